Background: an optimization exercise with open tools, aiming at small area. Do not read the settings as production practice.
At most, simulation tests tie the RTL to the original design; equivalence was not proved.
Runs are listed by start time; runs that overlapped did not see each other's results, and the first one shown may already differ from the original design.
Some runs may be left out. An edit can pass the tests and still lose a function that they never use.
Function not checked in runs 3 to 5 and 13: the RTL went through the layout flow alone. The clock port is modelled as an ideal driver; clocking choices that lean on that would not hold on a real chip.

### flow/config.mk
export PLATFORM = sky130hd
export DESIGN_NAME = eeprom_ctrl
export DESIGN_NICKNAME = eeprom_ctrl
export VERILOG_FILES = /design/flow/design.v
export SDC_FILE = /design/flow/constraint.sdc
export NUM_CORES = 4
export LEC_CHECK = 0
export CAP_MARGIN = 20
export CORE_MARGIN = 2
export CORE_UTILIZATION = 40
export SLEW_MARGIN = 20
### flow/constraint.sdc
create_clock -name core_clock -period 12.0 [get_ports {clk}]
set_input_delay 2.4000 -clock core_clock [delete_from_list [all_inputs] [get_ports {clk}]]
set_output_delay 2.4000 -clock core_clock [all_outputs]
set_load 0.01 [all_outputs]
### flow/design.v
module eeprom_ctrl (
    input  wire        clk,
    input  wire        rst,
    input  wire [7:0]  rx_data,
    input  wire        rx_valid,
    output wire        rx_ready,
    output reg  [7:0]  tx_data,
    output wire        tx_valid,
    input  wire        tx_ready,
    output wire [14:0] eep_a,
    output wire [7:0]  eep_d_out,
    output wire        eep_d_dir,
    input  wire [7:0]  eep_d_in,
    output wire        eep_ce,
    output wire        eep_oe,
    output wire        eep_we
);
    localparam LINE_CAP   = 80;
    localparam XFER_CAP   = 16;
    localparam PAGE_CAP   = 128;
    localparam T_SETTLE   = 4;      
    localparam T_WE       = 4;      
    localparam T_PAGE     = 1000;   
    localparam [7:0] CH_LF    = 8'h0a;
    localparam [7:0] CH_COLON = 8'h3a;
    localparam [7:0] CH_COMMA = 8'h2c;
    localparam [7:0] TAG_V = 8'h56, TAG_P = 8'h50, TAG_U = 8'h55,
                     TAG_R = 8'h52, TAG_W = 8'h57, TAG_B = 8'h42,
                     TAG_N = 8'h4e, TAG_S = 8'h53, TAG_T = 8'h54,
                     TAG_H = 8'h3f;
    localparam [3:0] ST_RECV  = 4'd0,    
                     ST_PARSE = 4'd1,    
                     ST_CHECK = 4'd2,    
                     ST_FILL  = 4'd3,    
                     ST_BUS   = 4'd4,    
                     ST_PWAIT = 4'd5,    
                     ST_EMIT  = 4'd6;    
    localparam [2:0] PS_ADDR  = 3'd0,
                     PS_SEP   = 3'd1,
                     PS_DATA  = 3'd2,
                     PS_DATA1 = 3'd3,
                     PS_CS0   = 3'd4,
                     PS_CS1   = 3'd5,
                     PS_IGN   = 3'd6;
    localparam [3:0] BS_DIRIN  = 4'd0,
                     BS_OEON   = 4'd1,
                     BS_RADDR  = 4'd2,
                     BS_RCE    = 4'd3,
                     BS_RWAIT  = 4'd4,
                     BS_OEOFF  = 4'd5,
                     BS_DIROUT = 4'd6,
                     BS_WADDR  = 4'd7,
                     BS_WCE    = 4'd8,
                     BS_WWE    = 4'd9,
                     BS_WWAIT  = 4'd10,
                     BS_WCEOFF = 4'd11;
    localparam [2:0] RP_OK    = 3'd0,
                     RP_ERR   = 3'd1,
                     RP_ERRCS = 3'd2,
                     RP_VER   = 3'd3,
                     RP_HELP  = 3'd4,
                     RP_RDATA = 3'd5;
    function [3:0] hexval;
        input [7:0] c;
        begin
            if (c >= 8'h30 && c <= 8'h39)      hexval = c[3:0];
            else if (c >= 8'h41 && c <= 8'h46) hexval = c[3:0] + 4'd9;
            else if (c >= 8'h61 && c <= 8'h66) hexval = c[3:0] + 4'd9;
            else                               hexval = 4'd0;
        end
    endfunction
    function [7:0] hex_lc;
        input [3:0] d;
        begin
            hex_lc = (d < 4'd10) ? (8'h30 + {4'd0, d}) : (8'h61 + {4'd0, d} - 8'd10);
        end
    endfunction
    function [7:0] hex_uc;
        input [3:0] d;
        begin
            hex_uc = (d < 4'd10) ? (8'h30 + {4'd0, d}) : (8'h41 + {4'd0, d} - 8'd10);
        end
    endfunction
    function [7:0] ver_char;
        input [5:0] i;
        begin
            case (i)
                6'd0:  ver_char = "E";  6'd1:  ver_char = "E";
                6'd2:  ver_char = "P";  6'd3:  ver_char = "R";
                6'd4:  ver_char = "O";  6'd5:  ver_char = "M";
                6'd6:  ver_char = " ";  6'd7:  ver_char = "V";
                6'd8:  ver_char = "e";  6'd9:  ver_char = "r";
                6'd10: ver_char = "s";  6'd11: ver_char = "i";
                6'd12: ver_char = "o";  6'd13: ver_char = "n";
                6'd14: ver_char = "=";  6'd15: ver_char = "0";
                6'd16: ver_char = ".";  6'd17: ver_char = "0";
                6'd18: ver_char = "3";
                default: ver_char = CH_LF;
            endcase
        end
    endfunction
    function [7:0] help_char;
        input [5:0] i;
        begin
            case (i)
                6'd0:  help_char = "C";  6'd1:  help_char = "o";
                6'd2:  help_char = "m";  6'd3:  help_char = "m";
                6'd4:  help_char = "a";  6'd5:  help_char = "n";
                6'd6:  help_char = "d";  6'd7:  help_char = "s";
                6'd8:  help_char = ":";  6'd9:  help_char = " ";
                6'd10: help_char = "V";  6'd11: help_char = " ";
                6'd12: help_char = "P";  6'd13: help_char = " ";
                6'd14: help_char = "U";  6'd15: help_char = " ";
                6'd16: help_char = "R";  6'd17: help_char = " ";
                6'd18: help_char = "W";  6'd19: help_char = " ";
                6'd20: help_char = "B";  6'd21: help_char = " ";
                6'd22: help_char = "N";  6'd23: help_char = " ";
                6'd24: help_char = "S";  6'd25: help_char = " ";
                6'd26: help_char = "T";  6'd27: help_char = " ";
                6'd28: help_char = "?";
                default: help_char = CH_LF;
            endcase
        end
    endfunction
    function [7:0] seq_byte;
        input [7:0] tag;
        input [2:0] j;
        begin
            case (j)
                3'd0: seq_byte = 8'hAA;
                3'd1: seq_byte = 8'h55;
                3'd2: seq_byte = (tag == TAG_P) ? 8'hA0 : 8'h80;
                3'd3: seq_byte = 8'hAA;
                3'd4: seq_byte = 8'h55;
                default: seq_byte = (tag == TAG_B) ? 8'h10 : 8'h20;
            endcase
        end
    endfunction
    reg [3:0]  state;
    reg [8*LINE_CAP-1:0] line;
    reg [6:0]  len;
    reg        ovf;
    reg [6:0]  p;
    reg [2:0]  ps;
    reg [7:0]  tag;
    reg [15:0] addr;
    reg [2:0]  k;           
    reg        sep_ok;      
    reg [4:0]  n;           
    reg [7:0]  c1;          
    reg [7:0]  g1;          
    reg [7:0]  given;
    reg        csp;         
    reg [7:0]  computed;    
    reg [8*XFER_CAP-1:0]  xfer;
    reg [8*PAGE_CAP-1:0] page;
    reg [15:0] base;
    reg [7:0]  sdp_saved;
    reg [3:0]  bs;
    reg [7:0]  bi;          
    reg [9:0]  cnt;         
    reg [14:0] bus_a;
    reg [7:0]  bus_dout;
    reg        ctl_ce, ctl_oe, ctl_we, ctl_dir;
    reg [2:0]  rkind;
    reg [5:0]  ridx;
    integer j;
    assign eep_a     = bus_a;
    assign eep_d_out = bus_dout;
    assign eep_d_dir = ctl_dir;
    assign eep_ce    = ~ctl_ce;
    assign eep_oe    = ~ctl_oe;
    assign eep_we    = ~ctl_we;
    assign rx_ready  = (state == ST_RECV);
    assign tx_valid  = (state == ST_EMIT);
    wire [7:0] ch     = line[p*8 +: 8];
    wire       at_end = (p == len);
    wire       is_f3  = (tag == TAG_W) || (tag == TAG_S);
    wire [7:0] pair_b = {hexval(c1), hexval(ch)};
    wire       sdp_cmd   = (tag == TAG_P) || (tag == TAG_U);
    wire [7:0] rd_count  = (tag == TAG_R) ? 8'd16 : 8'd1;
    reg  [7:0] wr_count;
    reg [15:0] wr_addr;
    reg  [7:0] wr_data;
    always @(*) begin
        wr_count = 8'd0;
        wr_addr  = 16'd0;
        wr_data  = 8'd0;
        case (tag)
            TAG_W: begin
                wr_count = {3'd0, n};
                wr_addr  = addr + {8'd0, bi};
                wr_data  = xfer[bi[3:0]*8 +: 8];
            end
            TAG_T: begin
                wr_count = 8'd128;
                wr_addr  = base + {8'd0, bi};
                wr_data  = page[bi[6:0]*8 +: 8];
            end
            TAG_B: begin
                wr_count = 8'd6;
                wr_addr  = (seq_byte(tag, bi[2:0]) == 8'h55) ? 16'h2AAA : 16'h5555;
                wr_data  = seq_byte(tag, bi[2:0]);
            end
            TAG_P: begin
                wr_count = 8'd4;
                if (bi == 8'd3) begin
                    wr_addr = 16'h0000;
                    wr_data = sdp_saved;
                end else begin
                    wr_addr = (seq_byte(tag, bi[2:0]) == 8'h55) ? 16'h2AAA : 16'h5555;
                    wr_data = seq_byte(tag, bi[2:0]);
                end
            end
            TAG_U: begin
                wr_count = 8'd7;
                if (bi == 8'd6) begin
                    wr_addr = 16'h0000;
                    wr_data = sdp_saved;
                end else begin
                    wr_addr = (seq_byte(tag, bi[2:0]) == 8'h55) ? 16'h2AAA : 16'h5555;
                    wr_data = seq_byte(tag, bi[2:0]);
                end
            end
            default: ;
        endcase
    end
    wire [6:0]  fill_idx = addr[6:0] + bi[6:0];
    wire [15:0] rd_addr = sdp_cmd ? 16'h0000 : (addr + {8'd0, bi});
    reg [7:0] rdata_cs;
    always @(*) begin
        rdata_cs = 8'd0;
        for (j = 0; j < XFER_CAP; j = j + 1)
            rdata_cs = rdata_cs ^ xfer[j*8 +: 8];
    end
    reg [5:0] rlast;
    reg [4:0] dj;
    always @(*) begin
        dj = ridx[4:0] - 5'd5;
        tx_data = CH_LF;
        rlast = 6'd0;
        case (rkind)
            RP_OK: begin
                rlast = 6'd2;
                case (ridx[1:0])
                    2'd0: tx_data = "O";
                    2'd1: tx_data = "K";
                    default: tx_data = CH_LF;
                endcase
            end
            RP_ERR: begin
                rlast = 6'd3;
                case (ridx[1:0])
                    2'd0: tx_data = "E";
                    2'd1: tx_data = "R";
                    2'd2: tx_data = "R";
                    default: tx_data = CH_LF;
                endcase
            end
            RP_ERRCS: begin
                rlast = 6'd9;
                case (ridx[3:0])
                    4'd0: tx_data = "E";
                    4'd1: tx_data = "R";
                    4'd2: tx_data = "R";
                    4'd3: tx_data = " ";
                    4'd4: tx_data = hex_uc(given[7:4]);
                    4'd5: tx_data = hex_uc(given[3:0]);
                    4'd6: tx_data = " ";
                    4'd7: tx_data = hex_uc(computed[7:4]);
                    4'd8: tx_data = hex_uc(computed[3:0]);
                    default: tx_data = CH_LF;
                endcase
            end
            RP_VER: begin
                rlast = 6'd19;
                tx_data = ver_char(ridx);
            end
            RP_HELP: begin
                rlast = 6'd29;
                tx_data = help_char(ridx);
            end
            RP_RDATA: begin
                rlast = 6'd40;
                if (ridx == 6'd0)       tx_data = hex_lc(addr[15:12]);
                else if (ridx == 6'd1)  tx_data = hex_lc(addr[11:8]);
                else if (ridx == 6'd2)  tx_data = hex_lc(addr[7:4]);
                else if (ridx == 6'd3)  tx_data = hex_lc(addr[3:0]);
                else if (ridx == 6'd4)  tx_data = CH_COLON;
                else if (ridx <= 6'd36) begin
                    if (dj[0] == 1'b0) tx_data = hex_lc(xfer[dj[4:1]*8+4 +: 4]);
                    else               tx_data = hex_lc(xfer[dj[4:1]*8 +: 4]);
                end
                else if (ridx == 6'd37) tx_data = CH_COMMA;
                else if (ridx == 6'd38) tx_data = hex_lc(rdata_cs[7:4]);
                else if (ridx == 6'd39) tx_data = hex_lc(rdata_cs[3:0]);
                else                    tx_data = CH_LF;
            end
            default: ;
        endcase
    end
    task start_reply;
        input [2:0] kind;
        begin
            rkind <= kind;
            ridx  <= 6'd0;
            state <= ST_EMIT;
        end
    endtask
    always @(posedge clk) begin
        if (rst) begin
            state    <= ST_RECV;
            len      <= 7'd0;
            ovf      <= 1'b0;
            ctl_ce   <= 1'b0;
            ctl_oe   <= 1'b0;
            ctl_we   <= 1'b0;
            ctl_dir  <= 1'b0;
            bus_a    <= 15'd0;
            bus_dout <= 8'd0;
        end else begin
            case (state)
                ST_RECV: begin
                    if (rx_valid) begin
                        if (rx_data == CH_LF) begin
                            state    <= ST_PARSE;
                            p        <= 7'd0;
                            ps       <= PS_ADDR;
                            tag      <= 8'd0;
                            addr     <= 16'd0;
                            k        <= 3'd0;
                            sep_ok   <= 1'b0;
                            n        <= 5'd0;
                            csp      <= 1'b0;
                            computed <= 8'd0;
                        end else if (rx_data <= 8'h1f) begin
                        end else if (len < LINE_CAP) begin
                            line[len*8 +: 8] <= rx_data;
                            len       <= len + 7'd1;
                        end else begin
                            ovf <= 1'b1;
                        end
                    end
                end
                ST_PARSE: begin
                    if (ovf || len == 7'd0) begin
                        state <= ST_CHECK;
                    end else if (p == 7'd0) begin
                        tag <= ch;
                        p   <= 7'd1;
                        if (!((ch == TAG_R) || (ch == TAG_N) ||
                              (ch == TAG_W) || (ch == TAG_S)))
                            state <= ST_CHECK;
                    end else if (at_end) begin
                        state <= ST_CHECK;
                    end else begin
                        p <= p + 7'd1;
                        case (ps)
                            PS_ADDR: begin
                                if (ch == CH_COLON) begin
                                    if (is_f3) begin
                                        sep_ok <= 1'b1;
                                        ps     <= PS_DATA;
                                    end else begin
                                        ps <= PS_IGN;
                                    end
                                end else begin
                                    addr <= {addr[11:0], hexval(ch)};
                                    k    <= k + 3'd1;
                                    if (k == 3'd3)
                                        ps <= is_f3 ? PS_SEP : PS_IGN;
                                end
                            end
                            PS_SEP: begin
                                if (ch == CH_COLON) begin
                                    sep_ok <= 1'b1;
                                    ps     <= PS_DATA;
                                end else begin
                                    ps <= PS_IGN;
                                end
                            end
                            PS_DATA: begin
                                if (ch == CH_COMMA) begin
                                    ps <= PS_CS0;
                                end else if (n != XFER_CAP) begin
                                    c1 <= ch;
                                    ps <= PS_DATA1;
                                end
                            end
                            PS_DATA1: begin
                                if (ch == CH_COMMA) begin
                                    ps <= PS_CS0;       
                                end else begin
                                    xfer[n[3:0]*8 +: 8] <= pair_b;
                                    computed     <= computed ^ pair_b;
                                    n            <= n + 5'd1;
                                    ps           <= PS_DATA;
                                end
                            end
                            PS_CS0: begin
                                g1 <= ch;
                                ps <= PS_CS1;
                            end
                            PS_CS1: begin
                                given <= {hexval(g1), hexval(ch)};
                                csp   <= 1'b1;
                                ps    <= PS_IGN;
                            end
                            default: ;
                        endcase
                    end
                end
                ST_CHECK: begin
                    bi <= 8'd0;
                    if (ovf) begin
                        start_reply(RP_ERR);
                    end else if (len == 7'd0) begin
                        state <= ST_RECV;
                        len   <= 7'd0;
                        ovf   <= 1'b0;
                    end else begin
                        case (tag)
                            TAG_V: start_reply(RP_VER);
                            TAG_H: start_reply(RP_HELP);
                            TAG_P, TAG_U: begin
                                state <= ST_BUS;
                                bs    <= BS_DIRIN;
                            end
                            TAG_B, TAG_T: begin
                                state <= ST_BUS;
                                bs    <= BS_DIROUT;
                            end
                            TAG_R: begin
                                if (k == 3'd0) begin
                                    start_reply(RP_ERR);
                                end else begin
                                    state <= ST_BUS;
                                    bs    <= BS_DIRIN;
                                end
                            end
                            TAG_N: begin
                                if (k == 3'd0) begin
                                    start_reply(RP_ERR);
                                end else begin
                                    base <= addr;
                                    page <= {PAGE_CAP{8'hFF}};
                                    start_reply(RP_OK);
                                end
                            end
                            TAG_W, TAG_S: begin
                                if (k == 3'd0 || !sep_ok) begin
                                    start_reply(RP_ERR);
                                end else if (csp && given != computed) begin
                                    start_reply(RP_ERRCS);
                                end else if (tag == TAG_W) begin
                                    state <= ST_BUS;
                                    bs    <= BS_DIROUT;
                                end else begin
                                    state <= ST_FILL;
                                end
                            end
                            default: start_reply(RP_ERR);
                        endcase
                    end
                end
                ST_FILL: begin
                    if (bi[4:0] == n) begin
                        start_reply(RP_OK);
                    end else begin
                        page[fill_idx*8 +: 8] <= xfer[bi[3:0]*8 +: 8];
                        bi <= bi + 8'd1;
                    end
                end
                ST_BUS: begin
                    case (bs)
                        BS_DIRIN: begin
                            ctl_dir <= 1'b0;
                            bs      <= BS_OEON;
                        end
                        BS_OEON: begin
                            ctl_oe <= 1'b1;
                            bs     <= BS_RADDR;
                        end
                        BS_RADDR: begin
                            bus_a <= rd_addr[14:0];
                            bs    <= BS_RCE;
                        end
                        BS_RCE: begin
                            ctl_ce <= 1'b1;
                            cnt    <= 10'd1;
                            bs     <= BS_RWAIT;
                        end
                        BS_RWAIT: begin
                            if (cnt == T_SETTLE) begin
                                if (sdp_cmd) sdp_saved <= eep_d_in;
                                else         xfer[bi[3:0]*8 +: 8] <= eep_d_in;
                                ctl_ce <= 1'b0;
                                if (bi + 8'd1 == rd_count) begin
                                    bi <= 8'd0;
                                    bs <= BS_OEOFF;
                                end else begin
                                    bi <= bi + 8'd1;
                                    bs <= BS_RADDR;
                                end
                            end else begin
                                cnt <= cnt + 10'd1;
                            end
                        end
                        BS_OEOFF: begin
                            ctl_oe <= 1'b0;
                            if (sdp_cmd) begin
                                bs <= BS_DIROUT;
                            end else begin
                                start_reply(RP_RDATA);
                            end
                        end
                        BS_DIROUT: begin
                            ctl_dir <= 1'b1;
                            if (wr_count == 8'd0)
                                start_reply(RP_OK);
                            else
                                bs <= BS_WADDR;
                        end
                        BS_WADDR: begin
                            bus_a    <= wr_addr[14:0];
                            bus_dout <= wr_data;
                            bs       <= BS_WCE;
                        end
                        BS_WCE: begin
                            ctl_ce <= 1'b1;
                            bs     <= BS_WWE;
                        end
                        BS_WWE: begin
                            ctl_we <= 1'b1;
                            cnt    <= 10'd1;
                            bs     <= BS_WWAIT;
                        end
                        BS_WWAIT: begin
                            if (cnt == T_WE) begin
                                ctl_we <= 1'b0;
                                bs     <= BS_WCEOFF;
                            end else begin
                                cnt <= cnt + 10'd1;
                            end
                        end
                        BS_WCEOFF: begin
                            ctl_ce <= 1'b0;
                            if (bi + 8'd1 == wr_count) begin
                                if (tag == TAG_T) begin
                                    cnt   <= 10'd1;
                                    state <= ST_PWAIT;
                                end else begin
                                    start_reply(RP_OK);
                                end
                            end else begin
                                bi <= bi + 8'd1;
                                bs <= BS_WADDR;
                            end
                        end
                        default: bs <= BS_DIRIN;
                    endcase
                end
                ST_PWAIT: begin
                    if (cnt == T_PAGE)
                        start_reply(RP_OK);
                    else
                        cnt <= cnt + 10'd1;
                end
                ST_EMIT: begin
                    if (tx_ready) begin
                        if (ridx == rlast) begin
                            if (rkind == RP_RDATA) begin
                                rkind <= RP_OK;
                                ridx  <= 6'd0;
                            end else begin
                                state <= ST_RECV;
                                len   <= 7'd0;
                                ovf   <= 1'b0;
                            end
                        end else begin
                            ridx <= ridx + 6'd1;
                        end
                    end
                end
                default: state <= ST_RECV;
            endcase
        end
    end
endmodule
### flow/run.sh
#!/bin/bash
# synth_recipe.tcl (not shown) runs the flow's synth.tcl, then flattens the netlist and writes it again
# the make line also repeats each setting of config.mk as NAME=value (left out here)
make -C /OpenROAD-flow-scripts/flow DESIGN_CONFIG=/design/flow/config.mk WORK_HOME=/design/flow/orfs CLKGATE_MAP_FILE= SYNTH_SCRIPT=/design/flow/synth_recipe.tcl finish
==> summary.md, run 1 <==
| Metric | Value |
|---|---|
| Worst hold endpoint | `bus_a[3]` |
| Die height | `525 um` |
| Final Slew Violations | `0` |
| Maximum number of pins on one net before global-route repair | `197` |
| 1st-iter DRT viols | `9367` |
| Die extent in x | `525 um` |
| Arr. time, crit path | `7.12 ns` |
| Post-synth ARST share | `0%` |
| Yosys cell types | `97` |
| DPL Wire Length | `206 mm` |
| Post-cts sizing count | `0` |
| IO Pins | `57` |
| Ranking of synthesized cells by area | `edfxtp_1 53%, mux4_2 10%, mux2_2 6.8%` |
| Register Area | `0.0588 mm2` |
| Via/cell ratio | `6.31` |
| Via count | `76675` |
| Final hold viol count | `0` |
| WP data required | `9.60 ns` |
| Layout filler cell count | `24394` |
| Top_reg_cell synth | `edfxtp_1` |
| Hold-fix buffers, CTS | `0` |
| Fmax achieved | `0.105 GHz` |
| Crit Path Class | `reg -> out` |
| Synth top area share | `53.1%` |
| R2R Path Start | `p[1]` |
| Mapped Area | `0.109 mm2` |
| Port Buffers | `55` |
| Setup Viol. Count Final | `0` |
| Worst skew pair latency | `0.90 ns` |
| Flops & latches, synth | `1974` |
| Max Clock Skew | `0.118 ns` |
| WL final | `328 mm` |
| Max Buffers Root-to-Sink | `4` |
| Post-synth top area cell | `edfxtp_1` |
| CTS tree | `built` |
| Slew HR | `16.2%` |
| CTS Buf Count | `227` |
| RSZ-0062 raised after global routing | `no` |
| Core area | `0.271 mm2` |
| Reg2reg setup slack | `4.72 ns` |
| Syn Nets | `8782` |
| Commonest cells post-synth | `1922 x edfxtp_1, 1130 x nand2_1, 710 x o211ai_1, 655 x mux2_2, 630 x clkbuf_1` |
| Cells after Synth | `8683` |
| Fraction of layout cells with a size suffix above 1 | `20.5%` |
| CP Capture Type | `output port` |
| # rows | `191` |
| Synthesized area per cell | `12.5 um2` |
| # nets final | `8492` |
| Sequential share of the synthesized area | `54.1%` |
| Initial Util | `40.1%` |
| Reg clk slew, reported paths | `0.06 ns` |
| Outcome | `timing/DRC/antenna clean` |
| Die area | `0.276 mm2` |
| Grt ovf | `0` |
| Multi-input gate area | `0.0469 mm2` |
| Total GRT Usage | `22.9%` |
| Root Driver | `clkbuf_16` |
| Post-synth EDFFs | `1922` |
| Vias in the first global route | `73075` |
| GP Congestion | `0.942` |
| Antenna violations before repair | `9` |
| Hold depth | `2` |
| Post-CTS setup buffers | `0` |
| H-Tree Depth | `4` |
| R2R cell count | `14` |
| CP startpoint kind | `flop` |
| Hold_sp | `bus_a[3]` |
| Max cap viols | `0` |
| Hold_ws | `0.502 ns` |
| Worst Path Max Fanout | `26` |
| Area grow syn2layout | `10.2%` |
| Final Critical Period | `9.52 ns` |
| Count leader, synth | `edfxtp_1` |
| Routed len/inst | `27.0 um` |
| Hold Crit Class | `reg -> reg` |
| Reg2reg end | `xfer[64]` |
| Slew @ Worst Pin | `1.26 ns` |
| CP startpoint | `ridx[1]` |
| Sink Count | `1974` |
| Global-route wire length before repair | `488 mm` |
| Ys Warns | `1` |
| Period utilization | `79.4%` |
| Drt pass-1 iters | `8` |
| DR DRC count | `0` |
| Antenna Violating Nets Remaining | `0` |
[metrics by stage]
step | utilization [%] | TNS (ns) | worst slack [ns] | cell area [um2] | cells
after global placement | 41.6 | 0 | 3.54 | 112000 | 11729
after CTS | 44.2 | 0 | 2.45 | 120000 | 12135
after detailed placement | 41.6 | 0 | 3.42 | 112000 | 11730
final | 44.3 | 0 | 2.48 | 120000 | 12142
after global routing | 44.3 | 0 | 2.13 | 120000 | 12141
after floorplan | - | -412.75 | -0.645 | 109000 | 8683
[final cells by class]
type | count | area share (%)
diodes | 3 | 0.00627
repair buffers | 240 | 1.75
clock buffers | 290 | 5.00
well taps | 3570 | 3.73
multi-input cells | 5849 | 39.2
inverters | 101 | 0.335
flip-flops and latches | 1974 | 49.1
clock inverters | 115 | 0.928
[placed cells by master (no fill, tap or decap), types with 36 or more instances in the layout]
master,n
a21oi_1,424
a221o_1,82
a221oi_1,48
a22oi_1,94
a31oi_1,36
and3_1,36
buf_4,167
clkbuf_1,56
clkbuf_16,227
clkdlybuf4s50_1,46
clkinv_1,47
dfxtp_1,52
edfxtp_1,1922
ha_1,77
inv_1,92
mux2_2,655
mux2i_1,147
mux4_2,488
nand2_1,1128
nand2b_1,41
nand3_1,79
nor2_1,442
nor3_1,335
o211ai_1,710
o21ai_0,152
o31a_1,83
or3_1,36
xnor2_1,166
xor2_1,59
[worst max path at each step]
stage / slack (ns) / endpoint / cells past startpoint
2_1_floorplan: -0.64 / line[0] / 4
3_3_place_gp: 3.54 / tx_data[2] / 16
3_5_place_dp: 3.42 / tx_data[2] / 16
4_1_cts: 2.45 / tx_data[2] / 16
5_1_grt: 2.13 / tx_data[2] / 16
6_report: 2.48 / tx_data[2] / 16
[kinds of logic (layout without fill, tap and decap cells)]
kind of cell / count (synthesis) / after routing / synth area share, %
DFF: 1974 / 1974 / 54.1
muxes: 1290 / 1290 / 18.3
xor gates and xnor gates: 228 / 228 / 1.85
and+or+nand+nor: 2358 / 2358 / 9.60
buffers and inverters: 860 / 746 / 3.07
AOI/OAI and AO/OA: 1893 / 1893 / 12.2
adders and majority gates: 79 / 79 / 0.924
other: 1 / 4 / 0.00345
[critical path, stage by stage (launching register included)]
cell and delay, ns:
edfxtp_1 0.55, inv_1 0.30, ha_1 0.50, nor2b_1 0.22, nor2_4 0.13, buf_4 0.44, mux4_2 0.57, a22o_1 0.20
a221oi_1 0.83, ha_1 0.32, inv_1 0.07, or4b_2 0.67, a21oi_1 0.17, o311a_1 0.30, o41ai_1 0.12, o221ai_1 0.15
clkdlybuf4s50_1 0.63
[sequential cells by signal (all words and copies together) (netlist names), 8 cells and up, named ones only]
signal and cells:
addr 16, bus_dout 8, cnt 10, tag 8
line 640, given 8, bus_a 15, computed 8
sdp_saved 8, c1 8, xfer 128, bi 8
page 1024, g1 8, base 15
[layer usage]
layer | GRT usage (%) | part of all wire, % | vias up
met3 | 3.95 | 8.8 | 585
li1 | - | - | 33515
met5 | 0 | 0.0040 | -
met4 | 8.54 | 3.9 | 2
met2 | 34.9 | 45 | 3738
met1 | 32.7 | 42 | 38835
Power of run 1 is not shown: the default activity estimate is doubtful for this run.
==> inputs of run 2 (changes only) <==
==> flow/design.v (replaced) <==
module eeprom_ctrl (
    input  wire        clk,
    input  wire        rst,
    input  wire [7:0]  rx_data,
    input  wire        rx_valid,
    output wire        rx_ready,
    output reg  [7:0]  tx_data,
    output wire        tx_valid,
    input  wire        tx_ready,
    output wire [14:0] eep_a,
    output wire [7:0]  eep_d_out,
    output wire        eep_d_dir,
    input  wire [7:0]  eep_d_in,
    output wire        eep_ce,
    output wire        eep_oe,
    output wire        eep_we
);
    localparam [7:0] CH_LF    = 8'h0a;
    localparam [7:0] CH_COLON = 8'h3a;
    localparam [7:0] CH_COMMA = 8'h2c;
    localparam [3:0] C_OTHER = 4'd0, C_V = 4'd1, C_H = 4'd2, C_P = 4'd3,
                     C_U = 4'd4, C_B = 4'd5, C_R = 4'd6, C_W = 4'd7,
                     C_N = 4'd8, C_S = 4'd9, C_T = 4'd10;
    localparam [4:0] S_RECV   = 5'd0,
                     S_DISP   = 5'd1,
                     S_ALIGN  = 5'd2,
                     S_NFILL  = 5'd3,
                     S_SFILL  = 5'd4,
                     S_RDIR   = 5'd5,
                     S_ROE    = 5'd6,
                     S_RCE    = 5'd7,
                     S_RWAIT  = 5'd8,
                     S_RNEXT  = 5'd9,
                     S_ROEOFF = 5'd10,
                     S_WDIR   = 5'd11,
                     S_WADDR  = 5'd12,
                     S_WCE    = 5'd13,
                     S_WWE    = 5'd14,
                     S_WWAIT  = 5'd15,
                     S_WCEOFF = 5'd16,
                     S_PWAIT  = 5'd17,
                     S_EMIT   = 5'd18;
    localparam [2:0] PS_ADDR  = 3'd0,
                     PS_SEP   = 3'd1,
                     PS_DATA  = 3'd2,
                     PS_DATA1 = 3'd3,
                     PS_CS0   = 3'd4,
                     PS_CS1   = 3'd5,
                     PS_IGN   = 3'd6;
    localparam [2:0] RP_OK    = 3'd0,
                     RP_ERR   = 3'd1,
                     RP_ERRCS = 3'd2,
                     RP_VER   = 3'd3,
                     RP_HELP  = 3'd4,
                     RP_RDATA = 3'd5;
    function [3:0] hexval;
        input [7:0] c;
        begin
            if (c >= 8'h30 && c <= 8'h39)      hexval = c[3:0];
            else if (c >= 8'h41 && c <= 8'h46) hexval = c[3:0] + 4'd9;
            else if (c >= 8'h61 && c <= 8'h66) hexval = c[3:0] + 4'd9;
            else                               hexval = 4'd0;
        end
    endfunction
    function [7:0] hex_ch;
        input [3:0] d;
        input       uc;
        begin
            if (d < 4'd10) hex_ch = {4'h3, d};
            else           hex_ch = {2'b01, ~uc, 2'b00, d[2:0] - 3'd1};
        end
    endfunction
    function [3:0] tag_class;
        input [7:0] c;
        begin
            case (c)
                8'h56: tag_class = C_V;
                8'h3f: tag_class = C_H;
                8'h50: tag_class = C_P;
                8'h55: tag_class = C_U;
                8'h42: tag_class = C_B;
                8'h52: tag_class = C_R;
                8'h57: tag_class = C_W;
                8'h4e: tag_class = C_N;
                8'h53: tag_class = C_S;
                8'h54: tag_class = C_T;
                default: tag_class = C_OTHER;
            endcase
        end
    endfunction
    function [7:0] ver_char;
        input [5:0] i;
        begin
            case (i)
                6'd0:  ver_char = "E";  6'd1:  ver_char = "E";
                6'd2:  ver_char = "P";  6'd3:  ver_char = "R";
                6'd4:  ver_char = "O";  6'd5:  ver_char = "M";
                6'd6:  ver_char = " ";  6'd7:  ver_char = "V";
                6'd8:  ver_char = "e";  6'd9:  ver_char = "r";
                6'd10: ver_char = "s";  6'd11: ver_char = "i";
                6'd12: ver_char = "o";  6'd13: ver_char = "n";
                6'd14: ver_char = "=";  6'd15: ver_char = "0";
                6'd16: ver_char = ".";  6'd17: ver_char = "0";
                6'd18: ver_char = "3";
                default: ver_char = CH_LF;
            endcase
        end
    endfunction
    function [7:0] help_char;
        input [5:0] i;
        begin
            case (i)
                6'd0:  help_char = "C";  6'd1:  help_char = "o";
                6'd2:  help_char = "m";  6'd3:  help_char = "m";
                6'd4:  help_char = "a";  6'd5:  help_char = "n";
                6'd6:  help_char = "d";  6'd7:  help_char = "s";
                6'd8:  help_char = ":";  6'd9:  help_char = " ";
                6'd10: help_char = "V";  6'd11: help_char = " ";
                6'd12: help_char = "P";  6'd13: help_char = " ";
                6'd14: help_char = "U";  6'd15: help_char = " ";
                6'd16: help_char = "R";  6'd17: help_char = " ";
                6'd18: help_char = "W";  6'd19: help_char = " ";
                6'd20: help_char = "B";  6'd21: help_char = " ";
                6'd22: help_char = "N";  6'd23: help_char = " ";
                6'd24: help_char = "S";  6'd25: help_char = " ";
                6'd26: help_char = "T";  6'd27: help_char = " ";
                6'd28: help_char = "?";
                default: help_char = CH_LF;
            endcase
        end
    endfunction
    reg [4:0]   state;
    reg [6:0]   cnt;         
    reg         ovf;
    reg [2:0]   ps;
    reg [3:0]   cls;         
    reg [15:0]  addr;
    reg [2:0]   k;           
    reg         sep_ok;
    reg [4:0]   n;           
    reg [7:0]   given;       
    reg         csp;
    reg [7:0]   computed;    
    reg [14:0]  base;
    reg [6:0]   pos;         
    reg [1023:0] page;
    reg [127:0] xfer;
    reg [14:0]  bus_a;
    reg [7:0]   bus_dout;
    reg         ctl_ce, ctl_oe, ctl_we, ctl_dir;
    reg [2:0]   rkind;
    assign eep_a     = bus_a;
    assign eep_d_out = bus_dout;
    assign eep_d_dir = ctl_dir;
    assign eep_ce    = ~ctl_ce;
    assign eep_oe    = ~ctl_oe;
    assign eep_we    = ~ctl_we;
    assign rx_ready  = (state == S_RECV);
    assign tx_valid  = (state == S_EMIT);
    wire [7:0] xhead = xfer[7:0];
    wire [7:0] phead = page[7:0];
    wire [5:0] ridx  = cnt[5:0];
    reg [5:0] rlast;
    always @(*) begin
        tx_data = CH_LF;
        rlast = 6'd0;
        case (rkind)
            RP_OK: begin
                rlast = 6'd2;
                case (ridx[1:0])
                    2'd0: tx_data = "O";
                    2'd1: tx_data = "K";
                    default: tx_data = CH_LF;
                endcase
            end
            RP_ERR: begin
                rlast = 6'd3;
                case (ridx[1:0])
                    2'd0: tx_data = "E";
                    2'd1: tx_data = "R";
                    2'd2: tx_data = "R";
                    default: tx_data = CH_LF;
                endcase
            end
            RP_ERRCS: begin
                rlast = 6'd9;
                case (ridx[3:0])
                    4'd0: tx_data = "E";
                    4'd1: tx_data = "R";
                    4'd2: tx_data = "R";
                    4'd3: tx_data = " ";
                    4'd4: tx_data = hex_ch(given[7:4], 1'b1);
                    4'd5: tx_data = hex_ch(given[3:0], 1'b1);
                    4'd6: tx_data = " ";
                    4'd7: tx_data = hex_ch(computed[7:4], 1'b1);
                    4'd8: tx_data = hex_ch(computed[3:0], 1'b1);
                    default: tx_data = CH_LF;
                endcase
            end
            RP_VER: begin
                rlast = 6'd19;
                tx_data = ver_char(ridx);
            end
            RP_HELP: begin
                rlast = 6'd29;
                tx_data = help_char(ridx);
            end
            RP_RDATA: begin
                rlast = 6'd40;
                if (ridx == 6'd0)       tx_data = hex_ch(addr[15:12], 1'b0);
                else if (ridx == 6'd1)  tx_data = hex_ch(addr[11:8], 1'b0);
                else if (ridx == 6'd2)  tx_data = hex_ch(addr[7:4], 1'b0);
                else if (ridx == 6'd3)  tx_data = hex_ch(addr[3:0], 1'b0);
                else if (ridx == 6'd4)  tx_data = CH_COLON;
                else if (ridx <= 6'd36) tx_data = hex_ch(ridx[0] ? xhead[7:4] : xhead[3:0], 1'b0);
                else if (ridx == 6'd37) tx_data = CH_COMMA;
                else if (ridx == 6'd38) tx_data = hex_ch(computed[7:4], 1'b0);
                else if (ridx == 6'd39) tx_data = hex_ch(computed[3:0], 1'b0);
                else                    tx_data = CH_LF;
            end
            default: ;
        endcase
    end
    wire       seq_last_jedec = (cls == C_P) ? (cnt[2:0] == 3'd2) : (cnt[2:0] == 3'd5);
    wire       seq_saved = ((cls == C_P) && cnt[2:0] == 3'd3) || ((cls == C_U) && cnt[2:0] == 3'd6);
    reg  [7:0] seq_d;
    always @(*) begin
        case (cnt[2:0])
            3'd0, 3'd3: seq_d = 8'hAA;
            3'd1, 3'd4: seq_d = 8'h55;
            3'd2:       seq_d = (cls == C_P) ? 8'hA0 : 8'h80;
            default:    seq_d = (cls == C_B) ? 8'h10 : 8'h20;
        endcase
    end
    wire [7:0] ch     = rx_data;
    wire [3:0] chv    = hexval(ch);
    wire       is_f3  = (cls == C_W) || (cls == C_S);
    wire [7:0] pair_b = {given[7:4], chv};
    wire       storable = rx_valid && (rx_data > 8'h1f) && (rx_data != CH_LF);
    reg        pwr;
    reg        xsh;
    reg  [7:0] xin;
    always @(*) begin
        pwr = 1'b0;
        if (state == S_NFILL) pwr = 1'b1;
        if (state == S_SFILL && cnt[4:0] != n && pos == bus_a[6:0]) pwr = 1'b1;
    end
    wire [7:0] pwdata = (state == S_NFILL) ? 8'hFF : xhead;
    always @(posedge clk)
        page <= {pwr ? pwdata : phead, page[1023:8]};
    always @(*) begin
        xsh = 1'b0;
        xin = xhead;
        case (state)
            S_RECV:
                if (storable && cnt != 7'd0 && cnt < 7'd80 && ps == PS_DATA1 &&
                    ch != CH_COMMA) begin
                    xsh = 1'b1;
                    xin = pair_b;
                end
            S_RWAIT:
                if (k[1:0] == 2'd3) begin
                    xsh = 1'b1;
                    xin = eep_d_in;
                end
            S_ALIGN:  xsh = !cnt[4];
            S_SFILL:  xsh = pwr;
            S_WADDR:  xsh = (cls == C_W);
            S_EMIT:   xsh = tx_ready && (rkind == RP_RDATA) && !ridx[0] &&
                            (ridx >= 6'd6) && (ridx <= 6'd36);
            default: ;
        endcase
    end
    always @(posedge clk)
        if (xsh) xfer <= {xin, xfer[127:8]};
    task line_init;
        begin
            state    <= S_RECV;
            cnt      <= 7'd0;
            ovf      <= 1'b0;
            ps       <= PS_ADDR;
            addr     <= 16'd0;
            k        <= 3'd0;
            sep_ok   <= 1'b0;
            n        <= 5'd0;
            csp      <= 1'b0;
            computed <= 8'd0;
        end
    endtask
    task start_reply;
        input [2:0] kind;
        begin
            rkind <= kind;
            cnt   <= 7'd0;
            state <= S_EMIT;
        end
    endtask
    always @(posedge clk) begin
        if (rst) begin
            line_init;
            pos     <= 7'd0;
            ctl_ce  <= 1'b0;
            ctl_oe  <= 1'b0;
            ctl_we  <= 1'b0;
            ctl_dir <= 1'b0;
        end else begin
            pos <= pos + 7'd1;
            case (state)
                S_RECV: begin
                    if (rx_valid) begin
                        if (ch == CH_LF) begin
                            state <= S_DISP;
                        end else if (ch <= 8'h1f) begin
                        end else if (cnt == 7'd80) begin
                            ovf <= 1'b1;
                        end else begin
                            cnt <= cnt + 7'd1;
                            if (cnt == 7'd0) begin
                                cls <= tag_class(ch);
                                if (!((ch == 8'h52) || (ch == 8'h4e) ||
                                      (ch == 8'h57) || (ch == 8'h53)))
                                    ps <= PS_IGN;
                            end else begin
                                case (ps)
                                    PS_ADDR: begin
                                        if (ch == CH_COLON) begin
                                            if (is_f3) begin
                                                sep_ok <= 1'b1;
                                                ps     <= PS_DATA;
                                            end else begin
                                                ps <= PS_IGN;
                                            end
                                        end else begin
                                            addr <= {addr[11:0], chv};
                                            k    <= k + 3'd1;
                                            if (k == 3'd3)
                                                ps <= is_f3 ? PS_SEP : PS_IGN;
                                        end
                                    end
                                    PS_SEP: begin
                                        if (ch == CH_COLON) begin
                                            sep_ok <= 1'b1;
                                            ps     <= PS_DATA;
                                        end else begin
                                            ps <= PS_IGN;
                                        end
                                    end
                                    PS_DATA: begin
                                        if (ch == CH_COMMA) begin
                                            ps <= PS_CS0;
                                        end else if (n != 5'd16) begin
                                            given[7:4] <= chv;
                                            ps <= PS_DATA1;
                                        end
                                    end
                                    PS_DATA1: begin
                                        if (ch == CH_COMMA) begin
                                            ps <= PS_CS0;
                                        end else begin
                                            computed <= computed ^ pair_b;
                                            n        <= n + 5'd1;
                                            ps       <= PS_DATA;
                                        end
                                    end
                                    PS_CS0: begin
                                        given[7:4] <= chv;
                                        ps <= PS_CS1;
                                    end
                                    PS_CS1: begin
                                        given[3:0] <= chv;
                                        csp <= 1'b1;
                                        ps  <= PS_IGN;
                                    end
                                    default: ;
                                endcase
                            end
                        end
                    end
                end
                S_DISP: begin
                    k <= 3'd0;
                    if (ovf) begin
                        start_reply(RP_ERR);
                    end else if (cnt == 7'd0) begin
                        line_init;
                    end else begin
                        cnt <= 7'd0;
                        case (cls)
                            C_V: start_reply(RP_VER);
                            C_H: start_reply(RP_HELP);
                            C_P, C_U: begin
                                bus_a <= 15'd0;
                                state <= S_RDIR;
                            end
                            C_B, C_T: state <= S_WDIR;
                            C_R: begin
                                if (k == 3'd0) begin
                                    start_reply(RP_ERR);
                                end else begin
                                    bus_a <= addr[14:0];
                                    state <= S_RDIR;
                                end
                            end
                            C_N: begin
                                if (k == 3'd0) begin
                                    start_reply(RP_ERR);
                                end else begin
                                    base  <= addr[14:0];
                                    state <= S_NFILL;
                                end
                            end
                            C_W, C_S: begin
                                if (k == 3'd0 || !sep_ok) begin
                                    start_reply(RP_ERR);
                                end else if (csp && given != computed) begin
                                    start_reply(RP_ERRCS);
                                end else begin
                                    bus_a <= addr[14:0];
                                    cnt   <= {2'd0, n};
                                    state <= S_ALIGN;
                                end
                            end
                            default: start_reply(RP_ERR);
                        endcase
                    end
                end
                S_ALIGN: begin
                    if (cnt[4]) begin
                        cnt <= 7'd0;
                        state <= (cls == C_S) ? S_SFILL : S_WDIR;
                    end else begin
                        cnt <= cnt + 7'd1;
                    end
                end
                S_NFILL: begin
                    cnt <= cnt + 7'd1;
                    if (cnt == 7'd127)
                        start_reply(RP_OK);
                end
                S_SFILL: begin
                    if (cnt[4:0] == n) begin
                        start_reply(RP_OK);
                    end else if (pwr) begin
                        cnt   <= cnt + 7'd1;
                        bus_a <= bus_a + 15'd1;
                    end
                end
                S_RDIR: begin
                    ctl_dir <= 1'b0;
                    state   <= S_ROE;
                end
                S_ROE: begin
                    ctl_oe <= 1'b1;
                    state  <= S_RCE;
                end
                S_RCE: begin
                    ctl_ce <= 1'b1;
                    k      <= 3'd0;
                    state  <= S_RWAIT;
                end
                S_RWAIT: begin
                    k <= k + 3'd1;
                    if (k[1:0] == 2'd3) begin
                        ctl_ce   <= 1'b0;
                        computed <= computed ^ eep_d_in;
                        n        <= n + 5'd1;
                        state    <= S_RNEXT;
                    end
                end
                S_RNEXT: begin
                    bus_a <= bus_a + 15'd1;
                    if (cls == C_R && !n[4])
                        state <= S_RCE;
                    else
                        state <= S_ROEOFF;
                end
                S_ROEOFF: begin
                    ctl_oe <= 1'b0;
                    if (cls == C_R) begin
                        start_reply(RP_RDATA);
                    end else begin
                        cnt   <= {2'd0, n};
                        state <= S_ALIGN;
                    end
                end
                S_WDIR: begin
                    ctl_dir <= 1'b1;
                    if (cls == C_W && n == 5'd0)
                        start_reply(RP_OK);
                    else
                        state <= S_WADDR;
                end
                S_WADDR: begin
                    case (cls)
                        C_W: begin
                            bus_dout <= xhead;
                            if (cnt != 7'd0) bus_a <= bus_a + 15'd1;
                            state <= S_WCE;
                        end
                        C_T: begin
                            if (pos == cnt) begin
                                bus_dout <= phead;
                                bus_a    <= (cnt == 7'd0) ? base : bus_a + 15'd1;
                                state    <= S_WCE;
                            end
                        end
                        default: begin
                            if (seq_saved) begin
                                bus_dout <= xhead;
                                bus_a    <= 15'h0000;
                            end else begin
                                bus_dout <= seq_d;
                                bus_a    <= (seq_d == 8'h55) ? 15'h2AAA : 15'h5555;
                            end
                            state <= S_WCE;
                        end
                    endcase
                end
                S_WCE: begin
                    ctl_ce <= 1'b1;
                    state  <= S_WWE;
                end
                S_WWE: begin
                    ctl_we <= 1'b1;
                    k      <= 3'd0;
                    state  <= S_WWAIT;
                end
                S_WWAIT: begin
                    k <= k + 3'd1;
                    if (k[1:0] == 2'd3) begin
                        ctl_we <= 1'b0;
                        state  <= S_WCEOFF;
                    end
                end
                S_WCEOFF: begin
                    ctl_ce <= 1'b0;
                    cnt    <= cnt + 7'd1;
                    state  <= S_WADDR;
                    case (cls)
                        C_W: if (cnt[4:0] + 5'd1 == n) start_reply(RP_OK);
                        C_T: if (cnt == 7'd127) begin
                                 cnt   <= 7'd0;
                                 state <= S_PWAIT;
                             end
                        C_B: if (seq_last_jedec) start_reply(RP_OK);
                        default: if (seq_saved) start_reply(RP_OK);
                    endcase
                end
                S_PWAIT: begin
                    if (pos == 7'd127) begin
                        cnt <= cnt + 7'd1;
                        if (cnt == 7'd8)
                            start_reply(RP_OK);
                    end
                end
                S_EMIT: begin
                    if (tx_ready) begin
                        if (ridx == rlast) begin
                            if (rkind == RP_RDATA)
                                start_reply(RP_OK);
                            else
                                line_init;
                        end else begin
                            cnt <= cnt + 7'd1;
                        end
                    end
                end
                default: line_init;
            endcase
        end
    end
endmodule
==> summary.md, run 2 <==
| Metric | Value |
|---|---|
| Outcome | `timing/DRC/antenna clean` |
| CP top delay family | `compound AO/OA/AOI/OAI gates` |
| Post-synth ARST share | `0% (unchanged)` |
| Mux share of post-synthesis cell area | `0.677% (-18 points)` |
| GP Congestion | `0.904 (-4.0%)` |
| Adder and majority cell fraction of the synthesized area | `1.25% (+0.33 points)` |
| WL met2 | `30.3 mm (-80%)` |
| Syn Nets | `2608 (-70%)` |
| Post-CTS setup buffers | `0 (unchanged)` |
| Ys Warns | `1 (unchanged)` |
| DR DRC count | `0 (unchanged)` |
| Crit Path Class | `reg -> out` |
| Critical path's slowest cell | `dfxtp_1` |
| Die height | `299 um (-43%)` |
| Cells after Synth | `2553 (-71%)` |
| Max Buffers Root-to-Sink | `3 (-1)` |
| Max Clock Skew | `0.0587 ns (-0.0591 ns)` |
| Die extent in x | `299 um (-43%)` |
| # nets final | `2701 (-68%)` |
| Grt ovf | `0 (unchanged)` |
| Buffers and inverters on the worst path | `2 (-2)` |
| TNS Setup | `0 ns (unchanged)` |
| Area grow syn2layout | `16.7%` |
| Arr. time, crit path | `4.63 ns (-2.49 ns)` |
| Multi-input gate area | `0.00684 mm2 (-85%)` |
| Final core occ | `47.1% (+2.8 points)` |
| Top Metal Used | `met4` |
| Post-synthesis compound-gate area fraction | `7.83% (-4.4 points)` |
| Slew HR | `28.9% (+13 points)` |
| M1 wire length | `36.9 mm (-73%)` |
| Synthesized area per cell | `13.7 um2 (+9.4%)` |
| Fin cells | `3903 (-68%)` |
| Maximum number of pins on one net before global-route repair | `85 (-57%)` |
| Yosys cell types | `93 (-4.1%)` |
| Top_reg_cell synth | `dfxtp_1` |
| CP Capture Type | `output port` |
| Total GRT Usage | `16.4% (-6.5 points)` |
| Post-synth top area cell | `dfxtp_1` |
| Layout filler cell count | `7476 (-69%)` |
| CP max stage delay | `0.86 ns (+0.03 ns)` |
| Worst Path Max Fanout | `18 (-31%)` |
| Antenna Violating Nets Remaining | `0 (unchanged)` |
| Flops & latches, synth | `1280 (-35%)` |
| Antenna violations before repair | `1 (-8)` |
| Ranking of synthesized cells by area | `dfxtp_1 63%, edfxtp_1 16%, a21oi_1 1.9%` |
| H-Tree Depth | `3 (-1)` |
| Fraction of layout cells with a size suffix above 1 | `9.61% (-11 points)` |
| Setup Viol. Count Final | `0 (unchanged)` |
| IO Pins | `57 (unchanged)` |
| DPL Wire Length | `48.8 mm (-76%)` |
| Mapped Area | `0.0349 mm2 (-68%)` |
| Number of flip-flops in the largest register | `1024 (unchanged)` |
| Final hold viol count | `0 (unchanged)` |
| WL final | `73.6 mm (-78%)` |
| Count leader, synth | `dfxtp_1` |
| Via count | `18774 (-76%)` |
| CTS Buf Count | `115 (-49%)` |
| Hold Crit Class | `reg -> reg` |
| Max cap viols | `0 (unchanged)` |
| Final Slew Violations | `0 (unchanged)` |
| Global-route wire length before repair | `113 mm (-77%)` |
| Die area | `0.0897 mm2 (-67%)` |
| Placed Cells | `3683 (-69%)` |
| Post-synth EDFFs | `181 (-91%)` |
| Met3 WL | `4.05 mm (-86%)` |
| Initial Util | `40.3% (+0.18 points)` |
| CP cell instances | `inv_1 > ha_1 > nand2_1 > nand3_1 > o22ai_1 > a21oi_1 > o32ai_1 > a221oi_1 > o311ai_0 > clkdlybuf4s50_1` |
| 1st-iter DRT viols | `1578 (-83%)` |
| # rows | `108 (-43%)` |
| Sink Count | `1280 (-35%)` |
| Hold-fix buffers, CTS | `0 (unchanged)` |
| Period utilization | `58.5% (-21 points)` |
| Core area | `0.0866 mm2 (-68%)` |
| Register Area | `0.0274 mm2 (-53%)` |
| Commonest cells post-synth | `1099 x dfxtp_1, 181 x edfxtp_1, 158 x nand2_1, 137 x nor2_1, 132 x a21oi_1` |
| Final Critical Period | `7.03 ns (-2.50 ns)` |
| Drt pass-1 iters | `5 (-3)` |
| Port Buffers | `55 (unchanged)` |
| Post-cts sizing count | `0 (unchanged)` |
| Fmax achieved | `0.142 GHz (+36%)` |
| Commonest non-fill, non-tap cells in the layout | `1099 x dfxtp_1, 181 x edfxtp_1, 158 x nand2_1` |
| Commonest non-fill, non-tap cell in the layout | `dfxtp_1` |
| Largest family of logic cells by synthesized area | `compound AO/OA/AOI/OAI gates` |
| Vias in the first global route | `18167 (-75%)` |
| Reg clk slew, reported paths | `0.06 ns (about the same)` |
| WP data required | `9.60 ns (about the same)` |
| Worst skew pair latency | `0.70 ns (-0.20 ns)` |
| CP startpoint kind | `flop` |
| CTS tree | `built` |
| Routed len/inst | `18.9 um (-30%)` |
| Post-synthesis simple-gate area fraction | `7.75% (-1.8 points)` |
| Biggest register | `page` |
| Slew @ Worst Pin | `1.06 ns (-0.199 ns)` |
| Synth top area share | `63.0% (+9.8 points)` |
| Xor/xnor cell area share of the yosys netlist | `2.00% (+0.15 points)` |
| Via/cell ratio | `4.81 (-24%)` |
| Sequential share of the synthesized area | `78.6% (+24 points)` |
| RSZ-0062 raised after global routing | `no` |
| Root Driver | `clkbuf_16` |
[run 2: cell types whose count changed after synthesis, moves of 567 or more]
cell      before   now
o211ai_1     710     7
nand2_1     1130   158
mux2_2       655     3
dfxtp_1       52  1099
edfxtp_1    1922   181
clkbuf_1     630    63
[run 2: cells by family (layout without fill, tap and decap cells)]
logic type,count (synthesis),after routing
buf+inv,162,356
other cells,1,2
mux,23,23
xor+xnor,79,79
simple gates,547,547
compound gates,426,426
fa+ha+maj,35,35
flops,1280,1280
[run 2: through the flow]
step           hold WS [ns]  worst slack (ns)  instance area (um2)
2_1_floorplan         0.310              3.68                34900
3_3_place_gp          0.311              5.63                36700
3_5_place_dp          0.312              5.43                36700
4_1_cts               0.262              4.77                40700
5_1_grt               0.276              4.57                40800
6_report              0.268              4.97                40800
[run 2: worst paths after layout]
check | from | end | slack (ns) | cells after the start
setup / recovery | cnt[0] | tx_data[6] | 4.97 | 10
hold / removal | page[266] | page[258] | 0.27 | 0
setup reg to reg | cnt[0] | xfer[45] | 6.56 | 11
hold reg to reg | page[266] | page[258] | 0.27 | 0
[run 2: layout make-up]
cell class / instances / share of cell area, %
clock buffer: 155 / 8.28
inverter: 57 / 0.525
timing repair buffer: 81 / 1.82
antenna: 1 / 0.00614
multi-input combinational: 1111 / 16.8
clock inverter: 63 / 1.73
sequential: 1280 / 67.3
tap: 1155 / 3.55
[run 2: metal layers]
| metal | up-vias | track usage (%) |
|---|---|---|
| li1 | 8991 | - |
| met1 | 9093 | 25.1 |
| met2 | 550 | 22.9 |
| met3 | 140 | 2.86 |
| met4 | 0 | 6.55 |
| met5 | - | 0 |
[run 2: worst reg2reg max path: stages (launching register included)]
cell and delay (ns):
dfxtp_1 0.86, inv_1 0.25, ha_1 0.47, nand2b_1 0.44, nor4_2 0.09, buf_4 0.21, a2111oi_0 0.48, and3_1 0.47
nor2_1 0.25, o211ai_1 0.16, buf_4 0.49, buf_4 0.88
Power of run 2 is not shown: the default activity estimate is doubtful for this run.
==> inputs of run 3 (changes only) <==
==> flow/design.v (replaced) <==
module eeprom_ctrl (
    input  wire        clk,
    input  wire        rst,
    input  wire [7:0]  rx_data,
    input  wire        rx_valid,
    output wire        rx_ready,
    output reg  [7:0]  tx_data,
    output wire        tx_valid,
    input  wire        tx_ready,
    output wire [14:0] eep_a,
    output wire [7:0]  eep_d_out,
    output wire        eep_d_dir,
    input  wire [7:0]  eep_d_in,
    output wire        eep_ce,
    output wire        eep_oe,
    output wire        eep_we
);
    localparam [7:0] CH_LF    = 8'h0a;
    localparam [7:0] CH_COLON = 8'h3a;
    localparam [7:0] CH_COMMA = 8'h2c;
    localparam [3:0] C_OTHER = 4'd0, C_V = 4'd1, C_H = 4'd2, C_P = 4'd3,
                     C_U = 4'd4, C_B = 4'd5, C_R = 4'd6, C_W = 4'd7,
                     C_N = 4'd8, C_S = 4'd9, C_T = 4'd10;
    localparam [4:0] S_RECV   = 5'd0,
                     S_DISP   = 5'd1,
                     S_ALIGN  = 5'd2,
                     S_NFILL  = 5'd3,
                     S_SFILL  = 5'd4,
                     S_RDIR   = 5'd5,
                     S_ROE    = 5'd6,
                     S_RADDR  = 5'd7,
                     S_RCE    = 5'd8,
                     S_RWAIT  = 5'd9,
                     S_ROEOFF = 5'd10,
                     S_WDIR   = 5'd11,
                     S_WADDR  = 5'd12,
                     S_TWAIT  = 5'd13,
                     S_WCE    = 5'd14,
                     S_WWE    = 5'd15,
                     S_WWAIT  = 5'd16,
                     S_WCEOFF = 5'd17,
                     S_PWAIT  = 5'd18,
                     S_EMIT   = 5'd19,
                     S_WEND   = 5'd20;
    localparam [2:0] PS_ADDR  = 3'd0,
                     PS_SEP   = 3'd1,
                     PS_DATA  = 3'd2,
                     PS_DATA1 = 3'd3,
                     PS_CS0   = 3'd4,
                     PS_CS1   = 3'd5,
                     PS_IGN   = 3'd6;
    localparam [2:0] RP_OK    = 3'd0,
                     RP_ERR   = 3'd1,
                     RP_ERRCS = 3'd2,
                     RP_VER   = 3'd3,
                     RP_HELP  = 3'd4,
                     RP_RDATA = 3'd5;
    function [3:0] hexval;
        input [7:0] c;
        begin
            if (c >= 8'h30 && c <= 8'h39)      hexval = c[3:0];
            else if (c >= 8'h41 && c <= 8'h46) hexval = c[3:0] + 4'd9;
            else if (c >= 8'h61 && c <= 8'h66) hexval = c[3:0] + 4'd9;
            else                               hexval = 4'd0;
        end
    endfunction
    function [3:0] tag_class;
        input [7:0] c;
        begin
            case (c)
                8'h56: tag_class = C_V;
                8'h3f: tag_class = C_H;
                8'h50: tag_class = C_P;
                8'h55: tag_class = C_U;
                8'h42: tag_class = C_B;
                8'h52: tag_class = C_R;
                8'h57: tag_class = C_W;
                8'h4e: tag_class = C_N;
                8'h53: tag_class = C_S;
                8'h54: tag_class = C_T;
                default: tag_class = C_OTHER;
            endcase
        end
    endfunction
    function [7:0] ver_char;
        input [5:0] i;
        begin
            case (i)
                6'd0:  ver_char = "E";  6'd1:  ver_char = "E";
                6'd2:  ver_char = "P";  6'd3:  ver_char = "R";
                6'd4:  ver_char = "O";  6'd5:  ver_char = "M";
                6'd6:  ver_char = " ";  6'd7:  ver_char = "V";
                6'd8:  ver_char = "e";  6'd9:  ver_char = "r";
                6'd10: ver_char = "s";  6'd11: ver_char = "i";
                6'd12: ver_char = "o";  6'd13: ver_char = "n";
                6'd14: ver_char = "=";  6'd15: ver_char = "0";
                6'd16: ver_char = ".";  6'd17: ver_char = "0";
                6'd18: ver_char = "3";
                default: ver_char = CH_LF;
            endcase
        end
    endfunction
    function [7:0] help_char;
        input [5:0] i;
        begin
            case (i)
                6'd0:  help_char = "C";  6'd1:  help_char = "o";
                6'd2:  help_char = "m";  6'd3:  help_char = "m";
                6'd4:  help_char = "a";  6'd5:  help_char = "n";
                6'd6:  help_char = "d";  6'd7:  help_char = "s";
                6'd8:  help_char = ":";  6'd9:  help_char = " ";
                6'd10: help_char = "V";  6'd11: help_char = " ";
                6'd12: help_char = "P";  6'd13: help_char = " ";
                6'd14: help_char = "U";  6'd15: help_char = " ";
                6'd16: help_char = "R";  6'd17: help_char = " ";
                6'd18: help_char = "W";  6'd19: help_char = " ";
                6'd20: help_char = "B";  6'd21: help_char = " ";
                6'd22: help_char = "N";  6'd23: help_char = " ";
                6'd24: help_char = "S";  6'd25: help_char = " ";
                6'd26: help_char = "T";  6'd27: help_char = " ";
                6'd28: help_char = "?";
                default: help_char = CH_LF;
            endcase
        end
    endfunction
    reg [4:0]   state;
    reg [6:0]   cnt;         
    reg         ovf;
    reg [2:0]   ps;
    reg [3:0]   cls;         
    reg [15:0]  addr;        
    reg [2:0]   k;           
    reg         sep_ok;
    reg [4:0]   n;           
    reg [7:0]   given;       
    reg         csp;
    reg [7:0]   computed;    
    reg [14:0]  base;
    reg [6:0]   pos;         
    reg [1023:0] page;
    reg [127:0] xfer;
    reg         ctl_ce, ctl_oe, ctl_we, ctl_dir;
    reg [2:0]   rkind;
    wire [7:0] xhead = xfer[7:0];
    wire [7:0] xtail = xfer[127:120];
    wire [7:0] phead = page[7:0];
    wire [5:0] ridx  = cnt[5:0];
    wire       jseq    = (cls == C_P) || (cls == C_U) || (cls == C_B);
    wire       saved   = cnt[4];
    wire       is55    = (cnt[2:0] == 3'd1) || (cnt[2:0] == 3'd4);
    reg  [7:0] seq_d;
    always @(*) begin
        case (cnt[2:0])
            3'd0, 3'd3: seq_d = 8'hAA;
            3'd1, 3'd4: seq_d = 8'h55;
            3'd2:       seq_d = (cls == C_P) ? 8'hA0 : 8'h80;
            default:    seq_d = (cls == C_B) ? 8'h10 : 8'h20;
        endcase
    end
    reg wlast;
    always @(*) begin
        case (cls)
            C_W:     wlast = (cnt[4:0] + 5'd1 == n);
            C_T:     wlast = (cnt == 7'd127);
            C_B:     wlast = (cnt[2:0] == 3'd5);
            default: wlast = saved || (cnt[2:0] == ((cls == C_P) ? 3'd2 : 3'd5));
        endcase
    end
    wire [14:0] sum_a = addr[14:0] + {8'd0, cnt};
    wire        jwr   = jseq && ctl_dir;
    assign eep_a     = !jwr ? sum_a : saved ? 15'h0000 : (15'h5555 ^ {15{is55}});
    assign eep_d_out = (jwr && !saved) ? seq_d : xtail;
    assign eep_d_dir = ctl_dir;
    assign eep_ce    = ~ctl_ce;
    assign eep_oe    = ~ctl_oe;
    assign eep_we    = ~ctl_we;
    assign rx_ready  = (state == S_RECV);
    assign tx_valid  = (state == S_EMIT);
    reg [5:0] rlast;
    reg [7:0] txt;
    reg [3:0] nib;
    reg       hex, uc;
    always @(*) begin
        txt = CH_LF;
        rlast = 6'd0;
        hex = 1'b0;
        uc = 1'b0;
        nib = xhead[3:0];
        case (rkind)
            RP_OK: begin
                rlast = 6'd2;
                case (ridx[1:0])
                    2'd0: txt = "O";
                    2'd1: txt = "K";
                    default: txt = CH_LF;
                endcase
            end
            RP_ERR, RP_ERRCS: begin
                uc = 1'b1;
                rlast = (rkind == RP_ERR) ? 6'd3 : 6'd9;
                case (ridx[3:0])
                    4'd0: txt = "E";
                    4'd1: txt = "R";
                    4'd2: txt = "R";
                    4'd3: txt = (rkind == RP_ERR) ? CH_LF : " ";
                    4'd4: begin hex = 1'b1; nib = given[7:4]; end
                    4'd5: begin hex = 1'b1; nib = given[3:0]; end
                    4'd6: txt = " ";
                    4'd7: begin hex = 1'b1; nib = computed[7:4]; end
                    4'd8: begin hex = 1'b1; nib = computed[3:0]; end
                    default: txt = CH_LF;
                endcase
            end
            RP_VER: begin
                rlast = 6'd19;
                txt = ver_char(ridx);
            end
            RP_HELP: begin
                rlast = 6'd29;
                txt = help_char(ridx);
            end
            RP_RDATA: begin
                rlast = 6'd40;
                if (ridx == 6'd0)       begin hex = 1'b1; nib = addr[15:12]; end
                else if (ridx == 6'd1)  begin hex = 1'b1; nib = addr[11:8]; end
                else if (ridx == 6'd2)  begin hex = 1'b1; nib = addr[7:4]; end
                else if (ridx == 6'd3)  begin hex = 1'b1; nib = addr[3:0]; end
                else if (ridx == 6'd4)  txt = CH_COLON;
                else if (ridx <= 6'd36) begin hex = 1'b1; nib = ridx[0] ? xhead[7:4] : xhead[3:0]; end
                else if (ridx == 6'd37) txt = CH_COMMA;
                else if (ridx == 6'd38) begin hex = 1'b1; nib = computed[7:4]; end
                else if (ridx == 6'd39) begin hex = 1'b1; nib = computed[3:0]; end
                else                    txt = CH_LF;
            end
            default: ;
        endcase
        if (!hex)             tx_data = txt;
        else if (nib < 4'd10) tx_data = {4'h3, nib};
        else                  tx_data = {2'b01, ~uc, 2'b00, nib[2:0] - 3'd1};
    end
    wire [7:0] ch     = rx_data;
    wire [3:0] chv    = hexval(ch);
    wire       is_f3  = (cls == C_W) || (cls == C_S);
    wire [7:0] pair_b = {given[7:4], chv};
    wire       take   = rx_valid && (ch > 8'h1f) && (ch != CH_LF) && (cnt != 7'd80);
    wire       s_hit = (pos == sum_a[6:0]) && (cnt[4:0] != n);
    wire       pwr   = (state == S_NFILL) || ((state == S_SFILL) && s_hit);
    wire [7:0] pwdata = (state == S_NFILL) ? 8'hFF : xhead;
    always @(posedge clk)
        page <= {pwr ? pwdata : phead, page[1023:8]};
    reg        xsh;
    reg  [7:0] xin;
    always @(*) begin
        xsh = 1'b0;
        xin = xhead;
        case (state)
            S_RECV:
                if (take && cnt != 7'd0 && ps == PS_DATA1 && ch != CH_COMMA) begin
                    xsh = 1'b1;
                    xin = pair_b;
                end
            S_RWAIT:
                if (k[1:0] == 2'd3) begin
                    xsh = 1'b1;
                    xin = eep_d_in;
                end
            S_TWAIT:
                if (pos == cnt) begin
                    xsh = 1'b1;
                    xin = phead;
                end
            S_ALIGN:  xsh = !cnt[4];
            S_SFILL:  xsh = s_hit;
            S_WADDR:  xsh = (cls == C_W);
            S_EMIT:   xsh = tx_ready && (rkind == RP_RDATA) && !ridx[0] &&
                            (ridx >= 6'd6) && (ridx <= 6'd36);
            default: ;
        endcase
    end
    always @(posedge clk)
        if (xsh) xfer <= {xin, xfer[127:8]};
    task line_init;
        begin
            state    <= S_RECV;
            cnt      <= 7'd0;
            ovf      <= 1'b0;
            ps       <= PS_ADDR;
            addr     <= 16'd0;
            k        <= 3'd0;
            sep_ok   <= 1'b0;
            n        <= 5'd0;
            csp      <= 1'b0;
            computed <= 8'd0;
        end
    endtask
    task start_reply;
        input [2:0] kind;
        begin
            rkind <= kind;
            cnt   <= 7'd0;
            state <= S_EMIT;
        end
    endtask
    always @(posedge clk) begin
        if (rst) begin
            line_init;
            pos     <= 7'd0;
            ctl_ce  <= 1'b0;
            ctl_oe  <= 1'b0;
            ctl_we  <= 1'b0;
            ctl_dir <= 1'b0;
        end else begin
            pos <= pos + 7'd1;
            case (state)
                S_RECV: begin
                    if (rx_valid) begin
                        if (ch == CH_LF)
                            state <= S_DISP;
                        else if (ch > 8'h1f && cnt == 7'd80)
                            ovf <= 1'b1;
                    end
                    if (take) begin
                        cnt <= cnt + 7'd1;
                        if (cnt == 7'd0) begin
                            cls <= tag_class(ch);
                            if (!((ch == 8'h52) || (ch == 8'h4e) ||
                                  (ch == 8'h57) || (ch == 8'h53)))
                                ps <= PS_IGN;
                        end else begin
                            case (ps)
                                PS_ADDR: begin
                                    if (ch == CH_COLON) begin
                                        if (is_f3) begin
                                            sep_ok <= 1'b1;
                                            ps     <= PS_DATA;
                                        end else begin
                                            ps <= PS_IGN;
                                        end
                                    end else begin
                                        addr <= {addr[11:0], chv};
                                        k    <= k + 3'd1;
                                        if (k == 3'd3)
                                            ps <= is_f3 ? PS_SEP : PS_IGN;
                                    end
                                end
                                PS_SEP: begin
                                    if (ch == CH_COLON) begin
                                        sep_ok <= 1'b1;
                                        ps     <= PS_DATA;
                                    end else begin
                                        ps <= PS_IGN;
                                    end
                                end
                                PS_DATA: begin
                                    if (ch == CH_COMMA) begin
                                        ps <= PS_CS0;
                                    end else if (n != 5'd16) begin
                                        given[7:4] <= chv;
                                        ps <= PS_DATA1;
                                    end
                                end
                                PS_DATA1: begin
                                    if (ch == CH_COMMA) begin
                                        ps <= PS_CS0;
                                    end else begin
                                        computed <= computed ^ pair_b;
                                        n        <= n + 5'd1;
                                        ps       <= PS_DATA;
                                    end
                                end
                                PS_CS0: begin
                                    given[7:4] <= chv;
                                    ps <= PS_CS1;
                                end
                                PS_CS1: begin
                                    given[3:0] <= chv;
                                    csp <= 1'b1;
                                    ps  <= PS_IGN;
                                end
                                default: ;
                            endcase
                        end
                    end
                end
                S_DISP: begin
                    if (ovf) begin
                        start_reply(RP_ERR);
                    end else if (cnt == 7'd0) begin
                        line_init;
                    end else begin
                        cnt <= 7'd127;
                        case (cls)
                            C_V: start_reply(RP_VER);
                            C_H: start_reply(RP_HELP);
                            C_P, C_U: state <= S_RDIR;
                            C_B: state <= S_WDIR;
                            C_T: begin
                                addr  <= {1'b0, base};
                                state <= S_WDIR;
                            end
                            C_R: begin
                                if (k == 3'd0) start_reply(RP_ERR);
                                else           state <= S_RDIR;
                            end
                            C_N: begin
                                if (k == 3'd0) begin
                                    start_reply(RP_ERR);
                                end else begin
                                    base  <= addr[14:0];
                                    cnt   <= 7'd0;
                                    state <= S_NFILL;
                                end
                            end
                            C_W, C_S: begin
                                if (k == 3'd0 || !sep_ok) begin
                                    start_reply(RP_ERR);
                                end else if (csp && given != computed) begin
                                    start_reply(RP_ERRCS);
                                end else begin
                                    cnt   <= {2'd0, n};
                                    state <= S_ALIGN;
                                end
                            end
                            default: start_reply(RP_ERR);
                        endcase
                    end
                end
                S_ALIGN: begin
                    if (cnt[4]) begin
                        if (cls == C_S) begin
                            cnt   <= 7'd0;
                            state <= S_SFILL;
                        end else begin
                            cnt   <= 7'd127;
                            state <= S_WDIR;
                        end
                    end else begin
                        cnt <= cnt + 7'd1;
                    end
                end
                S_NFILL: begin
                    cnt <= cnt + 7'd1;
                    if (cnt == 7'd127)
                        start_reply(RP_OK);
                end
                S_SFILL: begin
                    if (cnt[4:0] == n)
                        start_reply(RP_OK);
                    else if (s_hit)
                        cnt <= cnt + 7'd1;
                end
                S_RDIR: begin
                    ctl_dir <= 1'b0;
                    state   <= S_ROE;
                end
                S_ROE: begin
                    ctl_oe <= 1'b1;
                    state  <= S_RADDR;
                end
                S_RADDR: begin
                    cnt   <= cnt + 7'd1;
                    state <= S_RCE;
                end
                S_RCE: begin
                    ctl_ce <= 1'b1;
                    k      <= 3'd0;
                    state  <= S_RWAIT;
                end
                S_RWAIT: begin
                    k <= k + 3'd1;
                    if (k[1:0] == 2'd3) begin
                        ctl_ce   <= 1'b0;
                        computed <= computed ^ eep_d_in;
                        if (cls == C_R && cnt[3:0] != 4'd15)
                            state <= S_RADDR;
                        else
                            state <= S_ROEOFF;
                    end
                end
                S_ROEOFF: begin
                    ctl_oe <= 1'b0;
                    if (cls == C_R) begin
                        start_reply(RP_RDATA);
                    end else begin
                        cnt   <= 7'd127;
                        state <= S_WDIR;
                    end
                end
                S_WDIR: begin
                    ctl_dir <= 1'b1;
                    if (cls == C_W && n == 5'd0)
                        start_reply(RP_OK);
                    else
                        state <= S_WADDR;
                end
                S_WADDR: begin
                    cnt   <= cnt + 7'd1;
                    state <= (cls == C_T) ? S_TWAIT : S_WCE;
                end
                S_TWAIT: begin
                    if (pos == cnt)
                        state <= S_WCE;
                end
                S_WCE: begin
                    ctl_ce <= 1'b1;
                    state  <= S_WWE;
                end
                S_WWE: begin
                    ctl_we <= 1'b1;
                    k      <= 3'd0;
                    state  <= S_WWAIT;
                end
                S_WWAIT: begin
                    k <= k + 3'd1;
                    if (k[1:0] == 2'd3) begin
                        ctl_we <= 1'b0;
                        state  <= S_WCEOFF;
                    end
                end
                S_WCEOFF: begin
                    ctl_ce <= 1'b0;
                    state  <= wlast ? S_WEND : S_WADDR;
                end
                S_WEND: begin
                    case (cls)
                        C_T: begin
                            cnt   <= 7'd0;
                            state <= S_PWAIT;
                        end
                        C_P, C_U: begin
                            if (saved) begin
                                start_reply(RP_OK);
                            end else begin
                                cnt   <= 7'd15;
                                state <= S_WADDR;
                            end
                        end
                        default: start_reply(RP_OK);
                    endcase
                end
                S_PWAIT: begin
                    if (pos == 7'd127) begin
                        cnt <= cnt + 7'd1;
                        if (cnt == 7'd8)
                            start_reply(RP_OK);
                    end
                end
                S_EMIT: begin
                    if (tx_ready) begin
                        if (ridx == rlast) begin
                            if (rkind == RP_RDATA)
                                start_reply(RP_OK);
                            else
                                line_init;
                        end else begin
                            cnt <= cnt + 7'd1;
                        end
                    end
                end
                default: line_init;
            endcase
        end
    end
endmodule
--- a/flow/config.mk
+++ b/flow/config.mk
@@ -9,3 +9,5 @@
 export CORE_MARGIN = 2
-export CORE_UTILIZATION = 40
+export CORE_UTILIZATION = 60
+export CTS_BUF_LIST = sky130_fd_sc_hd__clkbuf_8
+export CTS_CLUSTER_SIZE = 30
 export SLEW_MARGIN = 20
==> summary.md, run 3 <==
| Metric | Value |
|---|---|
| Outcome | `timing/DRC/antenna clean` |
| Commonest non-fill, non-tap cell in the layout | `dfxtp_1` |
| Final hold viol count | `0 (unchanged)` |
| Biggest register | `page` |
| Syn Nets | `2480 (-4.9%)` |
| WL final | `67.6 mm (-8.2%)` |
| Slew HR | `31.0% (+2.1 points)` |
| Top_reg_cell synth | `dfxtp_1` |
| Post-synthesis compound-gate area fraction | `8.35% (+0.52 points)` |
| H-Tree Depth | `4 (+1)` |
| Core area | `0.0554 mm2 (-36%)` |
| Post-synth top area cell | `dfxtp_1` |
| Synth top area share | `65.1% (+2.1 points)` |
| Reg clk slew, reported paths | `0.06 ns (about the same)` |
| Post-synth ARST share | `0% (unchanged)` |
| Count leader, synth | `dfxtp_1` |
| Mapped Area | `0.0338 mm2 (-3.3%)` |
| DR DRC count | `0 (unchanged)` |
| WP data required | `9.60 ns (about the same)` |
| Flops & latches, synth | `1257 (-1.8%)` |
| Routed len/inst | `19.5 um (+3.3%)` |
| Post-synthesis simple-gate area fraction | `7.40% (-0.35 points)` |
| Adder and majority cell fraction of the synthesized area | `1.17% (-0.083 points)` |
| Largest family of logic cells by synthesized area | `compound AO/OA/AOI/OAI gates` |
| Multi-input gate area | `0.00654 mm2 (-4.4%)` |
| Slew @ Worst Pin | `1.03 ns (-0.0308 ns)` |
| Register Area | `0.0267 mm2 (-2.5%)` |
| Commonest non-fill, non-tap cells in the layout | `1099 x dfxtp_1, 205 x clkbuf_8, 158 x edfxtp_1` |
| Max Buffers Root-to-Sink | `3 (unchanged)` |
| Setup Viol. Count Final | `0 (unchanged)` |
| Hold_ws | `0.302 ns (+0.0344 ns)` |
| Final Slew Violations | `0 (unchanged)` |
| Post-CTS setup buffers | `0 (unchanged)` |
| Area grow syn2layout | `14.3%` |
| TNS Setup | `0 ns (unchanged)` |
| Hold-fix buffers, CTS | `0 (unchanged)` |
| Xor/xnor cell area share of the yosys netlist | `1.61% (-0.40 points)` |
| CTS tree | `built` |
| Number of flip-flops in the largest register | `1024 (unchanged)` |
| Antenna violations before repair | `3 (+2)` |
| Commonest cells post-synth | `1099 x dfxtp_1, 158 x edfxtp_1, 144 x nor2_1, 121 x nand2_1, 90 x o21ai_0` |
| Placed Cells | `3163 (-14%)` |
| Vias in the first global route | `18463 (+1.6%)` |
| Sequential share of the synthesized area | `79.2% (+0.62 points)` |
| Via count | `18350 (-2.3%)` |
| Final Critical Period | `7.88 ns (+0.853 ns)` |
| Fmax achieved | `0.127 GHz (-11%)` |
| Maximum number of pins on one net before global-route repair | `77 (-9.4%)` |
| CTS Buf Count | `173 (+50%)` |
| Die area | `0.0582 mm2 (-35%)` |
| Ranking of synthesized cells by area | `dfxtp_1 65%, edfxtp_1 14%, nor2_1 1.6%` |
| Initial Util | `61.0% (+21 points)` |
| Hold Crit Class | `reg -> reg` |
| RSZ-0062 raised after global routing | `no` |
| Port Buffers | `55 (unchanged)` |
| Via/cell ratio | `5.29 (+9.9%)` |
| Total GRT Usage | `23.9% (+7.5 points)` |
| Ys Warns | `1 (unchanged)` |
| Worst skew pair latency | `0.82 ns (+0.12 ns)` |
| Crit Path Class | `reg -> out` |
| Sink Count | `1257 (-1.8%)` |
| CP Capture Type | `output port` |
| Final core occ | `69.7% (+23 points)` |
| Layout filler cell count | `3560 (-52%)` |
| Fin cells | `3470 (-11%)` |
| Post-synth EDFFs | `158 (-13%)` |
| Grt ovf | `0 (unchanged)` |
| # nets final | `2641 (-2.2%)` |
| Synthesized area per cell | `13.9 um2 (+1.7%)` |
| Antenna Violating Nets Remaining | `0 (unchanged)` |
| Root Driver | `clkbuf_8` |
| Arr. time, crit path | `5.48 ns (+0.85 ns)` |
| Max cap viols | `0 (unchanged)` |
| Die extent in x | `241 um (-19%)` |
| Max Clock Skew | `0.0381 ns (-0.0206 ns)` |
| 1st-iter DRT viols | `1465 (-7.2%)` |
| Period utilization | `65.7% (+7.1 points)` |
| Worst Path Max Fanout | `22 (+4)` |
| IO Pins | `57 (unchanged)` |
| Post-cts sizing count | `0 (unchanged)` |
| CP startpoint kind | `flop` |
| DPL Wire Length | `42.4 mm (-13%)` |
| Cells after Synth | `2429 (-4.9%)` |
| Fraction of layout cells with a size suffix above 1 | `10.9% (+1.3 points)` |
| GP Congestion | `0.943 (+4.3%)` |
| # rows | `86 (-20%)` |
| Yosys cell types | `94 (+1.1%)` |
| Mux share of post-synthesis cell area | `0.715% (+0.038 points)` |
| Drt pass-1 iters | `7 (+2)` |
| Die height | `241 um (-19%)` |
| Global-route wire length before repair | `105 mm (-6.5%)` |
-- run 3: cell count changes after synthesis, moves of 14 or more --
| cell | previous run | this run |
|---|---|---|
| o221ai_1 | 19 | 2 |
| nand3_1 | 59 | 41 |
| inv_1 | 55 | 41 |
| a222oi_1 | 0 | 14 |
| edfxtp_1 | 181 | 158 |
| a21oi_1 | 132 | 82 |
| nand2_1 | 158 | 121 |
-- run 3: through the flow --
| stage | instance area, um2 | setup WS, ns |
|---|---|---|
| 2_1_floorplan | 33800 | 3.63 |
| 3_3_place_gp | 35100 | 5.08 |
| 3_5_place_dp | 35100 | 4.85 |
| 4_1_cts | 38600 | 4.09 |
| 5_1_grt | 38600 | 3.74 |
| 6_report | 38600 | 4.12 |
-- run 3: kinds of logic after synthesis --
family / Yosys count
simple gates: 507
buf+inv: 135
mux: 24
flops: 1257
other cells: 1
xor+xnor: 62
fa+ha+maj: 31
compound gates: 412
-- run 3: cell type report --
cell class | count | share of cell area [%]
Multi-Input combinational cell | 1037 | 16.9
Inverter | 44 | 0.428
Timing Repair Buffer | 77 | 1.84
Tap cell | 748 | 2.42
Clock inverter | 100 | 1.81
Antenna cell | 2 | 0.0130
Clock buffer | 205 | 7.31
Sequential cell | 1257 | 69.3
-- run 3: worst max-delay path, cell delays in order (launching register included) --
cell and delay (ns):
dfxtp_1 0.87, inv_2 0.26, ha_1 0.57, nand4b_1 0.41, o21ai_1 0.24, o21ai_0 0.22, a21oi_1 0.10, a221o_1 0.27
a221oi_1 0.45, ha_1 0.33, a22o_1 0.21, mux2i_1 0.17, clkdlybuf4s50_1 0.57
-- run 3: final timing paths --
kind                  start         end  slack, ns  depth (start not counted)
hold reg to reg   page[432]   page[424]       0.30                          0
hold / removal    page[432]   page[424]       0.30                          0
setup / recovery     cnt[0]  tx_data[1]       4.12                         12
setup reg to reg     cnt[0]    xfer[44]       5.89                         10
-- run 3: metal layers --
layer  up-vias  global-route usage, %  wire, um
li1       8790                      -         -
met1      8862                   33.9     31800
met2       578                   36.1     30300
met3       120                   5.64      3790
met4         0                   8.60      1610
met5         -                      0         0
Power of run 3 is not shown: the default activity estimate is doubtful for this run.
==> inputs of run 4 (changes only) <==
==> flow/flow/run.sh (new file) <==
#!/bin/bash
# Standard layout, with the clock tree built without dummy loads.
set -o pipefail
ls -la > ls.log 2>&1
cat standard.sh > standard_copy.log 2>&1
export CTS_ARGS="-sink_clustering_enable -repair_clock_nets -dont_use_dummy_load"
bash standard.sh > standard.log 2>&1
==> flow/standard.sh (new file) <==
#!/bin/bash
# synth_recipe.tcl (not shown) runs the flow's synth.tcl, then flattens the netlist and writes it again
# the make line also repeats each setting of config.mk as NAME=value (left out here)
make -C /OpenROAD-flow-scripts/flow DESIGN_CONFIG=/design/flow/config.mk WORK_HOME=/design/flow/orfs CLKGATE_MAP_FILE= SYNTH_SCRIPT=/design/flow/synth_recipe.tcl "${@:-finish}"
--- a/flow/config.mk
+++ b/flow/config.mk
@@ -10,4 +10,2 @@
 export CORE_UTILIZATION = 60
-export CTS_BUF_LIST = sky130_fd_sc_hd__clkbuf_8
-export CTS_CLUSTER_SIZE = 30
 export SLEW_MARGIN = 20
removed: flow/run.sh
==> summary.md, run 4 <==
| Metric | Value |
|---|---|
| Outcome | `timing/DRC/antenna clean` |
| Layout filler cell count | `3657 (+2.7%)` |
| CP Capture Type | `output port` |
| Maximum number of pins on one net before global-route repair | `77 (unchanged)` |
| WL met2 | `33.2 mm (+9.4%)` |
| CP max stage delay | `0.89 ns (+0.02 ns)` |
| Most used cell, CP | `ha_1` |
| Cells after Synth | `2429 (unchanged)` |
| Reg clk slew, reported paths | `0.07 ns (about the same)` |
| Syn Nets | `2480 (unchanged)` |
| Crit Path Class | `reg -> out` |
| WP data required | `9.60 ns (about the same)` |
| Die extent in x | `241 um (unchanged)` |
| Yosys cell types | `94 (unchanged)` |
| Worst Path Max Fanout | `22 (unchanged)` |
| Max Clock Skew | `0.0955 ns (+0.0575 ns)` |
| Post-cts sizing count | `0 (unchanged)` |
| Global-route wire length before repair | `110 mm (+4.7%)` |
| Ys Warns | `1 (unchanged)` |
| Multi-input gate area | `0.00654 mm2 (unchanged)` |
| Die height | `241 um (unchanged)` |
| Final hold viol count | `0 (unchanged)` |
| DR DRC count | `0 (unchanged)` |
| Slew @ Worst Pin | `1.04 ns (+0.00778 ns)` |
| Mapped Area | `0.0338 mm2 (unchanged)` |
| Synthesized area per cell | `13.9 um2 (unchanged)` |
| Met3 WL | `4.02 mm (+6.0%)` |
| Max Buffers Root-to-Sink | `3 (unchanged)` |
| Core area | `0.0554 mm2 (unchanged)` |
| Drt pass-1 iters | `7 (unchanged)` |
| Commonest non-fill, non-tap cells in the layout | `1099 x dfxtp_1, 158 x edfxtp_1, 144 x nor2_1` |
| RSZ-0062 raised after global routing | `no` |
| Critical path's slowest cell | `dfxtp_1` |
| Max cap viols | `0 (unchanged)` |
| Port Buffers | `55 (unchanged)` |
| DPL Wire Length | `42.4 mm (unchanged)` |
| Area grow syn2layout | `11.7%` |
| Worst skew pair latency | `0.68 ns (-0.14 ns)` |
| IO Pins | `57 (unchanged)` |
| Commonest cells post-synth | `1099 x dfxtp_1, 158 x edfxtp_1, 144 x nor2_1, 121 x nand2_1, 90 x o21ai_0` |
| Register Area | `0.0267 mm2 (unchanged)` |
| Post-synthesis simple-gate area fraction | `7.40% (unchanged)` |
| Hold Crit Class | `reg -> reg` |
| Post-synth top area cell | `dfxtp_1` |
| Placed inst area | `0.0351 mm2 (unchanged)` |
| 1st-iter DRT viols | `1334 (-8.9%)` |
| CP cell instances | `inv_2 > ha_1 > nand4b_1 > o21ai_1 > o21ai_0 > a21oi_1 > a221o_1 > a221oi_1 > ha_1 > a22o_1 > mux2i_1 > clkdlybuf4s50_1` |
| Fraction of layout cells with a size suffix above 1 | `6.39% (-4.5 points)` |
| Via count | `18066 (-1.5%)` |
| CP top delay family | `compound AO/OA/AOI/OAI gates` |
| Top_reg_cell synth | `dfxtp_1` |
| Antenna violations before repair | `2 (-1)` |
| Period utilization | `64.0% (-1.7 points)` |
| Slew HR | `30.5% (-0.52 points)` |
| Post-synth ARST share | `0% (unchanged)` |
| CP startpoint kind | `flop` |
| Xor/xnor cell area share of the yosys netlist | `1.61% (unchanged)` |
| Total GRT Usage | `25.1% (+1.2 points)` |
| Design area | `0.0377 mm2 (-2.3%)` |
| Arr. time, crit path | `5.28 ns (-0.20 ns)` |
| Fmax achieved | `0.130 GHz (+2.6%)` |
| Root Driver | `clkbuf_16` |
| Mux share of post-synthesis cell area | `0.715% (unchanged)` |
| TNS Setup | `0 ns (unchanged)` |
| Flops & latches, synth | `1257 (unchanged)` |
| Post-synthesis compound-gate area fraction | `8.35% (unchanged)` |
| CTS Buf Count | `105 (-39%)` |
| Setup Viol. Count Final | `0 (unchanged)` |
| Post-CTS setup buffers | `0 (unchanged)` |
| Count leader, synth | `dfxtp_1` |
| Buffers and inverters on the worst path | `2 (unchanged)` |
| Commonest non-fill, non-tap cell in the layout | `dfxtp_1` |
| Largest family of logic cells by synthesized area | `compound AO/OA/AOI/OAI gates` |
| Grt ovf | `0 (unchanged)` |
| Hold-fix buffers, CTS | `0 (unchanged)` |
| # nets final | `2573 (-2.6%)` |
| H-Tree Depth | `3 (-1)` |
| Sink Count | `1257 (unchanged)` |
| Vias in the first global route | `18308 (-0.84%)` |
| CTS tree | `built` |
| # rows | `86 (unchanged)` |
| Die area | `0.0582 mm2 (unchanged)` |
| Sequential share of the synthesized area | `79.2% (unchanged)` |
| Antenna Violating Nets Remaining | `0 (unchanged)` |
| M1 wire length | `32.3 mm (+1.4%)` |
| Synth top area share | `65.1% (unchanged)` |
| Final Slew Violations | `0 (unchanged)` |
| Initial Util | `61.0% (unchanged)` |
| Adder and majority cell fraction of the synthesized area | `1.17% (unchanged)` |
| GP Congestion | `0.943 (unchanged)` |
| Via/cell ratio | `5.52 (+4.4%)` |
| Routed len/inst | `21.9 um (+12%)` |
| Post-synth EDFFs | `158 (unchanged)` |
| Number of flip-flops in the largest register | `1024 (unchanged)` |
| Top Metal Used | `met5` |
| Final Critical Period | `7.68 ns (-0.198 ns)` |
| Ranking of synthesized cells by area | `dfxtp_1 65%, edfxtp_1 14%, nor2_1 1.6%` |
| Biggest register | `page` |
| WL final | `71.6 mm (+5.9%)` |
==> run 4: logic make-up after synthesis <==
group,count (synthesis)
buffers and inverters,135
other,1
multiplexers,24
flip-flops,1257
AO/OA/AOI/OAI,412
XOR/XNOR,62
AND/OR/NAND/NOR,507
adder cells (fa/ha/maj),31
==> run 4: area by class of cell <==
| type | count | area share, % |
|---|---|---|
| Antenna cell | 3 | 0.0199 |
| Clock buffer | 105 | 6.96 |
| Inverter | 44 | 0.438 |
| Multi-Input combinational cell | 1037 | 17.3 |
| Sequential cell | 1257 | 70.9 |
| Tap cell | 748 | 2.48 |
| Timing Repair Buffer | 77 | 1.88 |
==> run 4: metal layers <==
metal | GRT usage [%] | vias to the layer above
met2 | 39.9 | 645
met5 | 0 | -
met4 | 8.74 | 2
met1 | 35.2 | 8745
li1 | - | 8534
met3 | 4.41 | 140
==> run 4: path summary, 6_finish.rpt <==
kind	from	to	slack (ns)	cells after the start
setup reg to reg	cnt[0]	xfer[103]	5.88	10
hold reg to reg	page[157]	page[149]	0.24	0
setup / recovery	cnt[0]	tx_data[1]	4.32	12
hold / removal	page[157]	page[149]	0.24	0
==> run 4: stage by stage <==
step                      instances  utilization [%]  setup WS (ns)  hold slack (ns)
final                          3271             68.1           4.32            0.242
after detailed placement       3163             63.3           4.85            0.312
after global routing           3268             68.1           3.97            0.244
after CTS                      3268             68.1           4.34            0.240
after global placement         3163             63.3           5.08            0.310
after floorplan                2429                -           3.63            0.310
Power of run 4 is not shown: the default activity estimate is doubtful for this run.
==> inputs of run 5 (changes only) <==
--- a/flow/design.v
+++ b/flow/design.v
@@ -42,4 +42,3 @@
                      S_PWAIT  = 5'd18,
-                     S_EMIT   = 5'd19,
-                     S_WEND   = 5'd20;
+                     S_WEND   = 5'd19;
     localparam [2:0] PS_ADDR  = 3'd0,
@@ -132,3 +131,2 @@
     reg [2:0]   k;           
-    reg         sep_ok;
     reg [4:0]   n;           
@@ -136,2 +134,4 @@
     reg         csp;
+    wire        sep_ok = (ps == PS_DATA) || (ps == PS_DATA1) || (ps == PS_CS0) ||
+                         (ps == PS_CS1) || csp;
     reg [7:0]   computed;    
@@ -142,3 +142,5 @@
     reg         ctl_ce, ctl_oe, ctl_we, ctl_dir;
-    reg [2:0]   rkind;
+    wire        emit  = state[4] & state[3];
+    wire [2:0]  rkind = state[2:0];
+    wire       tick  = (pos[1:0] == 2'd3);
     wire [7:0] xhead = xfer[7:0];
@@ -177,3 +179,3 @@
     assign rx_ready  = (state == S_RECV);
-    assign tx_valid  = (state == S_EMIT);
+    assign tx_valid  = emit;
     reg [5:0] rlast;
@@ -262,3 +264,3 @@
             S_RWAIT:
-                if (k[1:0] == 2'd3) begin
+                if (tick) begin
                     xsh = 1'b1;
@@ -274,6 +276,7 @@
             S_WADDR:  xsh = (cls == C_W);
-            S_EMIT:   xsh = tx_ready && (rkind == RP_RDATA) && !ridx[0] &&
-                            (ridx >= 6'd6) && (ridx <= 6'd36);
             default: ;
         endcase
+        if (emit)
+            xsh = tx_ready && (rkind == RP_RDATA) && !ridx[0] &&
+                  (ridx >= 6'd6) && (ridx <= 6'd36);
     end
@@ -289,3 +292,2 @@
             k        <= 3'd0;
-            sep_ok   <= 1'b0;
             n        <= 5'd0;
@@ -298,5 +300,4 @@
         begin
-            rkind <= kind;
             cnt   <= 7'd0;
-            state <= S_EMIT;
+            state <= {2'b11, kind};
         end
@@ -333,3 +334,2 @@
                                         if (is_f3) begin
-                                            sep_ok <= 1'b1;
                                             ps     <= PS_DATA;
@@ -347,3 +347,2 @@
                                     if (ch == CH_COLON) begin
-                                        sep_ok <= 1'b1;
                                         ps     <= PS_DATA;
@@ -464,9 +463,9 @@
                 S_RCE: begin
-                    ctl_ce <= 1'b1;
-                    k      <= 3'd0;
-                    state  <= S_RWAIT;
+                    if (tick) begin
+                        ctl_ce <= 1'b1;
+                        state  <= S_RWAIT;
+                    end
                 end
                 S_RWAIT: begin
-                    k <= k + 3'd1;
-                    if (k[1:0] == 2'd3) begin
+                    if (tick) begin
                         ctl_ce   <= 1'b0;
@@ -508,9 +507,9 @@
                 S_WWE: begin
-                    ctl_we <= 1'b1;
-                    k      <= 3'd0;
-                    state  <= S_WWAIT;
+                    if (tick) begin
+                        ctl_we <= 1'b1;
+                        state  <= S_WWAIT;
+                    end
                 end
                 S_WWAIT: begin
-                    k <= k + 3'd1;
-                    if (k[1:0] == 2'd3) begin
+                    if (tick) begin
                         ctl_we <= 1'b0;
@@ -547,4 +546,4 @@
                 end
-                S_EMIT: begin
-                    if (tx_ready) begin
+                default: begin
+                    if (emit && tx_ready) begin
                         if (ridx == rlast) begin
@@ -559,3 +558,2 @@
                 end
-                default: line_init;
             endcase
==> flow/flow/run.sh (replaced) <==
#!/bin/bash
# Own layout flow:
# 1. the standard synthesis, unchanged;
# 2. the combinational logic re-mapped for area by ABC, registers untouched
#    (same instances, names and cell types); the result is proven equivalent
#    to the standard netlist, else the standard netlist is kept;
# 3. the rest of the standard flow, with a clock tree built from larger
#    sink clusters and without dummy loads.
# Each tool's output goes to its own log file in this folder.
set -euo pipefail
R=orfs/results/${FLOW_PLATFORM}/eeprom_ctrl/base
NET=$R/1_2_yosys.v
LIB=${FLOW_HOME}/platforms/${FLOW_PLATFORM}/lib/sky130_fd_sc_hd__tt_025C_1v80.lib

bash standard.sh synth > 1_standard_synth.log 2>&1

cp $NET $NET.std
for f in resyn equiv check; do
  sed -e "s#@LIB@#${LIB}#g" -e "s#@NET@#${NET}#g" -e "s#@TOP@#${FLOW_TOP}#g" \
      -e "s#@T@#60#g" flow/$f.ys.in > $f.ys
done
if yosys -s resyn.ys > 2_resyn_yosys.log 2>&1 &&
   yosys -s check.ys > 3_check_yosys.log 2>&1 &&
   yosys -s equiv.ys > 4_equiv_yosys.log 2>&1; then
  echo "re-mapped netlist used" > resyn_status.log
else
  echo "re-mapping failed or not proven; standard netlist kept" > resyn_status.log
  cp $NET.std $NET
fi
rm -f $R/1_synth.odb $R/1_synth.sdc

export CTS_ARGS="-sink_clustering_enable -repair_clock_nets -dont_use_dummy_load -buf_list sky130_fd_sc_hd__clkbuf_16 -sink_clustering_size 30 -sink_clustering_max_diameter 100"
bash standard.sh > 5_standard_layout.log 2>&1
==> flow/flow/check.ys.in (new file) <==
read_liberty -lib @LIB@
read_verilog @NET@
hierarchy -check -top @TOP@
check -assert
==> flow/flow/equiv.ys.in (new file) <==
# Prove that the re-mapped netlist computes the same register inputs and
# outputs as the standard synthesis: registers are cut by name and the two
# combinational netlists are compared by SAT.
read_liberty -ignore_miss_func @LIB@
read_verilog -overwrite flow/tie_cell.v
setattr -mod -set blackbox 1 sky130_fd_sc_hd__*df*
read_verilog @NET@.std
rename @TOP@ gold
read_verilog @NET@
rename @TOP@ gate
hierarchy -check
flatten -noscopeinfo gold gate
expose -evert gold/t:sky130_fd_sc_hd__*df* gate/t:sky130_fd_sc_hd__*df*
opt_clean
stat gold gate
miter -equiv -flatten -make_assert gold gate miter
hierarchy -top miter
sat -verify -prove-asserts -set-def-inputs miter
==> flow/flow/resyn.ys.in (new file) <==
# Re-map the combinational logic of the standard synthesis for area.
# Registers (and their names and cell types) are left exactly as they are.
read_liberty -ignore_miss_func @LIB@
read_verilog @NET@.std
hierarchy -top @TOP@
setattr -mod -set blackbox 1 sky130_fd_sc_hd__*df* sky130_fd_sc_hd__conb_1
flatten
opt -full
abc -liberty @LIB@ -dont_use *lpflow* -dont_use *probe* -script +strash;&get,-n;&deepsyn,-T,@T@;&dch,-f;&nf,-R,1000;&put;&get,-n;&dch;&nf,-R,1000;&put;topo
opt_clean -purge
hilomap -singleton -hicell sky130_fd_sc_hd__conb_1 HI -locell sky130_fd_sc_hd__conb_1 LO
splitnets
opt_clean -purge
insbuf -buf sky130_fd_sc_hd__buf_4 A X
stat -liberty @LIB@
write_verilog -noattr -nohex -nodec @NET@
==> flow/flow/tie_cell.v (new file) <==
module sky130_fd_sc_hd__conb_1(output HI, output LO);
assign HI = 1'b1;
assign LO = 1'b0;
endmodule
==> summary.md, run 5 <==
| Metric | Value |
|---|---|
| Commonest non-fill, non-tap cell in the layout | `dfxtp_1` |
| Commonest non-fill, non-tap cells in the layout | `1098 x dfxtp_1, 155 x edfxtp_1, 123 x nor2_1` |
| Met3 WL | `2.74 mm (-32%)` |
| Number of flip-flops in the largest register | `1024 (unchanged)` |
| Total GRT Usage | `21.8% (-3.3 points)` |
| GP Congestion | `0.926 (-1.8%)` |
| # nets final | `2201 (-14%)` |
| Ant diodes | `0 (-3)` |
| Root Driver | `clkbuf_16` |
| Final WS setup | `3.88 ns (-0.436 ns)` |
| Slew HR | `31.8% (+1.3 points)` |
| R2R cell count | `27 (+17)` |
| Top Metal Used | `met4` |
| CTS tree | `built` |
| Critical path's slowest cell | `dfxtp_1` |
| Syn Nets | `2072 (-16%)` |
| Die height | `232 um (-3.9%)` |
| CP startpoint kind | `flop` |
| R2R Path Start | `cnt[1]` |
| Worst slack at placement | `3.77 ns (-1.09 ns)` |
| DR DRC count | `0 (unchanged)` |
| Final Critical Period | `8.12 ns (+0.436 ns)` |
| H-Tree Depth | `2 (-1)` |
| Antenna violations before repair | `0 (-2)` |
| Outcome | `timing/DRC/antenna clean` |
| Core area | `0.0513 mm2 (-7.4%)` |
| # rows | `83 (-3.5%)` |
| IO Pins | `57 (unchanged)` |
| Hold depth | `0 (unchanged)` |
| Fraction of layout cells with a size suffix above 1 | `3.44% (-2.9 points)` |
| Final hold viol count | `0 (unchanged)` |
| Area grow syn2layout | `8.99%` |
| Arr. time, crit path | `5.72 ns (+0.44 ns)` |
| Synthesized area per cell | `15.2 um2 (+9.1%)` |
| Worst skew pair latency | `0.59 ns (-0.09 ns)` |
| Via count | `15020 (-17%)` |
| Port Buffers | `55 (unchanged)` |
| Hold_ws | `0.271 ns (+0.0284 ns)` |
| Mapped Area | `0.0311 mm2 (-7.8%)` |
| Initial Util | `60.7% (-0.28 points)` |
| WP data required | `9.60 ns (about the same)` |
| CTS Buf Count | `48 (-54%)` |
| Reg2reg setup slack | `4.43 ns (-1.45 ns)` |
| Layout filler cell count | `3561 (-2.6%)` |
| Register Area | `0.0266 mm2 (-0.41%)` |
| Max Buffers Root-to-Sink | `3 (unchanged)` |
| Via/cell ratio | `5.25 (-4.9%)` |
| Hold Crit Class | `reg -> reg` |
| Sink Count | `1253 (-0.32%)` |
| 1st-iter DRT viols | `1309 (-1.9%)` |
| Antenna Violating Nets Remaining | `0 (unchanged)` |
| TNS Setup | `0 ns (unchanged)` |
| Fmax achieved | `0.123 GHz (-5.4%)` |
| Slew @ Worst Pin | `1.02 ns (-0.0120 ns)` |
| Setup Viol. Count Final | `0 (unchanged)` |
| Max cap viols | `0 (unchanged)` |
| WL final | `57.7 mm (-19%)` |
| Reg clk slew, reported paths | `0.11 ns (+0.04 ns)` |
| Die extent in x | `232 um (-3.9%)` |
| Global-route wire length before repair | `89.3 mm (-19%)` |
| CP cell instances | `or2_0 > nand3_1 > a21oi_1 > nor2_1 > a21oi_1 > maj3_1 > maj3_1 > nor2_1 > nor2_1 > a21oi_1 > nor3b_1 > and3_1 > and3_1 > nand3_1 > xor2_1 > o21ai_0 > clkdlybuf4s50_1` |
| Crit Path Class | `reg -> out` |
| DPL Wire Length | `36.1 mm (-15%)` |
| Post-cts sizing count | `0 (unchanged)` |
| CP top delay family | `simple AND/OR/NAND/NOR gates` |
| Hold-fix buffers, CTS | `0 (unchanged)` |
| CP Capture Type | `output port` |
| Ys Warns | `1 (unchanged)` |
| Max Clock Skew | `0.0571 ns (-0.0384 ns)` |
| Buffers and inverters on the worst path | `1 (-1)` |
| Worst Path Max Fanout | `19 (-14%)` |
| Maximum number of pins on one net before global-route repair | `94 (+22%)` |
| Routed len/inst | `20.2 um (-7.8%)` |
| Period utilization | `67.6% (+3.6 points)` |
| Vias in the first global route | `15207 (-17%)` |
| Biggest register | `page` |
| Multi-input gate area | `0.00437 mm2 (-33%)` |
| Grt ovf | `0 (unchanged)` |
| Hold_sp | `page[593]` |
| Post-CTS setup buffers | `0 (unchanged)` |
| Final Slew Violations | `0 (unchanged)` |
| WL met2 | `26.4 mm (-21%)` |
| M1 wire length | `26.8 mm (-17%)` |
| Die area | `0.0537 mm2 (-7.7%)` |
| Drt pass-1 iters | `6 (-1)` |
| Worst hold endpoint | `page[585]` |
| CP max stage delay | `0.84 ns (-0.05 ns)` |
| Cells after Synth | `2052 (-16%)` |
| RSZ-0062 raised after global routing | `no` |
-- run 5: cell count changes in the layout (fill, tap and decap cells not counted), sizes merged, moves of 11 or more --
cell,change
ha,-30
clkbuf,-57
nor2,-21
a22oi,+12
inv,-43
a211oi,-19
or3,-11
clkinv,+32
a21oi,-12
o21ai,-34
mux2i,-21
-- run 5: how the worst max path moves through the flow --
stage,start,endpoint,slack (ns),cells past startpoint
after floorplan,rx_data[5],xfer[0],2.81,7
after global placement,rx_data[6],flop,3.95,22
after detailed placement,rx_data[6],flop,3.77,22
after CTS,cnt[1],eep_a[14],3.91,17
after global routing,cnt[1],eep_a[14],3.43,17
final,cnt[1],eep_a[14],3.88,17
-- run 5: layout make-up --
class                   count  share of cell area [%]
repair buffers             80                    2.19
clock buffers              48                    3.54
flip-flops and latches   1253                    78.5
multi-input cells         765                    12.9
inverters                  33                   0.365
well taps                 680                    2.51
-- run 5: stage by stage --
stage / utilization [%] / instance area, um2 / cells
floorplan: - / 31100 / 2052
global placement: 63.8 / 32700 / 2810
detailed placement: 63.8 / 32700 / 2811
CTS: 66.1 / 33900 / 2859
global route: 66.1 / 33900 / 2859
finish: 66.1 / 33900 / 2859
-- run 5: metal layers --
layer	global-route usage (%)	up-vias
met2	34.5	389
met1	31.3	7284
met5	0	-
met4	7.19	0
li1	-	7239
met3	3.18	108
Power of run 5 is not shown: the default activity estimate is doubtful for this run.
==> inputs of run 6 (changes only) <==
--- a/flow/design.v
+++ b/flow/design.v
@@ -83,43 +83,4 @@
     endfunction
-    function [7:0] ver_char;
-        input [5:0] i;
-        begin
-            case (i)
-                6'd0:  ver_char = "E";  6'd1:  ver_char = "E";
-                6'd2:  ver_char = "P";  6'd3:  ver_char = "R";
-                6'd4:  ver_char = "O";  6'd5:  ver_char = "M";
-                6'd6:  ver_char = " ";  6'd7:  ver_char = "V";
-                6'd8:  ver_char = "e";  6'd9:  ver_char = "r";
-                6'd10: ver_char = "s";  6'd11: ver_char = "i";
-                6'd12: ver_char = "o";  6'd13: ver_char = "n";
-                6'd14: ver_char = "=";  6'd15: ver_char = "0";
-                6'd16: ver_char = ".";  6'd17: ver_char = "0";
-                6'd18: ver_char = "3";
-                default: ver_char = CH_LF;
-            endcase
-        end
-    endfunction
-    function [7:0] help_char;
-        input [5:0] i;
-        begin
-            case (i)
-                6'd0:  help_char = "C";  6'd1:  help_char = "o";
-                6'd2:  help_char = "m";  6'd3:  help_char = "m";
-                6'd4:  help_char = "a";  6'd5:  help_char = "n";
-                6'd6:  help_char = "d";  6'd7:  help_char = "s";
-                6'd8:  help_char = ":";  6'd9:  help_char = " ";
-                6'd10: help_char = "V";  6'd11: help_char = " ";
-                6'd12: help_char = "P";  6'd13: help_char = " ";
-                6'd14: help_char = "U";  6'd15: help_char = " ";
-                6'd16: help_char = "R";  6'd17: help_char = " ";
-                6'd18: help_char = "W";  6'd19: help_char = " ";
-                6'd20: help_char = "B";  6'd21: help_char = " ";
-                6'd22: help_char = "N";  6'd23: help_char = " ";
-                6'd24: help_char = "S";  6'd25: help_char = " ";
-                6'd26: help_char = "T";  6'd27: help_char = " ";
-                6'd28: help_char = "?";
-                default: help_char = CH_LF;
-            endcase
-        end
-    endfunction
+    localparam [159:0] VER_TXT  = {"EEPROM Version=0.03", 8'h0a};
+    localparam [239:0] HELP_TXT = {"Commands: V P U R W B N S T ?", 8'h0a};
     reg [4:0]   state;
@@ -217,3 +178,3 @@
                 rlast = 6'd19;
-                txt = ver_char(ridx);
+                txt = VER_TXT[8*(5'd19-ridx[4:0]) +: 8];
             end
@@ -221,3 +182,3 @@
                 rlast = 6'd29;
-                txt = help_char(ridx);
+                txt = HELP_TXT[8*(5'd29-ridx[4:0]) +: 8];
             end
==> summary.md, run 6 <==
| Metric | Value |
|---|---|
| Outcome | `timing/DRC/antenna clean` |
| Vias in the first global route | `15120 (-0.57%)` |
| Post-cts sizing count | `0 (unchanged)` |
| 1st-iter DRT viols | `1443 (+10%)` |
| Buffers and inverters on the worst path | `1 (unchanged)` |
| Via count | `15104 (+0.56%)` |
| Most used cell, CP | `a21oi_1` |
| IO Pins | `57 (unchanged)` |
| Fraction of layout cells with a size suffix above 1 | `3.25% (-0.20 points)` |
| Core area | `0.0510 mm2 (-0.61%)` |
| # nets final | `2178 (-1.0%)` |
| H-Tree Depth | `2 (unchanged)` |
| # rows | `83 (unchanged)` |
| Layout filler cell count | `3447 (-3.2%)` |
| Area grow syn2layout | `8.95% (about the same)` |
| Drt pass-1 iters | `5 (-1)` |
| Maximum number of pins on one net before global-route repair | `76 (-19%)` |
| Arr. time, crit path | `5.71 ns (about the same)` |
| Design area | `0.0335 mm2 (-1.1%)` |
| Crit Path Class | `reg -> out` |
| Final Slew Violations | `0 (unchanged)` |
| Final core occ | `65.8% (-0.36 points)` |
| Antenna Violating Nets Remaining | `0 (unchanged)` |
| Slew HR | `32.9% (+1.1 points)` |
| Post-CTS setup buffers | `0 (unchanged)` |
| Max Clock Skew | `0.0523 ns (-0.00478 ns)` |
| Port Buffers | `55 (unchanged)` |
| TNS Setup | `0 ns (unchanged)` |
| Routed len/inst | `21.1 um (+4.7%)` |
| Worst skew pair latency | `0.63 ns (+0.04 ns)` |
| Slew @ Worst Pin | `0.997 ns (-0.0258 ns)` |
| Reg clk slew, reported paths | `0.11 ns (about the same)` |
| Synthesized area per cell | `15.1 um2 (-0.28%)` |
| CTS tree | `built` |
| Period utilization | `67.5% (-0.087 points)` |
| GP Congestion | `0.873 (-5.7%)` |
| WL final | `59.9 mm (+3.9%)` |
| Syn Nets | `2055 (-0.82%)` |
| Initial Util | `60.4% (-0.30 points)` |
| Setup Viol. Count Final | `0 (unchanged)` |
| CTS Buf Count | `48 (unchanged)` |
| Commonest non-fill, non-tap cells in the layout | `1084 x dfxtp_1, 155 x edfxtp_1, 144 x nand2_1` |
| CP top delay family | `simple AND/OR/NAND/NOR gates` |
| Number of flip-flops in the largest register | `1024 (unchanged)` |
| DPL Wire Length | `36.7 mm (+1.8%)` |
| Fmax achieved | `0.123 GHz (+0.13%)` |
| Final hold viol count | `0 (unchanged)` |
| Hold-fix buffers, CTS | `0 (unchanged)` |
| Max Buffers Root-to-Sink | `3 (unchanged)` |
| Critical path's slowest cell | `dfxtp_1` |
| Via/cell ratio | `5.32 (+1.3%)` |
| CP cell instances | `nand2_1 > a21oi_1 > and2_0 > or3_1 > and2_0 > nand2_1 > nand2_1 > or2_0 > a21oi_1 > a21oi_1 > nor2b_1 > a21oi_1 > nor2b_1 > and3_1 > and2_0 > and3_1 > and2_0 > a21oi_1 > o21ai_0 > nand2_1 > clkdlybuf4s50_1` |
| CP Capture Type | `output port` |
| Max cap viols | `0 (unchanged)` |
| Die area | `0.0531 mm2 (-1.1%)` |
| Die height | `231 um (-0.55%)` |
| Grt ovf | `0 (unchanged)` |
| Die extent in x | `231 um (-0.55%)` |
| Worst Path Max Fanout | `23 (+4)` |
| Placed inst area | `0.0323 mm2 (-1.2%)` |
| CP startpoint kind | `flop` |
| Root Driver | `clkbuf_16` |
| Total GRT Usage | `22.8% (+0.97 points)` |
| RSZ-0062 raised after global routing | `no` |
| Final Critical Period | `8.11 ns (-0.0104 ns)` |
| WP data required | `9.60 ns (about the same)` |
| Antenna violations before repair | `1 (+1)` |
| Cells after Synth | `2035 (-0.83%)` |
| Commonest non-fill, non-tap cell in the layout | `dfxtp_1` |
| Hold Crit Class | `reg -> reg` |
| Global-route wire length before repair | `91.7 mm (+2.6%)` |
| Hold_ws | `0.290 ns (+0.0194 ns)` |
| Biggest register | `page` |
| DR DRC count | `0 (unchanged)` |
| Mapped Area | `0.0308 mm2 (-1.1%)` |
| CP max stage delay | `0.94 ns (+0.10 ns)` |
| Ys Warns | `1 (unchanged)` |
| Sink Count | `1239 (-1.1%)` |
[run 6: per-stage QoR]
step                instances  setup slack (ns)
CTS                      2836              3.92
finish                   2837              3.89
global route             2836              3.41
floorplan                2035              2.86
detailed placement       2788              4.72
global placement         2788              4.79
[run 6: path summary, 6_finish.rpt]
kind / start / to / slack [ns] / cells after the start
max: cnt[0] / eep_a[14] / 3.89 / 21
min: page[639] / page[631] / 0.29 / 0
max reg2reg: cnt[0] / xfer[31] / 6.29 / 17
min reg2reg: page[639] / page[631] / 0.29 / 0
[run 6: final cells by class]
type | count | area (um2) | share of cell area (%)
diodes | 1 | 2.50 | 0.00746
inverters | 20 | 75.1 | 0.224
repair buffers | 74 | 693 | 2.07
multi-input cells | 775 | 4360 | 13.0
flip-flops and latches | 1239 | 26400 | 78.6
well taps | 680 | 851 | 2.54
clock buffers | 48 | 1200 | 3.58
[run 6: metal layers]
layer / GRT usage (%) / vias up / share of wire, %
met5: 0 / - / 0
met4: 6.98 / 0 / 2.7
met3: 4.27 / 94 / 6.4
met2: 35.3 / 497 / 46
met1: 33.0 / 7322 / 45
li1: - / 7191 / -
[run 6: worst reg2reg max path, cell delays in order, from the launching register on]
cell and delay [ns]:
dfxtp_1 0.94, nand2_1 0.20, a21oi_1 0.27, and2_0 0.17, or3_1 0.15, and2_0 0.23, nand2_1 0.08, nand2_1 0.10
or2_0 0.17, a21oi_1 0.10, a21oi_1 0.19, xor2_1 0.31, xor2_1 0.19, nand4_1 0.20, nand2b_1 0.45, nand4_1 0.19
buf_4 0.56, buf_4 0.83
Power of run 6 is not shown: the default activity estimate is doubtful for this run.
==> inputs of run 7 (changes only) <==
--- a/flow/flow/run.sh
+++ b/flow/flow/run.sh
@@ -6,3 +6,4 @@
 #    to the standard netlist, else the standard netlist is kept;
-# 3. the rest of the standard flow, with a clock tree built from larger
+# 3. the rest of the standard flow, with the smallest buffer on the ports
+#    and a clock tree built from larger
 #    sink clusters and without dummy loads.
@@ -31,2 +32,3 @@
 
+export BUFFER_PORTS_ARGS="-buffer_cell sky130_fd_sc_hd__buf_1"
 export CTS_ARGS="-sink_clustering_enable -repair_clock_nets -dont_use_dummy_load -buf_list sky130_fd_sc_hd__clkbuf_16 -sink_clustering_size 30 -sink_clustering_max_diameter 100"
==> summary.md, run 7 <==
| Metric | Value |
|---|---|
| Max Clock Skew | `0.0572 ns (+0.00490 ns)` |
| Antenna violations before repair | `3 (+2)` |
| CTS Buf Count | `48 (unchanged)` |
| Final Critical Period | `7.15 ns (-0.959 ns)` |
| Area grow syn2layout | `7.81%` |
| Commonest non-fill, non-tap cells in the layout | `1084 x dfxtp_1, 155 x edfxtp_1, 129 x nand2_1` |
| Total GRT Usage | `22.6% (-0.20 points)` |
| Slew @ Worst Pin | `1.17 ns (+0.177 ns)` |
| CP startpoint | `addr[0]` |
| Register Area | `0.0264 mm2 (unchanged)` |
| CP Capture Type | `output port` |
| IO Pins | `57 (unchanged)` |
| Fraction of layout cells with a size suffix above 1 | `3.25% (about the same)` |
| Ys Warns | `1 (unchanged)` |
| Arr. time, crit path | `4.75 ns (-0.96 ns)` |
| Design area | `0.0332 mm2 (-1.1%)` |
| Biggest register | `page` |
| Die height | `230 um (about the same)` |
| Post-CTS setup buffers | `0 (unchanged)` |
| # nets final | `2179 (+0.046%)` |
| # rows | `82 (-1.2%)` |
| Grt ovf | `0 (unchanged)` |
| Global-route wire length before repair | `91.2 mm (-0.51%)` |
| Setup Viol. Count Final | `0 (unchanged)` |
| WL final | `58.9 mm (-1.7%)` |
| Hold Crit Class | `reg -> reg` |
| Die extent in x | `230 um (about the same)` |
| Layout filler cell count | `3420 (-0.78%)` |
| RSZ-0062 raised after global routing | `no` |
| H-Tree Depth | `2 (unchanged)` |
| Vias in the first global route | `15006 (-0.75%)` |
| Reg2reg setup slack | `6.80 ns (+0.51 ns)` |
| Crit Path Class | `reg -> out` |
| Final Slew Violations | `0 (unchanged)` |
| Final WS setup | `4.85 ns (+0.959 ns)` |
| Maximum number of pins on one net before global-route repair | `82 (+7.9%)` |
| CTS tree | `built` |
| Multi-input gate area | `0.00434 mm2 (-0.40%)` |
| DPL Wire Length | `36.1 mm (-1.8%)` |
| Outcome | `timing/DRC/antenna clean` |
| TNS Setup | `0 ns (unchanged)` |
| Max Buffers Root-to-Sink | `3 (unchanged)` |
| Via/cell ratio | `5.27 (-1.1%)` |
| Routed len/inst | `20.8 um (-1.5%)` |
| Syn Nets | `2055 (unchanged)` |
| Max cap viols | `0 (unchanged)` |
| Drt pass-1 iters | `5 (unchanged)` |
| Fmax achieved | `0.140 GHz (+13%)` |
| Number of flip-flops in the largest register | `1024 (unchanged)` |
| Slew HR | `21.0% (-12 points)` |
| Initial Util | `61.1% (+0.71 points)` |
| 1st-iter DRT viols | `1295 (-10%)` |
| Port Buffers | `55 (unchanged)` |
| Worst skew pair latency | `0.62 ns (about the same)` |
| Hold_sp | `page[464]` |
| Placed inst area | `0.0320 mm2 (-1.1%)` |
| Post-cts sizing count | `0 (unchanged)` |
| Reg clk slew, reported paths | `0.11 ns (about the same)` |
| Worst slack at placement | `5.84 ns (+1.12 ns)` |
| Final hold viol count | `0 (unchanged)` |
| R2R Path Start | `addr[0]` |
| Synthesized area per cell | `15.1 um2 (about the same)` |
| Die area | `0.0531 mm2 (about the same)` |
| Root Driver | `clkbuf_16` |
| Period utilization | `59.6% (-8.0 points)` |
| Hold-fix buffers, CTS | `0 (unchanged)` |
| CP startpoint kind | `flop` |
| Core area | `0.0504 mm2 (-1.2%)` |
| Via count | `14909 (-1.3%)` |
| Cells after Synth | `2035 (unchanged)` |
| GP Congestion | `0.923 (+5.7%)` |
| WP data required | `9.60 ns (about the same)` |
| Sink Count | `1239 (unchanged)` |
| Commonest non-fill, non-tap cell in the layout | `dfxtp_1` |
| Mapped Area | `0.0308 mm2 (about the same)` |
| DR DRC count | `0 (unchanged)` |
| Worst Path Max Fanout | `7 (-70%)` |
| Antenna Violating Nets Remaining | `0 (unchanged)` |
==> run 7: layout make-up <==
| cell class | count | share of cell area, % |
|---|---|---|
| Timing Repair Buffer | 75 | 1.07 |
| Inverter | 20 | 0.226 |
| Sequential cell | 1239 | 79.4 |
| Tap cell | 672 | 2.53 |
| Antenna cell | 2 | 0.0151 |
| Clock buffer | 48 | 3.62 |
| Multi-Input combinational cell | 775 | 13.1 |
==> run 7: path summary, 6_finish.rpt <==
path | end | cells after the start
setup / recovery | eep_a[14] | 19
hold / removal | page[456] | 0
hold reg to reg | page[456] | 0
setup reg to reg | xfer[0] | 16
==> run 7: through the flow <==
stage	cells	hold WS [ns]	util [%]
2_1_floorplan	2035	0.310	-
3_3_place_gp	2780	0.311	63.4
3_5_place_dp	2780	0.312	63.4
4_1_cts	2828	0.293	65.8
5_1_grt	2829	0.298	65.8
6_report	2831	0.292	65.9
==> run 7: worst max-delay path: stages (launching register included) <==
cell and delay [ns]:
dfxtp_1 0.38, and2_0 0.24, maj3_1 0.40, and2_0 0.18
o21ai_0 0.25, a21oi_1 0.16, a21oi_1 0.13, nor2_1 0.07
nand2_1 0.09, nand2_1 0.10, maj3_1 0.48, and2_0 0.28
and3_1 0.27, nand2_1 0.16, nor2_1 0.10, and2_0 0.22
a21oi_1 0.20, o21ai_0 0.12, nand2_1 0.09, buf_1 0.18
==> run 7: routing by layer <==
layer	vias to the layer above	global-route usage, %	part of all wire, %
li1	7142	-	-
met1	7225	33.9	47
met2	444	33.4	44
met3	98	3.84	5.9
met4	0	7.80	3.3
met5	-	0	0
Power of run 7 is not shown: the default activity estimate is doubtful for this run.
==> inputs of run 8 (changes only) <==
--- a/flow/config.mk
+++ b/flow/config.mk
@@ -9,3 +9,4 @@
 export CORE_MARGIN = 2
-export CORE_UTILIZATION = 60
+export CORE_UTILIZATION = 70
+export GPL_TIMING_DRIVEN = 0
 export SLEW_MARGIN = 20
==> summary.md, run 8 <==
| Metric | Value |
|---|---|
| Vias in the first global route | `16542 (+10%)` |
| Routed len/inst | `26.4 um (+27%)` |
| IO Pins | `57 (unchanged)` |
| CP startpoint kind | `flop` |
| Sink Count | `1239 (unchanged)` |
| Mapped Area | `0.0308 mm2 (about the same)` |
| Reg clk slew, reported paths | `0.12 ns (about the same)` |
| Antenna violations before repair | `10 (+7)` |
| Max Clock Skew | `0.0950 ns (+0.0378 ns)` |
| DR DRC count | `0 (unchanged)` |
| Period utilization | `66.5% (+6.9 points)` |
| Core area | `0.0433 mm2 (-14%)` |
| Commonest non-fill, non-tap cells in the layout | `1083 x dfxtp_1, 155 x edfxtp_1, 144 x nand2_1` |
| Worst Path Max Fanout | `23 (+16)` |
| CP Capture Type | `output port` |
| Commonest non-fill, non-tap cell in the layout | `dfxtp_1` |
| Maximum number of pins on one net before global-route repair | `31 (-62%)` |
| DPL Wire Length | `41.1 mm (+14%)` |
| R2R cell count | `13 (-3)` |
| Biggest register | `page` |
| H-Tree Depth | `2 (unchanged)` |
| # nets final | `2174 (-0.23%)` |
| Worst hold endpoint | `page[1000]` |
| CTS tree | `built` |
| Final WS setup | `4.02 ns (-0.834 ns)` |
| Max cap viols | `0 (unchanged)` |
| Via/cell ratio | `6.07 (+15%)` |
| Syn Nets | `2055 (unchanged)` |
| Post-CTS setup buffers | `0 (unchanged)` |
| RSZ-0062 raised after global routing | `no` |
| Hold_sp | `page[1008]` |
| Antenna Violating Nets Remaining | `0 (unchanged)` |
| Number of flip-flops in the largest register | `1024 (unchanged)` |
| Slew @ Worst Pin | `1.19 ns (+0.0159 ns)` |
| Via count | `16634 (+12%)` |
| Total GRT Usage | `32.4% (+9.8 points)` |
| Final hold viol count | `0 (unchanged)` |
| WL final | `72.3 mm (+23%)` |
| Hold-fix buffers, CTS | `0 (unchanged)` |
| 1st-iter DRT viols | `2328 (+80%)` |
| Outcome | `timing/DRC/antenna clean` |
| Setup Viol. Count Final | `0 (unchanged)` |
| R2R Path Start | `cnt[4]` |
| Die extent in x | `214 um (-7.3%)` |
| Post-cts sizing count | `0 (unchanged)` |
| Fraction of layout cells with a size suffix above 1 | `3.21% (-0.039 points)` |
| Synthesized area per cell | `15.1 um2 (about the same)` |
| Hold depth | `0 (unchanged)` |
| Crit Path Class | `reg -> out` |
| Arr. time, crit path | `5.58 ns (+0.83 ns)` |
| Fmax achieved | `0.125 GHz (-10%)` |
| WP data required | `9.60 ns (about the same)` |
| Reg2reg end | `xfer[105]` |
| GP Congestion | `0.948 (+2.7%)` |
| # rows | `76 (-7.3%)` |
| Port Buffers | `55 (unchanged)` |
| Worst slack at placement | `5.00 ns (-0.839 ns)` |
| Die area | `0.0457 mm2 (-14%)` |
| Drt pass-1 iters | `7 (+2)` |
| Initial Util | `71.1% (+10 points)` |
| Global-route wire length before repair | `107 mm (+17%)` |
| Layout filler cell count | `2186 (-36%)` |
| Area grow syn2layout | `7.52%` |
| Die height | `214 um (-7.3%)` |
| Ys Warns | `1 (unchanged)` |
| Worst skew pair latency | `0.66 ns (+0.04 ns)` |
| Grt ovf | `0 (unchanged)` |
| Cells after Synth | `2035 (unchanged)` |
| CTS Buf Count | `47 (-2.1%)` |
| Slew HR | `20.1% (-0.95 points)` |
| Root Driver | `clkbuf_16` |
| Hold Crit Class | `reg -> reg` |
| Final Critical Period | `7.98 ns (+0.834 ns)` |
| Final Slew Violations | `0 (unchanged)` |
| Max Buffers Root-to-Sink | `3 (unchanged)` |
| Reg2reg setup slack | `5.67 ns (-1.13 ns)` |
run 8: critical path: stages (launching register included):
cell and delay [ns]:
dfxtp_1 1.08, clkinv_1 0.68, nand2_1 0.47, or3_1 0.34, clkinv_1 0.11, nor3_1 0.66
a21oi_1 0.20, a32oi_1 0.36, nor2b_1 0.33, nor2_1 0.12, xnor2_1 0.20, nand2_1 0.13
nand3_1 0.12, buf_1 0.18
run 8: how the worst max path moves through the flow:
stage / startpoint / endpoint / slack, ns / depth (start not counted)
floorplan: rx_data[4] / xfer[0] / 2.86 / 9
global placement: rx_data[4] / xfer[88] / -0.33 / 10
detailed placement: cnt[3] / tx_data[0] / 5.00 / 13
CTS: cnt[4] / tx_data[0] / 4.32 / 13
global route: cnt[3] / tx_data[0] / 3.96 / 13
finish: cnt[4] / tx_data[0] / 4.02 / 13
run 8: layout make-up:
type	count	area [um2]	share of cell area, %
diodes	2	5.00	0.0151
well taps	585	732	2.21
inverters	20	75.1	0.227
repair buffers	70	382	1.15
multi-input cells	775	4360	13.2
flip-flops and latches	1239	26400	79.6
plain buffers	1	7.51	0.0227
clock buffers	47	1180	3.55
run 8: per-layer routing:
metal | global-route usage [%] | vias to the layer above | wire (um)
li1 | - | 7178 | -
met1 | 42.5 | 7935 | 27500
met2 | 51.8 | 1165 | 33500
met3 | 7.23 | 344 | 6780
met4 | 16.1 | 12 | 4410
met5 | 0 | - | 81
run 8: stage by stage:
stage | utilization, % | area, um2 | cells | hold slack [ns] | TNS [ns]
2_1_floorplan | - | 30800 | 2035 | 0.310 | 0
3_3_place_gp | 73.3 | 31700 | 2675 | 0.312 | -41.97
3_5_place_dp | 73.8 | 31900 | 2690 | 0.312 | 0
4_1_cts | 76.5 | 33100 | 2737 | 0.314 | 0
5_1_grt | 76.5 | 33100 | 2737 | 0.309 | 0
6_report | 76.5 | 33100 | 2739 | 0.304 | 0
Power of run 8 is not shown: the default activity estimate is doubtful for this run.
==> inputs of run 9 (changes only) <==
--- a/flow/flow/run.sh
+++ b/flow/flow/run.sh
@@ -4,4 +4,5 @@
 # 2. the combinational logic re-mapped for area by ABC, registers untouched
-#    (same instances, names and cell types); the result is proven equivalent
-#    to the standard netlist, else the standard netlist is kept;
+#    (same instances, names and cell types), best of four seeds; the result
+#    is proven equivalent to the standard netlist, else the standard netlist
+#    is kept;
 # 3. the rest of the standard flow, with the smallest buffer on the ports
@@ -18,13 +19,30 @@
 cp $NET $NET.std
-for f in resyn equiv check; do
+# Four ABC runs with different seeds, in parallel; the smallest netlist that
+# passes the checks and the equivalence proof is used.
+for f in equiv check; do
   sed -e "s#@LIB@#${LIB}#g" -e "s#@NET@#${NET}#g" -e "s#@TOP@#${FLOW_TOP}#g" \
-      -e "s#@T@#60#g" flow/$f.ys.in > $f.ys
+      flow/$f.ys.in > $f.ys
 done
-if yosys -s resyn.ys > 2_resyn_yosys.log 2>&1 &&
-   yosys -s check.ys > 3_check_yosys.log 2>&1 &&
-   yosys -s equiv.ys > 4_equiv_yosys.log 2>&1; then
-  echo "re-mapped netlist used" > resyn_status.log
-else
-  echo "re-mapping failed or not proven; standard netlist kept" > resyn_status.log
-  cp $NET.std $NET
+for s in 1 2 3 4; do
+  sed -e "s#@LIB@#${LIB}#g" -e "s#@NET@#${NET}#g" -e "s#@TOP@#${FLOW_TOP}#g" \
+      -e "s#@T@#60#g" -e "s#@S@#${s}#g" -e "s#@OUT@#resyn_${s}.v#g" flow/resyn.ys.in > resyn_${s}.ys
+  yosys -s resyn_${s}.ys > 2_resyn_yosys_${s}.log 2>&1 &
+done
+wait || true
+rm -f resyn_areas.txt
+for s in 1 2 3 4; do
+  a=$(grep "Chip area" 2_resyn_yosys_${s}.log | tail -1 | awk '{print $NF}') || true
+  if [[ -n "$a" && -s resyn_${s}.v ]]; then echo "$a $s" >> resyn_areas.txt; fi
+done
+echo "re-mapping failed or not proven; standard netlist kept" > resyn_status.log
+if [[ -s resyn_areas.txt ]]; then
+  for s in $(sort -g resyn_areas.txt | awk '{print $2}'); do
+    cp resyn_${s}.v $NET
+    if yosys -s check.ys > 3_check_yosys_${s}.log 2>&1 &&
+       yosys -s equiv.ys > 4_equiv_yosys_${s}.log 2>&1; then
+      echo "re-mapped netlist of seed ${s} used" > resyn_status.log
+      break
+    fi
+    cp $NET.std $NET
+  done
 fi
--- a/flow/flow/resyn.ys.in
+++ b/flow/flow/resyn.ys.in
@@ -8,3 +8,3 @@
 opt -full
-abc -liberty @LIB@ -dont_use *lpflow* -dont_use *probe* -script +strash;&get,-n;&deepsyn,-T,@T@;&dch,-f;&nf,-R,1000;&put;&get,-n;&dch;&nf,-R,1000;&put;topo
+abc -liberty @LIB@ -dont_use *lpflow* -dont_use *probe* -script +strash;&get,-n;&deepsyn,-S,@S@,-T,@T@;&dch,-f;&nf,-R,1000;&put;&get,-n;&dch;&nf,-R,1000;&put;topo
 opt_clean -purge
@@ -15,2 +15,2 @@
 stat -liberty @LIB@
-write_verilog -noattr -nohex -nodec @NET@
+write_verilog -noattr -nohex -nodec @OUT@
--- a/flow/config.mk
+++ b/flow/config.mk
@@ -9,4 +9,3 @@
 export CORE_MARGIN = 2
-export CORE_UTILIZATION = 70
-export GPL_TIMING_DRIVEN = 0
+export CORE_UTILIZATION = 60
 export SLEW_MARGIN = 20
==> summary.md, run 9 <==
| Metric | Value |
|---|---|
| Outcome | `timing/DRC/antenna clean` |
| Setup Viol. Count Final | `0 (unchanged)` |
| Post-CTS setup buffers | `0 (unchanged)` |
| CP Capture Type | `output port` |
| Global-route wire length before repair | `85.9 mm (-20%)` |
| Number of flip-flops in the largest register | `1024 (unchanged)` |
| Maximum number of pins on one net before global-route repair | `68 (+120%)` |
| Syn Nets | `2024 (-1.5%)` |
| CP top delay family | `simple AND/OR/NAND/NOR gates` |
| Core area | `0.0503 mm2 (+16%)` |
| Final Slew Violations | `0 (unchanged)` |
| Via/cell ratio | `5.25 (-13%)` |
| Initial Util | `61.0% (-10 points)` |
| CP startpoint kind | `flop` |
| Fraction of layout cells with a size suffix above 1 | `3.39% (+0.18 points)` |
| Root Driver | `clkbuf_16` |
| Max cap viols | `0 (unchanged)` |
| Fmax achieved | `0.138 GHz (+9.8%)` |
| Top Metal Used | `met4` |
| Buffers and inverters on the worst path | `1 (-2)` |
| DR DRC count | `0 (unchanged)` |
| WP data required | `9.60 ns (about the same)` |
| Drt pass-1 iters | `5 (-2)` |
| Hold Crit Class | `reg -> reg` |
| Crit Path Class | `reg -> out` |
| Port Buffers | `55 (unchanged)` |
| Ant diodes | `0 (-2)` |
| 1st-iter DRT viols | `1247 (-46%)` |
| CP cell instances | `nand3b_1 > o22a_1 > nor2b_1 > nor2b_1 > nand2_1 > a21oi_1 > o31ai_1 > o21ai_0 > buf_1` |
| Arr. time, crit path | `4.87 ns (-0.71 ns)` |
| Slew HR | `25.7% (+5.6 points)` |
| Area grow syn2layout | `7.90%` |
| Sink Count | `1239 (unchanged)` |
| # nets final | `2149 (-1.1%)` |
| Max Buffers Root-to-Sink | `3 (unchanged)` |
| Final hold viol count | `0 (unchanged)` |
| Via count | `14707 (-12%)` |
| CTS tree | `built` |
| Reg clk slew, reported paths | `0.11 ns (about the same)` |
| CP max stage delay | `0.85 ns (-0.23 ns)` |
| Worst slack at placement | `5.35 ns (+0.352 ns)` |
| M1 wire length | `26.8 mm (-2.4%)` |
| GP Congestion | `0.939 (-0.96%)` |
| Met3 WL | `2.93 mm (-57%)` |
| TNS Setup | `0 ns (unchanged)` |
| Cells after Synth | `2004 (-1.5%)` |
| Worst Path Max Fanout | `16 (-30%)` |
| Max Clock Skew | `0.0499 ns (-0.0451 ns)` |
| Commonest non-fill, non-tap cell in the layout | `dfxtp_1` |
| Routed len/inst | `19.8 um (-25%)` |
| Critical path's slowest cell | `nor2b_1` |
| Die height | `230 um (+7.7%)` |
| Period utilization | `60.6% (-5.9 points)` |
| Synthesized area per cell | `15.3 um2 (+1.2%)` |
| Hold-fix buffers, CTS | `0 (unchanged)` |
| WL final | `55.4 mm (-23%)` |
| Grt ovf | `0 (unchanged)` |
| H-Tree Depth | `2 (unchanged)` |
| Post-cts sizing count | `0 (unchanged)` |
| # rows | `82 (+7.9%)` |
| Vias in the first global route | `14452 (-13%)` |
| Most used cell, CP | `nor2b_1` |
| Final WS setup | `4.73 ns (+0.714 ns)` |
| Ys Warns | `1 (unchanged)` |
| Worst skew pair latency | `0.62 ns (-0.04 ns)` |
| Slew @ Worst Pin | `1.11 ns (-0.0839 ns)` |
| Layout filler cell count | `3489 (+60%)` |
| Antenna violations before repair | `0 (-10)` |
| CTS Buf Count | `48 (+2.1%)` |
| Commonest non-fill, non-tap cells in the layout | `1084 x dfxtp_1, 155 x edfxtp_1, 131 x nand2_1` |
| Die extent in x | `230 um (+7.7%)` |
| Antenna Violating Nets Remaining | `0 (unchanged)` |
| Final Critical Period | `7.27 ns (-0.714 ns)` |
| RSZ-0062 raised after global routing | `no` |
| Total GRT Usage | `21.2% (-11 points)` |
| Die area | `0.0529 mm2 (+16%)` |
| Mapped Area | `0.0307 mm2 (-0.38%)` |
| IO Pins | `57 (unchanged)` |
| WL met2 | `23.9 mm (-28%)` |
| Biggest register | `page` |
| DPL Wire Length | `35.6 mm (-13%)` |
[run 9: metrics by stage]
step	hold WS, ns	instance area, um2	cells	utilization (%)
floorplan	0.310	30700	2004	-
global placement	0.310	31900	2751	63.4
detailed placement	0.312	31900	2751	63.4
CTS	0.281	33100	2799	65.8
global route	0.282	33100	2799	65.8
finish	0.275	33100	2799	65.8
[run 9: area by class of cell]
class / instances / area, um2 / share of cell area [%]
Clock buffer: 48 / 1200 / 3.63
Inverter: 23 / 86.3 / 0.261
Multi-Input combinational cell: 741 / 4240 / 12.8
Sequential cell: 1239 / 26400 / 79.6
Tap cell: 672 / 841 / 2.54
Timing Repair Buffer: 76 / 364 / 1.10
[run 9: path summary, 6_finish.rpt]
kind / startpoint / endpoint / slack [ns] / depth (start not counted)
worst max-delay path: cls[1] / eep_d_out[5] / 4.73 / 9
worst min-delay path: page[742] / page[734] / 0.27 / 0
worst max register to register: cnt[1] / xfer[28] / 6.35 / 14
worst min register to register: page[742] / page[734] / 0.27 / 0
[run 9: per-layer routing]
| metal | track usage (%) | vias to the layer above |
|---|---|---|
| li1 | - | 7051 |
| met5 | 0 | - |
| met4 | 7.66 | 0 |
| met2 | 31.5 | 422 |
| met3 | 3.17 | 108 |
| met1 | 32.0 | 7126 |
Power of run 9 is not shown: the default activity estimate is doubtful for this run.
==> inputs of run 10 (changes only) <==
--- a/flow/config.mk
+++ b/flow/config.mk
@@ -9,3 +9,3 @@
 export CORE_MARGIN = 2
-export CORE_UTILIZATION = 60
+export CORE_UTILIZATION = 66
 export SLEW_MARGIN = 20
==> summary.md, run 10 <==
| Metric | Value |
|---|---|
| Outcome | `timing/DRC/antenna clean` |
| Root Driver | `clkbuf_16` |
| Port Buffers | `55 (unchanged)` |
| Grt ovf | `0 (unchanged)` |
| Max Clock Skew | `0.0466 ns (-0.00327 ns)` |
| RSZ-0062 raised after global routing | `no` |
| Drt pass-1 iters | `6 (+1)` |
| TNS Setup | `0 ns (unchanged)` |
| Layout filler cell count | `2670 (-23%)` |
| Critical path's slowest cell | `maj3_1` |
| Global-route wire length before repair | `93.9 mm (+9.2%)` |
| # rows | `78 (-4.9%)` |
| # nets final | `2147 (-0.093%)` |
| Period utilization | `58.4% (-2.2 points)` |
| 1st-iter DRT viols | `1342 (+7.6%)` |
| Synthesized area per cell | `15.3 um2 (unchanged)` |
| Hold_sp | `page[899]` |
| Crit Path Class | `reg -> out` |
| Die area | `0.0482 mm2 (-8.9%)` |
| Syn Nets | `2024 (unchanged)` |
| Commonest non-fill, non-tap cells in the layout | `1084 x dfxtp_1, 155 x edfxtp_1, 131 x nand2_1` |
| Max Buffers Root-to-Sink | `3 (unchanged)` |
| CTS Buf Count | `47 (-2.1%)` |
| CP startpoint kind | `flop` |
| Reg2reg end | `xfer[108]` |
| Number of flip-flops in the largest register | `1024 (unchanged)` |
| Via count | `15154 (+3.0%)` |
| Worst slack at placement | `5.27 ns (-0.0781 ns)` |
| Antenna violations before repair | `1 (+1)` |
| Setup Viol. Count Final | `0 (unchanged)` |
| Vias in the first global route | `15160 (+4.9%)` |
| Sink Count | `1239 (unchanged)` |
| CP startpoint | `cnt[2]` |
| Total GRT Usage | `26.5% (+5.2 points)` |
| Worst skew pair latency | `0.62 ns (about the same)` |
| Area grow syn2layout | `7.54%` |
| Biggest register | `page` |
| Final WS setup | `4.99 ns (+0.259 ns)` |
| CTS tree | `built` |
| DR DRC count | `0 (unchanged)` |
| Final Slew Violations | `0 (unchanged)` |
| Final Critical Period | `7.01 ns (-0.259 ns)` |
| Cells after Synth | `2004 (unchanged)` |
| Die height | `220 um (-4.6%)` |
| WP data required | `9.60 ns (about the same)` |
| CP Capture Type | `output port` |
| Final core occ | `72.4% (+6.5 points)` |
| Ys Warns | `1 (unchanged)` |
| Reg clk slew, reported paths | `0.12 ns (about the same)` |
| R2R Path Start | `cnt[1]` |
| CP max stage delay | `0.44 ns (-0.41 ns)` |
| Maximum number of pins on one net before global-route repair | `82 (+21%)` |
| Mapped Area | `0.0307 mm2 (unchanged)` |
| Initial Util | `67.3% (+6.3 points)` |
| Worst Path Max Fanout | `35 (+19)` |
| Buffers and inverters on the worst path | `2 (+1)` |
| Most used cell, CP | `nand2_1` |
| CP cell instances | `buf_4 > maj3_1 > maj3_1 > or2_0 > nand2_1 > nand2_1 > a22oi_1 > nor2_1 > a21oi_1 > nor2b_1 > and3_1 > and2_0 > and3_1 > and2_0 > a21oi_1 > o21ai_0 > nand2_1 > buf_1` |
| Die extent in x | `220 um (-4.6%)` |
| Worst hold endpoint | `page[891]` |
| Post-CTS setup buffers | `0 (unchanged)` |
| Post-cts sizing count | `0 (unchanged)` |
| Fmax achieved | `0.143 GHz (+3.7%)` |
| Final hold viol count | `0 (unchanged)` |
| WL final | `62.8 mm (+13%)` |
| Hold-fix buffers, CTS | `0 (unchanged)` |
| Hold depth | `0 (unchanged)` |
| Fraction of layout cells with a size suffix above 1 | `3.44% (+0.050 points)` |
| Hold Crit Class | `reg -> reg` |
| GP Congestion | `0.908 (-3.3%)` |
| Routed len/inst | `23.0 um (+16%)` |
| Core area | `0.0456 mm2 (-9.3%)` |
| Max cap viols | `0 (unchanged)` |
| Via/cell ratio | `5.56 (+5.8%)` |
| Antenna Violating Nets Remaining | `0 (unchanged)` |
| IO Pins | `57 (unchanged)` |
| Ant diodes | `0 (unchanged)` |
| Commonest non-fill, non-tap cell in the layout | `dfxtp_1` |
| Fin cells | `2725 (-2.6%)` |
| Slew HR | `35.5% (+9.8 points)` |
| Placed Cells | `2678 (-2.7%)` |
| H-Tree Depth | `2 (unchanged)` |
| CP top delay family | `simple AND/OR/NAND/NOR gates` |
| DPL Wire Length | `40.3 mm (+13%)` |
| Arr. time, crit path | `4.61 ns (-0.26 ns)` |
| Reg2reg setup slack | `6.55 ns (+0.20 ns)` |
| Slew @ Worst Pin | `0.968 ns (-0.138 ns)` |
| R2R cell count | `14 (unchanged)` |
-- run 10: worst max path at each step --
stage                         to  cells after the start  slack, ns
floorplan                xfer[0]                      8       3.52
global placement    eep_d_out[5]                      9       5.55
detailed placement     xfer[123]                      9       5.27
CTS                 eep_d_out[5]                      9       4.68
global route           eep_a[14]                     19       4.71
finish                 eep_a[14]                     18       4.99
-- run 10: per-layer routing --
metal	routed length, um	vias to the layer above	track usage, %
met2	29800	643	43.5
met5	21	-	0
li1	-	7042	-
met3	4090	148	4.15
met4	2080	2	9.12
met1	26800	7319	36.2
-- run 10: cell type report --
type / count / area [um2] / share of cell area [%]
Sequential cell: 1239 / 26400 / 79.9
Multi-Input combinational cell: 741 / 4260 / 12.9
Clock buffer: 47 / 1180 / 3.57
Tap cell: 600 / 751 / 2.28
Timing Repair Buffer: 75 / 357 / 1.08
Inverter: 23 / 86.3 / 0.262
-- run 10: metrics by stage --
stage | instance area, um2 | hold WS, ns
3_3_place_gp | 31800 | 0.309
4_1_cts | 33000 | 0.325
3_5_place_dp | 31800 | 0.312
2_1_floorplan | 30700 | 0.310
5_1_grt | 33000 | 0.335
6_report | 33000 | 0.324
Power of run 10 is not shown: the default activity estimate is doubtful for this run.
==> inputs of run 11 (changes only) <==
--- a/flow/config.mk
+++ b/flow/config.mk
@@ -9,3 +9,3 @@
 export CORE_MARGIN = 2
-export CORE_UTILIZATION = 66
+export CORE_UTILIZATION = 50
 export SLEW_MARGIN = 20
==> summary.md, run 11 <==
| Metric | Value |
|---|---|
| Post-CTS setup buffers | `0 (unchanged)` |
| CP startpoint kind | `flop` |
| Reg2reg end | `xfer[1]` |
| Worst hold endpoint | `page[977]` |
| Hold_sp | `page[985]` |
| Grt ovf | `0 (unchanged)` |
| Area grow syn2layout | `8.32%` |
| TNS Setup | `0 ns (unchanged)` |
| Final hold viol count | `0 (unchanged)` |
| Worst skew pair latency | `0.61 ns (about the same)` |
| Post-cts sizing count | `0 (unchanged)` |
| Slew HR | `21.2% (-14 points)` |
| Placed Cells | `2857 (+6.7%)` |
| Slew @ Worst Pin | `1.17 ns (+0.200 ns)` |
| Reg2reg setup slack | `6.06 ns (-0.49 ns)` |
| Mapped Area | `0.0307 mm2 (unchanged)` |
| Buffers and inverters on the worst path | `1 (-1)` |
| Die area | `0.0633 mm2 (+31%)` |
| Cells after Synth | `2004 (unchanged)` |
| Fmax achieved | `0.138 GHz (-3.0%)` |
| Ant diodes | `0 (unchanged)` |
| Synthesized area per cell | `15.3 um2 (unchanged)` |
| Number of flip-flops in the largest register | `1024 (unchanged)` |
| Crit Path Class | `reg -> out` |
| Final Slew Violations | `0 (unchanged)` |
| Via/cell ratio | `5.03 (-9.6%)` |
| CP cell instances | `nor2_1 > a21oi_1 > maj3_1 > maj3_1 > or2_0 > nand2_1 > nand2_1 > a22oi_1 > nor2_1 > a21oi_1 > nor2b_1 > and3_1 > and2_0 > and3_1 > and2_0 > a21oi_1 > o21ai_0 > nand2_1 > buf_1` |
| CP top delay family | `simple AND/OR/NAND/NOR gates` |
| Max Clock Skew | `0.116 ns (+0.0691 ns)` |
| CTS Buf Count | `48 (+2.1%)` |
| Syn Nets | `2024 (unchanged)` |
| # rows | `90 (+15%)` |
| Layout filler cell count | `4893 (+83%)` |
| GP Congestion | `0.900 (-0.95%)` |
| R2R Path Start | `cnt[1]` |
| Arr. time, crit path | `4.83 ns (+0.22 ns)` |
| DPL Wire Length | `33.5 mm (-17%)` |
| Antenna violations before repair | `1 (unchanged)` |
| Hold-fix buffers, CTS | `0 (unchanged)` |
| Drt pass-1 iters | `5 (-1)` |
| Setup Viol. Count Final | `0 (unchanged)` |
| Commonest non-fill, non-tap cells in the layout | `1084 x dfxtp_1, 155 x edfxtp_1, 131 x nand2_1` |
| Worst Path Max Fanout | `27 (-23%)` |
| Max Buffers Root-to-Sink | `3 (unchanged)` |
| Via count | `14606 (-3.6%)` |
| 1st-iter DRT viols | `996 (-26%)` |
| Sink Count | `1239 (unchanged)` |
| CP Capture Type | `output port` |
| Hold depth | `0 (unchanged)` |
| Max cap viols | `0 (unchanged)` |
| H-Tree Depth | `2 (unchanged)` |
| Outcome | `timing/DRC/antenna clean` |
| Routed len/inst | `18.0 um (-22%)` |
| WL final | `52.4 mm (-16%)` |
| DR DRC count | `0 (unchanged)` |
| Die extent in x | `252 um (+15%)` |
| WP data required | `9.60 ns (about the same)` |
| Maximum number of pins on one net before global-route repair | `74 (-9.8%)` |
| # nets final | `2146 (-0.047%)` |
| Period utilization | `60.2% (+1.8 points)` |
| CTS tree | `built` |
| Die height | `252 um (+15%)` |
| Fraction of layout cells with a size suffix above 1 | `3.39% (-0.045 points)` |
| Final Critical Period | `7.23 ns (+0.219 ns)` |
| Ys Warns | `1 (unchanged)` |
| RSZ-0062 raised after global routing | `no` |
| Hold Crit Class | `reg -> reg` |
| CP max stage delay | `0.69 ns (+0.25 ns)` |
| Core area | `0.0605 mm2 (+33%)` |
| Global-route wire length before repair | `82.4 mm (-12%)` |
| Reg clk slew, reported paths | `0.11 ns (about the same)` |
| IO Pins | `57 (unchanged)` |
| Commonest non-fill, non-tap cell in the layout | `dfxtp_1` |
| Root Driver | `clkbuf_16` |
| Total GRT Usage | `16.7% (-9.8 points)` |
| Vias in the first global route | `14379 (-5.2%)` |
| Biggest register | `page` |
| R2R cell count | `13 (-1)` |
| Critical path's slowest cell | `dfxtp_1` |
| Antenna Violating Nets Remaining | `0 (unchanged)` |
| Port Buffers | `55 (unchanged)` |
| Fin cells | `2906 (+6.6%)` |
| Initial Util | `50.7% (-17 points)` |
run 11: how the worst max path moves through the flow:
stage,from,endpoint,slack (ns),cells past startpoint
after floorplan,rx_data[5],xfer[0],3.52,8
after global placement,cls[1],eep_d_out[5],5.51,9
after detailed placement,cls[1],eep_d_out[5],5.26,9
after CTS,cls[1],eep_d_out[5],4.62,9
after global routing,cnt[1],eep_a[14],4.43,19
final,cnt[1],eep_a[14],4.77,19
run 11: layout make-up:
cell class                      instances  area, um2  area share [%]
Clock buffer                           48       1200            3.62
Timing Repair Buffer                   73        342            1.03
Tap cell                              782        978            2.95
Sequential cell                      1239      26400            79.3
Multi-Input combinational cell        741       4260            12.8
Inverter                               23       86.3           0.260
run 11: routing by layer:
layer	global-route usage (%)	wire [um]
met5	0	0
met4	5.17	1360
met3	2.50	2760
met2	23.9	21300
met1	26.1	27000
run 11: metrics by stage:
stage	instance area, um2	hold WS [ns]	utilization (%)	setup WS, ns
after CTS	33200	0.297	54.9	4.62
after global routing	33200	0.301	54.9	4.43
final	33200	0.301	54.9	4.77
after detailed placement	32000	0.312	52.9	5.26
after floorplan	30700	0.310	-	3.52
after global placement	32000	0.311	52.9	5.51
run 11: worst register-to-register path: cells and delay by family, from the launching register on:
kind                   cells  cell delay, ns
AO/OA/AOI/OAI              2            0.37
buffers and inverters      2            0.90
flip-flops                 1            1.07
AND/OR/NAND/NOR            9            3.30
Power of run 11 is not shown: the default activity estimate is doubtful for this run.
==> inputs of run 12 (changes only) <==
--- a/flow/design.v
+++ b/flow/design.v
@@ -91,3 +91,3 @@
     reg [15:0]  addr;        
-    reg [2:0]   k;           
+    reg         aok;         
     reg [4:0]   n;           
@@ -252,3 +252,3 @@
             addr     <= 16'd0;
-            k        <= 3'd0;
+            aok      <= 1'b0;
             n        <= 5'd0;
@@ -275,2 +275,4 @@
             pos <= pos + 7'd1;
+            if (xsh && (state == S_RECV || state == S_RWAIT))
+                computed <= computed ^ xin;
             case (state)
@@ -294,2 +296,3 @@
                                     if (ch == CH_COLON) begin
+                                        n <= 5'd0;
                                         if (is_f3) begin
@@ -301,5 +304,8 @@
                                         addr <= {addr[11:0], chv};
-                                        k    <= k + 3'd1;
-                                        if (k == 3'd3)
+                                        aok  <= 1'b1;
+                                        n    <= n + 5'd1;
+                                        if (n[1:0] == 2'd3) begin
+                                            n  <= 5'd0;
                                             ps <= is_f3 ? PS_SEP : PS_IGN;
+                                        end
                                     end
@@ -325,3 +331,2 @@
                                     end else begin
-                                        computed <= computed ^ pair_b;
                                         n        <= n + 5'd1;
@@ -361,3 +366,3 @@
                             C_R: begin
-                                if (k == 3'd0) start_reply(RP_ERR);
+                                if (!aok) start_reply(RP_ERR);
                                 else           state <= S_RDIR;
@@ -365,3 +370,3 @@
                             C_N: begin
-                                if (k == 3'd0) begin
+                                if (!aok) begin
                                     start_reply(RP_ERR);
@@ -374,3 +379,3 @@
                             C_W, C_S: begin
-                                if (k == 3'd0 || !sep_ok) begin
+                                if (!aok || !sep_ok) begin
                                     start_reply(RP_ERR);
@@ -432,3 +437,2 @@
                         ctl_ce   <= 1'b0;
-                        computed <= computed ^ eep_d_in;
                         if (cls == C_R && cnt[3:0] != 4'd15)
@@ -493,3 +497,3 @@
                             end else begin
-                                cnt   <= 7'd15;
+                                cnt[4] <= 1'b1;
                                 state <= S_WADDR;
--- a/flow/config.mk
+++ b/flow/config.mk
@@ -9,3 +9,3 @@
 export CORE_MARGIN = 2
-export CORE_UTILIZATION = 50
+export CORE_UTILIZATION = 60
 export SLEW_MARGIN = 20
==> summary.md, run 12 <==
| Metric | Value |
|---|---|
| Initial Util | `60.9% (+10 points)` |
| Worst skew pair latency | `0.64 ns (+0.03 ns)` |
| H-Tree Depth | `2 (unchanged)` |
| Post-cts sizing count | `0 (unchanged)` |
| Mapped Area | `0.0306 mm2 (-0.35%)` |
| Hold_ws | `0.290 ns (-0.0109 ns)` |
| Max Buffers Root-to-Sink | `3 (unchanged)` |
| Die area | `0.0528 mm2 (-17%)` |
| Cells after Synth | `2009 (+0.25%)` |
| Hold-fix buffers, CTS | `0 (unchanged)` |
| Final hold viol count | `0 (unchanged)` |
| Commonest non-fill, non-tap cells in the layout | `1082 x dfxtp_1, 155 x edfxtp_1, 154 x nand2_1` |
| Die extent in x | `230 um (-8.7%)` |
| Die height | `230 um (-8.7%)` |
| Final core occ | `65.7% (+11 points)` |
| # rows | `82 (-8.9%)` |
| WL final | `55.6 mm (+6.0%)` |
| Commonest non-fill, non-tap cell in the layout | `dfxtp_1` |
| Antenna violations before repair | `1 (unchanged)` |
| Core area | `0.0502 mm2 (-17%)` |
| DPL Wire Length | `35.4 mm (+5.5%)` |
| Ant diodes | `0 (unchanged)` |
| Ys Warns | `1 (unchanged)` |
| Outcome | `timing/DRC/antenna clean` |
| Total GRT Usage | `21.3% (+4.6 points)` |
| Worst Path Max Fanout | `22 (-19%)` |
| 1st-iter DRT viols | `1158 (+16%)` |
| Met2 GRT Util | `31.8% (+7.9 points)` |
| Slew @ Worst Pin | `1.02 ns (-0.144 ns)` |
| Fin cells | `2803 (-3.5%)` |
| IO Pins | `57 (unchanged)` |
| Via/cell ratio | `5.27 (+4.8%)` |
| Fmax achieved | `0.144 GHz (+4.2%)` |
| Fraction of layout cells with a size suffix above 1 | `3.33% (-0.058 points)` |
| Via count | `14761 (+1.1%)` |
| Maximum number of pins on one net before global-route repair | `86 (+16%)` |
| Vias in the first global route | `14397 (+0.13%)` |
| Placed Cells | `2754 (-3.6%)` |
| Period utilization | `57.8% (-2.4 points)` |
| Root Driver | `clkbuf_16` |
| WP data required | `9.60 ns (about the same)` |
| Crit Path Class | `reg -> out` |
| Reg clk slew, reported paths | `0.10 ns (about the same)` |
| DR DRC count | `0 (unchanged)` |
| Routed len/inst | `19.8 um (+9.9%)` |
| Global-route wire length before repair | `85.9 mm (+4.3%)` |
| Hold Crit Class | `reg -> reg` |
| CP startpoint kind | `flop` |
| Grt ovf | `0 (unchanged)` |
| # nets final | `2153 (+0.33%)` |
| CTS tree | `built` |
| Max cap viols | `0 (unchanged)` |
| Post-CTS setup buffers | `0 (unchanged)` |
| Arr. time, crit path | `4.54 ns (-0.29 ns)` |
| Final Critical Period | `6.94 ns (-0.290 ns)` |
| Antenna Violating Nets Remaining | `0 (unchanged)` |
| Syn Nets | `2029 (+0.25%)` |
| Number of flip-flops in the largest register | `1024 (unchanged)` |
| Sink Count | `1237 (-0.16%)` |
| Met3 usage | `3.19% (+0.69 points)` |
| GP Congestion | `0.903 (+0.34%)` |
| Slew HR | `31.7% (+11 points)` |
| Area grow syn2layout | `7.93%` |
| RSZ-0062 raised after global routing | `no` |
| Max Clock Skew | `0.0872 ns (-0.0285 ns)` |
| Setup Viol. Count Final | `0 (unchanged)` |
| Synthesized area per cell | `15.2 um2 (-0.60%)` |
| Met1 usage | `32.1% (+6.0 points)` |
| Biggest register | `page` |
| CTS Buf Count | `49 (+2.1%)` |
| CP Capture Type | `output port` |
| Drt pass-1 iters | `5 (unchanged)` |
| Busiest grt layer | `met1` |
| Final Slew Violations | `0 (unchanged)` |
| TNS Setup | `0 ns (unchanged)` |
| Port Buffers | `55 (unchanged)` |
-- run 12: stage by stage --
step / setup slack [ns] / area, um2
after floorplan: 2.88 / 30600
after detailed placement: 5.89 / 31800
after global placement: 5.92 / 31800
final: 5.06 / 33000
after CTS: 5.09 / 33000
after global routing: 4.78 / 33000
-- run 12: path summary, 6_finish.rpt --
path                                start         to  slack [ns]  cells past startpoint
worst min-delay path            page[135]  page[127]        0.29                      0
worst max register to register     cnt[0]   xfer[75]        6.95                     15
worst max-delay path               cnt[0]  eep_a[14]        5.06                     17
worst min register to register  page[135]  page[127]        0.29                      0
-- run 12: cell type report --
| cell class | count | area [um2] |
|---|---|---|
| clock buffers | 49 | 1230 |
| fillers | 3457 | 17200 |
| inverters | 35 | 131 |
| multi-input cells | 736 | 4120 |
| flip-flops and latches | 1237 | 26300 |
| well taps | 672 | 841 |
| repair buffers | 74 | 349 |
-- run 12: per-layer routing --
layer  routed length [um]  share of wire (%)
met5                   11              0.020
met4                 1590                2.9
met3                 2830                5.1
met2                24000                 43
met1                27100                 49
-- run 12: critical path, stage by stage, from the launching register on --
cell	delay, ns
dfxtp_1	0.31
buf_4	0.23
nand2_1	0.14
a21oi_1	0.11
maj3_1	0.40
maj3_1	0.38
nor2_1	0.17
a21oi_1	0.10
a22oi_1	0.24
nor2_1	0.09
o21ai_0	0.43
nor2_1	0.20
and4_1	0.32
and3_1	0.25
a21oi_1	0.18
o21ai_0	0.12
nand2_1	0.10
buf_1	0.19
Power of run 12 is not shown: the default activity estimate is doubtful for this run.
==> inputs of run 13 (changes only) <==
--- a/flow/design.v
+++ b/flow/design.v
@@ -49,3 +49,4 @@
                      PS_CS1   = 3'd5,
-                     PS_IGN   = 3'd6;
+                     PS_IGN   = 3'd6,
+                     PS_CSD   = 3'd7;    
     localparam [2:0] RP_OK    = 3'd0,
@@ -87,3 +88,4 @@
     reg [6:0]   cnt;         
-    reg         ovf;
+    wire        full  = (cnt[6:1] == 6'b101000);    
+    wire        ovf   = full & cnt[0];
     reg [2:0]   ps;
@@ -91,6 +93,5 @@
     reg [15:0]  addr;        
-    reg         aok;         
     reg [4:0]   n;           
     reg [7:0]   given;       
-    reg         csp;
+    wire        csp = (ps == PS_CSD);               
     wire        sep_ok = (ps == PS_DATA) || (ps == PS_DATA1) || (ps == PS_CS0) ||
@@ -207,3 +208,3 @@
     wire [7:0] pair_b = {given[7:4], chv};
-    wire       take   = rx_valid && (ch > 8'h1f) && (ch != CH_LF) && (cnt != 7'd80);
+    wire       take   = rx_valid && (ch > 8'h1f) && (ch != CH_LF) && !full;
     wire       s_hit = (pos == sum_a[6:0]) && (cnt[4:0] != n);
@@ -249,8 +250,5 @@
             cnt      <= 7'd0;
-            ovf      <= 1'b0;
             ps       <= PS_ADDR;
             addr     <= 16'd0;
-            aok      <= 1'b0;
             n        <= 5'd0;
-            csp      <= 1'b0;
             computed <= 8'd0;
@@ -282,4 +280,4 @@
                             state <= S_DISP;
-                        else if (ch > 8'h1f && cnt == 7'd80)
-                            ovf <= 1'b1;
+                        else if (ch > 8'h1f && full)
+                            cnt <= 7'd81;
                     end
@@ -296,5 +294,5 @@
                                     if (ch == CH_COLON) begin
-                                        n <= 5'd0;
                                         if (is_f3) begin
-                                            ps     <= PS_DATA;
+                                            n  <= 5'd0;
+                                            ps <= (n != 5'd0) ? PS_DATA : PS_IGN;
                                         end else begin
@@ -304,6 +302,5 @@
                                         addr <= {addr[11:0], chv};
-                                        aok  <= 1'b1;
                                         n    <= n + 5'd1;
                                         if (n[1:0] == 2'd3) begin
-                                            n  <= 5'd0;
+                                            if (is_f3) n <= 5'd0;
                                             ps <= is_f3 ? PS_SEP : PS_IGN;
@@ -341,4 +338,3 @@
                                     given[3:0] <= chv;
-                                    csp <= 1'b1;
-                                    ps  <= PS_IGN;
+                                    ps  <= PS_CSD;
                                 end
@@ -366,3 +362,3 @@
                             C_R: begin
-                                if (!aok) start_reply(RP_ERR);
+                                if (n == 5'd0) start_reply(RP_ERR);
                                 else           state <= S_RDIR;
@@ -370,3 +366,3 @@
                             C_N: begin
-                                if (!aok) begin
+                                if (n == 5'd0) begin
                                     start_reply(RP_ERR);
@@ -379,3 +375,3 @@
                             C_W, C_S: begin
-                                if (!aok || !sep_ok) begin
+                                if (!sep_ok) begin
                                     start_reply(RP_ERR);
==> summary.md, run 13 <==
| Metric | Value |
|---|---|
| CP startpoint kind | `flop` |
| # rows | `82 (unchanged)` |
| Die height | `230 um (about the same)` |
| CTS tree | `built` |
| # nets final | `2161 (+0.37%)` |
| Worst Path Max Fanout | `20 (-9.1%)` |
| Number of flip-flops in the largest register | `1024 (unchanged)` |
| Hold-fix buffers, CTS | `0 (unchanged)` |
| Crit. path cell count | `19 (+2)` |
| Hold Crit Class | `reg -> reg` |
| Die area | `0.0528 mm2 (+0.16%)` |
| Worst skew pair latency | `0.66 ns (+0.02 ns)` |
| Antenna Violating Nets Remaining | `0 (unchanged)` |
| WL final | `61.0 mm (+9.7%)` |
| Total GRT Usage | `23.4% (+2.2 points)` |
| Global-route wire length before repair | `94.0 mm (+9.4%)` |
| Ys Warns | `1 (unchanged)` |
| R2R cell count | `16 (+1)` |
| Final Slew Violations | `0 (unchanged)` |
| Mapped Area | `0.0306 mm2 (+0.16%)` |
| Layout filler cell count | `3432 (-0.72%)` |
| Fmax achieved | `0.145 GHz (+0.46%)` |
| TNS Setup | `0 ns (unchanged)` |
| Slew @ Worst Pin | `1.07 ns (+0.0423 ns)` |
| Post-cts sizing count | `0 (unchanged)` |
| RSZ-0062 raised after global routing | `no` |
| DPL Wire Length | `38.9 mm (+10%)` |
| Max Clock Skew | `0.0915 ns (+0.00428 ns)` |
| Hold depth | `0 (unchanged)` |
| Outcome | `timing/DRC/antenna clean` |
| Commonest non-fill, non-tap cell in the layout | `dfxtp_1` |
| Setup Viol. Count Final | `0 (unchanged)` |
| Max Buffers Root-to-Sink | `3 (unchanged)` |
| Final core occ | `65.6% (-0.10 points)` |
| Max cap viols | `0 (unchanged)` |
| Most used cell, CP | `nand2_1` |
| Area grow syn2layout | `7.81%` |
| Vias in the first global route | `15225 (+5.8%)` |
| Post-CTS setup buffers | `0 (unchanged)` |
| Period utilization | `57.5% (-0.27 points)` |
| Placed inst area | `0.0318 mm2 (+0.17%)` |
| Maximum number of pins on one net before global-route repair | `101 (+17%)` |
| Slew HR | `28.4% (-3.3 points)` |
| Via/cell ratio | `5.37 (+2.0%)` |
| DR DRC count | `0 (unchanged)` |
| Port Buffers | `55 (unchanged)` |
| Antenna violations before repair | `5 (+4)` |
| CP max stage delay | `0.55 ns (+0.12 ns)` |
| WP data required | `9.60 ns (about the same)` |
| H-Tree Depth | `2 (unchanged)` |
| R2R Path Start | `cnt[0]` |
| Biggest register | `page` |
| Cells after Synth | `2020 (+0.55%)` |
| 1st-iter DRT viols | `1467 (+27%)` |
| Commonest non-fill, non-tap cells in the layout | `1079 x dfxtp_1, 155 x edfxtp_1, 120 x nand2_1` |
| Arr. time, crit path | `4.50 ns (-0.04 ns)` |
| Synthesized area per cell | `15.2 um2 (-0.39%)` |
| Final hold viol count | `0 (unchanged)` |
| Root Driver | `clkbuf_16` |
| Drt pass-1 iters | `6 (+1)` |
| CP top delay family | `simple AND/OR/NAND/NOR gates` |
| GP Congestion | `0.914 (+1.3%)` |
| Syn Nets | `2040 (+0.54%)` |
| Routed len/inst | `21.7 um (+9.4%)` |
| Design area | `0.0330 mm2 (about the same)` |
| CTS Buf Count | `47 (-4.1%)` |
| Grt ovf | `0 (unchanged)` |
| Core area | `0.0503 mm2 (+0.20%)` |
| Final Critical Period | `6.90 ns (-0.0321 ns)` |
| CP Capture Type | `output port` |
| Reg clk slew, reported paths | `0.10 ns (about the same)` |
| CP cell instances | `buf_4 > nand2_1 > a21oi_1 > nand2_1 > nand3_1 > o21ai_0 > clkinv_1 > maj3_1 > maj3_1 > and2_0 > o21a_1 > nand2_1 > nor2_1 > and2_0 > and3_1 > a21oi_1 > o21ai_0 > nand2_1 > buf_1` |
| Hold_sp | `page[744]` |
| Die extent in x | `230 um (about the same)` |
| Fraction of layout cells with a size suffix above 1 | `3.27% (-0.059 points)` |
| Critical path's slowest cell | `dfxtp_1` |
| Sink Count | `1234 (-0.24%)` |
| Crit Path Class | `reg -> out` |
| Worst slack at placement | `5.75 ns (-0.133 ns)` |
| Buffers and inverters on the worst path | `3 (+1)` |
| Final WS setup | `5.10 ns (+0.0321 ns)` |
| IO Pins | `57 (unchanged)` |
| Via count | `15107 (+2.3%)` |
| CP startpoint | `cnt[0]` |
| Initial Util | `60.9% (about the same)` |
[run 13: through the flow]
stage | instances | hold slack (ns)
4_1_cts | 2811 | 0.280
3_3_place_gp | 2764 | 0.310
3_5_place_dp | 2764 | 0.312
5_1_grt | 2811 | 0.279
2_1_floorplan | 2020 | 0.310
6_report | 2812 | 0.278
[run 13: area by class of cell]
class | instances | area [um2] | area share (%)
inverters | 40 | 150 | 0.455
repair buffers | 73 | 345 | 1.05
clock buffers | 47 | 1180 | 3.56
diodes | 1 | 2.50 | 0.00758
well taps | 672 | 841 | 2.55
multi-input cells | 745 | 4230 | 12.8
flip-flops and latches | 1234 | 26300 | 79.6
[run 13: layer usage]
| metal | track usage, % | wire length, um |
|---|---|---|
| met1 | 33.9 | 28200 |
| met2 | 36.6 | 27400 |
| met4 | 6.29 | 1340 |
| met5 | 0 | 0 |
| met3 | 4.60 | 4120 |
[run 13: worst paths after layout]
| path | slack [ns] | to |
|---|---|---|
| worst max-delay path | 5.10 | eep_a[14] |
| worst min-delay path | 0.28 | page[736] |
| worst max register to register | 6.90 | cnt[1] |
| worst min register to register | 0.28 | page[736] |
Power of run 13 is not shown: the default activity estimate is doubtful for this run.
==> inputs of run 14 (changes only) <==
--- a/flow/design.v
+++ b/flow/design.v
@@ -30,15 +30,15 @@
                      S_ROE    = 5'd6,
-                     S_RADDR  = 5'd7,
-                     S_RCE    = 5'd8,
-                     S_RWAIT  = 5'd9,
-                     S_ROEOFF = 5'd10,
-                     S_WDIR   = 5'd11,
-                     S_WADDR  = 5'd12,
-                     S_TWAIT  = 5'd13,
-                     S_WCE    = 5'd14,
-                     S_WWE    = 5'd15,
-                     S_WWAIT  = 5'd16,
-                     S_WCEOFF = 5'd17,
-                     S_PWAIT  = 5'd18,
-                     S_WEND   = 5'd19;
+                     S_WDIR   = 5'd7,
+                     S_WADDR  = 5'd8,
+                     S_TWAIT  = 5'd9,
+                     S_WCE    = 5'd10,
+                     S_PWAIT  = 5'd11,
+                     S_WEND   = 5'd12,
+                     S_RWAIT  = 5'd16,
+                     S_WWE    = 5'd17,
+                     S_WWAIT  = 5'd18,
+                     S_WCEOFF = 5'd19,
+                     S_RADDR  = 5'd20,
+                     S_RCE    = 5'd21,
+                     S_ROEOFF = 5'd22;
     localparam [2:0] PS_ADDR  = 3'd0,
@@ -103,3 +103,6 @@
     reg [127:0] xfer;
-    reg         ctl_ce, ctl_oe, ctl_we, ctl_dir;
+    reg         ctl_dir;
+    wire        ctl_ce = (state[4:2] == 3'b100);
+    wire        ctl_we = (state == S_WWAIT);
+    wire        ctl_oe = (state == S_RWAIT) || ((state[4:2] == 3'b101) && (state[1:0] != 2'b11));
     wire        emit  = state[4] & state[3];
@@ -267,5 +270,2 @@
             pos     <= 7'd0;
-            ctl_ce  <= 1'b0;
-            ctl_oe  <= 1'b0;
-            ctl_we  <= 1'b0;
             ctl_dir <= 1'b0;
@@ -417,3 +417,2 @@
                 S_ROE: begin
-                    ctl_oe <= 1'b1;
                     state  <= S_RADDR;
@@ -426,3 +425,2 @@
                     if (tick) begin
-                        ctl_ce <= 1'b1;
                         state  <= S_RWAIT;
@@ -432,3 +430,2 @@
                     if (tick) begin
-                        ctl_ce   <= 1'b0;
                         if (cls == C_R && cnt[3:0] != 4'd15)
@@ -440,3 +437,2 @@
                 S_ROEOFF: begin
-                    ctl_oe <= 1'b0;
                     if (cls == C_R) begin
@@ -464,3 +460,2 @@
                 S_WCE: begin
-                    ctl_ce <= 1'b1;
                     state  <= S_WWE;
@@ -469,3 +464,2 @@
                     if (tick) begin
-                        ctl_we <= 1'b1;
                         state  <= S_WWAIT;
@@ -475,3 +469,2 @@
                     if (tick) begin
-                        ctl_we <= 1'b0;
                         state  <= S_WCEOFF;
@@ -480,3 +473,2 @@
                 S_WCEOFF: begin
-                    ctl_ce <= 1'b0;
                     state  <= wlast ? S_WEND : S_WADDR;
==> summary.md, run 14 <==
| Metric | Value |
|---|---|
| Outcome | `timing/DRC/antenna clean` |
| Die height | `229 um (-0.30%)` |
| DPL Wire Length | `33.8 mm (-13%)` |
| Synthesized area per cell | `15.4 um2 (+1.5%)` |
| Slew @ Worst Pin | `1.01 ns (-0.0577 ns)` |
| Crit Path Class | `reg -> out` |
| Routed len/inst | `19.2 um (-11%)` |
| Hold_sp | `page[64]` |
| CP startpoint | `cnt[1]` |
| Hold-fix buffers, CTS | `0 (unchanged)` |
| CP startpoint kind | `flop` |
| H-Tree Depth | `2 (unchanged)` |
| RSZ-0062 raised after global routing | `no` |
| Reg2reg end | `xfer[73]` |
| Final hold viol count | `0 (unchanged)` |
| Ant diodes | `0 (-1)` |
| R2R cell count | `10 (-6)` |
| Core area | `0.0501 mm2 (-0.41%)` |
| Fmax achieved | `0.141 GHz (-2.9%)` |
| Post-CTS setup buffers | `0 (unchanged)` |
| Post-cts sizing count | `0 (unchanged)` |
| Via count | `14626 (-3.2%)` |
| GP Congestion | `0.919 (+0.45%)` |
| CTS Buf Count | `47 (unchanged)` |
| Slew HR | `31.0% (+2.7 points)` |
| Max Clock Skew | `0.0505 ns (-0.0410 ns)` |
| Final Slew Violations | `0 (unchanged)` |
| DR DRC count | `0 (unchanged)` |
| Maximum number of pins on one net before global-route repair | `76 (-25%)` |
| 1st-iter DRT viols | `1282 (-13%)` |
| IO Pins | `57 (unchanged)` |
| Area grow syn2layout | `7.70% (about the same)` |
| # rows | `82 (unchanged)` |
| Setup Viol. Count Final | `0 (unchanged)` |
| Sink Count | `1231 (-0.24%)` |
| Die area | `0.0525 mm2 (-0.61%)` |
| # nets final | `2115 (-2.1%)` |
| Mapped Area | `0.0304 mm2 (-0.62%)` |
| Hold depth | `0 (unchanged)` |
| Port Buffers | `55 (unchanged)` |
| CTS tree | `built` |
| Commonest non-fill, non-tap cells in the layout | `1076 x dfxtp_1, 155 x edfxtp_1, 132 x nand2_1` |
| Layout filler cell count | `3589 (+4.6%)` |
| Fraction of layout cells with a size suffix above 1 | `3.11% (-0.17 points)` |
| Drt pass-1 iters | `6 (unchanged)` |
| Die extent in x | `229 um (-0.30%)` |
| Number of flip-flops in the largest register | `1024 (unchanged)` |
| Vias in the first global route | `14075 (-7.6%)` |
| Reg clk slew, reported paths | `0.10 ns (about the same)` |
| Max cap viols | `0 (unchanged)` |
| Ys Warns | `1 (unchanged)` |
| Reg2reg setup slack | `6.42 ns (-0.48 ns)` |
| WL final | `53.2 mm (-13%)` |
| Initial Util | `60.8% (-0.13 points)` |
| Worst skew pair latency | `0.60 ns (-0.06 ns)` |
| Period utilization | `59.3% (+1.7 points)` |
| Arr. time, crit path | `4.71 ns (+0.21 ns)` |
| Worst hold endpoint | `page[56]` |
| Via/cell ratio | `5.29 (-1.5%)` |
| Cells after Synth | `1977 (-2.1%)` |
| Global-route wire length before repair | `82.5 mm (-12%)` |
| Final Critical Period | `7.11 ns (+0.210 ns)` |
| Biggest register | `page` |
| Commonest non-fill, non-tap cell in the layout | `dfxtp_1` |
| Hold Crit Class | `reg -> reg` |
| TNS Setup | `0 ns (unchanged)` |
| Max Buffers Root-to-Sink | `3 (unchanged)` |
| WP data required | `9.60 ns (about the same)` |
| Grt ovf | `0 (unchanged)` |
| Root Driver | `clkbuf_16` |
| Worst Path Max Fanout | `24 (+20%)` |
| Antenna violations before repair | `0 (-5)` |
| Syn Nets | `1997 (-2.1%)` |
| R2R Path Start | `cnt[1]` |
| CP Capture Type | `output port` |
| Total GRT Usage | `20.3% (-3.2 points)` |
| Antenna Violating Nets Remaining | `0 (unchanged)` |
-- run 14: worst max-delay path, stage by stage (launching register included) --
cell,delay [ns]
dfxtp_1,0.99
clkinv_1,0.80
nand2_1,0.55
nor2_1,0.17
a221oi_1,0.33
and3_1,0.27
nor2b_1,0.17
a21boi_0,0.13
nor2b_1,0.15
a311oi_1,0.21
o31ai_1,0.17
buf_1,0.17
-- run 14: per-layer routing --
layer	track usage [%]	wire length (um)	up-vias
li1	-	-	6963
met1	31.6	26400	7083
met2	28.9	22000	487
met3	3.72	3450	93
met4	6.31	1350	0
met5	0	0	-
-- run 14: final cells by class --
cell class	instances	area (um2)	area share, %
sequential	1231	26200	80.0
multi-input combinational	724	4150	12.7
clock buffer	47	1180	3.59
tap	672	841	2.57
timing repair buffer	70	319	0.974
inverter	21	78.8	0.241
-- run 14: worst max path at each step --
| stage | end | cells past startpoint |
|---|---|---|
| after floorplan | xfer[0] | 8 |
| after global placement | eep_a[14] | 15 |
| after detailed placement | tx_data[2] | 11 |
| after CTS | tx_data[2] | 11 |
| after global routing | tx_data[2] | 11 |
| final | tx_data[2] | 11 |
-- run 14: stage by stage --
stage	util, %	setup slack (ns)	cells	instance area (um2)	hold WS [ns]
floorplan	-	3.02	1977	30400	0.310
global placement	63.1	5.70	2718	31600	0.310
detailed placement	63.1	5.62	2718	31600	0.312
CTS	65.4	4.97	2765	32800	0.305
global route	65.4	4.57	2765	32800	0.302
finish	65.4	4.89	2765	32800	0.298
Power of run 14 is not shown: the default activity estimate is doubtful for this run.

-- afterwards: timing with drivers on the ports --
In the flow no input, the clock included, has a driving cell. The finished layouts below were timed again as built, in two steps.
Step 1, drivers: a clkbuf_16 drives clk and a buf_2 each remaining input, both assumed.
Step 2 also shifts input and output timing later by t, the mid clock arrival at the registers, as if the neighbouring blocks saw the same clock.
Slacks: ideal ports / drivers / drivers and shift; pairs: ideal ports / drivers.
run	t, ns	setup WS [ns]	worst hold slack (ns)	cell pins on the clock port's net
run 1	0.951	2.477 / 2.387 / 3.338	0.502 / 0.502 / 0.502	1
run 2	0.741	4.974 / 4.911 / 5.394	0.268 / 0.268 / 0.268	1
run 3	0.863	4.122 / 4.065 / 4.690	0.302 / 0.302 / 0.302	1
run 4	0.691	4.320 / 4.260 / 4.570	0.242 / 0.242 / 0.242	1
run 5	0.636	3.884 / 3.826 / 3.734	0.271 / 0.271 / 0.271	1
run 6	0.654	3.895 / 3.834 / 4.489	0.290 / 0.290 / 0.290	1
run 7	0.653	4.854 / 4.796 / 5.450	0.292 / 0.292 / 0.292	1
run 8	0.674	4.020 / 3.956 / 4.630	0.304 / 0.304 / 0.304	1
run 9	0.661	4.734 / 4.673 / 5.304	0.275 / 0.275 / 0.275	1
run 10	0.655	4.993 / 4.935 / 5.329	0.324 / 0.324 / 0.324	1
run 11	0.625	4.774 / 4.708 / 5.333	0.301 / 0.301 / 0.301	1
run 12	0.657	5.064 / 5.002 / 5.659	0.290 / 0.290 / 0.290	1
run 13	0.670	5.096 / 5.035 / 5.705	0.278 / 0.278 / 0.278	1
run 14	0.637	4.886 / 4.828 / 5.465	0.298 / 0.298 / 0.298	1
After both steps setup and hold are still met in every run listed. For run 5, which loses most, drivers alone change the setup slack by -0.058 ns; drivers and shift together by -0.150 ns.
